Source: an optimization exercise on an open RTL-to-GDS flow (aim: small area and few clock cycles). Production flows keep margins and buffers that such runs may drop. In this exercise RTL edits were held to simulation tests only and were not proved equivalent to the original. The runs stand in the order in which they began. Some may have run side by side, so a run need not build on the results above it, and the first need not be the original design. Not every run is shown, and edits may drop behaviour that the tests do not exercise. The clock port is modelled as an ideal driver; clocking choices that lean on that would not hold on a real chip. Power is estimated from default activity; no workload was simulated.

[constraint.sdc]
create_clock -name core_clock -period 5.0 [get_ports {clk}]
set_input_delay 1.0000 -clock core_clock [delete_from_list [all_inputs] [get_ports {clk}]]
set_output_delay 1.0000 -clock core_clock [all_outputs]
set_load 0.01 [all_outputs]
[design.v]
module bq_cmd_decode (
    input  wire [15:0] cmd,
    output wire [3:0]  op,
    output wire [3:0]  regsel,
    output wire [3:0]  fld,
    output reg         legal
);
    localparam OP_LOAD     = 4'h1;
    localparam OP_DEFAULT  = 4'h2;
    localparam OP_RAW      = 4'h3;
    localparam OP_GET      = 4'h4;
    localparam OP_SET      = 4'h5;
    localparam OP_WRITE    = 4'h6;
    localparam OP_READ     = 4'h7;
    localparam OP_ADDRINFO = 4'h8;
    assign op     = cmd[15:12];
    assign regsel = cmd[11:8];
    assign fld    = cmd[7:4];
    wire [3:0] rsv = cmd[3:0];
    reg       is_modelled;
    reg       is_writable;
    reg       is_readonly;
    reg [3:0] nfields;
    always @(*) begin
        is_modelled = 1'b0;
        is_writable = 1'b0;
        is_readonly = 1'b0;
        nfields     = 4'd0;
        case (regsel)
            4'h0: begin is_modelled = 1'b1; is_writable = 1'b1; nfields = 4'd3; end
            4'h1: begin is_modelled = 1'b1; is_writable = 1'b1; nfields = 4'd2; end
            4'h7: begin is_modelled = 1'b1; is_writable = 1'b1; nfields = 4'd2; end
            4'h8: begin is_modelled = 1'b1; is_readonly = 1'b1; nfields = 4'd6; end
            4'h9: begin is_modelled = 1'b1; is_readonly = 1'b1; nfields = 4'd4; end
            default: ;
        endcase
    end
    always @(*) begin
        legal = 1'b0;
        if (rsv == 4'h0) begin
            case (op)
                OP_LOAD:     legal = is_modelled && (fld == 4'h0);
                OP_DEFAULT:  legal = is_writable && (fld == 4'h0);
                OP_RAW:      legal = is_modelled && (fld == 4'h0);
                OP_GET:      legal = is_modelled && (fld < nfields);
                OP_SET:      legal = is_writable && (fld < nfields);
                OP_WRITE:    legal = is_writable && (fld == 4'h0);
                OP_READ:     legal = is_readonly && (fld == 4'h0);
                OP_ADDRINFO: legal = (regsel == 4'h0) && (fld == 4'h0);
                default:     legal = 1'b0;
            endcase
        end
    end
endmodule
module bq_field_codec (
    input  wire [3:0] regsel,
    input  wire [3:0] fld,
    input  wire [7:0] hbyte,
    input  wire [7:0] din,
    output reg  [7:0] get_val,
    output reg        set_ok,
    output reg  [7:0] set_byte
);
    always @(*) begin
        get_val  = 8'h00;
        set_ok   = 1'b0;
        set_byte = hbyte;
        case ({regsel, fld})
            8'h00: begin  
                get_val  = {7'b0, hbyte[7]};
                set_ok   = (din <= 8'd1);
                set_byte = {din[0], hbyte[6:0]};
            end
            8'h01: begin  
                get_val  = {4'b0, hbyte[6:3]};
                set_ok   = (din <= 8'd15);
                set_byte = {hbyte[7], din[3:0], hbyte[2:0]};
            end
            8'h02: begin  
                get_val  = {5'b0, hbyte[2:0]};
                set_ok   = (din <= 8'd7);
                set_byte = {hbyte[7:3], din[2:0]};
            end
            8'h10: begin  
                get_val  = (hbyte[5:4] == 2'b11) ? 8'h02 : {6'b0, hbyte[5:4]};
                set_ok   = (din <= 8'd2);
                set_byte = {hbyte[7:6], din[1:0], hbyte[3:0]};
            end
            8'h11: begin  
                get_val  = {5'b0, hbyte[3:1]};
                set_ok   = (din <= 8'd7);
                set_byte = {hbyte[7:4], din[2:0], hbyte[0]};
            end
            8'h70: begin  
                get_val  = {7'b0, hbyte[1]};
                set_ok   = (din <= 8'd1);
                set_byte = {hbyte[7:2], din[0], hbyte[0]};
            end
            8'h71: begin  
                get_val  = {7'b0, hbyte[0]};
                set_ok   = (din <= 8'd1);
                set_byte = {hbyte[7:1], din[0]};
            end
            8'h80: get_val = {6'b0, hbyte[7:6]};  
            8'h81: get_val = {6'b0, hbyte[5:4]};  
            8'h82: get_val = {7'b0, hbyte[3]};    
            8'h83: get_val = {7'b0, hbyte[2]};    
            8'h84: get_val = {7'b0, hbyte[1]};    
            8'h85: get_val = {7'b0, hbyte[0]};    
            8'h90: get_val = {7'b0, hbyte[7]};    
            8'h91: get_val = {6'b0, hbyte[5:4]};  
            8'h92: get_val = {7'b0, hbyte[3]};    
            8'h93: begin                           
                case (hbyte[2:0])
                    3'b000:  get_val = 8'h00;  
                    3'b101:  get_val = 8'h05;  
                    3'b110:  get_val = 8'h06;  
                    default: get_val = 8'h07;  
                endcase
            end
            default: ;
        endcase
    end
endmodule
module bq_addr_info (
    input  wire [7:0] addr,
    output wire [7:0] info
);
    wire valid    = (addr <= 8'h0A);
    wire writable = (addr <= 8'h07);
    wire modelled = (addr == 8'h00) || (addr == 8'h01) || (addr == 8'h07) ||
                    (addr == 8'h08) || (addr == 8'h09);
    assign info = valid ? {1'b1, writable, modelled, 1'b0, addr[3:0]} : 8'h00;
endmodule
module bq24195_csr_engine (
    input  wire        clk,
    input  wire        rst,
    input  wire        cmd_valid,
    output wire        cmd_ready,
    input  wire [15:0] cmd,
    input  wire [7:0]  din,
    output reg         rsp_valid,
    output reg  [7:0]  dout,
    output reg  [2:0]  status,
    output reg         buserr_valid,
    output reg  [7:0]  buserr,
    output reg         bus_req,
    output reg         bus_rd,
    output reg  [7:0]  bus_addr,
    output reg  [7:0]  bus_wdata,
    input  wire        bus_ack,
    input  wire        bus_err,
    input  wire [7:0]  bus_rdata,
    input  wire [7:0]  bus_err_code
);
    localparam OP_LOAD     = 4'h1;
    localparam OP_DEFAULT  = 4'h2;
    localparam OP_RAW      = 4'h3;
    localparam OP_GET      = 4'h4;
    localparam OP_SET      = 4'h5;
    localparam OP_WRITE    = 4'h6;
    localparam OP_READ     = 4'h7;
    localparam OP_ADDRINFO = 4'h8;
    localparam ST_OK            = 3'd0;
    localparam ST_ILLEGAL_OP    = 3'd1;
    localparam ST_ILLEGAL_VALUE = 3'd2;
    localparam ST_NO_VALUE      = 3'd3;
    localparam ST_TRANSPORT     = 3'd4;
    localparam S_IDLE = 2'd0;
    localparam S_EXEC = 2'd1;
    localparam S_BUS  = 2'd2;
    reg [1:0]  state;
    reg [15:0] cmd_q;
    reg [7:0]  din_q;
    reg [7:0] h_isc, h_poc, h_moc, h_ss, h_flt;
    reg [4:0] v;
    assign cmd_ready = (state == S_IDLE);
    wire [3:0] op, regsel, fld;
    wire       legal;
    bq_cmd_decode u_dec (
        .cmd    (cmd_q),
        .op     (op),
        .regsel (regsel),
        .fld    (fld),
        .legal  (legal)
    );
    reg [7:0] h_sel;
    reg       v_sel;
    reg [4:0] h_onehot;
    reg [7:0] def_byte;
    always @(*) begin
        h_sel    = 8'h00;
        v_sel    = 1'b0;
        h_onehot = 5'b00000;
        case (regsel)
            4'h0: begin h_sel = h_isc; v_sel = v[0]; h_onehot = 5'b00001; end
            4'h1: begin h_sel = h_poc; v_sel = v[1]; h_onehot = 5'b00010; end
            4'h7: begin h_sel = h_moc; v_sel = v[2]; h_onehot = 5'b00100; end
            4'h8: begin h_sel = h_ss;  v_sel = v[3]; h_onehot = 5'b01000; end
            4'h9: begin h_sel = h_flt; v_sel = v[4]; h_onehot = 5'b10000; end
            default: ;
        endcase
    end
    always @(*) begin
        case (regsel)
            4'h0:    def_byte = 8'h30;
            4'h1:    def_byte = 8'h1B;
            4'h7:    def_byte = 8'h0B;
            default: def_byte = 8'h00;
        endcase
    end
    wire [7:0] get_val;
    wire       set_ok;
    wire [7:0] set_byte;
    bq_field_codec u_codec (
        .regsel   (regsel),
        .fld      (fld),
        .hbyte    (h_sel),
        .din      (din_q),
        .get_val  (get_val),
        .set_ok   (set_ok),
        .set_byte (set_byte)
    );
    wire [7:0] addr_info;
    bq_addr_info u_ai (
        .addr (din_q),
        .info (addr_info)
    );
    reg [2:0] ex_status;
    reg       ex_dout_we;
    reg [7:0] ex_dout;
    reg       ex_h_we;
    reg [7:0] ex_h;
    reg       ex_bus;
    always @(*) begin
        ex_status  = ST_OK;
        ex_dout_we = 1'b0;
        ex_dout    = 8'h00;
        ex_h_we    = 1'b0;
        ex_h       = 8'h00;
        ex_bus     = 1'b0;
        if (!legal) begin
            ex_status = ST_ILLEGAL_OP;
        end else begin
            case (op)
                OP_LOAD: begin
                    ex_h_we = 1'b1;
                    ex_h    = din_q;
                end
                OP_DEFAULT: begin
                    ex_h_we = 1'b1;
                    ex_h    = def_byte;
                end
                OP_RAW: begin
                    if (!v_sel) begin
                        ex_status = ST_NO_VALUE;
                    end else begin
                        ex_dout_we = 1'b1;
                        ex_dout    = h_sel;
                    end
                end
                OP_GET: begin
                    if (!v_sel) begin
                        ex_status = ST_NO_VALUE;
                    end else begin
                        ex_dout_we = 1'b1;
                        ex_dout    = get_val;
                    end
                end
                OP_SET: begin
                    if (!set_ok) begin
                        ex_status = ST_ILLEGAL_VALUE;
                    end else if (!v_sel) begin
                        ex_status = ST_NO_VALUE;
                    end else begin
                        ex_h_we = 1'b1;
                        ex_h    = set_byte;
                    end
                end
                OP_WRITE: begin
                    if (!v_sel)
                        ex_status = ST_NO_VALUE;
                    else
                        ex_bus = 1'b1;
                end
                OP_READ: begin
                    ex_bus = 1'b1;
                end
                OP_ADDRINFO: begin
                    ex_dout_we = 1'b1;
                    ex_dout    = addr_info;
                end
                default: ex_status = ST_ILLEGAL_OP;
            endcase
        end
    end
    always @(posedge clk) begin
        if (rst) begin
            state        <= S_IDLE;
            v            <= 5'b00000;
            rsp_valid    <= 1'b0;
            dout         <= 8'h00;
            status       <= ST_OK;
            buserr_valid <= 1'b0;
            buserr       <= 8'h00;
            bus_req      <= 1'b0;
        end else begin
            rsp_valid <= 1'b0;
            case (state)
                S_IDLE: begin
                    if (cmd_valid) begin
                        cmd_q <= cmd;
                        din_q <= din;
                        state <= S_EXEC;
                    end
                end
                S_EXEC: begin
                    if (ex_bus) begin
                        bus_req   <= 1'b1;
                        bus_rd    <= (op == OP_READ);
                        bus_addr  <= {4'h0, regsel};
                        bus_wdata <= (op == OP_READ) ? 8'h00 : h_sel;
                        state     <= S_BUS;
                    end else begin
                        status       <= ex_status;
                        buserr_valid <= 1'b0;
                        buserr       <= 8'h00;
                        if (ex_dout_we)
                            dout <= ex_dout;
                        if (ex_h_we) begin
                            if (h_onehot[0]) h_isc <= ex_h;
                            if (h_onehot[1]) h_poc <= ex_h;
                            if (h_onehot[2]) h_moc <= ex_h;
                            if (h_onehot[3]) h_ss  <= ex_h;
                            if (h_onehot[4]) h_flt <= ex_h;
                            v <= v | h_onehot;
                        end
                        rsp_valid <= 1'b1;
                        state     <= S_IDLE;
                    end
                end
                S_BUS: begin
                    if (bus_ack) begin
                        bus_req <= 1'b0;
                        if (bus_err) begin
                            status       <= ST_TRANSPORT;
                            buserr_valid <= 1'b1;
                            buserr       <= bus_err_code;
                        end else begin
                            status       <= ST_OK;
                            buserr_valid <= 1'b0;
                            buserr       <= 8'h00;
                            if (bus_rd) begin
                                dout <= bus_rdata;
                                if (h_onehot[3]) h_ss  <= bus_rdata;
                                if (h_onehot[4]) h_flt <= bus_rdata;
                                v <= v | h_onehot;
                            end
                        end
                        rsp_valid <= 1'b1;
                        state     <= S_IDLE;
                    end
                end
                default: state <= S_IDLE;
            endcase
        end
    end
endmodule
[run.sh]
#!/bin/bash
# synth_recipe.tcl (not shown) runs the flow's synth.tcl, then flattens the netlist and writes it again
# the make line also repeats each setting of config.mk as NAME=value (left out here)
make -C /OpenROAD-flow-scripts/flow DESIGN_CONFIG=/design/flow/config.mk WORK_HOME=/design/flow/orfs CLKGATE_MAP_FILE= SYNTH_SCRIPT=/design/flow/synth_recipe.tcl finish
[config.mk]
export PLATFORM = sky130hd
export DESIGN_NAME = bq24195_csr_engine
export DESIGN_NICKNAME = bq24195_csr_engine
export VERILOG_FILES = /design/flow/design.v
export SDC_FILE = /design/flow/constraint.sdc
export NUM_CORES = 4
export LEC_CHECK = 0
export CAP_MARGIN = 20
export CORE_MARGIN = 2
export CORE_UTILIZATION = 40
export PLACE_DENSITY = 0.6
export SLEW_MARGIN = 20
==> results of run 1 <==
==> final timing paths <==
kind / startpoint / endpoint / slack, ns
setup / recovery: cmd_q[9]$_DFFE_PP_ / h_ss[3]$_DFFE_PP_ / 1.08
hold / removal: buserr[4]$_SDFFE_PP0P_ / buserr[4]$_SDFFE_PP0P_ / 0.45
setup reg to reg: cmd_q[9]$_DFFE_PP_ / h_ss[3]$_DFFE_PP_ / 1.08
hold reg to reg: buserr[4]$_SDFFE_PP0P_ / buserr[4]$_SDFFE_PP0P_ / 0.45
==> cell type report <==
class,count,area [sq um]
clock buffers,11,246
clock inverters,5,46.3
fillers,1298,6960
inverters,13,48.8
multi-input cells,370,2420
flip-flops and latches,105,2870
well taps,180,225
repair buffers,94,906
==> worst max-delay path: cells and delay by family (launching register included) <==
family	cells	cell delay, ns
buffers and inverters	1	0.20
adders and majority gates	1	0.29
and+or+nand+nor	5	1.41
DFF	1	0.62
AOI/OAI and AO/OA	5	1.12
==> cells by family after synthesis <==
kind of cell / count (synthesis) / share of synthesized area [%]
mux: 25 / 5.68
other cells: 1 / 0.0673
compound gates: 147 / 17.8
buf+inv: 54 / 5.27
fa+ha+maj: 5 / 1.12
flops: 105 / 51.5
xor+xnor: 3 / 0.471
simple gates: 186 / 18.0
==> state kept, by name, indices dropped and copies added (netlist names) <==
signal     count
h_ss           8
din_q          8
dout           8
h_flt          8
h_moc          8
bus_rd         1
status         3
state          2
h_poc          8
bus_req        1
rsp_valid      1
bus_addr       4
h_isc          8
bus_wdata      8
v              5
cmd_q         16
buserr         8
==> cells in the mapped netlist, types with 3 or more instances <==
cell / instances / area [sq um]
nor2_1: 37 / 139
clkbuf_1: 16 / 60.1
and2_1: 5 / 31.3
and3_1: 3 / 18.8
o21ai_0: 26 / 130
a31oi_1: 7 / 43.8
mux2i_1: 11 / 110
a22oi_1: 8 / 60.1
edfxtp_1: 77 / 2310
nor2b_1: 9 / 56.3
nand2b_1: 10 / 62.6
inv_1: 13 / 48.8
o211ai_1: 4 / 30.0
buf_2: 10 / 50.1
o21a_1: 3 / 22.5
a21oi_1: 45 / 225
nand3_1: 23 / 115
a21boi_0: 3 / 22.5
mux2_2: 8 / 90.1
a32oi_1: 6 / 52.6
nand3b_1: 3 / 22.5
dfxtp_1: 28 / 561
buf_6: 6 / 67.6
o31ai_1: 4 / 30.0
nor3_1: 8 / 40.0
o21ai_1: 3 / 15.0
mux4_2: 3 / 67.6
a211oi_1: 5 / 37.5
a22o_1: 3 / 26.3
nor4_1: 4 / 25.0
nand2_1: 56 / 210
buf_4: 9 / 67.6
ha_1: 5 / 62.6
o32ai_1: 3 / 26.3
o2bb2ai_1: 5 / 43.8
nand4b_1: 4 / 35.0
==> metal layers <==
| metal | global-route usage [%] | vias up | part of all wire [%] | wire (um) |
|---|---|---|---|---|
| met3 | 3.79 | 22 | 5.3 | 872 |
| met2 | 36.7 | 161 | 48 | 7790 |
| met1 | 31.3 | 2167 | 44 | 7260 |
| met5 | 0 | - | 0 | 0 |
| met4 | 8.41 | 0 | 2.5 | 410 |
| li1 | - | 2105 | - | - |
==> power by group through the flow <==
stage                     clock network (W)  registers (W)  logic, W
final                              0.000695       0.000970  0.000163
after global routing               0.000745       0.000972  0.000178
after global placement                    0       0.000988  0.000162
after detailed placement                  0       0.000989  0.000162
after floorplan                           0       0.000975  0.000102
after CTS                          0.000712       0.000970  0.000163
==> stage by stage <==
stage          cell area, sq um  util (%)
2_1_floorplan              5590         -
3_3_place_gp               6470      47.2
3_5_place_dp               6470      47.2
4_1_cts                    6760      49.3
5_1_grt                    6760      49.3
6_report                   6760      49.3
==> flow_summary_export.csv, run 1 <==
group,metric,value,unit
clocking,cts.htree.levels,3,
clocking,clk_latency,0.36,ns
synth,synth_cells,526,
synth,ys_ff_latch,105,
grt,grt_max_degree,29,
floorplan,dieArea,14900,sq um
finish,fin_nets,643,
clocking,cts_tree,"built",
setup_path,critical_path.endpoint_type,"flop",
drt,drc_errors,0,
clocking,clk_pin_slew_worst_paths,0.07,ns
floorplan,initial_core_util,40.6,%
sta,fmax,255,MHz
grt,grt_pass1_wl,25500,um
power,p_seq_share,53.1,%
sta,finalHoldViolations,0,
clocking,postCtsSetupBuffers,0,
setup_path,crit_required,5.07,ns
drt,first_iter_violations,346,
place,hpwl,12200,um
power,p_clk_share,38.0,%
worst_hold_path,hold_depth,2,
finish,final_common_cell,"clkdlybuf4s50_1",
synth,synth_cell_types,76,
run,maxCapViolCount,0,
clocking,cts_sinks,105,
finish,drive_gt1_share,10.7,%
place,dp.cells,762,
sta,drv_slew,0,
sta,setup_viol,0,
finish,stdcell_count,778,
setup_path,crit_arrival,3.99,ns
power,leakage,2.19,nW
synth,synth_ff_type,"edfxtp_1",
floorplan,rows,43,
floorplan,die_h,122,um
sta,setup_slack,1.08,ns
grt,antenna_found_initial,0,
power,p_per_area,270,nW/um^2
synth,yosysSeqAreaShare,51.5,%
setup_path,cp_cell_sequence,"or2_1 > a21oi_1 > nor2_1 > ha_1 > a21boi_0 > o21ai_0 > a32o_2 > nand3_1 > and3_1 > nand3_1 > a21oi_1 > buf_4",
sta,tightest_slew,1.06,ns
synth,syn_area_per_cell,10.6,sq um
grt,grt_pass1_vias,4369,
floorplan,coreArea,13700,sq um
power,p_sw,0.000438,W
synth,synth_edf_count,77,
drt,routedWlPerCell,21.0,um
setup_path,reg2regPathDepth,12,
finish,synthToLayoutAreaGrowth,21.3,%
sta,period_share,78.5,%
power,p_int,0.00139,W
drt,ant_nets,0,
setup_path,cpMaxStageDelayCell,"edfxtp_1",
sta,period_minus_slack,3.92,ns
setup_path,cpPeakStageDelay,0.62,ns
grt,grt_overflow,0,
power,ir_worst_vdd,0.132,mV
clocking,cts_resized,0,
power,swShare,24.0,%
sta,final.setup.tns,0,ns
place,io_buffers,80,
floorplan,die_w,122,um
sta,hold_slack,0.453,ns
drt,wirelength,16300,um
synth,netlist_area,5570,sq um
clocking,hold_buffers,0,
clocking,cts_buffer_depth,2,
setup_path,crit_type,"flop to flop",
finish,antenna_cells,0,
floorplan,io_pins,85,
power,comb_power_share,8.9,%
place,routabilityCongestion,0.974,
sta,fin_skew,0.00564,ns
drt,viasPerCell,5.73,
clocking,cts_made_buffers,9,
sta,slew_headroom,29.3,%
place,place_worst_setup_slack,1.13,ns
synth,async_reset_ff_share,0,%
worst_hold_path,hp-class,"flop to flop",
drt,dr.pass1.iters,5,
power,fin_total_pwr,0.00183,W
clocking,root_buffer,"clkbuf_16",
synth,ys_warn_count,3,
run_status,status,"timing/DRC/antenna clean",
finish,final_cell_mix,"clkdlybuf4s50_1, edfxtp_1, nand2_1",
drt,via_count,4455,
setup_path,critPathMaxFanout,17,
sta,rsz0062_at_grt,"false",
grt,track_usage,22.9,%
setup_path,critPathLaunchType,"flop",
Testbench counts, summed over its fixed seeds: cycles 13,516.
==> inputs of run 2 (changes only) <==
==> design.v (replaced) <==
module bq_cmd_decode (
    input  wire [15:0] cmd,
    output reg         legal,
    output wire [4:0]  rsel
);
    wire [3:0] op     = cmd[15:12];
    wire [3:0] regsel = cmd[11:8];
    wire [3:0] fld    = cmd[7:4];
    wire [3:0] rsv    = cmd[3:0];
    wire r0 = (regsel == 4'h0);
    wire r1 = (regsel == 4'h1);
    wire r7 = (regsel == 4'h7);
    wire r8 = (regsel == 4'h8);
    wire r9 = (regsel == 4'h9);
    assign rsel = {r9, r8, r7, r1, r0};
    wire is_writable = r0 | r1 | r7;
    wire is_readonly = r8 | r9;
    wire is_modelled = is_writable | is_readonly;
    wire f0          = (fld == 4'h0);
    wire get_fld     = (r0 & (fld < 4'd3)) | ((r1 | r7) & (fld < 4'd2)) |
                       (r8 & (fld < 4'd6)) | (r9 & (fld < 4'd4));
    wire set_fld     = (r0 & (fld < 4'd3)) | ((r1 | r7) & (fld < 4'd2));
    always @(*) begin
        legal = 1'b0;
        if (rsv == 4'h0) begin
            case (op)
                4'h1:    legal = is_modelled & f0;
                4'h2:    legal = is_writable & f0;
                4'h3:    legal = is_modelled & f0;
                4'h4:    legal = get_fld;
                4'h5:    legal = set_fld;
                4'h6:    legal = is_writable & f0;
                4'h7:    legal = is_readonly & f0;
                4'h8:    legal = r0 & f0;
                default: legal = 1'b0;
            endcase
        end
    end
endmodule
module bq_field_codec (
    input  wire [3:0] regsel,
    input  wire [3:0] fld,
    input  wire [7:0] h_isc,
    input  wire [7:0] h_poc,
    input  wire [7:0] h_moc,
    input  wire [7:0] h_ss,
    input  wire [7:0] h_flt,
    input  wire [7:0] din,
    output reg  [7:0] get_val,
    output reg        set_ok,
    output reg  [7:0] set_isc,
    output reg  [7:0] set_poc,
    output reg  [7:0] set_moc
);
    always @(*) begin
        get_val = 8'h00;
        case ({regsel, fld})
            8'h00: get_val = {7'b0, h_isc[7]};
            8'h01: get_val = {4'b0, h_isc[6:3]};
            8'h02: get_val = {5'b0, h_isc[2:0]};
            8'h10: get_val = (h_poc[5:4] == 2'b11) ? 8'h02 : {6'b0, h_poc[5:4]};
            8'h11: get_val = {5'b0, h_poc[3:1]};
            8'h70: get_val = {7'b0, h_moc[1]};
            8'h71: get_val = {7'b0, h_moc[0]};
            8'h80: get_val = {6'b0, h_ss[7:6]};
            8'h81: get_val = {6'b0, h_ss[5:4]};
            8'h82: get_val = {7'b0, h_ss[3]};
            8'h83: get_val = {7'b0, h_ss[2]};
            8'h84: get_val = {7'b0, h_ss[1]};
            8'h85: get_val = {7'b0, h_ss[0]};
            8'h90: get_val = {7'b0, h_flt[7]};
            8'h91: get_val = {6'b0, h_flt[5:4]};
            8'h92: get_val = {7'b0, h_flt[3]};
            8'h93: case (h_flt[2:0])
                       3'b000:  get_val = 8'h00;
                       3'b101:  get_val = 8'h05;
                       3'b110:  get_val = 8'h06;
                       default: get_val = 8'h07;
                   endcase
            default: ;
        endcase
    end
    always @(*) begin
        set_ok = 1'b0;
        case ({regsel, fld})
            8'h00: set_ok = (din <= 8'd1);
            8'h01: set_ok = (din <= 8'd15);
            8'h02: set_ok = (din <= 8'd7);
            8'h10: set_ok = (din <= 8'd2);
            8'h11: set_ok = (din <= 8'd7);
            8'h70: set_ok = (din <= 8'd1);
            8'h71: set_ok = (din <= 8'd1);
            default: ;
        endcase
    end
    always @(*) begin
        set_isc = h_isc;
        set_poc = h_poc;
        set_moc = h_moc;
        case (fld)
            4'h0: begin
                set_isc[7]   = din[0];
                set_poc[5:4] = din[1:0];
                set_moc[1]   = din[0];
            end
            4'h1: begin
                set_isc[6:3] = din[3:0];
                set_poc[3:1] = din[2:0];
                set_moc[0]   = din[0];
            end
            default: begin
                set_isc[2:0] = din[2:0];
            end
        endcase
    end
endmodule
module bq_addr_info (
    input  wire [7:0] addr,
    output wire [7:0] info
);
    wire valid    = (addr <= 8'h0A);
    wire writable = (addr <= 8'h07);
    wire modelled = (addr == 8'h00) || (addr == 8'h01) || (addr == 8'h07) ||
                    (addr == 8'h08) || (addr == 8'h09);
    assign info = valid ? {1'b1, writable, modelled, 1'b0, addr[3:0]} : 8'h00;
endmodule
module bq24195_csr_engine (
    input  wire        clk,
    input  wire        rst,
    input  wire        cmd_valid,
    output wire        cmd_ready,
    input  wire [15:0] cmd,
    input  wire [7:0]  din,
    output reg         rsp_valid,
    output reg  [7:0]  dout,
    output reg  [2:0]  status,
    output wire        buserr_valid,
    output reg  [7:0]  buserr,
    output reg         bus_req,
    output wire        bus_rd,
    output wire [7:0]  bus_addr,
    output wire [7:0]  bus_wdata,
    input  wire        bus_ack,
    input  wire        bus_err,
    input  wire [7:0]  bus_rdata,
    input  wire [7:0]  bus_err_code
);
    localparam ST_OK            = 3'd0;
    localparam ST_ILLEGAL_OP    = 3'd1;
    localparam ST_ILLEGAL_VALUE = 3'd2;
    localparam ST_NO_VALUE      = 3'd3;
    localparam ST_TRANSPORT     = 3'd4;
    reg [7:0] h_isc, h_poc, h_moc, h_ss, h_flt;
    reg [4:0] v;             
    reg       ba3, ba2, ba0;
    assign cmd_ready    = ~bus_req;
    assign buserr_valid = status[2];
    assign bus_rd       = ba3;
    assign bus_addr     = {4'h0, ba3, ba2, ba2, ba0};
    assign bus_wdata    = ba2 ? h_moc : (ba0 ? h_poc : h_isc);
    wire [3:0] op     = cmd[15:12];
    wire [3:0] regsel = cmd[11:8];
    wire [3:0] fld    = cmd[7:4];
    wire legal;
    wire [4:0] rsel;         
    bq_cmd_decode u_dec (
        .cmd    (cmd),
        .legal  (legal),
        .rsel   (rsel)
    );
    wire [7:0] h_sel = ({8{rsel[0]}} & h_isc) | ({8{rsel[1]}} & h_poc) |
                       ({8{rsel[2]}} & h_moc) | ({8{rsel[3]}} & h_ss)  |
                       ({8{rsel[4]}} & h_flt);
    wire       v_sel = |(rsel & v);
    wire [7:0] get_val;
    wire       set_ok;
    wire [7:0] set_isc, set_poc, set_moc;
    bq_field_codec u_codec (
        .regsel  (regsel),
        .fld     (fld),
        .h_isc   (h_isc),
        .h_poc   (h_poc),
        .h_moc   (h_moc),
        .h_ss    (h_ss),
        .h_flt   (h_flt),
        .din     (din),
        .get_val (get_val),
        .set_ok  (set_ok),
        .set_isc (set_isc),
        .set_poc (set_poc),
        .set_moc (set_moc)
    );
    wire [7:0] addr_info;
    bq_addr_info u_ai (
        .addr (din),
        .info (addr_info)
    );
    wire op_load  = (op == 4'h1);
    wire op_def   = (op == 4'h2);
    wire op_raw   = (op == 4'h3);
    wire op_get   = (op == 4'h4);
    wire op_set   = (op == 4'h5);
    wire op_write = (op == 4'h6);
    wire op_read  = (op == 4'h7);
    wire op_ai    = (op == 4'h8);
    reg [2:0] ex_status;
    reg       ex_bus;
    reg       ex_dout_we;
    reg [7:0] ex_dout;
    reg       ex_h_load, ex_h_def, ex_h_set;
    always @(*) begin
        ex_status  = ST_OK;
        ex_bus     = 1'b0;
        ex_dout_we = 1'b0;
        ex_dout    = 8'h00;
        ex_h_load  = 1'b0;
        ex_h_def   = 1'b0;
        ex_h_set   = 1'b0;
        if (!legal) begin
            ex_status = ST_ILLEGAL_OP;
        end else if (op_load) begin
            ex_h_load = 1'b1;
        end else if (op_def) begin
            ex_h_def = 1'b1;
        end else if (op_raw) begin
            if (!v_sel) ex_status = ST_NO_VALUE;
            else begin ex_dout_we = 1'b1; ex_dout = h_sel; end
        end else if (op_get) begin
            if (!v_sel) ex_status = ST_NO_VALUE;
            else begin ex_dout_we = 1'b1; ex_dout = get_val; end
        end else if (op_set) begin
            if (!set_ok) ex_status = ST_ILLEGAL_VALUE;
            else if (!v_sel) ex_status = ST_NO_VALUE;
            else ex_h_set = 1'b1;
        end else if (op_write) begin
            if (!v_sel) ex_status = ST_NO_VALUE;
            else ex_bus = 1'b1;
        end else if (op_read) begin
            ex_bus = 1'b1;
        end else begin
            ex_dout_we = 1'b1;
            ex_dout    = addr_info;
        end
    end
    wire acc     = cmd_valid & ~bus_req;
    wire ack     = bus_req & bus_ack;
    wire rd_ok   = ack & ~bus_err & ba3;
    always @(posedge clk) begin
        if (rst) begin
            rsp_valid <= 1'b0;
            bus_req   <= 1'b0;
            dout      <= 8'h00;
            status    <= ST_OK;
            buserr    <= 8'h00;
            v         <= 5'b00000;
        end else begin
            rsp_valid <= (acc & ~ex_bus) | ack;
            if (acc & ex_bus)
                bus_req <= 1'b1;
            else if (ack)
                bus_req <= 1'b0;
            if (acc & ~ex_bus) begin
                status <= ex_status;
                buserr <= 8'h00;
                if (ex_dout_we)
                    dout <= ex_dout;
                if (ex_h_load | ex_h_def)
                    v <= v | rsel;
            end else if (ack) begin
                status <= bus_err ? ST_TRANSPORT : ST_OK;
                buserr <= bus_err ? bus_err_code : 8'h00;
                if (rd_ok) begin
                    dout <= bus_rdata;
                    v    <= v | {ba0, ~ba0, 3'b000};
                end
            end
        end
    end
    always @(posedge clk) begin
        if (~bus_req) begin
            ba3 <= cmd[11];
            ba2 <= cmd[10];
            ba0 <= cmd[8];
        end
    end
    wire acc_ld  = acc & ex_h_load;
    wire acc_def = acc & ex_h_def;
    wire acc_set = acc & ex_h_set;
    always @(posedge clk) begin
        if (rsel[0] & acc_ld)  h_isc <= din;
        if (rsel[0] & acc_def) h_isc <= 8'h30;
        if (rsel[0] & acc_set) h_isc <= set_isc;
        if (rsel[1] & acc_ld)  h_poc <= din;
        if (rsel[1] & acc_def) h_poc <= 8'h1B;
        if (rsel[1] & acc_set) h_poc <= set_poc;
        if (rsel[2] & acc_ld)  h_moc <= din;
        if (rsel[2] & acc_def) h_moc <= 8'h0B;
        if (rsel[2] & acc_set) h_moc <= set_moc;
        if ((rsel[3] & acc_ld) | (rd_ok & ~ba0)) h_ss  <= acc ? din : bus_rdata;
        if ((rsel[4] & acc_ld) | (rd_ok &  ba0)) h_flt <= acc ? din : bus_rdata;
    end
endmodule
==> run 2 against run 1 <==
Clock skew increased by 0.0030 ns. Register-to-register slack improved by 1.5 ns. Synthesized cell count decreased by 5.1%. Non-clock buffer count increased by 4. Critical path type is now primary input to flop. Critical endpoint is now h_isc[0]$_DFFE_PP_. Largest cell class is now multi-input gates. Largest power group is now the clock network.
==> flow_summary_export.csv, run 2 <==
group,metric,value,unit
setup_path,r2r_slack,2.53,ns
clocking,cts_made_buffers,9,
sta,period_share,78.8,%
clocking,hold_buffers,0,
grt,grt_max_degree,21,
setup_path,critPathLaunchType,"primary input",
run_status,status,"timing/DRC/antenna clean",
clocking,clk_latency,0.33,ns
sta,rsz0062_at_grt,"false",
sta,setup_slack,1.06,ns
floorplan,die_w,111,um
floorplan,die_h,111,um
floorplan,initial_core_util,41.5,%
synth,synth_cell_types,83,
sta,setup_viol,0,
sta,period_minus_slack,3.94,ns
worst_hold_path,holdCritStartpoint,"buserr[4]$_SDFFE_PP0P_",
clocking,cts_sinks,69,
sta,fmax,254,MHz
clocking,clk_pin_slew_worst_paths,0.06,ns
synth,yosysSeqAreaShare,39.9,%
setup_path,crit_arrival,3.94,ns
finish,final_common_cell,"clkdlybuf4s50_1",
drt,drc_errors,0,
setup_path,r2r_end,"dout[0]$_SDFFE_PP0P_",
synth,synth_ff_type,"edfxtp_1",
power,fin_total_pwr,0.00145,W
sta,fin_skew,0.00864,ns
clocking,cts_buffer_depth,2,
drt,viasPerCell,6.15,
worst_hold_path,whs_endpoint,"buserr[4]$_SDFFE_PP0P_",
sta,drv_slew,0,
sta,final.setup.tns,0,ns
drt,first_iter_violations,604,
grt,grt_pass1_wl,24000,um
synth,netlist_area,4540,sq um
finish,multi_input_area,2420,sq um
setup_path,reg2regPathDepth,7,
floorplan,io_pins,85,
setup_path,crit_required,5.00,ns
grt,grt_overflow,0,
synth,ys_warn_count,3,
finish,drive_gt1_share,14.5,%
drt,ant_nets,0,
setup_path,critPathMaxFanout,20,
finish,seqCellArea,1810,sq um
synth,syn_area_per_cell,9.10,sq um
floorplan,dieArea,12200,sq um
power,p_per_area,252,nW/um^2
finish,antenna_cells,0,
finish,stdcell_count,712,
setup_path,rr_startpoint,"h_isc[7]$_DFFE_PP_",
drt,wirelength,15900,um
clocking,root_buffer,"clkbuf_16",
grt,grt_pass1_vias,4071,
grt,track_usage,25.3,%
finish,fin_nets,612,
drt,via_count,4381,
power,ir_worst_vdd,0.185,mV
drt,dr.pass1.iters,5,
sta,slew_headroom,42.4,%
clocking,cts_resized,0,
synth,async_reset_ff_share,0,%
finish,synthToLayoutAreaGrowth,26.4,%
drt,routedWlPerCell,22.3,um
floorplan,coreArea,10900,sq um
place,hpwl,12200,um
grt,antenna_found_initial,0,
power,leakage,1.96,nW
worst_hold_path,hold_depth,2,
sta,finalHoldViolations,0,
synth,synth_cells,499,
sta,tightest_slew,0.862,ns
finish,final_cell_mix,"clkdlybuf4s50_1, nand2_1, edfxtp_1",
setup_path,critical_path.endpoint_type,"flop",
synth,yosysTopAreaCell,"edfxtp_1",
synth,ys_ff_latch,69,
synth,synth_top_cells_by_area,"edfxtp_1, dfxtp_1, nand2_1",
clocking,postCtsSetupBuffers,0,
worst_hold_path,hp-class,"flop to flop",
place,place_worst_setup_slack,0.791,ns
synth,synth_edf_count,43,
run,maxCapViolCount,0,
setup_path,crit_type,"primary input to flop",
place,dp.cells,696,
finish,fillers,1023,
place,routabilityCongestion,1.04,
synth,synth_common_cells,"nand2_1, edfxtp_1, o21ai_0",
synth,synth_most_common_cell,"nand2_1",
floorplan,rows,38,
place,io_buffers,80,
clocking,cts_tree,"built",
clocking,cts.htree.levels,3,
synth,synth_top_area_share,28.4,%
## run 2: cell types whose count changed after synthesis, moves of 5 or more
cell,previous run,this run
edfxtp_1,77,43
a21oi_1,45,31
inv_1,13,21
nor2_1,37,31
o21ai_0,26,32
a221oi_2,1,6
a32oi_1,6,1
clkbuf_1,16,21
ha_1,5,0
nand4_1,2,7
nor2b_1,9,4
or2_2,2,7
## run 2: worst max-delay path, cell delays in order
cell and delay (ns):
clkdlybuf4s50_1 0.64, buf_4 0.22, and4bb_2 0.37, a2bb2oi_1 0.10
a211o_1 0.38, o21ai_2 0.12, a31o_2 0.45, nand2_1 0.27
a21oi_1 0.37
## run 2: kinds of logic (layout without fill, tap and decap cells)
group	Yosys count	after routing	share of synthesized area (%)
mux	19	19	4.49
simple gates	192	192	23.7
compound gates	151	151	24.5
xor+xnor	2	2	0.386
other cells	1	4	0.0826
buf+inv	65	135	6.94
flops	69	69	39.9
## run 2: metal layers
layer | vias to the layer above | wire [um] | GRT usage, %
met5 | - | 0 | 0
met4 | 0 | 393 | 8.25
met3 | 29 | 1680 | 5.98
met2 | 280 | 7080 | 38.6
met1 | 2061 | 6740 | 35.4
li1 | 2011 | - | -
## run 2: stage by stage
stage,hold WS [ns],util (%),instance area [sq um]
final,0.453,52.5,5740
after global routing,0.477,52.5,5740
after CTS,0.456,52.5,5740
after detailed placement,0.448,49.7,5440
after global placement,0.438,49.7,5440
after floorplan,0.431,-,4550
## run 2: power by group
| group | internal, W | switching [W] | total, W | leakage, nW |
|---|---|---|---|---|
| combinational | 0.0000814 | 0.0000966 | 0.000178 | 1.22 |
| clock | 0.000392 | 0.000266 | 0.000658 | 0.141 |
| sequential | 0.000607 | 0.00000581 | 0.000613 | 0.601 |
## run 2: how the worst max path moves through the flow
stage | start | end | slack (ns)
after floorplan | cmd[8] | h_moc[2]$_SDFFCE_PP0P_ | 1.60
after detailed placement | cmd[8] | h_isc[0]$_DFFE_PP_ | 0.79
after global placement | cmd[8] | h_isc[1]$_DFFE_PP_ | 0.89
final | cmd[8] | h_isc[0]$_DFFE_PP_ | 1.06
after CTS | cmd[8] | h_isc[0]$_DFFE_PP_ | 1.14
after global routing | cmd[13] | h_isc[2]$_DFFE_PP_ | 0.83
## run 2: layout make-up
| type | instances | share of cell area [%] |
|---|---|---|
| multi-input combinational | 368 | 42.2 |
| sequential | 69 | 31.6 |
| timing repair buffer | 98 | 16.5 |
| clock buffer | 10 | 3.99 |
| tap | 140 | 3.05 |
| inverter | 21 | 1.37 |
| clock inverter | 6 | 1.24 |
Testbench counts for the RTL of run 2, summed over its fixed seeds: cycles 8,716.
==> inputs of run 3 (changes only) <==
==> flow/run.sh (new file) <==
#!/bin/bash
# The standard layout, with each port buffered by the smallest buffer
# instead of the delay buffer buffer_ports picks by default.
set -euo pipefail
bash standard.sh BUFFER_PORTS_ARGS="-buffer_cell sky130_fd_sc_hd__buf_1" finish > flow_make.log 2>&1
==> standard.sh (new file) <==
#!/bin/bash
# synth_recipe.tcl (not shown) runs the flow's synth.tcl, then flattens the netlist and writes it again
# the make line also repeats each setting of config.mk as NAME=value (left out here)
make -C /OpenROAD-flow-scripts/flow DESIGN_CONFIG=/design/flow/config.mk WORK_HOME=/design/flow/orfs CLKGATE_MAP_FILE= SYNTH_SCRIPT=/design/flow/synth_recipe.tcl "${@:-finish}"
--- a/config.mk
+++ b/config.mk
@@ -9,4 +9,5 @@
 export CORE_MARGIN = 2
 export CORE_UTILIZATION = 40
+export CTS_BUF_LIST = sky130_fd_sc_hd__clkbuf_4
 export PLACE_DENSITY = 0.6
 export SLEW_MARGIN = 20
removed: run.sh
==> run 3 against run 2 <==
Still clean. Total power fell by 22%. Sequential power is essentially flat. Maximum frequency increased by 6.3%. Routed wire length is 6.5% lower. Non-clock buffer count down 6. Critical path depth fell by 2. Cell area shrank 13%. Largest power group is now sequential cells.
==> flow_summary_export.csv, run 3 <==
group,metric,value,unit
run_status,status,"timing/DRC/antenna clean",
sta,tightest_slew,1.02,ns
place,hpwl,11400,um
setup_path,critical_path.endpoint_type,"flop",
clocking,postCtsSetupBuffers,0,
finish,final_cell_mix,"buf_1, nand2_1, edfxtp_1",
place,routabilityCongestion,0.944,
grt,grt_pass1_vias,3982,
sta,final.setup.tns,0,ns
setup_path,crit_type,"primary input to flop",
clocking,root_buffer,"clkbuf_4",
place,place_area,4880,sq um
drt,routedWlPerCell,21.0,um
sta,setup_viol,0,
power,p_per_area,225,nW/um^2
grt,track_usage,24.5,%
finish,final_area,5020,sq um
floorplan,die_w,111,um
synth,synth_common_cells,"nand2_1, edfxtp_1, o21ai_0",
power,ir_worst_vdd,0.235,mV
sta,drv_slew,0,
clocking,cts_buffer_depth,2,
drt,first_iter_violations,615,
synth,synth_most_common_cell,"nand2_1",
floorplan,initial_core_util,41.5,%
synth,netlist_area,4540,sq um
drt,via_count,4272,
run,maxCapViolCount,0,
floorplan,io_pins,85,
floorplan,coreArea,10900,sq um
finish,final_common_cell,"buf_1",
place,io_buffers,80,
drt,drc_errors,0,
power,p_clk_share,33.3,%
sta,finalHoldViolations,0,
drt,viasPerCell,6.05,
finish,fin_nets,606,
drt,ant_nets,0,
synth,ys_ff_latch,69,
sta,fmax,270,MHz
power,comb_power_share,12.5,%
synth,synth_ff_type,"edfxtp_1",
clocking,clk_latency,0.44,ns
clocking,cts_made_buffers,9,
floorplan,die_h,111,um
drt,dr.pass1.iters,5,
setup_path,crit_required,5.09,ns
setup_path,crit_arrival,3.80,ns
grt,grt_max_degree,23,
power,fin_total_pwr,0.00113,W
power,p_seq_share,54.2,%
sta,slew_headroom,32.0,%
grt,antenna_found_initial,0,
synth,synth_top_area_share,28.4,%
synth,synth_cell_types,83,
finish,fin_util,45.9,%
sta,rsz0062_at_grt,"false",
synth,ys_warn_count,3,
clocking,cts.htree.levels,3,
synth,yosysSeqAreaShare,39.9,%
power,p_int,0.000812,W
grt,grt_pass1_wl,23200,um
finish,fillers,1089,
drt,wirelength,14900,um
clocking,cts_tree,"built",
synth,async_reset_ff_share,0,%
clocking,cts_sinks,69,
synth,synth_cells,499,
grt,grt_overflow,0,
clocking,clk_pin_slew_worst_paths,0.11,ns
power,swShare,28.1,%
setup_path,critPathLaunchType,"primary input",
clocking,cts_resized,0,
clocking,hold_buffers,0,
synth,syn_area_per_cell,9.10,sq um
floorplan,dieArea,12200,sq um
finish,synthToLayoutAreaGrowth,10.6,%
sta,period_minus_slack,3.71,ns
synth,synth_top_cells_by_area,"edfxtp_1, dfxtp_1, nand2_1",
sta,period_share,74.1,%
power,leakage,1.66,nW
synth,synth_edf_count,43,
sta,fin_skew,0.0136,ns
finish,antenna_cells,0,
finish,drive_gt1_share,13.8,%
setup_path,critPathMaxFanout,16,
floorplan,rows,38,
power,p_sw,0.000317,W
synth,yosysTopAreaCell,"edfxtp_1",
worst_hold_path,hp-class,"flop to flop",
## run 3: cell counts after synthesis
No cell type changed its count.
## run 3: logic make-up (layout without fill, tap and decap cells)
logic type | count (synthesis) | count (layout) | synth area share [%]
simple gates | 192 | 192 | 23.7
compound gates | 151 | 151 | 24.5
flops | 69 | 69 | 39.9
buf+inv | 65 | 129 | 6.94
mux | 19 | 19 | 4.49
xor+xnor | 2 | 2 | 0.386
other cells | 1 | 4 | 0.0826
## run 3: worst paths after layout
path / end / slack (ns) / startpoint / cells past startpoint
max: h_moc[4]$_SDFFCE_PP0P_ / 1.29 / cmd[11] / 7
min: buserr[7]$_SDFFE_PP0P_ / 0.46 / buserr[7]$_SDFFE_PP0P_ / 2
max reg2reg: h_isc[6]$_DFFE_PP_ / 2.30 / bus_req$_SDFFE_PP0P_ / 8
min reg2reg: buserr[7]$_SDFFE_PP0P_ / 0.46 / buserr[7]$_SDFFE_PP0P_ / 2
## run 3: worst max-delay path: stages
cell and delay (ns):
buf_1 0.47, nor4b_2 0.64, nand3_1 0.38, nor3_1 0.36, a31o_2 0.28, nand2_1 0.20
nor2_1 0.46
## run 3: power by group through the flow
| stage | Combinational [W] | Sequential [W] | Clock (W) |
|---|---|---|---|
| 6_report | 0.000141 | 0.000611 | 0.000376 |
| 3_5_place_dp | 0.000138 | 0.000625 | 0 |
| 5_1_grt | 0.000154 | 0.000613 | 0.000408 |
| 4_1_cts | 0.000139 | 0.000612 | 0.000383 |
| 2_1_floorplan | 0.0000939 | 0.000621 | 0 |
| 3_3_place_gp | 0.000138 | 0.000625 | 0 |
## run 3: metal layers
| metal | vias to the layer above | wire length [um] | GRT usage [%] |
|---|---|---|---|
| li1 | 1995 | - | - |
| met1 | 1965 | 6430 | 34.3 |
| met5 | - | 0 | 0 |
| met2 | 272 | 6470 | 36.6 |
| met4 | 0 | 448 | 10.1 |
| met3 | 40 | 1510 | 5.60 |
## run 3: through the flow
stage	setup WS (ns)	hold WS, ns	std cells
floorplan	1.60	0.431	502
global placement	0.982	0.439	690
detailed placement	0.877	0.448	690
CTS	1.32	0.462	706
global route	1.03	0.490	706
finish	1.29	0.462	706
## run 3: cell type report
type / count / area, sq um / area share (%)
clock buffers: 10 / 75.1 / 1.50
clock inverters: 6 / 65.1 / 1.30
inverters: 21 / 78.8 / 1.57
multi-input cells: 368 / 2420 / 48.3
flip-flops and latches: 69 / 1810 / 36.1
well taps: 140 / 175 / 3.49
repair buffers: 92 / 390 / 7.77
==> inputs of run 4 (changes only) <==
==> design.v (replaced) <==
module bq_cmd_decode (
    input  wire [15:0] cmd,
    output wire        legal,
    output wire [4:0]  rsel,      
    output wire [7:0]  opsel      
);
    wire [3:0] op     = cmd[15:12];
    wire [3:0] regsel = cmd[11:8];
    wire [3:0] fld    = cmd[7:4];
    wire [3:0] rsv    = cmd[3:0];
    wire r0 = (regsel == 4'h0);
    wire r1 = (regsel == 4'h1);
    wire r7 = (regsel == 4'h7);
    wire r8 = (regsel == 4'h8);
    wire r9 = (regsel == 4'h9);
    assign rsel = {r9, r8, r7, r1, r0};
    genvar k;
    generate
        for (k = 1; k < 8; k = k + 1) begin : g_op
            assign opsel[k] = (op == k);
        end
    endgenerate
    assign opsel[0] = (op == 4'h8);
    wire is_writable = r0 | r1 | r7;
    wire is_readonly = r8 | r9;
    wire is_modelled = is_writable | is_readonly;
    wire f0          = (fld == 4'h0);
    wire set_fld     = (r0 & (fld < 4'd3)) | ((r1 | r7) & (fld < 4'd2));
    wire get_fld     = set_fld | (r8 & (fld < 4'd6)) | (r9 & (fld < 4'd4));
    assign legal = (rsv == 4'h0) &
                   (((opsel[1] | opsel[3]) & is_modelled & f0) |
                    ((opsel[2] | opsel[6]) & is_writable & f0) |
                    (opsel[4] & get_fld) |
                    (opsel[5] & set_fld) |
                    (opsel[7] & is_readonly & f0) |
                    (opsel[0] & r0 & f0));
endmodule
module bq_field_codec (
    input  wire [15:0] cmd,
    input  wire [7:0]  h_isc,
    input  wire [7:0]  h_poc,
    input  wire [7:0]  h_moc,
    input  wire [7:0]  h_ss,
    input  wire [7:0]  h_flt,
    input  wire [7:0]  din,
    output wire [7:0]  rd_val,
    output wire        set_ok,
    output wire [7:0]  wr_byte,
    output wire [6:0]  set_grp
);
    wire [3:0] regsel = cmd[11:8];
    wire [2:0] f      = cmd[6:4];
    wire s_isc = ~regsel[3] & ~regsel[1] & ~regsel[0];
    wire s_poc = ~regsel[3] & ~regsel[1] &  regsel[0];
    wire s_moc = ~regsel[3] &  regsel[1];
    wire s_ss  =  regsel[3] & ~regsel[0];
    wire s_flt =  regsel[3] &  regsel[0];
    wire f0 = (f == 3'd0);
    wire f1 = (f == 3'd1);
    wire f2 = (f == 3'd2);
    wire f3 = (f == 3'd3);
    wire f4 = (f == 3'd4);
    wire f5 = (f == 3'd5);
    wire raw = ~cmd[14];
    wire g   =  cmd[14];
    wire [7:0] h = ({8{s_isc}} & h_isc) | ({8{s_poc}} & h_poc) |
                   ({8{s_moc}} & h_moc) | ({8{s_ss}}  & h_ss)  |
                   ({8{s_flt}} & h_flt);
    wire lo7 = g & f0 & (s_isc | s_flt);
    wire lo6 = g & f0 & s_ss;
    wire lo4 = g & ((f0 & s_poc & ~h[5]) | (f1 & (s_ss | s_flt)));   
    wire lo3 = g & ((f1 & s_isc) | (f2 & (s_ss | s_flt)));
    wire lo2 = g & f3 & s_ss;
    wire lo1 = g & ((f1 & s_poc) | (f0 & s_moc) | (f4 & s_ss));
    wire lo0 = raw | (g & ((f2 & s_isc) | (f1 & s_moc) | (f5 & s_ss)));
    wire th  = g & f3 & s_flt;                  
    wire w3  = raw | (g & f2 & s_isc);          
    assign rd_val[0] = (lo7 & h[7]) | (lo6 & h[6]) | (lo4 & h[4]) | (lo3 & h[3]) |
                       (lo2 & h[2]) | (lo1 & h[1]) | (lo0 & h[0]) |
                       (th & (h[0] | (h[1] ^ h[2])));
    assign rd_val[1] = (w3 & h[1]) | (g & f1 & s_isc & h[4]) |
                       (g & ((f0 & s_poc) | (f1 & (s_ss | s_flt))) & h[5]) |
                       (g & f1 & s_poc & h[2]) | (g & f0 & s_ss & h[7]) |
                       (th & (h[1] | (h[0] ^ h[2])));
    assign rd_val[2] = (w3 & h[2]) | (g & f1 & s_isc & h[5]) |
                       (g & f1 & s_poc & h[3]) | (th & (h[0] | h[1] | h[2]));
    assign rd_val[3] = (raw & h[3]) | (g & f1 & s_isc & h[6]);
    assign rd_val[7:4] = {4{raw}} & h[7:4];
    wire isc_ivl = s_isc & f1;
    wire w_3bit  = (s_isc & f2) | (s_poc & f1);
    wire poc_cc  = s_poc & f0;
    assign set_ok = (din[7:4] == 4'h0) &
                    (isc_ivl | ~din[3]) &
                    (isc_ivl | w_3bit | ~din[2]) &
                    (isc_ivl | w_3bit | (poc_cc & ~(din[1] & din[0])) | ~din[1]);
    assign set_grp = {s_moc & f1, s_moc & f0, s_poc & f1, s_poc & f0,
                      s_isc & f2, s_isc & f1, s_isc & f0};
    wire ld  = (cmd[13:12] == 2'b01) & ~cmd[14];
    wire df  = cmd[13:12] == 2'b10;
    wire st  = cmd[14];
    wire c8  = regsel[0];
    wire c9  = regsel[1];
    wire isc = ~c8;
    assign wr_byte[7] = (ld & din[7]) | (st & din[0]);
    assign wr_byte[6] = (ld & din[6]) | (st & din[3]);
    assign wr_byte[5] = (ld & din[5]) | (st & (isc ? din[2] : din[1])) | (df & ~c8);
    assign wr_byte[4] = (ld & din[4]) | (st & (isc ? din[1] : din[0])) | (df & ~c9);
    assign wr_byte[3] = (ld & din[3]) | (st & (isc ? din[0] : din[2])) | (df & c8);
    assign wr_byte[2] = (ld & din[2]) | (st & (isc ? din[2] : din[1]));
    assign wr_byte[1] = (ld & din[1]) | (st & (isc ? din[1] : din[0])) | (df & c8);
    assign wr_byte[0] = ((ld | st) & din[0]) | (df & c8);
endmodule
module bq_addr_info (
    input  wire [7:0] addr,
    output wire [7:0] info
);
    wire valid    = (addr <= 8'h0A);
    wire writable = (addr <= 8'h07);
    wire modelled = (addr == 8'h00) || (addr == 8'h01) || (addr == 8'h07) ||
                    (addr == 8'h08) || (addr == 8'h09);
    assign info = valid ? {1'b1, writable, modelled, 1'b0, addr[3:0]} : 8'h00;
endmodule
module bq24195_csr_engine (
    input  wire        clk,
    input  wire        rst,
    input  wire        cmd_valid,
    output wire        cmd_ready,
    input  wire [15:0] cmd,
    input  wire [7:0]  din,
    output reg         rsp_valid,
    output reg  [7:0]  dout,
    output reg  [2:0]  status,
    output wire        buserr_valid,
    output reg  [7:0]  buserr,
    output reg         bus_req,
    output wire        bus_rd,
    output wire [7:0]  bus_addr,
    output wire [7:0]  bus_wdata,
    input  wire        bus_ack,
    input  wire        bus_err,
    input  wire [7:0]  bus_rdata,
    input  wire [7:0]  bus_err_code
);
    reg [7:0] h_isc, h_poc, h_moc, h_ss, h_flt;
    reg [4:0] v;             
    reg       ba3, ba2, ba0;
    assign cmd_ready    = ~bus_req;
    assign buserr_valid = status[2];      
    assign bus_rd       = ba3;
    assign bus_addr     = {4'h0, ba3, ba2, ba2, ba0};
    wire   w_moc = ba2;
    wire   w_poc = ~ba2 & ba0;
    wire   w_isc = ~ba2 & ~ba0;
    assign bus_wdata    = ({8{w_isc}} & h_isc) | ({8{w_poc}} & h_poc) |
                          ({8{w_moc}} & h_moc);
    wire       legal;
    wire [4:0] rsel;
    wire [7:0] opsel;
    bq_cmd_decode u_dec (
        .cmd   (cmd),
        .legal (legal),
        .rsel  (rsel),
        .opsel (opsel)
    );
    wire op_load = opsel[1];
    wire op_def  = opsel[2];
    wire op_raw  = opsel[3];
    wire op_get  = opsel[4];
    wire op_set  = opsel[5];
    wire op_wr   = opsel[6];
    wire op_rd   = opsel[7];
    wire op_ai   = opsel[0];
    wire v_sel = |(rsel & v);
    wire [7:0] rd_val;
    wire       set_ok;
    wire [7:0] wr_byte;
    wire [6:0] set_grp;
    bq_field_codec u_codec (
        .cmd     (cmd),
        .h_isc   (h_isc),
        .h_poc   (h_poc),
        .h_moc   (h_moc),
        .h_ss    (h_ss),
        .h_flt   (h_flt),
        .din     (din),
        .rd_val  (rd_val),
        .set_ok  (set_ok),
        .wr_byte (wr_byte),
        .set_grp (set_grp)
    );
    wire [7:0] addr_info;
    bq_addr_info u_ai (
        .addr (din),
        .info (addr_info)
    );
    wire acc    = cmd_valid & ~bus_req;
    wire ack    = bus_req & bus_ack;
    wire rd_ok  = ack & ~bus_err & ba3;
    wire bus_go = legal & ((op_wr & v_sel) | op_rd);
    wire fin    = acc & ~bus_go;
    wire e_val  = op_set & ~set_ok;
    wire e_nov  = (op_raw | op_get | op_set | op_wr) & ~v_sel;
    wire [2:0] ex_status = {1'b0, legal & (e_val | e_nov), ~legal | (~e_val & e_nov)};
    wire dout_we = (fin & legal & ~e_nov & (op_raw | op_get | op_ai)) | rd_ok;
    wire [7:0] dout_d = bus_req ? bus_rdata : (op_ai ? addr_info : rd_val);
    always @(posedge clk) begin
        if (rst) begin
            rsp_valid <= 1'b0;
            bus_req   <= 1'b0;
            dout      <= 8'h00;
            status    <= 3'd0;
            buserr    <= 8'h00;
            v         <= 5'b00000;
        end else begin
            rsp_valid <= fin | ack;
            bus_req   <= (acc & bus_go) | (bus_req & ~bus_ack);
            if (dout_we)
                dout <= dout_d;
            if (fin | ack) begin
                status <= bus_req ? {bus_err, 2'b00} : ex_status;
                buserr <= {8{bus_req & bus_err}} & bus_err_code;
            end
            if (acc & legal & (op_load | op_def))
                v <= v | rsel;
            else if (rd_ok)
                v <= v | {ba0, ~ba0, 3'b000};
        end
    end
    always @(posedge clk) begin
        if (~bus_req) begin
            ba3 <= cmd[11];
            ba2 <= cmd[10];
            ba0 <= cmd[8];
        end
    end
    wire h_all = acc & legal & (op_load | op_def);
    wire h_set = acc & legal & op_set & set_ok & v_sel;
    wire [6:0] g = {7{h_set}} & set_grp;
    wire [7:0] we_isc = {8{h_all & rsel[0]}} | {g[0], {4{g[1]}}, {3{g[2]}}};
    wire [7:0] we_poc = {8{h_all & rsel[1]}} | {2'b00, {2{g[3]}}, {3{g[4]}}, 1'b0};
    wire [7:0] we_moc = {8{h_all & rsel[2]}} | {6'b000000, g[5], g[6]};
    wire [7:0] ro_d = bus_req ? bus_rdata : din;
    wire       we_ss  = (h_all & rsel[3]) | (rd_ok & ~ba0);
    wire       we_flt = (h_all & rsel[4]) | (rd_ok &  ba0);
    integer i;
    always @(posedge clk) begin
        for (i = 0; i < 8; i = i + 1) begin
            if (we_isc[i]) h_isc[i] <= wr_byte[i];
            if (we_poc[i]) h_poc[i] <= wr_byte[i];
            if (we_moc[i]) h_moc[i] <= wr_byte[i];
        end
        if (we_ss)  h_ss  <= ro_d;
        if (we_flt) h_flt <= ro_d;
    end
endmodule
==> run 4 against run 3 <==
Still clean. Clock skew increased by 0.0037 ns. Sequential cell count stayed put. Area after synthesis decreased by 5.4%. Global-route usage down 1.1 points. Routed wire length decreased by 10%. Clock power is 22% higher. Non-clock buffer count shrank 6. Final cell count fell by 7.9%. Die area is 5.2% lower. Largest power group unchanged.
==> flow_summary_export.csv, run 4 <==
group,metric,value,unit
finish,fillers,1025,
setup_path,crit_arrival,3.83,ns
drt,first_iter_violations,292,
setup_path,path_delay_family,"simple AND/OR/NAND/NOR gates",
floorplan,die_w,108,um
grt,antenna_found_initial,0,
floorplan,rows,37,
finish,final_area,4770,sq um
synth,ys_warn_count,1,
grt,use_met2,37.2,%
floorplan,dieArea,11600,sq um
floorplan,io_pins,85,
power,p_sw,0.000319,W
grt,grt_pass1_vias,3723,
drt,via_count,3943,
synth,synth_most_common_cell,"edfxtp_1",
setup_path,r2r_slack,2.06,ns
grt,track_usage,23.4,%
sta,setup_viol,0,
setup_path,critical_path.endpoint_type,"flop",
clocking,cts_resized,0,
setup_path,reg2regPathDepth,6,
clocking,clk_latency,0.43,ns
synth,yosysSeqAreaShare,42.2,%
place,io_buffers,80,
drt,routedWlPerCell,20.6,um
clocking,clk_pin_slew_worst_paths,0.11,ns
finish,multi_input_area,2220,sq um
power,leakage,1.62,nW
place,routabilityCongestion,0.958,
clocking,cts_made_buffers,9,
setup_path,crit_required,5.04,ns
sta,setup_slack,1.21,ns
synth,synth_common_cells,"edfxtp_1, nand2_1, o21ai_0",
sta,fin_skew,0.0173,ns
synth,yosys.area_share.xor_xnor,0.204,%
finish,final_common_cell,"buf_1",
worst_hold_path,hp-class,"flop to flop",
finish,antenna_cells,0,
power,ir_worst_vdd,0.147,mV
clocking,cts_sinks,69,
sta,drv_slew,0,
setup_path,cp_cell_sequence,"buf_1 > nor2b_1 > nor3b_1 > o211a_1 > o31ai_1 > buf_4 > nor4_1",
clocking,postCtsSetupBuffers,0,
clocking,cts.htree.levels,3,
power,p_int,0.000912,W
drt,viasPerCell,6.07,
grt,grt_overflow,0,
synth,synth_comb_area_leader,"compound AO/OA/AOI/OAI gates",
clocking,hold_buffers,0,
run_status,status,"timing/DRC/antenna clean",
synth,synth_top_cells_by_area,"edfxtp_1, dfxtp_1, mux2i_1",
synth,synth_compound_area_share,23.7,%
sta,rsz0062_at_grt,"false",
synth,synth_cells,450,
grt,grt_pass1_wl,20600,um
floorplan,die_h,108,um
synth,synth_fa_ha_area_share,0,%
grt,grt_max_degree,32,
finish,fin_nets,554,
sta,period_share,75.8,%
synth,async_reset_ff_share,0,%
place,hpwl,10000,um
grt,gr-max-usage-layer,"met2",
sta,slew_headroom,29.8,%
synth,synth_ff_type,"edfxtp_1",
finish,drive_gt1_share,10.5,%
grt,grt_util_met3,3.81,%
clocking,cts_tree,"built",
synth,synthSimpleGateAreaFrac,19.8,%
sta,tightest_slew,1.05,ns
finish,synthToLayoutAreaGrowth,11.1,%
worst_hold_path,hold_depth,2,
synth,synth_top_area_share,30.1,%
sta,fmax,264,MHz
floorplan,initial_core_util,41.4,%
synth,synthMuxAreaShare,7.63,%
power,swShare,25.9,%
place,place_worst_setup_slack,0.891,ns
setup_path,cpMaxStageDelayCell,"nor4_1",
drt,ant_nets,0,
sta,period_minus_slack,3.79,ns
drt,dr.pass1.iters,5,
grt,grtUsageMet1,32.4,%
power,p_per_area,258,nW/um^2
power,p_seq_share,49.8,%
power,comb_power_share,12.8,%
clocking,cts_buffer_depth,2,
setup_path,crit_type,"primary input to flop",
finish,final_cell_mix,"buf_1, edfxtp_1, nand2_1",
setup_path,critPathLaunchType,"primary input",
synth,yosysTopAreaCell,"edfxtp_1",
sta,final.setup.tns,0,ns
synth,synth_edf_count,43,
setup_path,r2r_end,"dout[0]$_SDFFE_PP0P_",
worst_hold_path,whs_endpoint,"status[0]$_SDFFE_PP0P_",
clocking,root_buffer,"clkbuf_4",
setup_path,rr_startpoint,"bus_req$_SDFF_PP0_",
setup_path,critPathMaxFanout,25,
setup_path,path_buf_inv,2,
finish,seqCellArea,1810,sq um
power,p_clk_share,37.4,%
synth,syn_area_per_cell,9.55,sq um
worst_hold_path,holdCritStartpoint,"status[0]$_SDFFE_PP0P_",
place,place_area,4590,sq um
sta,finalHoldViolations,0,
drt,drc_errors,0,
run,maxCapViolCount,0,
setup_path,cpPeakStageDelay,0.80,ns
synth,netlist_area,4300,sq um
drt,wirelength,13400,um
floorplan,coreArea,10400,sq um
synth,ys_ff_latch,69,
synth,synth_cell_types,76,
==> run 4: cell count changes in the layout (fill, tap and decap cells not counted), sizes merged, moves of 9 or more <==
cell and delta:
a32o +9, mux2i +9, nand2 -18, nand3 -14
nor2 -9
==> run 4: layout make-up <==
class                      instances  share of cell area [%]
tap                              136                    3.57
clock inverter                     7                    2.33
inverter                          12                   0.944
timing repair buffer              86                    7.26
sequential                        69                    38.0
multi-input combinational        331                    46.5
clock buffer                       9                    1.42
==> run 4: metrics by stage <==
step / utilization [%] / cells / hold WS [ns] / total power (W)
2_1_floorplan: - / 453 / 0.435 / 0.000730
3_3_place_gp: 44.3 / 634 / 0.442 / 0.000779
3_5_place_dp: 44.3 / 634 / 0.448 / 0.000780
4_1_cts: 46.0 / 650 / 0.466 / 0.00123
5_1_grt: 46.0 / 650 / 0.480 / 0.00127
6_report: 46.0 / 650 / 0.463 / 0.00123
==> run 4: cells by family after synthesis <==
| group | count (synthesis) |
|---|---|
| AOI/OAI and AO/OA | 141 |
| xor gates and xnor gates | 1 |
| buffers and inverters | 53 |
| DFF | 69 |
| muxes | 31 |
| other | 1 |
| and+or+nand+nor | 154 |
==> run 4: metal layers <==
| layer | wire length, um | up-vias |
|---|---|---|
| li1 | - | 1843 |
| met1 | 5790 | 1869 |
| met2 | 6220 | 209 |
| met3 | 1030 | 22 |
| met4 | 321 | 0 |
| met5 | 0 | - |
==> run 4: worst reg2reg max path: cells and delay by family (launching register included) <==
kind	cells	cell delay (ns)
buf+inv	1	0.72
flops	1	0.92
compound gates	4	0.77
simple gates	1	0.38
==> run 4: how the worst max path moves through the flow <==
stage                 start            endpoint  slack (ns)  cells after the start
floorplan            cmd[3]  h_flt[0]$_DFFE_PP_        1.65                      5
detailed placement  cmd[14]  h_poc[6]$_DFFE_PP_        0.89                      7
finish              cmd[14]  h_poc[0]$_DFFE_PP_        1.21                      7
global route        cmd[14]  h_poc[0]$_DFFE_PP_        0.96                      7
CTS                 cmd[14]  h_poc[0]$_DFFE_PP_        1.34                      7
global placement    cmd[14]  h_poc[6]$_DFFE_PP_        1.07                      7
==> run 4: power by group through the flow <==
stage / logic (W) / clock network [W] / registers, W
after detailed placement: 0.000154 / 0 / 0.000626
after CTS: 0.000155 / 0.000467 / 0.000613
after floorplan: 0.000108 / 0 / 0.000623
after global placement: 0.000153 / 0 / 0.000626
after global routing: 0.000171 / 0.000490 / 0.000613
final: 0.000158 / 0.000460 / 0.000613
Testbench counts for the RTL of run 4, summed over its fixed seeds: cycles 8,716.
==> inputs of run 5 (changes only) <==
==> flow/run.sh (replaced) <==
#!/bin/bash
# The standard layout, with two changes:
#  - the standard synthesis script, but with ABC mapping the combinational
#    logic for area (flow/abc_area.script) instead of ORFS's script; the
#    registers are mapped before ABC runs and are left as they are;
#  - each port buffered by the smallest buffer instead of the delay
#    buffer that buffer_ports picks by default.
set -euo pipefail
W=$PWD
SS=$(grep -o "SYNTH_SCRIPT=[^ ]*" standard.sh | head -1 | cut -d= -f2 | tr -d "'")
cat > "$W/flow_synth.tcl" <<EOF
proc abc {args} {
  set i [lsearch -exact \$args -script]
  if {\$i >= 0} { lset args [expr {\$i + 1}] $W/flow/abc_area.script }
  yosys abc {*}\$args
}
source $SS
EOF
bash standard.sh SYNTH_SCRIPT="$W/flow_synth.tcl" \
    BUFFER_PORTS_ARGS="-buffer_cell sky130_fd_sc_hd__buf_1" finish > flow_make.log 2>&1
==> flow/abc_area.script (new file) <==
strash
dc2
dch -f
amap
--- a/config.mk
+++ b/config.mk
@@ -9,5 +9,5 @@
 export CORE_MARGIN = 2
 export CORE_UTILIZATION = 40
-export CTS_BUF_LIST = sky130_fd_sc_hd__clkbuf_4
+export CTS_BUF_LIST = sky130_fd_sc_hd__clkbuf_8
 export PLACE_DENSITY = 0.6
 export SLEW_MARGIN = 20
==> run 5 against run 4 <==
Highest routed layer unchanged. Sequential power barely moved. Maximum frequency down 13%. Critical path type unchanged. Largest power group unchanged. Critical endpoint is now h_ss[3]$_DFFE_PP_. Critical path depth is 6 higher. Still clean.
==> flow_summary_export.csv, run 5 <==
group,metric,value,unit
floorplan,io_pins,85,
synth,synth_edf_count,43,
synth,synth_cell_types,37,
setup_path,crit_type,"primary input to flop",
sta,fmax,231,MHz
synth,synth_cells,391,
drt,ant_nets,0,
drt,routedWlPerCell,19.5,um
drt,viasPerCell,5.95,
floorplan,initial_core_util,41.1,%
setup_path,cpPeakStageDelay,0.56,ns
setup_path,reg2regPathDepth,8,
finish,antenna_cells,0,
sta,tightest_slew,0.907,ns
setup_path,critical_path.endpoint_type,"flop",
synth,synth_top_cells_by_area,"edfxtp_1, dfxtp_1, nor2_1",
sta,final.setup.tns,0,ns
synth,synth_ff_type,"edfxtp_1",
worst_hold_path,hp-class,"flop to flop",
grt,grt_pass1_wl,18600,um
synth,ys_warn_count,1,
clocking,hold_buffers,0,
synth,yosysSeqAreaShare,50.6,%
setup_path,critPathLaunchType,"primary input",
clocking,cts.htree.levels,3,
synth,synth_top_area_share,36.1,%
finish,final_cell_mix,"buf_1, nor2_1, clkinv_1",
clocking,cts_resized,0,
synth,async_reset_ff_share,0,%
clocking,root_buffer,"clkbuf_8",
grt,grt_overflow,0,
setup_path,cp_cell_sequence,"buf_1 > or2_0 > nor2_1 > a31oi_1 > o32ai_1 > o21ai_0 > o221ai_1 > a21oi_1 > nor4_1 > nand3_1 > or4_1 > or3_1 > nand2_1",
sta,slew_headroom,39.6,%
synth,ys_ff_latch,69,
clocking,cts_sinks,69,
finish,final_common_cell,"buf_1",
place,place_worst_setup_slack,0.348,ns
synth,netlist_area,3580,sq um
power,ir_worst_vdd,0.143,mV
sta,period_minus_slack,4.34,ns
grt,antenna_found_initial,0,
run_status,status,"timing/DRC/antenna clean",
finish,fin_nets,535,
clocking,cts_buffer_depth,2,
synth,yosysTopAreaCell,"edfxtp_1",
setup_path,crit_required,5.00,ns
sta,setup_slack,0.664,ns
sta,drv_slew,0,
power,p_per_area,300,nW/um^2
drt,dr.pass1.iters,5,
clocking,cts_made_buffers,9,
clocking,postCtsSetupBuffers,0,
grt,track_usage,24.6,%
synth,synth_common_cells,"nor2_1, clkinv_1, edfxtp_1",
setup_path,cpMaxStageDelayCell,"or4_1",
sta,fin_skew,0.00662,ns
setup_path,crit_arrival,4.33,ns
floorplan,die_h,98.6,um
place,io_buffers,80,
power,leakage,1.39,nW
clocking,clk_latency,0.35,ns
setup_path,critPathMaxFanout,8,
finish,synthToLayoutAreaGrowth,20.2,%
clocking,clk_pin_slew_worst_paths,0.08,ns
setup_path,r2r_slack,1.54,ns
sta,period_share,86.7,%
grt,grt_pass1_vias,3455,
grt,grt_max_degree,27,
clocking,cts_tree,"built",
power,fin_total_pwr,0.00129,W
sta,finalHoldViolations,0,
sta,setup_viol,0,
drt,drc_errors,0,
drt,wirelength,11800,um
floorplan,die_w,98.6,um
floorplan,coreArea,8720,sq um
place,routabilityCongestion,0.929,
synth,syn_area_per_cell,9.16,sq um
synth,synth_most_common_cell,"nor2_1",
floorplan,rows,34,
finish,drive_gt1_share,5.86,%
sta,rsz0062_at_grt,"false",
drt,first_iter_violations,321,
place,hpwl,9140,um
finish,fin_util,49.4,%
worst_hold_path,hold_depth,2,
floorplan,dieArea,9720,sq um
run,maxCapViolCount,0,
drt,via_count,3588,
[run 5: final cells by class]
cell class | count | area (sq um)
Clock inverter | 7 | 114
Tap cell | 108 | 135
Sequential cell | 69 | 1810
Fill cell | 847 | 4420
Multi-Input combinational cell | 262 | 1510
Inverter | 54 | 203
Clock buffer | 9 | 124
Timing Repair Buffer | 94 | 407
[run 5: cell families after synthesis]
logic type,share of synthesized area [%]
DFF,50.6
buffers and inverters,7.55
AOI/OAI and AO/OA,24.0
other,0.105
and+or+nand+nor,17.7
[run 5: worst max-delay path, delay by kind of cell]
| family | cells | cell delay, ns |
|---|---|---|
| buffers and inverters | 1 | 0.11 |
| AO/OA/AOI/OAI | 5 | 0.69 |
| AND/OR/NAND/NOR | 7 | 2.53 |
[run 5: per-layer routing]
layer	vias up	wire length [um]	part of all wire, %	GRT usage, %
li1	1675	-	-	-
met1	1733	5030	43	33.0
met2	167	5680	48	40.9
met3	13	887	7.5	5.53
met4	0	155	1.3	6.11
met5	-	0	0	0
[run 5: final timing paths]
path	from	end
worst max-delay path	cmd[9]	h_ss[3]$_DFFE_PP_
worst min-delay path	status[1]$_SDFFE_PP0P_	status[1]$_SDFFE_PP0P_
worst max register to register	bus_req$_SDFF_PP0_	dout[4]$_SDFFE_PP0P_
worst min register to register	status[1]$_SDFFE_PP0P_	status[1]$_SDFFE_PP0P_
[run 5: report_power, final]
| group | internal, W | switching, W | total [W] |
|---|---|---|---|
| Clock | 0.000329 | 0.000214 | 0.000542 |
| Sequential | 0.000608 | 0.00000299 | 0.000611 |
| Combinational | 0.0000407 | 0.0000965 | 0.000137 |
| Total | 0.000977 | 0.000313 | 0.00129 |
[run 5: through the flow]
stage	instance area [sq um]	hold slack (ns)	std cells
after global placement	4070	0.446	587
after floorplan	3590	0.424	394
after global routing	4300	0.511	603
after detailed placement	4070	0.453	587
after CTS	4300	0.465	603
final	4300	0.464	603
==> inputs of run 6 (changes only) <==
--- a/config.mk
+++ b/config.mk
@@ -9,5 +9,5 @@
 export CORE_MARGIN = 2
 export CORE_UTILIZATION = 40
-export CTS_BUF_LIST = sky130_fd_sc_hd__clkbuf_8
+export CTS_BUF_LIST = sky130_fd_sc_hd__clkbuf_4
 export PLACE_DENSITY = 0.6
 export SLEW_MARGIN = 20
==> run 6 against run 5 <==
Still clean on timing, DRC and antenna. Via count up 0.78%. Clock-buffer cell count is the same. Routed wire length rose by 0.26%. Global-route usage about the same. First-iteration DRC count decreased by 9.0%. Die area is the same. Non-clock buffer count stayed put. Total power down 6.9%. Combinational power about the same. Clock skew up 0.0030 ns.
==> flow_summary_export.csv, run 6 <==
group,metric,value,unit
worst_hold_path,hold_depth,2,
clocking,cts_buffer_depth,2,
synth,syn_area_per_cell,9.16,sq um
power,p_sw,0.000303,W
sta,period_share,85.1,%
synth,synth_cells,391,
setup_path,cpPeakStageDelay,0.56,ns
floorplan,rows,34,
sta,period_minus_slack,4.25,ns
power,p_clk_share,37.8,%
power,swShare,25.2,%
clocking,clk_pin_slew_worst_paths,0.12,ns
power,p_int,0.000899,W
place,place_area,4070,sq um
drt,routedWlPerCell,19.6,um
grt,grt_pass1_wl,18500,um
sta,fin_skew,0.00959,ns
setup_path,cp_cell_sequence,"buf_1 > or2_0 > nor2_1 > a31oi_1 > o32ai_1 > o21ai_0 > o221ai_1 > a21oi_1 > nor4_1 > nand3_1 > or4_1 > nor3_1 > clkinv_1 > o31ai_1 > buf_4",
synth,synth_top_area_share,36.1,%
place,io_buffers,80,
synth,synth_top_cells_by_area,"edfxtp_1, dfxtp_1, nor2_1",
setup_path,crit_required,5.13,ns
synth,synth_most_common_cell,"nor2_1",
setup_path,crit_type,"primary input to flop",
floorplan,coreArea,8720,sq um
grt,track_usage,24.7,%
finish,fin_nets,535,
finish,drive_gt1_share,5.86,%
setup_path,cpMaxStageDelayCell,"or4_1",
setup_path,r2r_slack,1.52,ns
synth,synth_common_cells,"nor2_1, clkinv_1, edfxtp_1",
synth,synth_edf_count,43,
clocking,cts_resized,0,
floorplan,dieArea,9720,sq um
clocking,cts_made_buffers,9,
setup_path,rr_startpoint,"bus_req$_SDFF_PP0_",
power,comb_power_share,11.4,%
grt,antenna_found_initial,0,
power,p_seq_share,50.8,%
drt,dr.pass1.iters,5,
sta,hold_slack,0.470,ns
sta,setup_slack,0.747,ns
power,ir_worst_vdd,0.135,mV
run,maxCapViolCount,0,
floorplan,die_h,98.6,um
synth,async_reset_ff_share,0,%
setup_path,cp.depth,15,
sta,setup_viol,0,
finish,final_area,4250,sq um
sta,slew_headroom,38.7,%
place,hpwl,9140,um
drt,via_count,3616,
setup_path,critPathLaunchType,"primary input",
synth,netlist_area,3580,sq um
clocking,postCtsSetupBuffers,0,
floorplan,initial_core_util,41.1,%
setup_path,reg2regPathDepth,8,
run_status,status,"timing/DRC/antenna clean",
setup_path,r2r_end,"dout[5]$_SDFFE_PP0P_",
finish,final_cell_mix,"buf_1, nor2_1, clkinv_1",
power,p_per_area,283,nW/um^2
synth,synth_ff_type,"edfxtp_1",
finish,antenna_cells,0,
drt,first_iter_violations,292,
finish,synthToLayoutAreaGrowth,18.6,%
drt,wirelength,11800,um
setup_path,path_buf_inv,3,
drt,ant_nets,0,
sta,finalHoldViolations,0,
clocking,hold_buffers,0,
clocking,cts.htree.levels,3,
clocking,root_buffer,"clkbuf_4",
sta,final.setup.tns,0,ns
grt,grt_max_degree,27,
clocking,cts_sinks,69,
synth,yosysSeqAreaShare,50.6,%
synth,yosysTopAreaCell,"edfxtp_1",
floorplan,die_w,98.6,um
worst_hold_path,hp-class,"flop to flop",
grt,grt_overflow,0,
worst_hold_path,whs_endpoint,"status[1]$_SDFFE_PP0P_",
place,place_worst_setup_slack,0.348,ns
clocking,cts_tree,"built",
sta,rsz0062_at_grt,"false",
power,leakage,1.36,nW
synth,synth_cell_types,37,
sta,drv_slew,0,
finish,multi_input_area,1510,sq um
finish,seqCellArea,1810,sq um
finish,fillers,853,
sta,tightest_slew,0.920,ns
sta,fmax,235,MHz
floorplan,io_pins,85,
setup_path,crit_arrival,4.39,ns
grt,grt_pass1_vias,3450,
finish,final_common_cell,"buf_1",
setup_path,path_delay_family,"simple AND/OR/NAND/NOR gates",
drt,drc_errors,0,
setup_path,critPathMaxFanout,6,
clocking,clk_latency,0.41,ns
place,routabilityCongestion,0.929,
synth,ys_ff_latch,69,
setup_path,critical_path.endpoint_type,"flop",
drt,viasPerCell,6.00,
worst_hold_path,holdCritStartpoint,"status[1]$_SDFFE_PP0P_",
synth,ys_warn_count,1,
[run 6: through the flow]
step                utilization [%]  total power (W)  cells
floorplan                         -         0.000695    394
global placement               46.6         0.000757    587
detailed placement             46.6         0.000757    587
CTS                            48.7          0.00121    603
global route                   48.7          0.00125    603
finish                         48.7          0.00120    603
[run 6: layout make-up]
class	instances	share of cell area (%)
flip-flops and latches	69	42.7
multi-input cells	262	35.6
repair buffers	94	9.57
inverters	54	4.77
well taps	108	3.18
clock inverters	7	2.68
clock buffers	9	1.59
[run 6: worst max path at each step]
stage,start,endpoint,slack (ns)
after detailed placement,cmd[9],h_ss[4]$_DFFE_PP_,0.35
after global placement,cmd[9],h_ss[2]$_DFFE_PP_,0.52
after floorplan,cmd[9],h_poc[1]$_DFFE_PP_,0.88
after global routing,cmd[10],h_isc[6]$_DFFE_PP_,0.49
after CTS,cmd[9],h_ss[3]$_DFFE_PP_,0.82
final,cmd[9],h_isc[6]$_DFFE_PP_,0.75
[run 6: power groups by stage]
stage	registers [W]	clock network [W]	logic, W
finish	0.000611	0.000454	0.000137
global route	0.000611	0.000491	0.000149
CTS	0.000611	0.000463	0.000134
detailed placement	0.000624	0	0.000134
global placement	0.000623	0	0.000134
floorplan	0.000623	0	0.0000724
[run 6: metal layers]
metal	vias up	wire length, um	share of wire [%]	track usage [%]
met5	-	0	0	0
met4	0	172	1.5	6.95
met3	17	857	7.3	5.89
met2	179	5700	48	41.0
met1	1740	5060	43	32.4
li1	1680	-	-	-
[run 6: cells by family (layout without fill, tap and decap cells)]
group	after synthesis	count (layout)	synth area share, %
AND/OR/NAND/NOR	141	141	17.7
AO/OA/AOI/OAI	117	117	24.0
flip-flops	69	69	50.6
buffers and inverters	63	164	7.55
other	1	4	0.105
[run 6: worst register-to-register path, stage by stage (launching register included)]
cell,delay [ns]
dfxtp_1,0.67
clkinv_1,0.66
nor2b_1,0.79
nand3b_1,0.31
o21ai_0,0.21
buf_4,0.22
clkinv_1,0.22
a22oi_1,0.23
nor2_1,0.06
==> inputs of run 7 (changes only) <==
--- a/design.v
+++ b/design.v
@@ -3,5 +3,11 @@
     output wire        legal,
     output wire [4:0]  rsel,      
-    output wire [7:0]  opsel      
+    output wire        op_wrh,    
+    output wire        op_whole,  
+    output wire        op_set,
+    output wire        op_needv,  
+    output wire        op_out,    
+    output wire        op_bus,    
+    output wire        op_rd      
 );
     wire [3:0] op     = cmd[15:12];
@@ -14,12 +20,4 @@
     wire r8 = (regsel == 4'h8);
     wire r9 = (regsel == 4'h9);
-    assign rsel = {r9, r8, r7, r1, r0};
-    genvar k;
-    generate
-        for (k = 1; k < 8; k = k + 1) begin : g_op
-            assign opsel[k] = (op == k);
-        end
-    endgenerate
-    assign opsel[0] = (op == 4'h8);
     wire is_writable = r0 | r1 | r7;
     wire is_readonly = r8 | r9;
@@ -28,11 +26,29 @@
     wire set_fld     = (r0 & (fld < 4'd3)) | ((r1 | r7) & (fld < 4'd2));
     wire get_fld     = set_fld | (r8 & (fld < 4'd6)) | (r9 & (fld < 4'd4));
-    assign legal = (rsv == 4'h0) &
-                   (((opsel[1] | opsel[3]) & is_modelled & f0) |
-                    ((opsel[2] | opsel[6]) & is_writable & f0) |
-                    (opsel[4] & get_fld) |
-                    (opsel[5] & set_fld) |
-                    (opsel[7] & is_readonly & f0) |
-                    (opsel[0] & r0 & f0));
+    reg ok;
+    always @(*) begin
+        case (op)
+            4'h1:    ok = is_modelled & f0;
+            4'h2:    ok = is_writable & f0;
+            4'h3:    ok = is_modelled & f0;
+            4'h4:    ok = get_fld;
+            4'h5:    ok = set_fld;
+            4'h6:    ok = is_writable & f0;
+            4'h7:    ok = is_readonly & f0;
+            4'h8:    ok = r0 & f0;
+            default: ok = 1'b0;
+        endcase
+    end
+    assign legal = (rsv == 4'h0) & ok;
+    assign rsel = {regsel[3] & regsel[0], regsel[3] & ~regsel[0], regsel[1],
+                   ~regsel[3] & ~regsel[1] & regsel[0],
+                   ~regsel[3] & ~regsel[1] & ~regsel[0]};
+    assign op_wrh   = (~op[2] & (op[1] ^ op[0])) | (op[2] & ~op[1] & op[0]);
+    assign op_whole = ~op[2] & (op[1] ^ op[0]);
+    assign op_set   = op[2] & ~op[1] & op[0];
+    assign op_needv = (op[2] & ~(op[1] & op[0])) | (~op[2] & op[1] & op[0]);
+    assign op_out   = op[3] | (op[2] & ~op[1] & ~op[0]) | (~op[2] & op[1] & op[0]);
+    assign op_bus   = op[2] & op[1];
+    assign op_rd    = op[0];
 endmodule
 module bq_field_codec (
@@ -96,7 +112,7 @@
     assign set_grp = {s_moc & f1, s_moc & f0, s_poc & f1, s_poc & f0,
                       s_isc & f2, s_isc & f1, s_isc & f0};
-    wire ld  = (cmd[13:12] == 2'b01) & ~cmd[14];
-    wire df  = cmd[13:12] == 2'b10;
     wire st  = cmd[14];
+    wire df  = cmd[13];
+    wire ld  = ~cmd[14] & ~cmd[13];
     wire c8  = regsel[0];
     wire c9  = regsel[1];
@@ -156,19 +172,17 @@
     wire       legal;
     wire [4:0] rsel;
-    wire [7:0] opsel;
+    wire       op_wrh, op_whole, op_set, op_needv, op_out, op_bus, op_rd;
     bq_cmd_decode u_dec (
-        .cmd   (cmd),
-        .legal (legal),
-        .rsel  (rsel),
-        .opsel (opsel)
+        .cmd      (cmd),
+        .legal    (legal),
+        .rsel     (rsel),
+        .op_wrh   (op_wrh),
+        .op_whole (op_whole),
+        .op_set   (op_set),
+        .op_needv (op_needv),
+        .op_out   (op_out),
+        .op_bus   (op_bus),
+        .op_rd    (op_rd)
     );
-    wire op_load = opsel[1];
-    wire op_def  = opsel[2];
-    wire op_raw  = opsel[3];
-    wire op_get  = opsel[4];
-    wire op_set  = opsel[5];
-    wire op_wr   = opsel[6];
-    wire op_rd   = opsel[7];
-    wire op_ai   = opsel[0];
     wire v_sel = |(rsel & v);
     wire [7:0] rd_val;
@@ -197,11 +211,12 @@
     wire ack    = bus_req & bus_ack;
     wire rd_ok  = ack & ~bus_err & ba3;
-    wire bus_go = legal & ((op_wr & v_sel) | op_rd);
+    wire e_val  = op_set & ~set_ok;
+    wire e_nov  = op_needv & ~v_sel;
+    wire pass   = legal & ~e_val & ~e_nov;
+    wire bus_go = pass & op_bus;
     wire fin    = acc & ~bus_go;
-    wire e_val  = op_set & ~set_ok;
-    wire e_nov  = (op_raw | op_get | op_set | op_wr) & ~v_sel;
     wire [2:0] ex_status = {1'b0, legal & (e_val | e_nov), ~legal | (~e_val & e_nov)};
-    wire dout_we = (fin & legal & ~e_nov & (op_raw | op_get | op_ai)) | rd_ok;
-    wire [7:0] dout_d = bus_req ? bus_rdata : (op_ai ? addr_info : rd_val);
+    wire dout_we = (fin & pass & op_out) | rd_ok;
+    wire [7:0] dout_d = bus_req ? bus_rdata : (cmd[15] ? addr_info : rd_val);
     always @(posedge clk) begin
         if (rst) begin
@@ -221,5 +236,5 @@
                 buserr <= {8{bus_req & bus_err}} & bus_err_code;
             end
-            if (acc & legal & (op_load | op_def))
+            if (acc & legal & op_whole)
                 v <= v | rsel;
             else if (rd_ok)
@@ -234,7 +249,7 @@
         end
     end
-    wire h_all = acc & legal & (op_load | op_def);
-    wire h_set = acc & legal & op_set & set_ok & v_sel;
-    wire [6:0] g = {7{h_set}} & set_grp;
+    wire h_wr  = acc & pass & op_wrh;
+    wire h_all = h_wr & ~op_set;
+    wire [6:0] g = {7{h_wr & op_set}} & set_grp;
     wire [7:0] we_isc = {8{h_all & rsel[0]}} | {g[0], {4{g[1]}}, {3{g[2]}}};
     wire [7:0] we_poc = {8{h_all & rsel[1]}} | {2'b00, {2{g[3]}}, {3{g[4]}}, 1'b0};
--- a/flow/run.sh
+++ b/flow/run.sh
@@ -2,5 +2,6 @@
 # The standard layout, with two changes:
 #  - the standard synthesis script, but with ABC mapping the combinational
-#    logic for area (flow/abc_area.script) instead of ORFS's script; the
+#    logic for area (flow/abc_area.script: a minute of deep AIG
+#    synthesis, then area mapping) instead of ORFS's script; the
 #    registers are mapped before ABC runs and are left as they are;
 #  - each port buffered by the smallest buffer instead of the delay
==> flow/abc_area.script (replaced) <==
strash
&get -n
&deepsyn -T 60
&put
dch -f
amap
==> run 7 against run 6 <==
Worst hold slack worse by 0.0039 ns. Synthesized cell count decreased by 1.3%. Largest power group unchanged. Core utilization down 0.58 points. Highest routed layer unchanged.
==> flow_summary_export.csv, run 7 <==
group,metric,value,unit
run_status,status,"timing/DRC/antenna clean",
grt,grt_pass1_vias,3193,
clocking,cts.htree.levels,3,
finish,synthToLayoutAreaGrowth,17.8,%
clocking,cts_made_buffers,9,
synth,synth_top_cells_by_area,"edfxtp_1, dfxtp_1, clkinv_1",
sta,period_share,78.4,%
power,ir_worst_vdd,0.135,mV
finish,final_common_cell,"buf_1",
drt,via_count,3486,
clocking,root_buffer,"clkbuf_4",
finish,final_cell_mix,"buf_1, clkinv_1, nor2_1",
grt,grt_pass1_wl,18300,um
setup_path,cp_cell_sequence,"buf_1 > clkinv_1 > a21oi_1 > a21oi_1 > nor4_1 > a31oi_1 > nor4_1 > nand2_1 > nor2_1 > o21ai_0 > or2_0 > nor2_1",
finish,drive_gt1_share,5.54,%
finish,fin_nets,531,
sta,fin_skew,0.0170,ns
power,p_per_area,292,nW/um^2
synth,yosysTopAreaCell,"edfxtp_1",
setup_path,cpPeakStageDelay,0.47,ns
clocking,postCtsSetupBuffers,0,
sta,rsz0062_at_grt,"false",
floorplan,die_w,97.9,um
place,io_buffers,80,
synth,synth_common_cells,"clkinv_1, nor2_1, edfxtp_1",
place,dp.cells,579,
floorplan,io_pins,85,
grt,grt_overflow,0,
floorplan,dieArea,9590,sq um
worst_hold_path,hp-class,"flop to flop",
clocking,clk_pin_slew_worst_paths,0.12,ns
clocking,cts_sinks,69,
synth,synth_edf_count,43,
power,leakage,1.36,nW
sta,tightest_slew,1.06,ns
grt,track_usage,25.1,%
finish,stdcell_count,595,
clocking,clk_latency,0.44,ns
setup_path,critPathLaunchType,"primary input",
drt,routedWlPerCell,19.9,um
clocking,cts_resized,0,
sta,fmax,255,MHz
synth,synth_top_area_share,36.6,%
synth,synth_most_common_cell,"clkinv_1",
synth,synth_ff_type,"edfxtp_1",
sta,slew_headroom,27.2,%
clocking,cts_buffer_depth,2,
drt,viasPerCell,5.86,
floorplan,coreArea,8640,sq um
run,maxCapViolCount,0,
sta,final.setup.tns,0,ns
finish,fin_util,48.1,%
setup_path,crit_arrival,4.03,ns
synth,synth_cell_types,41,
place,hpwl,9170,um
synth,synth_cells,386,
sta,setup_viol,0,
setup_path,critPathMaxFanout,14,
synth,yosysSeqAreaShare,51.3,%
synth,ys_ff_latch,69,
drt,ant_nets,0,
floorplan,initial_core_util,40.9,%
grt,antenna_found_initial,0,
setup_path,crit_type,"primary input to flop",
setup_path,critical_path.endpoint_type,"flop",
clocking,cts_tree,"built",
synth,ys_warn_count,2,
floorplan,rows,34,
drt,wirelength,11800,um
drt,dr.pass1.iters,6,
synth,syn_area_per_cell,9.14,sq um
setup_path,path_buf_inv,2,
setup_path,cpMaxStageDelayCell,"clkinv_1",
clocking,hold_buffers,0,
setup_path,path_delay_family,"simple AND/OR/NAND/NOR gates",
finish,antenna_cells,0,
drt,drc_errors,0,
synth,netlist_area,3530,sq um
sta,period_minus_slack,3.92,ns
floorplan,die_h,97.9,um
grt,grt_max_degree,20,
sta,finalHoldViolations,0,
place,routabilityCongestion,0.995,
sta,drv_slew,0,
setup_path,crit_required,5.11,ns
drt,first_iter_violations,365,
synth,async_reset_ff_share,0,%
-- run 7: cell types whose count changed after synthesis, moves of 7 or more --
cell,before,now
o21ai_0,21,37
a22oi_1,14,0
nor2_1,65,51
nand3_1,15,3
a32oi_1,9,0
nand2_1,25,33
a22o_1,0,7
-- run 7: cells by family (layout without fill, tap and decap cells) --
group                    count (synthesis)  after routing  synth area share [%]
adder cells (fa/ha/maj)                  4              4                  1.42
AO/OA/AOI/OAI                          116            116                  22.5
other                                    1              4                 0.106
flip-flops                              69             69                  51.3
AND/OR/NAND/NOR                        128            128                  16.5
buffers and inverters                   68            166                  8.19
-- run 7: metrics by stage --
step	area (sq um)	power [W]	hold WS, ns	setup WS [ns]
after CTS	4160	0.00122	0.471	1.17
after floorplan	3540	0.000727	0.426	1.12
after detailed placement	3990	0.000801	0.445	0.724
final	4160	0.00121	0.466	1.08
after global routing	4160	0.00127	0.484	0.671
after global placement	3990	0.000802	0.432	0.777
-- run 7: report_power, final --
group / leakage, nW / switching (W) / internal [W]
clock: 0.0787 / 0.000217 / 0.000203
sequential: 0.601 / 0.00000783 / 0.000614
combinational: 0.683 / 0.000118 / 0.0000528
total: 1.36 / 0.000343 / 0.000870
-- run 7: layer usage --
layer  part of all wire (%)  vias up  track usage, %  wire, um
li1                       -     1612               -         -
met1                     45     1668            35.6      5280
met2                     45      184            38.7      5330
met3                    8.1       22            4.65       962
met4                    2.1        0            8.44       251
met5                      0        -               0         0
-- run 7: cell type report --
| class | instances | area (sq um) |
|---|---|---|
| flip-flops and latches | 69 | 1810 |
| fillers | 898 | 4480 |
| inverters | 59 | 221 |
| clock buffers | 9 | 67.6 |
| well taps | 108 | 135 |
| clock inverters | 7 | 97.6 |
| repair buffers | 91 | 383 |
| multi-input cells | 252 | 1440 |
-- run 7: worst paths after layout --
| path | start | to | slack [ns] | cells after the start |
|---|---|---|---|---|
| setup / recovery | cmd[14] | h_isc[6]$_DFFE_PP_ | 1.08 | 12 |
| hold / removal | dout[4]$_SDFFE_PP0P_ | dout[4]$_SDFFE_PP0P_ | 0.47 | 2 |
| setup reg to reg | bus_req$_SDFF_PP0_ | h_isc[6]$_DFFE_PP_ | 2.34 | 6 |
| hold reg to reg | dout[4]$_SDFFE_PP0P_ | dout[4]$_SDFFE_PP0P_ | 0.47 | 2 |
-- run 7: tightest hold or removal path, stage by stage, from the launching register on --
cell      delay (ns)
dfxtp_1         0.33
clkinv_1        0.04
o22ai_1         0.06
Testbench counts for the RTL of run 7, summed over its fixed seeds: cycles 8,716.
==> inputs of run 8 (changes only) <==
--- a/flow/run.sh
+++ b/flow/run.sh
@@ -6,5 +6,6 @@
 #    registers are mapped before ABC runs and are left as they are;
 #  - each port buffered by the smallest buffer instead of the delay
-#    buffer that buffer_ports picks by default.
+#    buffer that buffer_ports picks by default;
+#  - clock tree synthesis without dummy loads on the clock nets.
 set -euo pipefail
 W=$PWD
@@ -19,3 +20,5 @@
 EOF
 bash standard.sh SYNTH_SCRIPT="$W/flow_synth.tcl" \
-    BUFFER_PORTS_ARGS="-buffer_cell sky130_fd_sc_hd__buf_1" finish > flow_make.log 2>&1
+    BUFFER_PORTS_ARGS="-buffer_cell sky130_fd_sc_hd__buf_1" \
+    CTS_ARGS="-sink_clustering_enable -repair_clock_nets -buf_list sky130_fd_sc_hd__clkbuf_4 -dont_use_dummy_load" \
+    finish > flow_make.log 2>&1
--- a/config.mk
+++ b/config.mk
@@ -10,4 +10,5 @@
 export CORE_UTILIZATION = 40
 export CTS_BUF_LIST = sky130_fd_sc_hd__clkbuf_4
+export GPL_TIMING_DRIVEN = 0
 export PLACE_DENSITY = 0.6
 export SLEW_MARGIN = 20
==> run 8 against run 7 <==
Still clean. Global-route usage decreased by 1.0 points. Final cell count decreased by 4.7%. Routed wire length decreased by 5.1%. Largest cell class unchanged.
==> flow_summary_export.csv, run 8 <==
group,metric,value,unit
sta,rsz0062_at_grt,"false",
sta,setup_slack,0.489,ns
floorplan,coreArea,8590,sq um
drt,routedWlPerCell,19.8,um
power,leakage,1.34,nW
drt,dr.pass1.iters,7,
setup_path,cpMostUsedCell,"nor2_1",
synth,synth_top_cells_by_area,"edfxtp_1, dfxtp_1, clkinv_1",
drt,via_count,3364,
synth,synth_cells,367,
floorplan,io_pins,85,
worst_hold_path,whs_endpoint,"v[1]$_SDFFE_PP0P_",
synth,synth_top_area_share,36.8,%
sta,period_minus_slack,4.51,ns
synth,synth_cell_types,38,
place,hpwl,8470,um
finish,multi_input_area,1480,sq um
setup_path,r2r_end,"dout[1]$_SDFFE_PP0P_",
setup_path,cpPeakStageDelay,0.36,ns
finish,fillers,870,
clocking,postCtsSetupBuffers,0,
setup_path,crit_arrival,4.60,ns
synth,netlist_area,3510,sq um
setup_path,crit_type,"primary input to flop",
setup_path,cp.depth,15,
grt,grt_pass1_wl,17600,um
finish,synthToLayoutAreaGrowth,15.3,%
finish,final_cell_mix,"buf_1, clkinv_1, nor2_1, edfxtp_1, o21ai_0",
power,fin_total_pwr,0.00105,W
setup_path,reg2regPathDepth,5,
floorplan,dieArea,9540,sq um
synth,synth_common_cells,"clkinv_1, nor2_1, edfxtp_1",
finish,seqCellArea,1810,sq um
place,routabilityCongestion,0.967,
clocking,cts_sinks,69,
worst_hold_path,hold_depth,2,
drt,ant_nets,0,
sta,tightest_slew,1.04,ns
setup_path,path_delay_family,"simple AND/OR/NAND/NOR gates",
floorplan,rows,34,
grt,grt_max_degree,19,
floorplan,die_h,97.7,um
grt,antenna_found_initial,0,
grt,grt_pass1_vias,3184,
synth,synth_ff_type,"edfxtp_1",
setup_path,critPathMaxFanout,15,
sta,final.setup.tns,0,ns
synth,yosysTopAreaCell,"edfxtp_1",
worst_hold_path,holdCritStartpoint,"v[1]$_SDFFE_PP0P_",
finish,fin_util,47.1,%
setup_path,r2r_slack,2.11,ns
setup_path,critical_path.endpoint_type,"flop",
synth,async_reset_ff_share,0,%
drt,viasPerCell,5.93,
synth,yosysSeqAreaShare,51.6,%
synth,synth_edf_count,43,
clocking,cts.htree.levels,3,
drt,wirelength,11200,um
clocking,cts_made_buffers,9,
power,ir_worst_vdd,0.135,mV
setup_path,cp_cell_sequence,"clkbuf_2 > clkinv_2 > nor2_1 > clkinv_1 > nor2_2 > clkinv_2 > o221ai_1 > a21oi_1 > o21ai_0 > nor2b_1 > nand2b_1 > nor2_1 > o21ai_0 > or2_0 > nor2_1",
drt,first_iter_violations,372,
clocking,clk_latency,0.42,ns
finish,drive_gt1_share,5.23,%
setup_path,path_buf_inv,4,
run_status,status,"timing/DRC/antenna clean",
place,io_buffers,80,
synth,ys_ff_latch,69,
floorplan,initial_core_util,40.8,%
place,place_worst_setup_slack,-0.996,ns
drt,drc_errors,0,
synth,synth_most_common_cell,"clkinv_1",
sta,fmax,222,MHz
sta,period_share,90.2,%
clocking,cts_buffer_depth,2,
grt,track_usage,24.0,%
setup_path,cpMaxStageDelayCell,"nor2_2",
run,maxCapViolCount,0,
synth,ys_warn_count,2,
place,place_area,3960,sq um
finish,fin_nets,510,
synth,syn_area_per_cell,9.56,sq um
sta,finalHoldViolations,0,
sta,drv_slew,0,
clocking,cts_tree,"built",
sta,slew_headroom,28.6,%
setup_path,critPathLaunchType,"primary input",
setup_path,rr_startpoint,"bus_req$_SDFF_PP0_",
clocking,clk_pin_slew_worst_paths,0.11,ns
power,p_per_area,260,nW/um^2
finish,final_common_cell,"buf_1",
sta,fin_skew,0.0247,ns
finish,antenna_cells,0,
sta,setup_viol,0,
finish,final_area,4050,sq um
grt,grt_overflow,0,
setup_path,crit_required,5.09,ns
worst_hold_path,hp-class,"flop to flop",
floorplan,die_w,97.7,um
clocking,root_buffer,"clkbuf_4",
-- run 8: kinds of logic (layout without fill, tap and decap cells) --
kind of cell / count (synthesis) / in the layout / share of synthesized area (%)
simple gates: 114 / 114 / 15.3
buf+inv: 58 / 147 / 7.17
fa+ha+maj: 4 / 4 / 1.43
other cells: 1 / 4 / 0.107
compound gates: 121 / 121 / 24.4
flops: 69 / 69 / 51.6
-- run 8: timing repair --
item / CTS / global route
endpoints found under the hold margin: 0 / 0
resized for setup: 5 / 1
setup endpoints to repair: 60 / 25
hold buffers: 0 / 0
-- run 8: tightest hold or removal path: cells and delay by family (launching register included) --
kind | cells | cell delay (ns)
compound gates | 1 | 0.06
buf+inv | 1 | 0.04
flops | 1 | 0.31
-- run 8: worst max path at each step --
stage                      start                  to  slack [ns]
after floorplan           cmd[8]   h_ss[0]$_DFFE_PP_        1.21
after global placement    cmd[8]   h_ss[6]$_DFFE_PP_        -1.0
after CTS                 cmd[8]  h_isc[5]$_DFFE_PP_        0.19
after detailed placement  cmd[8]   h_ss[6]$_DFFE_PP_        -1.0
final                     cmd[8]  h_isc[5]$_DFFE_PP_        0.49
after global routing      cmd[8]  h_isc[5]$_DFFE_PP_        0.20
-- run 8: through the flow --
| step | instances | hold WS, ns |
|---|---|---|
| after floorplan | 370 | 0.426 |
| after global routing | 567 | 0.495 |
| final | 567 | 0.461 |
| after detailed placement | 558 | 0.447 |
| after global placement | 558 | 0.444 |
| after CTS | 567 | 0.463 |
-- run 8: area by class of cell --
type                            count  share of cell area [%]
Sequential cell                    69                    44.8
Multi-Input combinational cell    243                    36.5
Timing Repair Buffer               80                    7.45
Inverter                           49                    4.61
Tap cell                          108                    3.34
Clock buffer                        9                    1.67
Buffer                              9                    1.67
-- run 8: power breakdown --
group | total (W) | internal, W | switching [W]
Sequential | 0.000622 | 0.000614 | 0.00000817
Combinational | 0.000171 | 0.0000548 | 0.000116
Clock | 0.000261 | 0.0000836 | 0.000177
-- run 8: layer usage --
layer / share of wire [%] / GRT usage, % / vias to the layer above
li1: - / - / 1561
met1: 45 / 34.5 / 1570
met2: 43 / 36.8 / 211
met3: 9.7 / 5.83 / 22
met4: 1.7 / 5.66 / 0
met5: 0 / 0 / -
==> inputs of run 9 (changes only) <==
==> flow/run.sh (replaced) <==
#!/bin/bash
# The standard layout, with two changes:
#  - the standard synthesis script, but with ABC mapping the combinational
#    logic for area (flow/abc_area.script: a minute of deep AIG
#    synthesis, then mapping with area recovery) instead of ORFS's script; the
#    registers are mapped before ABC runs and are left as they are;
#  - each port buffered by the smallest buffer instead of the delay
#    buffer that buffer_ports picks by default;
#  - synthesis buffers removed before global placement (flow/pre_place.tcl),
#    which is not timing driven;
#  - clock tree synthesis without dummy loads on the clock nets, and with
#    a stronger root buffer.
set -euo pipefail
W=$PWD
SS=$(grep -o "SYNTH_SCRIPT=[^ ]*" standard.sh | head -1 | cut -d= -f2 | tr -d "'")
cat > "$W/flow_synth.tcl" <<EOF
proc abc {args} {
  set i [lsearch -exact \$args -script]
  if {\$i >= 0} { lset args [expr {\$i + 1}] $W/flow/abc_area.script }
  yosys abc {*}\$args
}
source $SS
EOF
bash standard.sh SYNTH_SCRIPT="$W/flow_synth.tcl" \
    BUFFER_PORTS_ARGS="-buffer_cell sky130_fd_sc_hd__buf_1" \
    PRE_GLOBAL_PLACE_TCL="$W/flow/pre_place.tcl" \
    CTS_ARGS="-sink_clustering_enable -repair_clock_nets -buf_list sky130_fd_sc_hd__clkbuf_4 -root_buf sky130_fd_sc_hd__clkbuf_8 -dont_use_dummy_load" \
    finish > flow_make.log 2>&1
==> flow/abc_area.script (replaced) <==
strash
&get -n
&deepsyn -T 60
&dch -f
&nf -R 1000
&put
==> flow/pre_place.tcl (new file) <==
# Remove the buffers synthesis inserted (on constant and shared output
# nets) before the ports are buffered, as timing-driven placement does.
remove_buffers
==> run 9 against run 8 <==
Still clean on timing, DRC and antenna. Critical path depth shrank 4. Area after synthesis shrank 0.93%. Maximum frequency shrank 4.7%. Critical endpoint unchanged.
==> flow_summary_export.csv, run 9 <==
group,metric,value,unit
sta,finalHoldViolations,0,
place,routabilityCongestion,0.933,
place,dp.cells,541,
power,p_seq_share,55.7,%
floorplan,die_h,97.2,um
clocking,cts.htree.levels,3,
power,p_int,0.000822,W
floorplan,die_w,97.2,um
floorplan,io_pins,85,
grt,grt_overflow,0,
floorplan,dieArea,9450,sq um
synth,syn_area_per_cell,9.71,sq um
power,p_clk_share,30.5,%
grt,track_usage,22.8,%
sta,fin_skew,0.0210,ns
worst_hold_path,hold_depth,2,
grt,grt_pass1_wl,16800,um
clocking,clk_latency,0.35,ns
drt,ant_nets,0,
place,io_buffers,80,
setup_path,crit_type,"primary input to flop",
grt,antenna_found_initial,0,
run,maxCapViolCount,0,
synth,async_reset_ff_share,0,%
finish,drive_gt1_share,2.71,%
synth,synth_top_area_share,37.1,%
finish,antenna_cells,0,
setup_path,crit_required,4.98,ns
floorplan,rows,34,
synth,yosysTopAreaCell,"edfxtp_1",
synth,yosysSeqAreaShare,52.1,%
sta,period_minus_slack,4.73,ns
floorplan,initial_core_util,40.5,%
synth,synth_comb_area_leader,"compound AO/OA/AOI/OAI gates",
sta,final.setup.tns,0,ns
synth,ys_ff_latch,69,
drt,dr.pass1.iters,6,
synth,yosys.area_share.xor_xnor,0,%
grt,grt_pass1_vias,3144,
power,p_per_area,280,nW/um^2
setup_path,crit_arrival,4.71,ns
drt,routedWlPerCell,19.7,um
sta,fmax,211,MHz
clocking,cts_made_buffers,9,
finish,fin_nets,493,
drt,drc_errors,0,
drt,viasPerCell,5.93,
synth,synth_ff_type,"edfxtp_1",
power,comb_power_share,13.8,%
drt,first_iter_violations,498,
floorplan,coreArea,8590,sq um
sta,period_share,94.7,%
power,swShare,26.6,%
setup_path,reg2regPathDepth,5,
sta,tightest_slew,1.12,ns
power,p_sw,0.000298,W
run_status,status,"timing/DRC/antenna clean",
clocking,cts_resized,0,
finish,multi_input_area,1520,sq um
clocking,cts_sinks,69,
clocking,postCtsSetupBuffers,0,
setup_path,critPathMaxFanout,13,
sta,drv_slew,0,
drt,wirelength,10800,um
synth,synthMuxAreaShare,1.26,%
synth,synth_cell_types,42,
synth,synth_top_cells_by_area,"edfxtp_1, dfxtp_1, a22o_1",
power,leakage,1.31,nW
place,hpwl,8030,um
clocking,clk_pin_slew_worst_paths,0.07,ns
synth,synth_edf_count,43,
clocking,cts_buffer_depth,2,
finish,final_cell_mix,"buf_1, nand2_1, edfxtp_1",
synth,synthSimpleGateAreaFrac,16.3,%
power,ir_worst_vdd,0.119,mV
sta,rsz0062_at_grt,"false",
drt,via_count,3261,
setup_path,critPathLaunchType,"primary input",
sta,slew_headroom,25.2,%
synth,synth_most_common_cell,"nand2_1",
finish,seqCellArea,1810,sq um
finish,fin_util,46.5,%
synth,synth_cells,358,
finish,synthToLayoutAreaGrowth,14.9,%
synth,synth_compound_area_share,24.0,%
synth,synth_fa_ha_area_share,1.44,%
synth,ys_warn_count,2,
worst_hold_path,hp-class,"flop to flop",
clocking,cts_tree,"built",
synth,netlist_area,3480,sq um
finish,fillers,868,
finish,final_common_cell,"buf_1",
sta,setup_viol,0,
finish,stdcell_count,550,
clocking,root_buffer,"clkbuf_8",
synth,synth_common_cells,"nand2_1, edfxtp_1, o21ai_0",
grt,grt_max_degree,31,
setup_path,critical_path.endpoint_type,"flop",
clocking,hold_buffers,0,
run 9: cell types whose count changed after synthesis, sizes merged, moves of 4 or more:
cell / change
a2111oi: -8
a21oi: +4
a221oi: +4
a22oi: +6
and3: -7
clkinv: -23
nand2: +22
nand3: +7
nor2: -13
o21ai: +4
or3: -6
run 9: kinds of logic (layout without fill, tap and decap cells):
kind of cell	Yosys count	in the layout
AOI/OAI and AO/OA	122	122
adders and majority gates	4	4
buffers and inverters	35	116
DFF	69	69
muxes	4	4
other	1	4
and+or+nand+nor	123	123
run 9: routing by layer:
metal	track usage, %	wire length, um	up-vias
li1	-	-	1528
met2	34.6	4940	185
met1	31.9	4610	1519
met3	4.82	949	29
met5	0	0	-
met4	9.19	318	0
run 9: power groups by stage:
stage,sequential (W),combinational (W),clock (W)
after floorplan,0.000635,0.0000865,0
after global routing,0.000625,0.000169,0.000376
after global placement,0.000637,0.000150,0
after CTS,0.000624,0.000152,0.000350
after detailed placement,0.000636,0.000151,0
final,0.000625,0.000154,0.000342
run 9: per-stage QoR:
stage	power, W	setup slack [ns]	hold slack [ns]	instance area (sq um)
after floorplan	0.000722	1.48	0.428	3490
after global placement	0.000787	-0.680	0.427	3860
after detailed placement	0.000788	-0.208	0.432	3870
after CTS	0.00113	0.132	0.439	3990
after global routing	0.00117	0.103	0.470	4000
final	0.00112	0.267	0.437	4000
run 9: final cells by class:
| class | count | area share, % |
|---|---|---|
| Inverter | 26 | 2.44 |
| Multi-Input combinational cell | 257 | 38.0 |
| Clock buffer | 9 | 3.10 |
| Sequential cell | 69 | 45.3 |
| Tap cell | 108 | 3.38 |
| Timing Repair Buffer | 81 | 7.70 |
run 9: worst max-delay path, cell delays in order:
cell	delay [ns]
buf_1	0.51
clkinv_1	0.40
nor2_1	0.94
a222oi_1	0.16
nand3_1	0.18
nor2b_1	0.19
and2_0	0.18
nand3_1	0.13
a21o_1	0.21
or2_0	0.25
nor3_1	0.55
run 9: path summary, 6_finish.rpt:
check	from	endpoint	slack (ns)
min	dout[2]$_SDFFE_PP0P_	dout[2]$_SDFFE_PP0P_	0.44
min reg2reg	dout[2]$_SDFFE_PP0P_	dout[2]$_SDFFE_PP0P_	0.44
max	cmd[11]	h_isc[5]$_DFFE_PP_	0.27
max reg2reg	bus_req$_SDFF_PP0_	buserr[4]$_SDFFE_PP0P_	2.15
==> inputs of run 10 (changes only) <==
--- a/flow/run.sh
+++ b/flow/run.sh
@@ -1,4 +1,4 @@
 #!/bin/bash
-# The standard layout, with two changes:
+# The standard layout, with these changes:
 #  - the standard synthesis script, but with ABC mapping the combinational
 #    logic for area (flow/abc_area.script: a minute of deep AIG
==> run 10 against run 9 <==
Critical endpoint is now h_flt[4]$_DFFE_PP_. Die area shrank 1.0%. Sequential share of layout area is 0.52 points higher. Synthesized cell count is 3.6% lower. Clock-buffer cell count unchanged. Register-to-register slack better by 0.12 ns. Via count decreased by 3.7%. Clock skew is 0.0042 ns higher. Total power decreased by 0.82%. Combinational power is 3% lower. Final cell count fell by 3.1%. Worst hold slack improved by 0.021 ns.
==> flow_summary_export.csv, run 10 <==
group,metric,value,unit
clocking,cts_buffer_depth,2,
drt,wirelength,10200,um
sta,drv_slew,0,
drt,ant_nets,0,
run_status,status,"timing/DRC/antenna clean",
setup_path,critPathLaunch,"cmd[8]",
setup_path,crit_arrival,4.61,ns
place,routabilityCongestion,0.953,
synth,async_reset_ff_share,0,%
sta,tightest_slew,1.06,ns
setup_path,crit_required,4.94,ns
synth,synth_common_cells,"nand2_1, edfxtp_1, nor2_1",
place,dp.cells,524,
setup_path,critical_path.endpoint_type,"flop",
sta,slew_headroom,29.5,%
finish,final_common_cell,"buf_1",
synth,synth_top_area_share,37.5,%
floorplan,initial_core_util,41.7,%
finish,synthToLayoutAreaGrowth,14.8,%
synth,syn_area_per_cell,9.97,sq um
power,p_sw,0.000289,W
setup_path,cp.depth,9,
sta,finalHoldViolations,0,
power,leakage,1.30,nW
setup_path,path_buf_inv,2,
setup_path,r2r_slack,2.27,ns
finish,fin_util,47.8,%
drt,drc_errors,0,
synth,synth_ff_type,"edfxtp_1",
setup_path,crit_type,"primary input to flop",
grt,grt_max_degree,24,
sta,fin_skew,0.0252,ns
grt,grt_overflow,0,
clocking,root_buffer,"clkbuf_8",
setup_path,path_delay_family,"simple AND/OR/NAND/NOR gates",
clocking,cts_sinks,69,
sta,period_minus_slack,4.67,ns
grt,track_usage,22.0,%
setup_path,r2r_end,"h_flt[4]$_DFFE_PP_",
finish,final_cell_mix,"buf_1, nand2_1, edfxtp_1",
synth,synth_edf_count,43,
drt,routedWlPerCell,19.1,um
finish,antenna_cells,0,
drt,viasPerCell,5.89,
finish,final_area,3950,sq um
power,p_clk_share,30.4,%
grt,grt_pass1_vias,2995,
clocking,cts_tree,"built",
floorplan,coreArea,8260,sq um
floorplan,die_w,96.7,um
finish,stdcell_count,533,
setup_path,critPathMaxFanout,18,
floorplan,die_h,96.7,um
setup_path,cp_cell_sequence,"buf_1 > clkinv_1 > nor2_1 > a222oi_1 > a21oi_1 > and2_0 > nand3_1 > or2_0 > o22ai_1",
synth,yosysTopAreaCell,"edfxtp_1",
setup_path,cpMaxStageDelayCell,"o22ai_1",
drt,dr.pass1.iters,8,
clocking,cts.htree.levels,3,
setup_path,critical_path.endpoint,"h_flt[4]$_DFFE_PP_",
synth,ys_warn_count,2,
clocking,clk_latency,0.35,ns
finish,fin_nets,479,
finish,drive_gt1_share,2.80,%
power,p_per_area,281,nW/um^2
floorplan,io_pins,85,
sta,setup_viol,0,
clocking,clk_pin_slew_worst_paths,0.06,ns
grt,grt_pass1_wl,16100,um
synth,synth_most_common_cell,"nand2_1",
power,swShare,26.0,%
setup_path,reg2regPathDepth,4,
synth,synth_top_cells_by_area,"edfxtp_1, dfxtp_1, nand2_1",
synth,ys_ff_latch,69,
sta,fmax,214,MHz
setup_path,critPathLaunchType,"primary input",
sta,rsz0062_at_grt,"false",
drt,first_iter_violations,301,
synth,synth_cells,345,
run,maxCapViolCount,0,
finish,fillers,833,
worst_hold_path,hp-class,"flop to flop",
clocking,hold_buffers,0,
synth,netlist_area,3440,sq um
sta,final.setup.tns,0,ns
drt,via_count,3140,
place,io_buffers,80,
power,p_int,0.000822,W
setup_path,cpPeakStageDelay,0.83,ns
clocking,cts_made_buffers,9,
worst_hold_path,holdCritStartpoint,"v[0]$_SDFFE_PP0P_",
synth,yosysSeqAreaShare,52.7,%
power,comb_power_share,13.5,%
grt,antenna_found_initial,0,
setup_path,rr_startpoint,"bus_req$_SDFF_PP0_",
floorplan,rows,33,
power,p_seq_share,56.1,%
floorplan,dieArea,9360,sq um
place,place_area,3820,sq um
synth,synth_cell_types,44,
sta,period_share,93.4,%
power,ir_worst_vdd,0.147,mV
place,hpwl,7660,um
-- run 10: cell types whose count changed in the layout (fill, tap and decap cells not counted), moves of 3 or more --
cell,previous run,this run
o21ai_0,31,28
a222oi_1,9,15
o22ai_1,14,6
a22oi_1,6,9
a21oi_1,17,13
-- run 10: cell type report --
| class | instances | area [sq um] | area share [%] |
|---|---|---|---|
| clock buffers | 9 | 124 | 3.13 |
| inverters | 25 | 93.8 | 2.37 |
| multi-input cells | 245 | 1490 | 37.7 |
| flip-flops and latches | 69 | 1810 | 45.9 |
| well taps | 105 | 131 | 3.32 |
| repair buffers | 80 | 300 | 7.60 |
-- run 10: per-stage QoR --
stage,power (W),setup WS (ns),hold WS [ns]
after floorplan,0.000721,1.54,0.428
after global placement,0.000782,-0.0973,0.446
after detailed placement,0.000782,-0.124,0.449
after CTS,0.00112,0.216,0.461
after global routing,0.00116,0.104,0.483
final,0.00111,0.328,0.458
-- run 10: power groups by stage --
stage | Sequential, W | Combinational (W) | Clock (W)
floorplan | 0.000635 | 0.0000867 | 0
global placement | 0.000635 | 0.000147 | 0
detailed placement | 0.000635 | 0.000147 | 0
CTS | 0.000623 | 0.000148 | 0.000351
global route | 0.000624 | 0.000167 | 0.000369
finish | 0.000623 | 0.000150 | 0.000338
-- run 10: how the worst min path moves through the flow --
stage,to,slack [ns],cells past startpoint
floorplan,v[0]$_SDFFE_PP0P_,0.43,2
global placement,v[0]$_SDFFE_PP0P_,0.45,2
detailed placement,status[1]$_SDFFE_PP0P_,0.45,2
CTS,v[0]$_SDFFE_PP0P_,0.46,2
global route,status[1]$_SDFFE_PP0P_,0.48,2
finish,v[0]$_SDFFE_PP0P_,0.46,2
-- run 10: cells by family after synthesis --
group           after synthesis  synth area share [%]
mux                           4                  1.31
other cells                   1                 0.109
buf+inv                      34                  4.69
fa+ha+maj                     4                  1.45
simple gates                118                  15.6
compound gates              115                  24.1
flops                        69                  52.7
-- run 10: worst min-delay path, delay by kind of cell, from the launching register on --
kind                   cells  cell delay [ns]
AO/OA/AOI/OAI              1             0.05
buffers and inverters      1             0.04
flip-flops                 1             0.31
-- run 10: what timing repair did --
item / in CTS / in global routing
setup buffers: 0 / 0
endpoints found under the setup margin: 0 / 12
gates resized for setup: 0 / 1
-- run 10: layer usage --
metal	track usage, %	share of wire [%]
met4	9.75	2.8
met2	33.3	45
met1	30.7	44
met5	0	0
met3	4.41	8.1
==> inputs of run 11 (changes only) <==
--- a/flow/run.sh
+++ b/flow/run.sh
@@ -10,5 +10,5 @@
 #    which is not timing driven;
 #  - clock tree synthesis without dummy loads on the clock nets, and with
-#    a stronger root buffer.
+#    a stronger root buffer (flow/post_cts.tcl).
 set -euo pipefail
 W=$PWD
@@ -25,4 +25,5 @@
     BUFFER_PORTS_ARGS="-buffer_cell sky130_fd_sc_hd__buf_1" \
     PRE_GLOBAL_PLACE_TCL="$W/flow/pre_place.tcl" \
-    CTS_ARGS="-sink_clustering_enable -repair_clock_nets -buf_list sky130_fd_sc_hd__clkbuf_4 -root_buf sky130_fd_sc_hd__clkbuf_8 -dont_use_dummy_load" \
+    CTS_ARGS="-sink_clustering_enable -repair_clock_nets -buf_list sky130_fd_sc_hd__clkbuf_4 -dont_use_dummy_load" \
+    POST_CTS_TCL="$W/flow/post_cts.tcl" \
     finish > flow_make.log 2>&1
==> flow/post_cts.tcl (new file) <==
# CTS builds the clock tree from clkbuf_4 only; give the root, which drives
# the other clock buffers, a clkbuf_8, then legalise the placement again.
foreach inst [get_cells clkbuf_0_*] {
  replace_cell $inst sky130_fd_sc_hd__clkbuf_8
}
detailed_placement
check_placement -verbose
==> run 11 against run 10 <==
Still clean on timing, DRC and antenna. Clock-buffer cell count unchanged. Worst setup slack improved by 0.046 ns. Global-route usage about the same. Worst hold slack improved by 0.0073 ns. Non-clock buffer count unchanged. Register-to-register slack about the same. Cell area decreased by 1.3%. Largest cell class unchanged. Highest routed layer unchanged.
==> flow_summary_export.csv, run 11 <==
group,metric,value,unit
grt,grt_pass1_vias,2985,
power,leakage,1.28,nW
finish,drive_gt1_share,2.80,%
drt,routedWlPerCell,19.2,um
sta,slew_headroom,28.6,%
place,hpwl,7660,um
synth,ys_ff_latch,69,
drt,wirelength,10200,um
clocking,cts_tree,"built",
setup_path,cpPeakStageDelay,0.84,ns
floorplan,io_pins,85,
setup_path,critical_path.endpoint_type,"flop",
sta,drv_slew,0,
sta,period_minus_slack,4.63,ns
sta,fmax,216,MHz
finish,synthToLayoutAreaGrowth,13.4,%
run_status,status,"timing/DRC/antenna clean",
floorplan,coreArea,8260,sq um
synth,synth_ff_type,"edfxtp_1",
sta,period_share,92.5,%
grt,track_usage,22.1,%
synth,synth_edf_count,43,
setup_path,crit_arrival,4.57,ns
finish,stdcell_count,533,
place,io_buffers,80,
worst_hold_path,hp-class,"flop to flop",
sta,finalHoldViolations,0,
synth,yosysTopAreaCell,"edfxtp_1",
grt,grtUsageMet1,30.8,%
sta,rsz0062_at_grt,"false",
grt,gr-max-usage-layer,"met2",
drt,dr.pass1.iters,6,
finish,antenna_cells,0,
setup_path,crit_required,4.95,ns
drt,ant_nets,0,
floorplan,dieArea,9360,sq um
drt,via_count,3155,
grt,grt_pass1_wl,16200,um
clocking,clk_pin_slew_worst_paths,0.09,ns
grt,grt_util_met3,4.62,%
floorplan,rows,33,
finish,fin_util,47.2,%
synth,synth_cells,345,
synth,ys_warn_count,2,
synth,synth_most_common_cell,"nand2_1",
floorplan,initial_core_util,41.7,%
setup_path,crit_type,"primary input to flop",
run,maxCapViolCount,0,
clocking,cts_sinks,69,
sta,tightest_slew,1.07,ns
finish,final_cell_mix,"buf_1, nand2_1, edfxtp_1",
grt,grt_max_degree,24,
synth,synth_top_cells_by_area,"edfxtp_1, dfxtp_1, nand2_1",
finish,fin_nets,479,
synth,netlist_area,3440,sq um
drt,first_iter_violations,304,
sta,setup_viol,0,
place,dp.cells,524,
synth,synth_top_area_share,37.5,%
place,routabilityCongestion,0.953,
grt,grt_overflow,0,
drt,viasPerCell,5.92,
grt,antenna_found_initial,0,
clocking,clk_latency,0.36,ns
synth,syn_area_per_cell,9.97,sq um
setup_path,cp_cell_sequence,"buf_1 > clkinv_1 > nor2_1 > a222oi_1 > a21oi_1 > and2_0 > nand3_1 > or2_0 > o22ai_1",
grt,use_met2,33.7,%
sta,fin_skew,0.0368,ns
synth,synth_cell_types,44,
drt,drc_errors,0,
setup_path,critPathMaxFanout,18,
setup_path,critPathLaunchType,"primary input",
floorplan,die_h,96.7,um
synth,yosysSeqAreaShare,52.7,%
synth,async_reset_ff_share,0,%
floorplan,die_w,96.7,um
power,p_per_area,265,nW/um^2
setup_path,cpMaxStageDelayCell,"o22ai_1",
power,ir_worst_vdd,0.128,mV
synth,synth_common_cells,"nand2_1, edfxtp_1, nor2_1",
finish,final_common_cell,"buf_1",
## run 11: cell counts after synthesis
No cell type changed its count.
## run 11: where the power goes
group	switching [W]	internal, W	total [W]
Combinational	0.000103	0.0000480	0.000151
Clock	0.000169	0.0000931	0.000262
Sequential	0.00000895	0.000614	0.000623
## run 11: stage by stage
| stage | instance area (sq um) | worst slack, ns | TNS (ns) | total power (W) | hold slack [ns] |
|---|---|---|---|---|---|
| 2_1_floorplan | 3450 | 1.54 | 0 | 0.000721 | 0.428 |
| 3_3_place_gp | 3820 | -0.0973 | -1.52 | 0.000782 | 0.446 |
| 3_5_place_dp | 3820 | -0.124 | -1.64 | 0.000782 | 0.449 |
| 5_1_grt | 3900 | 0.0997 | 0 | 0.00109 | 0.491 |
| 6_report | 3900 | 0.374 | 0 | 0.00103 | 0.465 |
## run 11: layer usage
| metal | up-vias | wire [um] |
|---|---|---|
| li1 | 1493 | - |
| met5 | - | 0 |
| met2 | 174 | 4650 |
| met3 | 18 | 832 |
| met1 | 1470 | 4500 |
| met4 | 0 | 245 |
## run 11: kinds of logic after synthesis
kind of cell             share of synthesized area, %
other                                           0.109
AND/OR/NAND/NOR                                  15.6
multiplexers                                     1.31
flip-flops                                       52.7
AO/OA/AOI/OAI                                    24.1
buffers and inverters                            4.69
adder cells (fa/ha/maj)                          1.45
## run 11: area by class of cell
cell class	count	area, sq um
timing repair buffer	80	300
inverter	25	93.8
tap	105	131
multi-input combinational	245	1490
fill	847	4360
clock buffer	9	73.8
sequential	69	1810
## run 11: critical path, delay by kind of cell
family	cells	cell delay, ns
and+or+nand+nor	4	1.34
AOI/OAI and AO/OA	3	1.33
buffers and inverters	2	0.88
## run 11: final timing paths
| kind | startpoint | endpoint | cells past startpoint | slack, ns |
|---|---|---|---|---|
| worst max-delay path | cmd[8] | h_flt[3]$_DFFE_PP_ | 9 | 0.37 |
| worst min-delay path | v[0]$_SDFFE_PP0P_ | v[0]$_SDFFE_PP0P_ | 2 | 0.47 |
| worst max register to register | bus_req$_SDFF_PP0_ | h_flt[3]$_DFFE_PP_ | 4 | 2.28 |
| worst min register to register | v[0]$_SDFFE_PP0P_ | v[0]$_SDFFE_PP0P_ | 2 | 0.47 |
==> inputs of run 12 (changes only) <==
--- a/config.mk
+++ b/config.mk
@@ -8,7 +8,7 @@
 export CAP_MARGIN = 20
 export CORE_MARGIN = 2
-export CORE_UTILIZATION = 40
+export CORE_UTILIZATION = 65
 export CTS_BUF_LIST = sky130_fd_sc_hd__clkbuf_4
 export GPL_TIMING_DRIVEN = 0
-export PLACE_DENSITY = 0.6
+export PLACE_DENSITY = 0.8
 export SLEW_MARGIN = 20
==> run 12 against run 11 <==
Routed wire length fell by 4.9%. Combinational power about the same. Cell area down 1.3%. Largest power group unchanged. Worst setup slack got worse by 0.045 ns. Critical endpoint unchanged. Total power decreased by 0.54%. Still clean. Sequential cell count stayed put.
==> flow_summary_export.csv, run 12 <==
group,metric,value,unit
synth,netlist_area,3440,sq um
synth,synth_cell_types,44,
place,io_buffers,80,
power,p_int,0.000755,W
synth,syn_area_per_cell,9.97,sq um
finish,drive_gt1_share,2.57,%
grt,track_usage,34.3,%
synth,async_reset_ff_share,0,%
sta,rsz0062_at_grt,"false",
grt,grt_overflow,0,
drt,drc_errors,0,
clocking,cts_sinks,69,
clocking,clk_latency,0.35,ns
floorplan,rows,26,
power,fin_total_pwr,0.00103,W
finish,stdcell_count,498,
setup_path,critPathMaxFanout,18,
drt,via_count,3287,
floorplan,initial_core_util,67.4,%
drt,first_iter_violations,448,
sta,tightest_slew,0.999,ns
drt,dr.pass1.iters,7,
run_status,status,"timing/DRC/antenna clean",
power,swShare,26.7,%
worst_hold_path,whs_endpoint,"v[0]$_SDFFE_PP0P_",
drt,routedWlPerCell,19.5,um
sta,period_share,93.4,%
power,p_seq_share,60.5,%
setup_path,crit_arrival,4.62,ns
worst_hold_path,holdCritStartpoint,"v[0]$_SDFFE_PP0P_",
finish,final_common_cell,"buf_1",
synth,synth_common_cells,"nand2_1, edfxtp_1, nor2_1",
synth,synth_ff_type,"edfxtp_1",
power,comb_power_share,14.6,%
synth,synth_edf_count,43,
power,p_clk_share,24.9,%
sta,finalHoldViolations,0,
setup_path,crit_required,4.95,ns
setup_path,rr_startpoint,"bus_req$_SDFF_PP0_",
setup_path,r2r_end,"status[0]$_SDFFE_PP0P_",
power,leakage,1.28,nW
synth,yosysTopAreaCell,"edfxtp_1",
run,maxCapViolCount,0,
synth,ys_ff_latch,69,
setup_path,critPathLaunchType,"primary input",
finish,fin_util,75.4,%
drt,ant_nets,0,
clocking,clk_pin_slew_worst_paths,0.10,ns
place,routabilityCongestion,0.941,
floorplan,die_h,76.8,um
grt,grt_max_degree,24,
synth,ys_warn_count,2,
sta,slew_headroom,33.4,%
synth,yosysSeqAreaShare,52.7,%
floorplan,dieArea,5890,sq um
place,dp.cells,489,
worst_hold_path,hp-class,"flop to flop",
place,hpwl,7020,um
synth,synth_top_area_share,37.5,%
grt,grt_pass1_vias,3106,
finish,fin_nets,479,
setup_path,reg2regPathDepth,5,
grt,antenna_found_initial,0,
finish,antenna_cells,0,
drt,wirelength,9730,um
synth,synth_most_common_cell,"nand2_1",
sta,fmax,214,MHz
floorplan,die_w,76.8,um
grt,grt_pass1_wl,15400,um
setup_path,critical_path.endpoint_type,"flop",
synth,synth_cells,345,
floorplan,coreArea,5110,sq um
sta,fin_skew,0.0289,ns
sta,period_minus_slack,4.67,ns
synth,synth_top_cells_by_area,"edfxtp_1, dfxtp_1, nand2_1",
setup_path,crit_type,"primary input to flop",
power,ir_worst_vdd,0.231,mV
power,p_per_area,267,nW/um^2
power,p_sw,0.000275,W
setup_path,r2r_slack,2.35,ns
clocking,cts_tree,"built",
finish,final_cell_mix,"buf_1, nand2_1, edfxtp_1",
sta,setup_viol,0,
floorplan,io_pins,85,
finish,synthToLayoutAreaGrowth,11.9,%
drt,viasPerCell,6.60,
sta,drv_slew,0,
worst_hold_path,hold_depth,2,
run 12: critical path, stage by stage:
cell	delay [ns]
buf_1	0.62
nand2_1	0.33
nor2_2	0.58
a21oi_1	0.12
o21ai_0	0.24
a21oi_1	0.13
a21oi_1	0.19
and2_0	0.16
nand3_1	0.12
or2_0	0.32
o22ai_1	0.79
run 12: area by class of cell:
type                       instances  area (sq um)
timing repair buffer              80           300
inverter                          25          93.8
multi-input combinational        245          1480
tap                               70          87.6
clock buffer                       9          73.8
fill                             416          1260
sequential                        69          1810
run 12: kinds of logic after synthesis:
kind of cell,after synthesis,synth area share (%)
simple gates,118,15.6
compound gates,115,24.1
flops,69,52.7
other cells,1,0.109
buf+inv,34,4.69
mux,4,1.31
fa+ha+maj,4,1.45
run 12: power groups by stage:
stage               combinational, W  sequential, W  clock, W
finish                      0.000150       0.000623  0.000256
global route                0.000165       0.000624  0.000275
detailed placement          0.000144       0.000635         0
global placement            0.000142       0.000635         0
floorplan                  0.0000867       0.000635         0
run 12: routing by layer:
metal | vias up | track usage, % | part of all wire [%]
li1 | 1490 | - | -
met1 | 1526 | 43.5 | 38
met2 | 231 | 55.6 | 47
met3 | 40 | 6.24 | 10
met4 | 0 | 18.9 | 4.2
met5 | - | 0 | 0
run 12: worst max path at each step:
stage / endpoint / startpoint
6_report: h_flt[3]$_DFFE_PP_ / cmd[8]
5_1_grt: h_flt[5]$_DFFE_PP_ / cmd[8]
3_5_place_dp: h_ss[5]$_DFFE_PP_ / cmd[8]
3_3_place_gp: h_ss[5]$_DFFE_PP_ / cmd[8]
2_1_floorplan: h_flt[0]$_DFFE_PP_ / cmd[11]
run 12: per-stage QoR:
stage                       TNS, ns  instance area (sq um)  hold slack [ns]  worst slack [ns]
after floorplan                   0                   3450            0.428              1.54
final                             0                   3850            0.457             0.329
after global routing              0                   3850            0.495            0.0832
after detailed placement     -0.157                   3770            0.443           -0.0153
after global placement    -0.000632                   3770            0.442         -0.000238
==> inputs of run 13 (changes only) <==
--- a/flow/run.sh
+++ b/flow/run.sh
@@ -10,5 +10,5 @@
 #    which is not timing driven;
 #  - clock tree synthesis without dummy loads on the clock nets, and with
-#    a stronger root buffer (flow/post_cts.tcl).
+#    stronger buffers where the slew would be high (flow/post_cts.tcl).
 set -euo pipefail
 W=$PWD
==> flow/post_cts.tcl (replaced) <==
# CTS builds the clock tree from clkbuf_4 only. Give the root, which drives
# the other clock buffers, a clkbuf_8, and likewise each other clock buffer
# whose output slew, estimated from the placement, exceeds 100 ps; then
# legalise the placement again.
set_propagated_clock [all_clocks]
foreach inst [get_cells clkbuf_0_*] {
  replace_cell $inst sky130_fd_sc_hd__clkbuf_8
}
estimate_parasitics -placement
foreach inst [get_cells clkbuf_*] {
  if {[get_property $inst ref_name] ne "sky130_fd_sc_hd__clkbuf_4"} {
    continue
  }
  foreach pin [get_pins -of_objects $inst -filter "direction == output"] {
    if {[get_property $pin slew_max] > 0.100} {
      puts "upsizing clock buffer [get_full_name $inst]"
      replace_cell $inst sky130_fd_sc_hd__clkbuf_8
    }
  }
}
detailed_placement
check_placement -verbose
--- a/config.mk
+++ b/config.mk
@@ -8,7 +8,7 @@
 export CAP_MARGIN = 20
 export CORE_MARGIN = 2
-export CORE_UTILIZATION = 65
+export CORE_UTILIZATION = 40
 export CTS_BUF_LIST = sky130_fd_sc_hd__clkbuf_4
 export GPL_TIMING_DRIVEN = 0
-export PLACE_DENSITY = 0.8
+export PLACE_DENSITY = 0.6
 export SLEW_MARGIN = 20
==> run 13 against run 12 <==
Still clean on timing, DRC and antenna. Sequential power barely moved. Sequential cell count did not move. Via count fell by 4.0%. Critical path depth fell by 2. Non-clock buffer count did not move. Combinational power barely moved. Sequential share of layout area fell by 0.83 points. Area after synthesis did not move. Register-to-register slack got worse by 0.07 ns. Clock-buffer cell count did not move. Total power rose by 3.3%. Routed wire length rose by 5.2%. Critical endpoint is now h_flt[2]$_DFFE_PP_. Largest cell class unchanged.
==> flow_summary_export.csv, run 13 <==
group,metric,value,unit
run_status,status,"timing/DRC/antenna clean",
sta,period_share,92.5,%
drt,routedWlPerCell,19.2,um
synth,synthSimpleGateAreaFrac,15.6,%
finish,fillers,840,
synth,synthMuxAreaShare,1.31,%
finish,fin_nets,479,
grt,grt_pass1_wl,16200,um
drt,via_count,3155,
worst_hold_path,whs_endpoint,"v[0]$_SDFFE_PP0P_",
synth,ys_warn_count,2,
synth,synth_edf_count,43,
drt,first_iter_violations,304,
sta,fmax,216,MHz
setup_path,crit_type,"primary input to flop",
finish,synthToLayoutAreaGrowth,13.9,%
synth,synth_compound_area_share,24.1,%
drt,viasPerCell,5.92,
sta,hold_slack,0.464,ns
floorplan,rows,33,
finish,drive_gt1_share,2.80,%
finish,multi_input_area,1490,sq um
synth,synth_top_area_share,37.5,%
grt,grt_util_met3,4.62,%
synth,synth_fa_ha_area_share,1.45,%
floorplan,die_h,96.7,um
drt,wirelength,10200,um
finish,final_cell_mix,"buf_1, nand2_1, edfxtp_1",
place,place_area,3820,sq um
setup_path,critPathLaunchType,"primary input",
sta,rsz0062_at_grt,"false",
drt,dr.pass1.iters,6,
power,ir_worst_vdd,0.133,mV
sta,final.setup.tns,0,ns
synth,ys_ff_latch,69,
floorplan,io_pins,85,
grt,gr-max-usage-layer,"met2",
synth,yosysTopAreaCell,"edfxtp_1",
synth,synth_cell_types,44,
finish,final_common_cell,"buf_1",
synth,async_reset_ff_share,0,%
place,place_worst_setup_slack,-0.124,ns
setup_path,crit_arrival,4.57,ns
grt,grtUsageMet1,31.0,%
grt,grt_pass1_vias,2978,
clocking,clk_pin_slew_worst_paths,0.10,ns
sta,slew_headroom,28.3,%
grt,use_met2,33.8,%
floorplan,die_w,96.7,um
grt,grt_overflow,0,
setup_path,cp_cell_sequence,"buf_1 > clkinv_1 > nor2_1 > a222oi_1 > a21oi_1 > and2_0 > nand3_1 > or2_0 > o22ai_1",
grt,antenna_found_initial,0,
synth,synth_common_cells,"nand2_1, edfxtp_1, nor2_1",
setup_path,reg2regPathDepth,4,
sta,fin_skew,0.0281,ns
sta,setup_slack,0.373,ns
worst_hold_path,hp-class,"flop to flop",
setup_path,critPathMaxFanout,18,
finish,antenna_cells,0,
sta,drv_slew,0,
sta,tightest_slew,1.08,ns
synth,synth_ff_type,"edfxtp_1",
finish,final_area,3920,sq um
synth,yosysSeqAreaShare,52.7,%
sta,finalHoldViolations,0,
setup_path,path_delay_family,"simple AND/OR/NAND/NOR gates",
synth,yosys.area_share.xor_xnor,0,%
floorplan,dieArea,9360,sq um
synth,synth_cells,345,
drt,ant_nets,0,
grt,track_usage,22.1,%
synth,syn_area_per_cell,9.97,sq um
grt,grt_max_degree,24,
finish,seqCellArea,1810,sq um
setup_path,rr_startpoint,"bus_req$_SDFF_PP0_",
power,leakage,1.29,nW
clocking,cts_sinks,69,
clocking,clk_latency,0.35,ns
run,maxCapViolCount,0,
worst_hold_path,hold_depth,2,
worst_hold_path,holdCritStartpoint,"v[0]$_SDFFE_PP0P_",
place,hpwl,7660,um
synth,synth_most_common_cell,"nand2_1",
setup_path,cpMaxStageDelayCell,"o22ai_1",
setup_path,cpPeakStageDelay,0.84,ns
place,io_buffers,80,
floorplan,initial_core_util,41.7,%
setup_path,r2r_end,"h_flt[2]$_DFFE_PP_",
place,routabilityCongestion,0.953,
drt,drc_errors,0,
power,fin_total_pwr,0.00106,W
setup_path,critical_path.endpoint_type,"flop",
setup_path,r2r_slack,2.28,ns
floorplan,coreArea,8260,sq um
setup_path,crit_required,4.95,ns
synth,synth_top_cells_by_area,"edfxtp_1, dfxtp_1, nand2_1",
sta,period_minus_slack,4.63,ns
clocking,cts_tree,"built",
synth,netlist_area,3440,sq um
sta,setup_viol,0,
power,p_per_area,271,nW/um^2
setup_path,path_buf_inv,2,
synth,synth_comb_area_leader,"compound AO/OA/AOI/OAI gates",
[run 13: cell counts after synthesis]
Identical to the previous run, type by type.
[run 13: worst max path at each step]
stage / startpoint / end / slack [ns] / cells past startpoint
global route: cmd[8] / h_flt[2]$_DFFE_PP_ / 0.10 / 9
detailed placement: cmd[8] / h_ss[4]$_DFFE_PP_ / -0.12 / 11
floorplan: cmd[11] / h_flt[0]$_DFFE_PP_ / 1.54 / 11
finish: cmd[8] / h_flt[2]$_DFFE_PP_ / 0.37 / 9
global placement: cmd[8] / h_flt[7]$_DFFE_PP_ / -0.1 / 11
[run 13: stage by stage]
| step | util (%) | std cells |
|---|---|---|
| 2_1_floorplan | - | 348 |
| 3_3_place_gp | 46.2 | 524 |
| 3_5_place_dp | 46.2 | 524 |
| 5_1_grt | 47.5 | 533 |
| 6_report | 47.5 | 533 |
[run 13: report_power, final]
group	leakage (nW)	switching, W	internal [W]
sequential	0.602	0.00000912	0.000614
combinational	0.637	0.000102	0.0000480
clock	0.0518	0.000171	0.000119
total	1.29	0.000283	0.000780
[run 13: layer usage]
metal  share of wire, %  vias up  wire, um
li1                   -     1491         -
met1                 43     1463      4430
met2                 46      183      4690
met3                8.8       18       898
met4                2.1        0       218
met5                  0        -         0
[run 13: cells by family after synthesis]
kind of cell / Yosys count
compound gates: 115
fa+ha+maj: 4
buf+inv: 34
flops: 69
mux: 4
other cells: 1
simple gates: 118
[run 13: worst register-to-register path, cell delays in order (launching register included)]
cell,delay [ns]
dfxtp_1,0.84
clkinv_1,0.57
nand3_1,0.28
or2_0,0.27
o22ai_1,0.38
[run 13: cell type report]
type	instances	area share, %
flip-flops and latches	69	46.2
inverters	25	2.39
multi-input cells	245	38.0
repair buffers	80	7.66
clock buffers	9	2.36
well taps	105	3.35
==> inputs of run 14 (changes only) <==
--- a/flow/run.sh
+++ b/flow/run.sh
@@ -2,5 +2,5 @@
 # The standard layout, with these changes:
 #  - the standard synthesis script, but with ABC mapping the combinational
-#    logic for area (flow/abc_area.script: a minute of deep AIG
+#    logic for area (flow/abc_area.script: about a minute of deep AIG
 #    synthesis, then mapping with area recovery) instead of ORFS's script; the
 #    registers are mapped before ABC runs and are left as they are;
==> flow/abc_area.script (replaced) <==
strash
&get -n
&deepsyn -J 200 -T 400
&dch -f
&nf -R 1000
&put
--- a/config.mk
+++ b/config.mk
@@ -8,7 +8,7 @@
 export CAP_MARGIN = 20
 export CORE_MARGIN = 2
-export CORE_UTILIZATION = 40
+export CORE_UTILIZATION = 80
 export CTS_BUF_LIST = sky130_fd_sc_hd__clkbuf_4
 export GPL_TIMING_DRIVEN = 0
-export PLACE_DENSITY = 0.6
+export PLACE_DENSITY = 0.9
 export SLEW_MARGIN = 20
==> run 14 against run 13 <==
The flow now stops in global placement (3_3_place_gp). Area after synthesis fell by 0.65%. Synthesized cell count fell by 3.5%.
==> flow_summary_export.csv, run 14 <==
group,metric,value,unit
run_status,status,"aborted with a tool error",
run_status,lastStage,"global placement (3_3_place_gp)",
run_status,firstError,"[ERROR GPL-0301] Utilization 100.993 % exceeds 100%.",
synth,synth_common_cells,"edfxtp_1, nand2_1, dfxtp_1, nor2_1, o21ai_0",
floorplan,die_w,69.4,um
floorplan,io_pins,85,
synth,synth_top_area_share,37.8,%
synth,yosysTopAreaCell,"edfxtp_1",
synth,synth_most_common_cell,"edfxtp_1",
floorplan,die_h,69.4,um
synth,synth_cells,333,
synth,netlist_area,3420,sq um
synth,syn_area_per_cell,10.3,sq um
synth,synth_edf_count,43,
synth,async_reset_ff_share,0,%
synth,synth_ff_type,"edfxtp_1",
synth,synth_top_cells_by_area,"edfxtp_1, dfxtp_1, a222oi_1",
synth,ys_ff_latch,69,
place,io_buffers,80,
synth,yosysSeqAreaShare,53.0,%
synth,synth_cell_types,44,
synth,ys_warn_count,2,
floorplan,initial_core_util,84.2,%
floorplan,rows,23,
==> run 14: cell types whose count changed after synthesis, moves of 3 or more <==
cell / previous run / this run
a22oi_1: 9 / 3
nand3_1: 9 / 6
nand2_1: 46 / 35
nor2_1: 30 / 26
nor3_1: 5 / 8
a222oi_1: 15 / 18
==> run 14: cell families after synthesis <==
logic type	count (synthesis)	share of synthesized area, %
AO/OA/AOI/OAI	116	24.6
AND/OR/NAND/NOR	104	14.2
multiplexers	6	1.98
other	1	0.110
flip-flops	69	53.0
adder cells (fa/ha/maj)	4	1.46
buffers and inverters	33	4.61
==> inputs of run 15 (changes only) <==
--- a/config.mk
+++ b/config.mk
@@ -8,7 +8,7 @@
 export CAP_MARGIN = 20
 export CORE_MARGIN = 2
-export CORE_UTILIZATION = 80
+export CORE_UTILIZATION = 65
 export CTS_BUF_LIST = sky130_fd_sc_hd__clkbuf_4
 export GPL_TIMING_DRIVEN = 0
-export PLACE_DENSITY = 0.9
+export PLACE_DENSITY = 0.8
 export SLEW_MARGIN = 20
==> run 15 against run 14 <==
The run now finishes clean. Synthesized cell count stayed put. Area after synthesis stayed put.
==> flow_summary_export.csv, run 15 <==
group,metric,value,unit
floorplan,dieArea,5860,sq um
synth,synth_cell_types,44,
sta,finalHoldViolations,0,
synth,syn_area_per_cell,10.3,sq um
power,p_per_area,274,nW/um^2
finish,antenna_cells,0,
sta,fin_skew,0.0203,ns
floorplan,rows,26,
place,hpwl,7300,um
clocking,clk_pin_slew_worst_paths,0.08,ns
place,dp.cells,478,
drt,viasPerCell,6.82,
setup_path,crit_type,"primary input to flop",
synth,yosysSeqAreaShare,53.0,%
drt,routedWlPerCell,20.9,um
synth,ys_warn_count,2,
worst_hold_path,holdCritStartpoint,"v[0]$_SDFFE_PP0P_",
sta,rsz0062_at_grt,"false",
clocking,cts_tree,"built",
synth,ys_ff_latch,69,
finish,fin_util,75.5,%
floorplan,die_w,76.5,um
drt,dr.pass1.iters,6,
floorplan,die_h,76.5,um
finish,fin_nets,468,
sta,slew_headroom,22.2,%
drt,ant_nets,0,
grt,antenna_found_initial,0,
setup_path,crit_required,4.95,ns
sta,setup_viol,0,
run_status,status,"timing/DRC/antenna clean",
synth,synth_ff_type,"edfxtp_1",
grt,grt_max_degree,24,
clocking,cts_sinks,69,
sta,tightest_slew,1.16,ns
synth,synth_top_area_share,37.8,%
sta,fmax,218,MHz
place,io_buffers,80,
finish,drive_gt1_share,3.12,%
grt,grt_pass1_wl,15600,um
synth,synth_edf_count,43,
setup_path,crit_arrival,4.55,ns
synth,synth_most_common_cell,"edfxtp_1",
setup_path,r2r_end,"buserr[4]$_SDFFE_PP0P_",
drt,wirelength,10200,um
setup_path,reg2regPathDepth,5,
synth,synth_top_cells_by_area,"edfxtp_1, dfxtp_1, a222oi_1",
synth,async_reset_ff_share,0,%
finish,stdcell_count,487,
grt,grt_overflow,0,
drt,via_count,3319,
setup_path,critPathMaxFanout,15,
worst_hold_path,hold_depth,2,
setup_path,r2r_slack,2.26,ns
place,routabilityCongestion,0.941,
sta,period_minus_slack,4.59,ns
grt,track_usage,35.4,%
floorplan,coreArea,5110,sq um
drt,drc_errors,0,
finish,final_common_cell,"buf_1",
synth,synth_cells,333,
power,fin_total_pwr,0.00106,W
clocking,clk_latency,0.34,ns
finish,final_cell_mix,"buf_1, edfxtp_1, nand2_1",
worst_hold_path,whs_endpoint,"v[0]$_SDFFE_PP0P_",
setup_path,rr_startpoint,"bus_req$_SDFF_PP0_",
synth,synth_common_cells,"edfxtp_1, nand2_1, dfxtp_1, nor2_1, o21ai_0",
setup_path,cp_cell_sequence,"buf_1 > clkinv_1 > nor2_1 > a222oi_1 > and2_0 > nor3_1 > nand3_1 > or2_0 > o22ai_1",
setup_path,critPathLaunchType,"primary input",
synth,netlist_area,3420,sq um
synth,yosysTopAreaCell,"edfxtp_1",
finish,synthToLayoutAreaGrowth,12.8,%
setup_path,cpMaxStageDelayCell,"o22ai_1",
sta,drv_slew,0,
worst_hold_path,hp-class,"flop to flop",
drt,first_iter_violations,385,
power,leakage,1.27,nW
setup_path,critical_path.endpoint_type,"flop",
setup_path,cpPeakStageDelay,0.77,ns
power,ir_worst_vdd,0.234,mV
floorplan,io_pins,85,
grt,grt_pass1_vias,3065,
run,maxCapViolCount,0,
floorplan,initial_core_util,66.9,%
sta,period_share,91.9,%
-- run 15: cell counts after synthesis --
No cell type changed its count.
-- run 15: metal layers --
metal / part of all wire (%) / GRT usage [%] / vias to the layer above
met5: 0 / 0 / -
li1: - / - / 1468
met4: 3.6 / 18.0 / 0
met3: 11 / 7.82 / 39
met1: 37 / 45.2 / 1550
met2: 48 / 56.8 / 262
-- run 15: critical path: cells and delay by family --
kind / cells / cell delay, ns
buf+inv: 2 / 0.96
simple gates: 5 / 1.61
compound gates: 2 / 0.96
-- run 15: kinds of logic (layout without fill, tap and decap cells) --
kind of cell	count (synthesis)	in the layout	synth area share, %
muxes	6	6	1.98
AOI/OAI and AO/OA	116	116	24.6
other	1	4	0.110
adders and majority gates	4	4	1.46
buffers and inverters	33	114	4.61
DFF	69	69	53.0
and+or+nand+nor	104	104	14.2
-- run 15: final cells by class --
class | instances | area, sq um
inverters | 24 | 90.1
repair buffers | 81 | 308
fillers | 419 | 1250
clock buffers | 9 | 86.3
well taps | 70 | 87.6
flip-flops and latches | 69 | 1810
multi-input cells | 234 | 1470
-- run 15: how the worst max path moves through the flow --
stage            start            endpoint  slack [ns]  depth (start not counted)
6_report        cmd[8]  h_flt[4]$_DFFE_PP_        0.41                          9
5_1_grt        cmd[11]  h_flt[4]$_DFFE_PP_      0.0004                         10
3_5_place_dp   cmd[11]  h_flt[3]$_DFFE_PP_        0.06                          9
3_3_place_gp    cmd[8]   h_ss[6]$_DFFE_PP_       -0.56                         10
2_1_floorplan   cmd[8]  h_flt[0]$_DFFE_PP_        1.11                          9
-- run 15: stage by stage --
stage	cell area (sq um)	hold WS [ns]	setup WS, ns	setup TNS (ns)
5_1_grt	3860	0.489	0.000401	0
3_5_place_dp	3760	0.438	0.0617	0
3_3_place_gp	3750	0.439	-0.557	-15.27
2_1_floorplan	3430	0.428	1.11	0
6_report	3860	0.461	0.406	0
-- run 15: power by group --
group | switching [W] | internal (W)
Combinational | 0.000105 | 0.0000497
Sequential | 0.00000967 | 0.000613
Clock | 0.000168 | 0.000110
==> inputs of run 16 (changes only) <==
--- a/design.v
+++ b/design.v
@@ -15,27 +15,26 @@
     wire [3:0] fld    = cmd[7:4];
     wire [3:0] rsv    = cmd[3:0];
-    wire r0 = (regsel == 4'h0);
-    wire r1 = (regsel == 4'h1);
-    wire r7 = (regsel == 4'h7);
-    wire r8 = (regsel == 4'h8);
-    wire r9 = (regsel == 4'h9);
-    wire is_writable = r0 | r1 | r7;
-    wire is_readonly = r8 | r9;
-    wire is_modelled = is_writable | is_readonly;
-    wire f0          = (fld == 4'h0);
-    wire set_fld     = (r0 & (fld < 4'd3)) | ((r1 | r7) & (fld < 4'd2));
-    wire get_fld     = set_fld | (r8 & (fld < 4'd6)) | (r9 & (fld < 4'd4));
+    wire hi0   = ~regsel[3] & ~regsel[2] & ~regsel[1];     
+    wire r0    = hi0 & ~regsel[0];
+    wire r7    = ~regsel[3] & regsel[2] & regsel[1] & regsel[0];
+    wire wr    = hi0 | r7;                                 
+    wire ro    = regsel[3] & ~regsel[2] & ~regsel[1];      
+    wire f0    = (fld == 4'h0);
+    wire f_lt2 = (fld[3:1] == 3'b000);
+    wire f_lt4 = (fld[3:2] == 2'b00);
+    wire f_lt3 = f_lt2 | (f_lt4 & ~fld[0]);
+    wire f_lt6 = ~fld[3] & ~(fld[2] & fld[1]);
+    wire set_fld = (wr & f_lt2) | (r0 & f_lt3);
+    wire get_fld = set_fld | (ro & (regsel[0] ? f_lt4 : f_lt6));
     reg ok;
     always @(*) begin
         case (op)
-            4'h1:    ok = is_modelled & f0;
-            4'h2:    ok = is_writable & f0;
-            4'h3:    ok = is_modelled & f0;
-            4'h4:    ok = get_fld;
-            4'h5:    ok = set_fld;
-            4'h6:    ok = is_writable & f0;
-            4'h7:    ok = is_readonly & f0;
-            4'h8:    ok = r0 & f0;
-            default: ok = 1'b0;
+            4'h1, 4'h3: ok = (wr | ro) & f0;
+            4'h2, 4'h6: ok = wr & f0;
+            4'h4:       ok = get_fld;
+            4'h5:       ok = set_fld;
+            4'h7:       ok = ro & f0;
+            4'h8:       ok = r0 & f0;
+            default:    ok = 1'b0;
         endcase
     end
@@ -44,6 +43,6 @@
                    ~regsel[3] & ~regsel[1] & regsel[0],
                    ~regsel[3] & ~regsel[1] & ~regsel[0]};
-    assign op_wrh   = (~op[2] & (op[1] ^ op[0])) | (op[2] & ~op[1] & op[0]);
-    assign op_whole = ~op[2] & (op[1] ^ op[0]);
+    assign op_wrh   = ~op[3] & ~(op[1] & op[0]) & (~op[2] | op[0]);
+    assign op_whole = ~op[3] & ~op[2] & ~(op[1] & op[0]);
     assign op_set   = op[2] & ~op[1] & op[0];
     assign op_needv = (op[2] & ~(op[1] & op[0])) | (~op[2] & op[1] & op[0]);
@@ -131,6 +130,7 @@
     output wire [7:0] info
 );
-    wire valid    = (addr <= 8'h0A);
-    wire writable = (addr <= 8'h07);
+    wire hi0      = (addr[7:4] == 4'h0);
+    wire writable = hi0 & ~addr[3];                                       
+    wire valid    = writable | (hi0 & ~addr[2] & ~(addr[1] & addr[0]));   
     wire modelled = (addr == 8'h00) || (addr == 8'h01) || (addr == 8'h07) ||
                     (addr == 8'h08) || (addr == 8'h09);
@@ -158,5 +158,6 @@
     input  wire [7:0]  bus_err_code
 );
-    reg [7:0] h_isc, h_poc, h_moc, h_ss, h_flt;
+    reg [7:0] hn_isc, hn_poc, hn_moc, h_ss, h_flt;
+    wire [7:0] h_isc = ~hn_isc, h_poc = ~hn_poc, h_moc = ~hn_moc;
     reg [4:0] v;             
     reg       ba3, ba2, ba0;
@@ -168,6 +169,6 @@
     wire   w_poc = ~ba2 & ba0;
     wire   w_isc = ~ba2 & ~ba0;
-    assign bus_wdata    = ({8{w_isc}} & h_isc) | ({8{w_poc}} & h_poc) |
-                          ({8{w_moc}} & h_moc);
+    assign bus_wdata    = ~(({8{w_isc}} & hn_isc) | ({8{w_poc}} & hn_poc) |
+                            ({8{w_moc}} & hn_moc));
     wire       legal;
     wire [4:0] rsel;
@@ -261,7 +262,7 @@
     always @(posedge clk) begin
         for (i = 0; i < 8; i = i + 1) begin
-            if (we_isc[i]) h_isc[i] <= wr_byte[i];
-            if (we_poc[i]) h_poc[i] <= wr_byte[i];
-            if (we_moc[i]) h_moc[i] <= wr_byte[i];
+            if (we_isc[i]) hn_isc[i] <= ~wr_byte[i];
+            if (we_poc[i]) hn_poc[i] <= ~wr_byte[i];
+            if (we_moc[i]) hn_moc[i] <= ~wr_byte[i];
         end
         if (we_ss)  h_ss  <= ro_d;
==> run 16 against run 15 <==
Non-clock buffer count decreased by 1. Clock power hardly changed. Sequential power about the same. Sequential share of layout area rose by 1.2 points. Critical path type unchanged. Clock skew up 0.0081 ns. Final cell count down 0.41%. Largest cell class unchanged. Cell area decreased by 2.5%. Largest power group unchanged.
==> flow_summary_export.csv, run 16 <==
group,metric,value,unit
floorplan,initial_core_util,66.2,%
power,p_int,0.000772,W
run_status,status,"timing/DRC/antenna clean",
finish,synthToLayoutAreaGrowth,12.7,%
floorplan,die_w,75.7,um
drt,routedWlPerCell,19.4,um
setup_path,critical_path.endpoint_type,"flop",
power,leakage,1.21,nW
drt,via_count,3157,
synth,synth_cells,332,
drt,dr.pass1.iters,7,
synth,yosysSeqAreaShare,54.3,%
power,fin_total_pwr,0.00105,W
worst_hold_path,hold_depth,2,
power,p_per_area,279,nW/um^2
sta,final.setup.tns,0,ns
worst_hold_path,hp-class,"flop to flop",
power,comb_power_share,14.1,%
floorplan,coreArea,5040,sq um
synth,ys_ff_latch,69,
clocking,cts_sinks,69,
drt,drc_errors,0,
place,io_buffers,80,
setup_path,reg2regPathDepth,5,
synth,syn_area_per_cell,10.1,sq um
floorplan,rows,26,
synth,synth_edf_count,43,
place,hpwl,7050,um
sta,tightest_slew,1.07,ns
power,swShare,26.4,%
run,maxCapViolCount,0,
synth,synth_ff_type,"edfxtp_1",
grt,grt_pass1_wl,13700,um
sta,period_share,78.5,%
finish,final_cell_mix,"buf_1, nor2_1, edfxtp_1",
sta,fmax,255,MHz
synth,synth_common_cells,"edfxtp_1, nor2_1, nand2_1",
synth,synth_top_area_share,38.7,%
finish,final_common_cell,"buf_1",
grt,track_usage,33.4,%
drt,ant_nets,0,
setup_path,critPathLaunchType,"primary input",
clocking,clk_pin_slew_worst_paths,0.07,ns
finish,fin_nets,462,
setup_path,crit_required,4.99,ns
sta,setup_viol,0,
drt,wirelength,9400,um
synth,synth_top_cells_by_area,"edfxtp_1, dfxtp_1, nor2_1",
setup_path,r2r_slack,2.41,ns
drt,first_iter_violations,473,
power,p_clk_share,26.5,%
power,p_sw,0.000277,W
sta,period_minus_slack,3.93,ns
synth,ys_warn_count,2,
sta,drv_slew,0,
floorplan,io_pins,85,
floorplan,dieArea,5720,sq um
sta,finalHoldViolations,0,
setup_path,critPathMaxFanout,11,
synth,synth_cell_types,44,
drt,viasPerCell,6.51,
grt,grt_pass1_vias,2787,
sta,slew_headroom,28.4,%
setup_path,crit_type,"primary input to flop",
grt,antenna_found_initial,0,
floorplan,die_h,75.7,um
synth,yosysTopAreaCell,"edfxtp_1",
grt,grt_overflow,0,
place,routabilityCongestion,0.976,
finish,antenna_cells,0,
sta,rsz0062_at_grt,"false",
synth,async_reset_ff_share,0,%
synth,netlist_area,3340,sq um
sta,fin_skew,0.0284,ns
grt,grt_max_degree,26,
setup_path,crit_arrival,3.91,ns
clocking,clk_latency,0.35,ns
power,p_seq_share,59.5,%
clocking,cts_tree,"built",
finish,drive_gt1_share,2.41,%
power,ir_worst_vdd,0.213,mV
## run 16: cell types whose count changed in the layout (fill, tap and decap cells not counted), moves of 4 or more
cell | before | now
o21ai_0 | 26 | 30
nor2_1 | 25 | 43
a22o_1 | 19 | 10
ha_1 | 4 | 0
clkinv_1 | 24 | 6
nand3_1 | 6 | 11
a222oi_1 | 18 | 9
## run 16: worst paths after layout
kind,startpoint,endpoint
hold / removal,dout[5]$_SDFFE_PP0P_,dout[5]$_SDFFE_PP0P_
setup reg to reg,bus_req$_SDFF_PP0_,hn_isc[5]$_DFFE_PP_
hold reg to reg,dout[5]$_SDFFE_PP0P_,dout[5]$_SDFFE_PP0P_
setup / recovery,cmd[11],hn_isc[5]$_DFFE_PP_
## run 16: cells by family after synthesis
| kind of cell | count (synthesis) | synth area share, % |
|---|---|---|
| AO/OA/AOI/OAI | 113 | 23.5 |
| XOR/XNOR | 1 | 0.263 |
| buffers and inverters | 15 | 2.70 |
| flip-flops | 69 | 54.3 |
| multiplexers | 5 | 1.69 |
| other | 1 | 0.112 |
| AND/OR/NAND/NOR | 128 | 17.4 |
## run 16: through the flow
stage / cell area, sq um / util, % / instances / setup slack [ns] / hold WS (ns)
after floorplan: 3350 / - / 335 / 2.10 / 0.437
after global placement: 3670 / 72.8 / 476 / 0.829 / 0.439
after detailed placement: 3670 / 72.9 / 476 / 0.814 / 0.450
after global routing: 3760 / 74.6 / 485 / 0.860 / 0.492
final: 3760 / 74.6 / 485 / 1.07 / 0.464
## run 16: power groups by stage
stage / Sequential, W / Clock (W) / Combinational, W
after floorplan: 0.000635 / 0 / 0.0000842
after global routing: 0.000625 / 0.000299 / 0.000160
final: 0.000624 / 0.000278 / 0.000147
after detailed placement: 0.000636 / 0 / 0.000143
after global placement: 0.000636 / 0 / 0.000141
## run 16: worst max-delay path, cell delays in order
cell,delay [ns]
buf_1,0.30
clkinv_1,0.26
nor2_1,0.69
a21oi_1,0.16
nand4_1,0.16
nand2b_1,0.12
nor3_1,0.67
nand2_1,0.19
nor2_1,0.35
## run 16: final cells by class
class / instances / area (sq um)
Clock buffer: 9 / 86.3
Fill cell: 412 / 1280
Inverter: 6 / 22.5
Multi-Input combinational cell: 251 / 1450
Sequential cell: 69 / 1810
Tap cell: 70 / 87.6
Timing Repair Buffer: 80 / 300
## run 16: layer usage
layer / GRT usage [%] / part of all wire (%)
met3: 4.89 / 8.9
met5: 0 / 0
met2: 53.2 / 48
met4: 18.1 / 3.9
met1: 44.3 / 40
Testbench counts for the RTL of run 16, summed over its fixed seeds: cycles 8,716.
==> inputs of run 17 (changes only) <==
--- a/config.mk
+++ b/config.mk
@@ -8,7 +8,7 @@
 export CAP_MARGIN = 20
 export CORE_MARGIN = 2
-export CORE_UTILIZATION = 65
+export CORE_UTILIZATION = 72
 export CTS_BUF_LIST = sky130_fd_sc_hd__clkbuf_4
 export GPL_TIMING_DRIVEN = 0
-export PLACE_DENSITY = 0.8
+export PLACE_DENSITY = 0.85
 export SLEW_MARGIN = 20
==> run 17 against run 16 <==
Highest routed layer unchanged. Worst hold slack got worse by 0.0050 ns. First-iteration DRC count increased by 32%. Still clean on timing, DRC and antenna. Critical path depth decreased by 1. Critical endpoint is now hn_isc[0]$_DFFE_PP_. Clock skew decreased by 0.0091 ns.
==> flow_summary_export.csv, run 17 <==
group,metric,value,unit
finish,fillers,262,
clocking,clk_latency,0.34,ns
place,hpwl,7210,um
drt,ant_nets,0,
finish,stdcell_count,467,
finish,synthToLayoutAreaGrowth,12.0,%
finish,seqCellArea,1810,sq um
worst_hold_path,hp-class,"flop to flop",
setup_path,crit_type,"primary input to flop",
sta,final.setup.tns,0,ns
floorplan,die_h,72.1,um
grt,antenna_found_initial,0,
synth,synth_top_area_share,38.7,%
sta,rsz0062_at_grt,"false",
setup_path,path_delay_family,"simple AND/OR/NAND/NOR gates",
grt,grt_pass1_wl,15000,um
finish,drive_gt1_share,2.41,%
place,io_buffers,80,
setup_path,path_buf_inv,1,
setup_path,critPathLaunchType,"primary input",
grt,grt_overflow,0,
drt,wirelength,9680,um
synth,synth_common_cells,"edfxtp_1, nor2_1, nand2_1",
synth,async_reset_ff_share,0,%
finish,final_common_cell,"buf_1",
drt,dr.pass1.iters,8,
sta,fmax,246,MHz
place,dp.cells,458,
floorplan,initial_core_util,75.6,%
sta,period_share,81.2,%
synth,synth_edf_count,43,
floorplan,rows,24,
setup_path,cpMostUsedCell,"nand2_1",
sta,tightest_slew,1.02,ns
setup_path,crit_arrival,4.05,ns
drt,drc_errors,0,
floorplan,io_pins,85,
power,leakage,1.21,nW
synth,yosysTopAreaCell,"edfxtp_1",
grt,track_usage,38.5,%
setup_path,cpPeakStageDelay,0.70,ns
finish,fin_nets,462,
synth,netlist_area,3340,sq um
setup_path,cpMaxStageDelayCell,"and2_0",
synth,synth_cell_types,44,
run_status,status,"timing/DRC/antenna clean",
power,ir_worst_vdd,0.202,mV
place,routabilityCongestion,0.997,
finish,final_cell_mix,"buf_1, nor2_1, edfxtp_1",
drt,first_iter_violations,624,
run,maxCapViolCount,0,
synth,synth_top_cells_by_area,"edfxtp_1, dfxtp_1, nor2_1",
finish,multi_input_area,1450,sq um
sta,fin_skew,0.0192,ns
floorplan,coreArea,4410,sq um
drt,via_count,3295,
synth,synth_ff_type,"edfxtp_1",
finish,antenna_cells,0,
place,place_worst_setup_slack,0.852,ns
synth,ys_ff_latch,69,
clocking,clk_pin_slew_worst_paths,0.09,ns
floorplan,dieArea,5200,sq um
synth,synth_cells,332,
power,p_per_area,281,nW/um^2
clocking,cts_sinks,69,
sta,slew_headroom,31.9,%
drt,viasPerCell,7.06,
synth,ys_warn_count,2,
synth,yosysSeqAreaShare,54.3,%
sta,setup_viol,0,
grt,grt_max_degree,26,
synth,syn_area_per_cell,10.1,sq um
setup_path,critical_path.endpoint_type,"flop",
grt,grt_pass1_vias,3105,
drt,routedWlPerCell,20.7,um
clocking,cts_tree,"built",
sta,period_minus_slack,4.06,ns
setup_path,critPathMaxFanout,21,
setup_path,crit_required,5.00,ns
sta,finalHoldViolations,0,
setup_path,r2r_slack,2.31,ns
floorplan,die_w,72.1,um
sta,setup_slack,0.940,ns
sta,drv_slew,0,
setup_path,cp_cell_sequence,"buf_1 > and2_0 > nand2_1 > nand4_1 > nand2b_1 > nor3_1 > nand2_1 > a21oi_1",
==> run 17: cell counts in the layout (fill, tap and decap cells not counted) <==
Identical to the previous run, type by type.
==> run 17: tightest hold or removal path, delay by kind of cell (launching register included) <==
| kind | cells | cell delay, ns |
|---|---|---|
| AND/OR/NAND/NOR | 1 | 0.04 |
| AO/OA/AOI/OAI | 1 | 0.06 |
| flip-flops | 1 | 0.33 |
==> run 17: kinds of logic (layout without fill, tap and decap cells) <==
| logic type | Yosys count | after routing | synth area share, % |
|---|---|---|---|
| buffers and inverters | 15 | 95 | 2.70 |
| other | 1 | 4 | 0.112 |
| AOI/OAI and AO/OA | 113 | 113 | 23.5 |
| xor gates and xnor gates | 1 | 1 | 0.263 |
| and+or+nand+nor | 128 | 128 | 17.4 |
| DFF | 69 | 69 | 54.3 |
| muxes | 5 | 5 | 1.69 |
==> run 17: final timing paths <==
check,startpoint,endpoint,cells past startpoint
min,dout[5]$_SDFFE_PP0P_,dout[5]$_SDFFE_PP0P_,2
max reg2reg,bus_req$_SDFF_PP0_,hn_isc[0]$_DFFE_PP_,5
max,cmd[8],hn_isc[0]$_DFFE_PP_,8
min reg2reg,dout[5]$_SDFFE_PP0P_,dout[5]$_SDFFE_PP0P_,2
==> run 17: layout make-up <==
cell class              count  area share, %
flip-flops and latches     69           48.5
well taps                  52           1.74
multi-input cells         251           38.8
clock buffers               9           2.31
repair buffers             80           8.03
inverters                   6          0.603
==> run 17: metrics by stage <==
| step | utilization [%] | total power (W) | hold slack [ns] | cell area (sq um) |
|---|---|---|---|---|
| final | 84.7 | 0.00105 | 0.459 | 3740 |
| after floorplan | - | 0.000719 | 0.437 | 3350 |
| after detailed placement | 82.7 | 0.000780 | 0.446 | 3650 |
| after global placement | 82.6 | 0.000774 | 0.439 | 3650 |
| after global routing | 84.7 | 0.00108 | 0.493 | 3740 |
==> run 17: metal layers <==
layer	wire [um]	global-route usage, %	part of all wire (%)	vias up
li1	-	-	-	1445
met1	3430	49.8	35	1507
met2	4700	61.4	49	293
met3	1050	6.25	11	50
met4	490	23.1	5.1	0
met5	0	0	0	-
==> run 17: report_power, final <==
part / switching (W) / internal, W
Clock: 0.000164 / 0.000110
Combinational: 0.000102 / 0.0000483
Sequential: 0.0000102 / 0.000614
Total: 0.000276 / 0.000772
==> inputs of run 18 (changes only) <==
--- a/flow/run.sh
+++ b/flow/run.sh
@@ -2,5 +2,5 @@
 # The standard layout, with these changes:
 #  - the standard synthesis script, but with ABC mapping the combinational
-#    logic for area (flow/abc_area.script: about a minute of deep AIG
+#    logic for area (flow/abc_area.script: a few minutes of deep AIG
 #    synthesis, then mapping with area recovery) instead of ORFS's script; the
 #    registers are mapped before ABC runs and are left as they are;
==> flow/abc_area.script (replaced) <==
strash
&get -n
&deepsyn -I 3 -J 200 -T 900
&dch -f
&nf -R 1000
&put
--- a/config.mk
+++ b/config.mk
@@ -8,7 +8,7 @@
 export CAP_MARGIN = 20
 export CORE_MARGIN = 2
-export CORE_UTILIZATION = 72
+export CORE_UTILIZATION = 65
 export CTS_BUF_LIST = sky130_fd_sc_hd__clkbuf_4
 export GPL_TIMING_DRIVEN = 0
-export PLACE_DENSITY = 0.85
+export PLACE_DENSITY = 0.8
 export SLEW_MARGIN = 20
==> run 18 against run 17 <==
Synthesized cell count is 0.30% lower. First-iteration DRC count is 41% lower. Sequential power about the same. Critical path type unchanged.
==> flow_summary_export.csv, run 18 <==
group,metric,value,unit
synth,yosysTopAreaCell,"edfxtp_1",
grt,grt_pass1_vias,2906,
floorplan,die_w,75.7,um
synth,async_reset_ff_share,0,%
grt,use_met2,56.4,%
drt,via_count,3144,
sta,fmax,233,MHz
grt,grt_overflow,0,
synth,netlist_area,3340,sq um
sta,period_minus_slack,4.29,ns
sta,tightest_slew,0.981,ns
setup_path,rr_startpoint,"bus_req$_SDFF_PP0_",
synth,synth_top_area_share,38.7,%
worst_hold_path,hold_depth,2,
synth,yosysSeqAreaShare,54.3,%
grt,antenna_found_initial,0,
sta,fin_skew,0.0255,ns
place,io_buffers,80,
setup_path,reg2regPathDepth,6,
synth,synth_cells,331,
grt,grtUsageMet1,42.9,%
synth,synth_ff_type,"edfxtp_1",
sta,period_share,85.7,%
setup_path,crit_arrival,4.25,ns
synth,synth_top_cells_by_area,"edfxtp_1, dfxtp_1, nor2_1",
worst_hold_path,hp-class,"flop to flop",
grt,grt_max_degree,31,
power,leakage,1.25,nW
power,comb_power_share,13.8,%
grt,grt_pass1_wl,14100,um
worst_hold_path,holdCritStartpoint,"dout[5]$_SDFFE_PP0P_",
setup_path,critPathLaunchType,"primary input",
run_status,status,"timing/DRC/antenna clean",
floorplan,initial_core_util,66.2,%
drt,first_iter_violations,370,
clocking,cts_sinks,69,
sta,drv_slew,0,
synth,ys_warn_count,2,
synth,synth_common_cells,"nor2_1, edfxtp_1, nand2_1",
drt,viasPerCell,6.48,
finish,final_common_cell,"buf_1",
run,maxCapViolCount,0,
grt,track_usage,34.3,%
synth,synth_edf_count,43,
setup_path,critPathMaxFanout,19,
finish,drive_gt1_share,2.41,%
finish,stdcell_count,485,
sta,rsz0062_at_grt,"false",
power,p_int,0.000772,W
drt,ant_nets,0,
power,swShare,27.0,%
finish,antenna_cells,0,
finish,fin_nets,462,
sta,final.setup.tns,0,ns
setup_path,r2r_end,"buserr[3]$_SDFFE_PP0P_",
place,hpwl,6930,um
drt,drc_errors,0,
floorplan,coreArea,5040,sq um
grt,grt_util_met3,8.20,%
power,p_per_area,281,nW/um^2
sta,slew_headroom,34.5,%
power,p_seq_share,59.0,%
finish,synthToLayoutAreaGrowth,12.7,%
setup_path,crit_required,4.96,ns
synth,synth_cell_types,42,
floorplan,die_h,75.7,um
power,p_clk_share,27.3,%
setup_path,critical_path.endpoint_type,"flop",
floorplan,rows,26,
place,dp.cells,476,
drt,dr.pass1.iters,8,
place,routabilityCongestion,0.916,
grt,gr-max-usage-layer,"met2",
clocking,clk_latency,0.35,ns
setup_path,r2r_slack,2.13,ns
clocking,clk_pin_slew_worst_paths,0.08,ns
sta,hold_slack,0.449,ns
synth,syn_area_per_cell,10.1,sq um
power,ir_worst_vdd,0.242,mV
floorplan,dieArea,5720,sq um
power,p_sw,0.000285,W
synth,ys_ff_latch,69,
drt,routedWlPerCell,19.5,um
finish,final_cell_mix,"buf_1, nor2_1, edfxtp_1",
sta,setup_viol,0,
worst_hold_path,whs_endpoint,"dout[5]$_SDFFE_PP0P_",
sta,finalHoldViolations,0,
floorplan,io_pins,85,
synth,synth_most_common_cell,"nor2_1",
clocking,cts_tree,"built",
drt,wirelength,9470,um
setup_path,crit_type,"primary input to flop",
run 18: logic make-up (layout without fill, tap and decap cells):
family / after synthesis / in the layout / synth area share (%)
AO/OA/AOI/OAI: 115 / 115 / 24.1
XOR/XNOR: 2 / 2 / 0.525
buffers and inverters: 19 / 100 / 3.15
flip-flops: 69 / 69 / 54.3
multiplexers: 4 / 4 / 1.35
other: 1 / 4 / 0.112
AND/OR/NAND/NOR: 121 / 121 / 16.5
run 18: layout make-up:
cell class	count	area, sq um
flip-flops and latches	69	1810
inverters	10	37.5
repair buffers	81	308
fillers	416	1280
multi-input cells	246	1430
clock buffers	9	86.3
well taps	70	87.6
run 18: power groups by stage:
| stage | logic [W] | clock network, W | registers [W] |
|---|---|---|---|
| after floorplan | 0.0000836 | 0 | 0.000636 |
| after global placement | 0.000138 | 0 | 0.000636 |
| after detailed placement | 0.000142 | 0 | 0.000636 |
| after global routing | 0.000160 | 0.000307 | 0.000624 |
| final | 0.000145 | 0.000288 | 0.000623 |
run 18: metrics by stage:
stage,setup WS [ns],instance area [sq um],power [W],utilization [%]
after global placement,0.647,3670,0.000774,72.8
final,0.713,3760,0.00106,74.6
after global routing,0.536,3760,0.00109,74.6
after detailed placement,0.525,3680,0.000777,72.9
after floorplan,1.68,3350,0.000719,-
run 18: layer usage:
metal	vias to the layer above	part of all wire, %
li1	1439	-
met4	0	3.7
met1	1436	39
met3	37	9.7
met5	-	0
met2	232	47
run 18: worst max path at each step:
| stage | from | slack (ns) | end |
|---|---|---|---|
| 2_1_floorplan | cmd[4] | 1.68 | h_ss[0]$_DFFE_PP_ |
| 6_report | cmd[4] | 0.71 | hn_moc[2]$_DFFE_PP_ |
| 3_3_place_gp | cmd[4] | 0.65 | h_flt[1]$_DFFE_PP_ |
| 5_1_grt | cmd[4] | 0.54 | hn_moc[4]$_DFFE_PP_ |
| 3_5_place_dp | cmd[4] | 0.53 | buserr[3]$_SDFFE_PP0P_ |
run 18: critical path: stages:
cell	delay [ns]
buf_1	0.37
nor3_1	0.58
a22oi_1	0.19
nor4b_1	0.31
a31oi_1	0.08
o22ai_1	0.19
and3_1	0.20
and3_1	0.22
nand3_1	0.11
nor2_1	0.27
nand2_1	0.16
nor2_1	0.56

## what the ideal ports hide
The flow's constraints put no driver on any port. The routed layouts listed below were extracted and timed again, unchanged, in two steps.
Step 1: set_driving_cell puts a clkbuf_16 on clk and a buf_2 on each other input, an assumption about the parent block.
Step 2 moves the port delays by t, midway between the first and last clock arrival at a register: inputs arrive t later, outputs are due t later. That takes back most of the time a late clock gives input paths.
a / b / c = no drivers / after step 1 / after step 2; a / b = the first two.
run	shift t [ns]	setup WS [ns]	worst setup path after step 2
run 1	0.387	1.076 / 1.076 / 1.076	register to register
run 2	0.366	1.061 / 1.078 / 0.712	input to register
run 3	0.463	1.294 / 1.301 / 0.838	input to register
run 4	0.447	1.211 / 1.212 / 0.765	input to register
run 5	0.371	0.664 / 0.669 / 0.297	input to register
run 6	0.433	0.747 / 0.749 / 0.316	input to register
run 7	0.461	1.079 / 1.088 / 0.627	input to register
run 8	0.442	0.489 / 0.496 / 0.054	input to register
run 9	0.368	0.267 / 0.268 / -0.100	input to register
run 10	0.365	0.328 / 0.334 / -0.032	input to register
run 11	0.371	0.374 / 0.379 / 0.008	input to register
run 12	0.363	0.329 / 0.331 / -0.033	input to register
run 13	0.364	0.373 / 0.378 / 0.014	input to register
run 15	0.363	0.406 / 0.413 / 0.049	input to register
run 16	0.363	1.074 / 1.079 / 0.716	input to register
run 17	0.356	0.940 / 0.944 / 0.588	input to register
run 18	0.366	0.713 / 0.722 / 0.356	input to register
Met with ideal ports but missed after step 2: setup timing in run 9, run 10 and run 12. The setup slack of run 3, which loses most, moves by +0.007 ns with the drivers and by -0.456 ns with both steps.
